This is an optimization exercise on Yosys and OpenROAD, whose aim is a short achievable clock period and few clock cycles, not a production implementation.
In this exercise RTL edits were held to simulation tests only and were not proved equivalent to the original.
Runs are listed by start time; runs that overlapped did not see each other's results, and the first one shown may already differ from the original design.
The series may have gaps, and a smaller design here may also do less where the tests do not look.
No activity file was given, so power comes from the tool's default toggle rates.

$ cat flow/design.v
module ycpu_core (
    input  wire        clk,
    input  wire        rst,           
    output reg         bus_req,
    output reg         bus_we,
    output reg  [1:0]  bus_sel,       
    output reg  [14:0] bus_addr,
    output reg  [7:0]  bus_wdata,
    input  wire        bus_ack,
    input  wire        bus_err,
    input  wire [7:0]  bus_rdata,
    output wire        halted,
    output wire        fault,
    output wire [7:0]  pc_out
);
    localparam [2:0] S_F0 = 3'd0, S_F1 = 3'd1, S_F2 = 3'd2, S_L1 = 3'd3,
                     S_L2 = 3'd4, S_EX = 3'd5, S_ST = 3'd6, S_STOP = 3'd7;
    localparam [3:0] OP_NOP = 4'd0,  OP_AND = 4'd1,  OP_OR  = 4'd2,  OP_NOT = 4'd3,
                     OP_ADD = 4'd4,  OP_SUB = 4'd5,  OP_MUL = 4'd6,  OP_DIV = 4'd7,
                     OP_SHL = 4'd8,  OP_SHR = 4'd9,  OP_ROL = 4'd10, OP_ROR = 4'd11,
                     OP_CPY = 4'd12, OP_CEQ = 4'd13, OP_CGT = 4'd14, OP_CLT = 4'd15;
    localparam [1:0] SEL_IMEM = 2'd0, SEL_DMEM = 2'd1, SEL_DEV = 2'd2;
    reg [2:0] state;
    reg [7:0] pc;         
    reg [7:0] ibank;
    reg [7:0] dbank;
    reg [7:0] ir;         
    reg [7:0] a1, a2;     
    reg [7:0] b1, b2;     
    reg       err;
    reg       halted_r;
    reg       fault_r;
    reg [1:0] dcnt;
    reg [7:0] drem;       
    reg [7:0] dnum;       
    reg [7:0] dden;       
    reg [7:0] dquo;       
    reg       dneg;       
    wire [3:0] op = ir[3:0];
    wire       h  = ir[7];
    wire       s1 = ir[5];
    wire       s2 = ir[4];
    wire op_bin   = (op == OP_AND) || (op == OP_OR) || (op == OP_ADD) || (op == OP_SUB);
    wire op_cmp   = (op == OP_CEQ) || (op == OP_CGT) || (op == OP_CLT);
    wire op_unary = (op == OP_NOT) || (op == OP_SHL) || (op == OP_SHR) ||
                    (op == OP_ROL) || (op == OP_ROR);
    function [17:0] route;    
        input [7:0] a;
        input [7:0] ib;
        input [7:0] db;
        reg   [5:0] slot;
        begin
            slot = a[5:0] - 6'd2;               
            if (a == 8'd0 || a == 8'd192 || a == 8'd193)
                route = {1'b0, SEL_IMEM, 15'd0};
            else if (!a[7])
                route = {1'b1, SEL_IMEM, ib, a[6:0]};
            else if (!a[6])
                route = {1'b1, SEL_DMEM, db, 1'b0, a[5:0]};
            else
                route = {1'b1, SEL_DEV, 9'd0, slot};
        end
    endfunction
    wire [17:0] r_a1 = route(a1, ibank, dbank);
    wire [17:0] r_a2 = route(a2, ibank, dbank);
    function [7:0] int_val;
        input [7:0] a;
        input [7:0] pcv, ib, db;
        begin
            if (a[7]) int_val = a[0] ? db : ib;
            else      int_val = pcv;
        end
    endfunction
    wire [7:0] pc1 = pc + 8'd1;
    wire [7:0] pc2 = pc + 8'd2;
    wire [7:0] pc3 = pc + 8'd3;
    wire [7:0] pc6 = pc + 8'd6;
    wire       f3  = pc3 >= 8'd126;
    wire       f6  = pc6 >= 8'd126;
    wire [7:0] cur_a   = (state == S_L1) ? a1 : a2;
    wire       fail    = bus_req & bus_sel[1] & bus_err;
    wire [7:0] ival    = int_val(cur_a, pc, ibank, dbank);
    wire [7:0] y       = bus_req ? (fail ? 8'h00 : bus_rdata) : ival;
    wire [7:0] un_res;
    assign un_res = (op == OP_NOT) ? ~y :
                    (op == OP_SHL) ? {y[6:0], 1'b0} :
                    (op == OP_SHR) ? {1'b0, y[7:1]} :
                    (op == OP_ROL) ? {y[6:0], y[7]} :
                    (op == OP_ROR) ? {y[0], y[7:1]} : y;
    wire [7:0] bin_res = (op == OP_AND) ? (b1 & y) :
                         (op == OP_OR)  ? (b1 | y) :
                         (op == OP_ADD) ? (b1 + y) : (b1 - y);
    wire       n1 = s1 & b1[7];
    wire       n2 = s2 & y[7];
    wire signed [8:0] v1 = {n1, b1};
    wire signed [8:0] v2 = {n2, y};
    wire       cmp_skip = (op == OP_CEQ) ? (v1 != v2) :
                          (op == OP_CGT) ? !(v1 > v2) : !(v1 < v2);
    wire [7:0] amag = n1 ? (8'd0 - b1) : b1;
    wire [7:0] t1   = n2 ? y : ~y;
    wire [8:0] q0s  = {1'b0, amag} + {1'b0, t1} + {8'd0, ~n2};
    wire       q0   = !q0s[8];                            
    wire [8:0] t2   = n2 ? {y, 1'b0} : {~y, 1'b1};
    wire [9:0] q1s  = {2'b00, amag} + {1'b0, t2} + {9'd0, ~n2};
    wire       q1   = !q1s[9];                            
    wire       dfast = q1;
    wire [7:0] dfast_res = q0 ? 8'h00 : ((n1 ^ n2) ? 8'hFF : 8'h01);
    wire [7:0] bmag = (s2 & b2[7]) ? (8'd0 - b2) : b2;
    wire [7:0] den  = (dcnt == 2'd0) ? bmag : dden;
    wire [7:0] num  = (dcnt == 2'd0) ? amag : dnum;
    wire [7:0] rin  = (dcnt == 2'd0) ? 8'd0 : drem;
    wire [8:0] p1   = {rin, num[7]};
    wire [9:0] d1   = {1'b0, p1} - {2'b00, den};
    wire       qb1  = !d1[9];
    wire [7:0] r1   = qb1 ? d1[7:0] : p1[7:0];
    wire [8:0] p2   = {r1, num[6]};
    wire [9:0] d2   = {1'b0, p2} - {2'b00, den};
    wire       qb2  = !d2[9];
    wire [7:0] r2   = qb2 ? d2[7:0] : p2[7:0];
    wire [7:0] qnew = {dquo[5:0], qb1, qb2};
    wire       dneg_now = (dcnt == 2'd0) ? ((s1 & b1[7]) ^ (s2 & b2[7])) : dneg;
    wire [7:0] dslow_res = dneg_now ? (8'd0 - qnew) : qnew;
    wire [7:0] mul_res = b1 * b2;
    wire adv = !bus_req || bus_ack;
    task finish;
        input       skip_i;
        input       err_i;
        input [7:0] pc_base;
        input [7:0] ib_new;
        reg   [7:0] npc;
        begin
            npc = pc_base + (skip_i ? 8'd6 : 8'd3);
            bus_we <= 1'b0;
            bus_sel <= SEL_IMEM;
            bus_addr <= {ib_new, npc[6:0]};
            if (h && err_i) begin
                bus_req  <= 1'b0;
                halted_r <= 1'b1;
                state    <= S_STOP;
            end else if (npc >= 8'd126) begin
                pc       <= npc;
                bus_req  <= 1'b0;
                fault_r  <= 1'b1;
                state    <= S_STOP;
            end else begin
                pc       <= npc;
                bus_req  <= 1'b1;
                state    <= S_F0;
            end
        end
    endtask
    always @(posedge clk) begin
        if (rst) begin
            state     <= S_F0;
            pc        <= 8'h00;
            ibank     <= 8'h00;
            dbank     <= 8'h00;
            err       <= 1'b0;
            halted_r  <= 1'b0;
            fault_r   <= 1'b0;
            bus_req   <= 1'b1;
            bus_we    <= 1'b0;
            bus_sel   <= SEL_IMEM;
            bus_addr  <= 15'd0;
            dcnt      <= 2'd0;
        end else if (adv) begin
            case (state)
                S_F0: begin
                    ir       <= bus_rdata;
                    bus_addr <= {ibank, pc1[6:0]};
                    state    <= S_F1;
                end
                S_F1: begin
                    a1       <= bus_rdata;
                    bus_addr <= {ibank, pc2[6:0]};
                    state    <= S_F2;
                end
                S_F2: begin
                    a2  <= bus_rdata;
                    err <= 1'b0;
                    if (op == OP_NOP) begin
                        finish(1'b0, 1'b0, pc, ibank);
                    end else begin
                        {bus_req, bus_sel, bus_addr} <= r_a1;
                        state <= S_L1;
                    end
                end
                S_L1: begin
                    b1  <= y;
                    err <= err | fail;
                    if (op == OP_CPY) begin
                        {bus_req, bus_sel, bus_addr} <= r_a2;
                        bus_we    <= 1'b1;
                        bus_wdata <= y;
                        state     <= S_ST;
                    end else if (op_unary) begin
                        {bus_req, bus_sel, bus_addr} <= r_a1;
                        bus_we    <= 1'b1;
                        bus_wdata <= un_res;
                        state     <= S_ST;
                    end else begin
                        {bus_req, bus_sel, bus_addr} <= r_a2;
                        state <= S_L2;
                    end
                end
                S_L2: begin
                    b2  <= y;
                    err <= err | fail;
                    dcnt <= 2'd0;
                    if (op_cmp) begin
                        finish(cmp_skip, err | fail, pc, ibank);
                    end else if (op_bin || (op == OP_DIV && dfast)) begin
                        {bus_req, bus_sel, bus_addr} <= r_a1;
                        bus_we    <= 1'b1;
                        bus_wdata <= op_bin ? bin_res : dfast_res;
                        state     <= S_ST;
                    end else begin
                        bus_req <= 1'b0;
                        state   <= S_EX;
                    end
                end
                S_EX: begin
                    if (op == OP_MUL) begin
                        {bus_req, bus_sel, bus_addr} <= r_a1;
                        bus_we    <= 1'b1;
                        bus_wdata <= mul_res;
                        state     <= S_ST;
                    end else if (b2 == 8'd0) begin
                        finish(1'b0, 1'b1, pc, ibank);
                    end else begin
                        dcnt  <= dcnt + 2'd1;
                        drem  <= r2;
                        dnum  <= {num[5:0], 2'b00};
                        dden  <= den;
                        dquo  <= qnew;
                        dneg  <= dneg_now;
                        if (dcnt == 2'd3) begin
                            {bus_req, bus_sel, bus_addr} <= r_a1;
                            bus_we    <= 1'b1;
                            bus_wdata <= dslow_res;
                            state     <= S_ST;
                        end
                    end
                end
                S_ST: begin
                    if (bus_req) begin
                        finish(1'b0, err | fail, pc, ibank);
                    end else begin
                        case ((op == OP_CPY) ? a2 : a1)
                            8'd0: begin
                                pc <= bus_wdata;
                                finish(1'b0, err, bus_wdata, ibank);
                            end
                            8'd192: begin
                                ibank <= bus_wdata;
                                finish(1'b0, err, pc, bus_wdata);
                            end
                            default: begin
                                dbank <= bus_wdata;
                                finish(1'b0, err, pc, ibank);
                            end
                        endcase
                    end
                end
                default: ;
            endcase
        end
    end
    assign halted = halted_r;
    assign fault  = fault_r;
    assign pc_out = pc;
endmodule
$ cat flow/run.sh
#!/bin/bash
# synth_recipe.tcl (not shown) runs the flow's synth.tcl, then flattens the netlist and writes it again
# the make line also repeats each setting of config.mk as NAME=value (left out here)
make -C /OpenROAD-flow-scripts/flow DESIGN_CONFIG=/design/flow/config.mk WORK_HOME=/design/flow/orfs CLKGATE_MAP_FILE= SYNTH_SCRIPT=/design/flow/synth_recipe.tcl finish
$ cat flow/config.mk
export PLATFORM = sky130hd
export DESIGN_NAME = ycpu_core
export DESIGN_NICKNAME = ycpu_core
export VERILOG_FILES = /design/flow/design.v
export SDC_FILE = /design/flow/constraint.sdc
export NUM_CORES = 4
export LEC_CHECK = 0
export CAP_MARGIN = 20
export CORE_MARGIN = 2
export CORE_UTILIZATION = 40
export SLEW_MARGIN = 20
$ cat flow/constraint.sdc
create_clock -name core_clock -period 15.0 [get_ports {clk}]
set_input_delay 3.0000 -clock core_clock [delete_from_list [all_inputs] [get_ports {clk}]]
set_output_delay 3.0000 -clock core_clock [all_outputs]
set_load 0.01 [all_outputs]
==> results of run 1 <==
==> cells in the mapped netlist (20+ instances only) <==
library cell | count | area share
sky130_fd_sc_hd__nor2_1 | 171 | 0.054
sky130_fd_sc_hd__a21oi_1 | 109 | 0.046
sky130_fd_sc_hd__nand2_1 | 109 | 0.034
sky130_fd_sc_hd__ha_1 | 92 | 0.097
sky130_fd_sc_hd__inv_1 | 85 | 0.027
sky130_fd_sc_hd__o21ai_0 | 81 | 0.034
sky130_fd_sc_hd__edfxtp_1 | 76 | 0.19
sky130_fd_sc_hd__clkbuf_1 | 69 | 0.022
sky130_fd_sc_hd__xnor2_1 | 60 | 0.044
sky130_fd_sc_hd__dfxtp_1 | 51 | 0.086
sky130_fd_sc_hd__xor2_1 | 33 | 0.024
sky130_fd_sc_hd__mux2i_1 | 32 | 0.027
sky130_fd_sc_hd__nor3_1 | 31 | 0.013
sky130_fd_sc_hd__nor2b_1 | 27 | 0.014
sky130_fd_sc_hd__nand3_1 | 26 | 0.011
sky130_fd_sc_hd__nand4_1 | 24 | 0.013
sky130_fd_sc_hd__and2_1 | 23 | 0.012
sky130_fd_sc_hd__nand2b_1 | 20 | 0.011
==> flip-flops by register name (all words and copies together) (netlist names), 8 cells and up <==
name and cells:
bus_addr 15, bus_wdata 8, drem 8, ibank 8, pc 8, dbank 8
dden 8, b2 8, a1 8, b1 8, a2 8
==> kinds of logic after synthesis <==
| logic type | Yosys count | synth area share |
|---|---|---|
| multiplexers | 49 | 0.0432 |
| flip-flops | 127 | 0.278 |
| AO/OA/AOI/OAI | 404 | 0.229 |
| adder cells (fa/ha/maj) | 107 | 0.122 |
| XOR/XNOR | 96 | 0.0741 |
| AND/OR/NAND/NOR | 488 | 0.198 |
| buffers and inverters | 170 | 0.0555 |
==> layout make-up <==
class	count	area [sq um]	area share
Sequential cell	127	3300	0.246
Clock buffer	17	425	0.0317
Tap cell	390	488	0.0364
Inverter	88	330	0.0246
Multi-Input combinational cell	1144	7950	0.593
Clock inverter	15	223	0.0166
Timing Repair Buffer	76	691	0.0515
==> metrics by stage <==
step	instances	instance area (sq um)	hold slack [ns]	power, W
floorplan	1441	11900	0.474	0.000663
global placement	1825	12800	0.447	0.000784
detailed placement	1825	12800	0.451	0.000786
CTS	1857	13400	0.467	0.00126
global route	1857	13400	0.495	0.00131
finish	1857	13400	0.464	0.00126
==> layer usage <==
| layer | share of wire | up-vias |
|---|---|---|
| met5 | 0 | - |
| met4 | 0.047 | 0 |
| met3 | 0.071 | 92 |
| met2 | 0.47 | 518 |
| met1 | 0.41 | 5450 |
| li1 | - | 5273 |
==> path summary, 6_finish.rpt <==
check	from	endpoint	slack [ns]	cells after the start
max	bus_err	state[1]	5.89	22
min	bus_we	bus_we	0.46	1
max reg2reg	a1[7]	state[1]	7.51	22
min reg2reg	bus_we	bus_we	0.46	1
==> critical path: stages <==
cell and delay, ns:
sky130_fd_sc_hd__clkdlybuf4s50_1 0.54, sky130_fd_sc_hd__a21oi_1 0.26, sky130_fd_sc_hd__a22o_1 0.35, sky130_fd_sc_hd__o21ai_1 0.81, sky130_fd_sc_hd__ha_1 0.43, sky130_fd_sc_hd__nand2b_1 0.11, sky130_fd_sc_hd__nor3_1 0.08, sky130_fd_sc_hd__a2111o_1 0.39
sky130_fd_sc_hd__o32ai_1 0.16, sky130_fd_sc_hd__a21o_1 0.14, sky130_fd_sc_hd__mux2i_1 0.39, sky130_fd_sc_hd__mux2i_1 0.17, sky130_fd_sc_hd__a211oi_1 0.44, sky130_fd_sc_hd__ha_1 0.36, sky130_fd_sc_hd__nor2b_1 0.15, sky130_fd_sc_hd__o21ai_0 0.29
sky130_fd_sc_hd__mux2_2 0.37, sky130_fd_sc_hd__a21oi_1 0.15, sky130_fd_sc_hd__mux2i_1 0.11, sky130_fd_sc_hd__a21oi_1 0.39, sky130_fd_sc_hd__a211oi_1 0.10, sky130_fd_sc_hd__o211a_1 0.25
==> power by group through the flow <==
stage	clock [W]	sequential (W)	combinational [W]
floorplan	0	0.000405	0.000258
global placement	0	0.000413	0.000371
detailed placement	0	0.000413	0.000373
CTS	0.000475	0.000405	0.000376
global route	0.000490	0.000407	0.000417
finish	0.000470	0.000406	0.000383
==> results_dict.tcl, run 1 <==
set metrics [dict create \
    port-buffer-count 48 \
    core_region_area_sq_um 29500 \
    cts_htree_levels 4 \
    top_usage_layer "met2" \
    via_count 11333 \
    worstPathMaxFanout 9 \
    critPathArrivalTime_ns 9.45 \
    cts_bufs_inserted 17 \
    setup_total_negative_slack_ns 0 \
    layout_common_cells "sky130_fd_sc_hd__nor2_1, sky130_fd_sc_hd__nand2_1, sky130_fd_sc_hd__a21oi_1" \
    drv_cap 0 \
    tightest_slew_ns 1.04 \
    vias_per_cell 6.10 \
    insertedDiodeCount 0 \
    cp-end-kind "flip-flop" \
    worst_ep_required_time_ns 15.34 \
    ys_seq_elements 127 \
    gr-usage-met2 0.447 \
    achievable-frequency_mhz 110 \
    syn_avg_cell_area_sq_um 8.26 \
    clkTransAtPathRegs_ns 0.06 \
    power-per-cell-area_nw_per_um2 93.9 \
    final.setup_skew_ns 0.00807 \
    cts-root-to-sink-buffers 2 \
    ys.flop_type "sky130_fd_sc_hd__edfxtp_1" \
    timing.final.crit_period_ns 9.11 \
    maximum_vdd_drop_v 0.0000797 \
    detail_route.drc_violations 0 \
    cts_num_sinks 127 \
    post_cts.repair.setup_buffers 0 \
    filler_cell_count 2970 \
    place_congestion 0.979 \
    grt_max_degree 44 \
    cp-start-kind "primary input" \
    rows 63 \
    grt_antenna_before_repair 0 \
    floorplan.die_area_sq_um 31100 \
    netlist-cell-type-count 92 \
    comb_power_share 0.304 \
    pwr-share-seq 0.322 \
    asyncSetResetFlopFracSynth 0 \
    synth_enable_flop_cells 76 \
    routed_wirelength_um 42200 \
    timing.final.max_slew_violations 0 \
    hpwl_um 31600 \
    io_pins 49 \
    clock_tree_from_tritoncts "built" \
    grt_overflow_total 0 \
    mostFrequentLayoutCell "sky130_fd_sc_hd__nor2_1" \
    final_util 0.455 \
    timing.hold.worst.class "reg -> reg" \
    post_cts_resized 0 \
    dr.first_iter.drc_count 1063 \
    first_global_vias 10761 \
    groute.layer.met1.usage 0.349 \
    min_period_over_period 0.608 \
    start_util 0.404 \
    post-route-worst-setup-slack_ns 5.89 \
    dp_slack_ns 5.66 \
    outcome "complete, no violations" \
    detail-route-antenna-nets 0 \
    yosys_warnings 1 \
    internal_power_w 0.000816 \
    worst-setup-path-type "in -> reg" \
    leakage_nw 5.23 \
    max_slew_margin 0.303 \
    syn_area_sq_um 11900 \
    grt.met3_usage 0.0422 \
    hold_buffer_count_at_cts 0 \
    clock_power_share 0.373 \
    synthToLayoutAreaGrowth_pct 12.7 \
    clock_insertion_delay_worst_skew_ns 0.44 \
    syn_inst 1441 \
    drt-wirelength-per-cell_um 22.7 \
    track_usage 0.273 \
    drtPass1Iterations 6 \
    final_hold_viol_count 0 \
    net_switching_w 0.000443 \
    synth_seq_area_share 0.278 \
    sw_frac_of_total 0.352 \
    setup_repair_after_global_routing_missed_its_margin "false" \
    finalNetCount 1573 \
    grt_first_pass_wirelength_um 64300 \
    setup_violations 0 \
    clock-root-buffer "sky130_fd_sc_hd__clkbuf_16" \
    drive_above_1_share 0.0723 \
    die_x_um 176 \
    die_h_um 176 \
]
Testbench counts, summed over its fixed seeds: cycles 43,717.
==> run 2, diff against run 1 <==
==> flow/design.v (replaced) <==
module ycpu_core (
    input  wire        clk,
    input  wire        rst,           
    output reg         bus_req,
    output reg         bus_we,
    output reg  [1:0]  bus_sel,       
    output reg  [14:0] bus_addr,
    output reg  [7:0]  bus_wdata,
    input  wire        bus_ack,
    input  wire        bus_err,
    input  wire [7:0]  bus_rdata,
    output wire        halted,
    output wire        fault,
    output wire [7:0]  pc_out
);
    localparam [3:0] OP_NOP = 4'd0,  OP_AND = 4'd1,  OP_OR  = 4'd2,  OP_NOT = 4'd3,
                     OP_ADD = 4'd4,  OP_SUB = 4'd5,  OP_MUL = 4'd6,  OP_DIV = 4'd7,
                     OP_SHL = 4'd8,  OP_SHR = 4'd9,  OP_ROL = 4'd10, OP_ROR = 4'd11,
                     OP_CPY = 4'd12, OP_CEQ = 4'd13, OP_CGT = 4'd14, OP_CLT = 4'd15;
    localparam [1:0] SEL_IMEM = 2'd0, SEL_DMEM = 2'd1, SEL_DEV = 2'd2;
    reg st_f0, st_f1, st_f2, st_l1, st_l2, st_ex, st_st;
    reg [7:0] pc;         
    reg [7:0] ibank;
    reg [7:0] dbank;
    reg [7:0] ir;         
    reg [7:0] a1, a2;     
    reg [7:0] b1, b2;     
    reg       err;
    reg       halted_r;
    reg       fault_r;
    reg [1:0] dcnt;
    reg [7:0] drem;       
    reg [7:0] dnum;       
    reg [7:0] dden;       
    reg [7:0] dquo;       
    reg       dneg;       
    wire [3:0] op = ir[3:0];
    wire       h  = ir[7];
    wire       s1 = ir[5];
    wire       s2 = ir[4];
    wire op_bin   = (op == OP_AND) || (op == OP_OR) || (op == OP_ADD) || (op == OP_SUB);
    wire op_cmp   = (op == OP_CEQ) || (op == OP_CGT) || (op == OP_CLT);
    wire op_unary = (op == OP_NOT) || (op == OP_SHL) || (op == OP_SHR) ||
                    (op == OP_ROL) || (op == OP_ROR);
    wire op_cpy   = (op == OP_CPY);
    wire op_mul   = (op == OP_MUL);
    wire op_div   = (op == OP_DIV);
    function is_core;         
        input [7:0] a;
        begin
            is_core = (a == 8'd0) || (a == 8'd192) || (a == 8'd193);
        end
    endfunction
    function [17:0] route;
        input [7:0] a;
        input [7:0] ib;
        input [7:0] db;
        reg   [5:0] slot;
        begin
            slot = a[5:0] - 6'd2;               
            if (!a[7])
                route = {a[6:0] != 7'd0, SEL_IMEM, ib, a[6:0]};
            else if (!a[6])
                route = {1'b1, SEL_DMEM, db, 1'b0, a[5:0]};
            else
                route = {a[5:1] != 5'd0, SEL_DEV, 9'd0, slot};
        end
    endfunction
    function [7:0] int_val;
        input [7:0] a;
        input [7:0] pcv, ib, db;
        begin
            if (a[7]) int_val = a[0] ? db : ib;
            else      int_val = pcv;
        end
    endfunction
    wire [17:0] r_a1 = route(a1, ibank, dbank);
    wire [17:0] r_a2 = route(a2, ibank, dbank);
    wire [17:0] r_rd = route(bus_rdata, ibank, dbank);
    wire        a1_core = is_core(a1);
    wire        a2_core = is_core(a2);
    wire [7:0]  ival1 = int_val(a1, pc, ibank, dbank);
    wire [7:0]  ival2 = int_val(a2, pc, ibank, dbank);
    wire [7:0] pc1 = pc + 8'd1;
    wire [7:0] pc2 = pc + 8'd2;
    wire [7:0] pc3 = pc + 8'd3;
    wire [7:0] pc6 = pc + 8'd6;
    wire       f3  = pc3 >= 8'd126;
    wire       f6  = pc6 >= 8'd126;
    wire       fail = bus_req & bus_sel[1] & bus_err;
    wire       ok   = bus_req & !(bus_sel[1] & bus_err);
    wire [7:0] y    = ({8{ok}} & bus_rdata) | ({8{!bus_req}} & ival2);
    function [7:0] unary;
        input [3:0] o;
        input [7:0] x;
        begin
            case (o)
                OP_NOT:  unary = ~x;
                OP_SHL:  unary = {x[6:0], 1'b0};
                OP_SHR:  unary = {1'b0, x[7:1]};
                OP_ROL:  unary = {x[6:0], x[7]};
                OP_ROR:  unary = {x[0], x[7:1]};
                default: unary = x;
            endcase
        end
    endfunction
    function [7:0] binop;
        input [3:0] o;
        input [7:0] x, z;
        begin
            case (o)
                OP_AND:  binop = x & z;
                OP_OR:   binop = x | z;
                OP_ADD:  binop = x + z;
                default: binop = x - z;
            endcase
        end
    endfunction
    function skipf;           
        input [3:0] o;
        input       sx, sz;
        input [7:0] x, z;
        reg signed [8:0] vx, vz;
        begin
            vx = {sx & x[7], x};
            vz = {sz & z[7], z};
            case (o)
                OP_CEQ:  skipf = (vx != vz);
                OP_CGT:  skipf = !(vx > vz);
                default: skipf = !(vx < vz);
            endcase
        end
    endfunction
    wire [7:0] bin_l2  = binop(op, b1, y);
    wire       skip_l2 = skipf(op, s1, s2, b1, y);
    wire [7:0] bin_l1  = binop(op, y, ival2);
    wire       skip_l1 = skipf(op, s1, s2, y, ival2);
    wire       n1   = s1 & b1[7];
    wire       n2   = s2 & y[7];
    wire [7:0] amag = n1 ? (8'd0 - b1) : b1;
    wire [7:0] t1   = n2 ? y : ~y;
    wire [8:0] q0s  = {1'b0, amag} + {1'b0, t1} + {8'd0, ~n2};
    wire       q0   = !q0s[8];                            
    wire [8:0] t2   = n2 ? {y, 1'b0} : {~y, 1'b1};
    wire [9:0] q1s  = {2'b00, amag} + {1'b0, t2} + {9'd0, ~n2};
    wire       dfast = !q1s[9];                           
    wire [7:0] dfast_res = q0 ? 8'h00 : ((n1 ^ n2) ? 8'hFF : 8'h01);
    wire [7:0] bmag = (s2 & b2[7]) ? (8'd0 - b2) : b2;
    wire [7:0] den  = (dcnt == 2'd0) ? bmag : dden;
    wire [7:0] num  = (dcnt == 2'd0) ? amag : dnum;
    wire [7:0] rin  = (dcnt == 2'd0) ? 8'd0 : drem;
    wire [8:0] p1   = {rin, num[7]};
    wire [9:0] d1   = {1'b0, p1} - {2'b00, den};
    wire       qb1  = !d1[9];
    wire [7:0] r1   = qb1 ? d1[7:0] : p1[7:0];
    wire [8:0] p2   = {r1, num[6]};
    wire [9:0] d2   = {1'b0, p2} - {2'b00, den};
    wire       qb2  = !d2[9];
    wire [7:0] r2   = qb2 ? d2[7:0] : p2[7:0];
    wire [7:0] qnew = {dquo[5:0], qb1, qb2};
    wire       dneg_now = (dcnt == 2'd0) ? ((s1 & b1[7]) ^ (s2 & b2[7])) : dneg;
    wire [7:0] dslow_res = dneg_now ? (8'd0 - qnew) : qnew;
    wire [7:0] mul_res = b1 * b2;
    wire [7:0] ypc3 = y + 8'd3;
    wire       yf3  = ypc3 >= 8'd126;
    wire [7:0] wpc3 = bus_wdata + 8'd3;
    wire       wf3  = wpc3 >= 8'd126;
    wire adv = !bus_req || bus_ack;
    task go_f0;
        begin
            {st_f0, st_f1, st_f2, st_l1, st_l2, st_ex, st_st} <= 7'b1000000;
        end
    endtask
    task go_none;
        begin
            {st_f0, st_f1, st_f2, st_l1, st_l2, st_ex, st_st} <= 7'b0000000;
        end
    endtask
    task go_l2;
        begin
            {st_f0, st_f1, st_f2, st_l1, st_l2, st_ex, st_st} <= 7'b0000100;
        end
    endtask
    task go_st;
        begin
            {st_f0, st_f1, st_f2, st_l1, st_l2, st_ex, st_st} <= 7'b0000001;
        end
    endtask
    task go_ex;
        begin
            {st_f0, st_f1, st_f2, st_l1, st_l2, st_ex, st_st} <= 7'b0000010;
        end
    endtask
    task finish;
        input       halt_i;       
        input [7:0] npc;          
        input       nf;           
        input [7:0] ib_new;       
        begin
            bus_we   <= 1'b0;
            bus_sel  <= SEL_IMEM;
            bus_addr <= {ib_new, npc[6:0]};
            if (halt_i) begin
                bus_req  <= 1'b0;
                halted_r <= 1'b1;
                go_none;
            end else if (nf) begin
                pc       <= npc;
                bus_req  <= 1'b0;
                fault_r  <= 1'b1;
                go_none;
            end else begin
                pc       <= npc;
                bus_req  <= 1'b1;
                go_f0;
            end
        end
    endtask
    always @(posedge clk) begin
        if (rst) begin
            go_f0;
            pc        <= 8'h00;
            ibank     <= 8'h00;
            dbank     <= 8'h00;
            err       <= 1'b0;
            halted_r  <= 1'b0;
            fault_r   <= 1'b0;
            bus_req   <= 1'b1;
            bus_we    <= 1'b0;
            bus_sel   <= SEL_IMEM;
            bus_addr  <= 15'd0;
            dcnt      <= 2'd0;
        end else if (adv) begin
            if (st_f0) begin
                ir       <= bus_rdata;
                bus_addr <= {ibank, pc1[6:0]};
                {st_f0, st_f1} <= 2'b01;
            end
            if (st_f1) begin
                a1       <= bus_rdata;
                bus_addr <= {ibank, pc2[6:0]};
                {st_f1, st_f2} <= 2'b01;
            end
            if (st_f2) begin
                a2  <= bus_rdata;
                err <= 1'b0;
                b1  <= ival1;
                if (op == OP_NOP) begin
                    finish(1'b0, pc3, f3, ibank);
                end else if (!a1_core) begin
                    {bus_req, bus_sel, bus_addr} <= r_a1;
                    {st_f2, st_l1} <= 2'b01;
                end else if (op_unary) begin
                    bus_req   <= 1'b0;
                    bus_wdata <= unary(op, ival1);
                    go_st;
                end else if (op_cpy) begin
                    {bus_req, bus_sel, bus_addr} <= r_rd;
                    bus_we    <= 1'b1;
                    bus_wdata <= ival1;
                    go_st;
                end else begin
                    {bus_req, bus_sel, bus_addr} <= r_rd;
                    go_l2;
                end
            end
            if (st_l1) begin
                b1  <= y;
                b2  <= ival2;
                err <= err | fail;
                if (op_cpy) begin
                    if (!a2_core) begin
                        {bus_req, bus_sel, bus_addr} <= r_a2;
                        bus_we    <= 1'b1;
                        bus_wdata <= y;
                        go_st;
                    end else if (a2 == 8'd0) begin
                        pc <= y;
                        finish(h & (err | fail), ypc3, yf3, ibank);
                    end else if (!a2[0]) begin
                        ibank <= y;
                        finish(h & (err | fail), pc3, f3, y);
                    end else begin
                        dbank <= y;
                        finish(h & (err | fail), pc3, f3, ibank);
                    end
                end else if (op_unary) begin
                    bus_we    <= 1'b1;
                    bus_wdata <= unary(op, y);
                    go_st;
                end else if (a2_core && op_bin) begin
                    {bus_req, bus_sel, bus_addr} <= r_a1;
                    bus_we    <= 1'b1;
                    bus_wdata <= bin_l1;
                    go_st;
                end else if (a2_core && op_cmp) begin
                    finish(h & (err | fail), skip_l1 ? pc6 : pc3, skip_l1 ? f6 : f3, ibank);
                end else begin
                    {bus_req, bus_sel, bus_addr} <= r_a2;
                    go_l2;
                end
            end
            if (st_l2) begin
                b2   <= y;
                err  <= err | fail;
                dcnt <= 2'd0;
                if (op_cmp) begin
                    finish(h & (err | fail), skip_l2 ? pc6 : pc3, skip_l2 ? f6 : f3, ibank);
                end else if (op_bin || (op_div && dfast)) begin
                    {bus_req, bus_sel, bus_addr} <= r_a1;
                    bus_we    <= 1'b1;
                    bus_wdata <= op_bin ? bin_l2 : dfast_res;
                    go_st;
                end else begin
                    bus_req <= 1'b0;
                    go_ex;
                end
            end
            if (st_ex) begin
                if (op_mul) begin
                    {bus_req, bus_sel, bus_addr} <= r_a1;
                    bus_we    <= 1'b1;
                    bus_wdata <= mul_res;
                    go_st;
                end else if (b2 == 8'd0) begin
                    finish(h, pc3, f3, ibank);
                end else begin
                    dcnt  <= dcnt + 2'd1;
                    drem  <= r2;
                    dnum  <= {num[5:0], 2'b00};
                    dden  <= den;
                    dquo  <= qnew;
                    dneg  <= dneg_now;
                    if (dcnt == 2'd3) begin
                        {bus_req, bus_sel, bus_addr} <= r_a1;
                        bus_we    <= 1'b1;
                        bus_wdata <= dslow_res;
                        go_st;
                    end
                end
            end
            if (st_st) begin
                if (bus_req) begin
                    finish(h & (err | fail), pc3, f3, ibank);
                end else begin
                    case (op_cpy ? a2 : a1)
                        8'd0: begin
                            pc <= bus_wdata;
                            finish(h & err, wpc3, wf3, ibank);
                        end
                        8'd192: begin
                            ibank <= bus_wdata;
                            finish(h & err, pc3, f3, bus_wdata);
                        end
                        default: begin
                            dbank <= bus_wdata;
                            finish(h & err, pc3, f3, ibank);
                        end
                    endcase
                end
            end
        end
    end
    assign halted = halted_r;
    assign fault  = fault_r;
    assign pc_out = pc;
endmodule
==> run 2 against run 1 <==
Effect of this change: still clean; worst hold slack better by 0.014 ns; cell count up 50%; cell area up 36%; register-to-register slack better by 0.61 ns; count of clock-buffer cells in the layout up 2; sequential power about the same; combinational power down about 30%; first-iteration DRC count rose to 2.6 times the previous value; global-route usage up 9.7 points; synthesized cell count up 58%; wire length up 93%; critical path depth down 4; highest routed layer is now met5.
==> results_dict.tcl, run 2 <==
set metrics [dict create \
    asyncSetResetFlopFracSynth 0 \
    regArea_sq_um 3380 \
    clock_insertion_delay_worst_skew_ns 0.50 \
    grt_max_degree 58 \
    vias_per_cell 6.83 \
    yosys-top-cells-count "sky130_fd_sc_hd__nand2_1, sky130_fd_sc_hd__nor2_1, sky130_fd_sc_hd__o21ai_0" \
    grt_overflow_total 0 \
    clock_power_share 0.385 \
    dr.first_iter.drc_count 2793 \
    finalNetCount 2399 \
    grt_antenna_before_repair 0 \
    rows 74 \
    min_period_over_period 0.530 \
    drt-wirelength-per-cell_um 29.3 \
    outcome "complete, no violations" \
    critPathArrivalTime_ns 8.29 \
    ys_seq_elements 131 \
    power-per-cell-area_nw_per_um2 60.1 \
    largest_register_by_flop_count "bus_addr" \
    final_hold_viol_count 0 \
    insertedDiodeCount 0 \
    finalHoldWorstSlack_ns 0.479 \
    port-buffer-count 48 \
    ys.flop_type "sky130_fd_sc_hd__edfxtp_1" \
    detail-route-antenna-nets 0 \
    max_stage_delay_ns 0.85 \
    yosys_warnings 1 \
    post_cts_resized 0 \
    place.detailed.instances 2755 \
    tightest_slew_ns 1.15 \
    cp-start-kind "primary input" \
    hold_buffer_count_at_cts 0 \
    clock_tree_from_tritoncts "built" \
    comb_power_share 0.246 \
    leakage_nw 6.90 \
    syn_area_sq_um 16700 \
    netlist.area_leader.share 0.136 \
    max_slew_margin 0.231 \
    critical_path_buf_inv_count 4 \
    first_global_vias 17657 \
    cp-end-kind "flip-flop" \
    cp_cell_sequence "clkdlybuf4s50_1 > a21boi_1 > nand2_1 > o21ai_2 > buf_4 > clkinv_1 > ha_1 > nor2_1 > o311ai_0 > a2111oi_0 > o22ai_1 > nand3_1 > buf_4 > mux2i_1 > xnor2_1 > o22ai_1 > a21oi_1 > o22ai_1" \
    syn_inst 2281 \
    cts_num_sinks 131 \
    timing.final.max_slew_violations 0 \
    critical_path.most_common_cell "sky130_fd_sc_hd__o22ai_1" \
    maximum_vdd_drop_v 0.0000859 \
    start_util 0.407 \
    die_h_um 209 \
    sw_frac_of_total 0.360 \
    cts_htree_levels 4 \
    critPathTopFamily "compound AO/OA/AOI/OAI gates" \
    setup_repair_after_global_routing_missed_its_margin "false" \
    worst_ep_required_time_ns 15.34 \
    syn_avg_cell_area_sq_um 7.34 \
    worstPathMaxFanout 18 \
    synth_enable_flop_cells 76 \
    io_pins 49 \
    detail_route.drc_violations 0 \
    multi_input_comb_area_sq_um 12300 \
    place_congestion 1.04 \
    achievable-frequency_mhz 126 \
    final.setup_skew_ns 0.0157 \
    dominant_cell_type_by_area_after_synthesis "sky130_fd_sc_hd__edfxtp_1" \
    via_count 19032 \
    critical-path-slowest-cell "sky130_fd_sc_hd__a2111oi_0" \
    drtPass1Iterations 8 \
    synthToLayoutAreaGrowth_pct 9.15 \
    filler_cell_count 4271 \
    track_usage 0.370 \
    net_switching_w 0.000395 \
    setup_violations 0 \
    cts_bufs_inserted 17 \
    worst-setup-path-type "in -> reg" \
    mostFrequentLayoutCell "sky130_fd_sc_hd__nand2_1" \
    pwr-share-seq 0.369 \
    post-synth-top-count-cell "sky130_fd_sc_hd__nand2_1" \
    timing.final.crit_period_ns 7.95 \
    die_x_um 209 \
    internal_power_w 0.000703 \
    drv_cap 0 \
    clkTransAtPathRegs_ns 0.07 \
    core_region_area_sq_um 41100 \
    grt_first_pass_wirelength_um 120000 \
    synth_top_cells_by_area "sky130_fd_sc_hd__edfxtp_1, sky130_fd_sc_hd__ha_1, sky130_fd_sc_hd__dfxtp_1" \
    clock-root-buffer "sky130_fd_sc_hd__clkbuf_16" \
    drive_above_1_share 0.0647 \
    routed_wirelength_um 81600 \
    floorplan.die_area_sq_um 43500 \
    largest_register_ff_count 15 \
    post_cts.repair.setup_buffers 0 \
    netlist-cell-type-count 90 \
    hpwl_um 59900 \
    setup_total_negative_slack_ns 0 \
    timing.hold.worst.class "reg -> reg" \
    synth_seq_area_share 0.202 \
    cts-root-to-sink-buffers 2 \
    final_cells 2787 \
    layout_common_cells "sky130_fd_sc_hd__nand2_1, sky130_fd_sc_hd__nor2_1, sky130_fd_sc_hd__o21ai_0" \
]
[run 2: kinds of logic after synthesis]
group	synth area share
muxes	0.0388
and+or+nand+nor	0.204
buffers and inverters	0.0654
DFF	0.202
AOI/OAI and AO/OA	0.298
xor gates and xnor gates	0.0759
adders and majority gates	0.116
[run 2: final cells by class]
type | instances | share of cell area
clock buffers | 19 | 0.0242
well taps | 532 | 0.0364
multi-input cells | 1872 | 0.673
inverters | 106 | 0.0218
clock inverters | 13 | 0.00637
repair buffers | 114 | 0.0531
flip-flops and latches | 131 | 0.185
[run 2: per-stage QoR]
stage | power [W] | setup WS (ns) | util | area [sq um]
after floorplan | 0.000569 | 8.23 | - | 16700
after global placement | 0.000669 | 6.88 | 0.431 | 17700
after detailed placement | 0.000671 | 6.75 | 0.431 | 17700
after CTS | 0.00109 | 7.22 | 0.444 | 18300
after global routing | 0.00113 | 6.69 | 0.444 | 18300
final | 0.00110 | 7.05 | 0.444 | 18300
[run 2: worst paths after layout]
kind	slack (ns)	to	cells past startpoint	start
worst max register to register	8.12	bus_wdata[7]	25	b1[1]
worst max-delay path	7.05	bus_addr[3]	18	bus_err
worst min register to register	0.48	halted_r	2	halted_r
worst min-delay path	0.48	halted_r	2	halted_r
[run 2: worst register-to-register path: cells and delay by family (launching register included)]
| kind | cells | cell delay (ns) |
|---|---|---|
| muxes | 2 | 0.60 |
| xor gates and xnor gates | 1 | 0.13 |
| and+or+nand+nor | 9 | 1.78 |
| adders and majority gates | 2 | 0.56 |
| buffers and inverters | 1 | 0.34 |
| DFF | 1 | 0.62 |
| AOI/OAI and AO/OA | 10 | 2.61 |
[run 2: power by group through the flow]
stage | registers (W) | clock network (W) | logic (W)
after global routing | 0.000405 | 0.000440 | 0.000285
after detailed placement | 0.000412 | 0 | 0.000259
after CTS | 0.000404 | 0.000427 | 0.000260
after floorplan | 0.000402 | 0 | 0.000167
after global placement | 0.000412 | 0 | 0.000257
final | 0.000405 | 0.000423 | 0.000270
[run 2: per-layer routing]
metal | GRT usage | share of wire | up-vias | wire length (um)
li1 | - | - | 8274 | -
met1 | 0.503 | 0.41 | 9113 | 33600
met2 | 0.516 | 0.40 | 1372 | 32400
met3 | 0.126 | 0.13 | 271 | 11000
met4 | 0.187 | 0.055 | 2 | 4490
met5 | 0.0111 | 0.00055 | - | 45
Testbench counts for the RTL of run 2, summed over its fixed seeds: cycles 42,446.
==> run 3, diff against run 2 <==
--- a/flow/config.mk
+++ b/flow/config.mk
@@ -6,6 +6,8 @@
 export NUM_CORES = 4
 export LEC_CHECK = 0
+export ABC_CLOCK_PERIOD_IN_PS = 4000
 export CAP_MARGIN = 20
 export CORE_MARGIN = 2
 export CORE_UTILIZATION = 40
+export SETUP_SLACK_MARGIN = 5
 export SLEW_MARGIN = 20
==> run 3 against run 2 <==
Effect of this change: first-iteration DRC count unchanged; sequential share of layout area unchanged; clock power about the same; cell count unchanged; core utilization unchanged; critical path depth unchanged; via count unchanged; wire length unchanged; total power unchanged; count of clock-buffer cells in the layout unchanged; flip-flop and latch count unchanged; synthesized cell count unchanged; highest routed layer unchanged.
==> results_dict.tcl, run 3 <==
set metrics [dict create \
    outcome "complete, no violations" \
    finalHoldWorstSlack_ns 0.479 \
    setup_total_negative_slack_ns 0 \
    finalNetCount 2399 \
    hpwl_um 59900 \
    detail-route-antenna-nets 0 \
    timing.final.max_slew_violations 0 \
    ys_seq_elements 131 \
    leakage_nw 6.90 \
    hold_buffer_count_at_cts 0 \
    rows 74 \
    dp_slack_ns 6.75 \
    post-route-worst-setup-slack_ns 7.05 \
    timing.final.crit_period_ns 7.95 \
    detail_route.drc_violations 0 \
    final_hold_viol_count 0 \
    filler_cell_count 4271 \
    core_region_area_sq_um 41100 \
    syn_area_sq_um 16700 \
    min_delay_path_depth 2 \
    synth_top_cells_by_area "sky130_fd_sc_hd__edfxtp_1, sky130_fd_sc_hd__ha_1, sky130_fd_sc_hd__dfxtp_1" \
    regArea_sq_um 3380 \
    synth_seq_area_share 0.202 \
    grt_max_degree 58 \
    netlist-cell-type-count 90 \
    final.setup_skew_ns 0.0157 \
    largest_register_by_flop_count "bus_addr" \
    cp_cell_sequence "clkdlybuf4s50_1 > a21boi_1 > nand2_1 > o21ai_2 > buf_4 > clkinv_1 > ha_1 > nor2_1 > o311ai_0 > a2111oi_0 > o22ai_1 > nand3_1 > buf_4 > mux2i_1 > xnor2_1 > o22ai_1 > a21oi_1 > o22ai_1" \
    largest_register_ff_count 15 \
    min_period_over_period 0.530 \
    finish.instance_area_sq_um 18300 \
    drv_cap 0 \
    timing.hold.worst.class "reg -> reg" \
    drtPass1Iterations 8 \
    critical_path.reg2reg.endpoint "bus_wdata[7]" \
    yosys_warnings 1 \
    mostFrequentLayoutCell "sky130_fd_sc_hd__nand2_1" \
    grt_first_pass_wirelength_um 120000 \
    die_x_um 209 \
    clock_insertion_delay_worst_skew_ns 0.50 \
    tightest_slew_ns 1.15 \
    layout_common_cells "sky130_fd_sc_hd__nand2_1, sky130_fd_sc_hd__nor2_1, sky130_fd_sc_hd__o21ai_0" \
    setup_violations 0 \
    floorplan.die_area_sq_um 43500 \
    place_congestion 1.04 \
    critical-path-slowest-cell "sky130_fd_sc_hd__a2111oi_0" \
    dominant_cell_type_by_area_after_synthesis "sky130_fd_sc_hd__edfxtp_1" \
    dpl-instance-area_sq_um 17700 \
    clock_tree_from_tritoncts "built" \
    post_cts.repair.setup_buffers 0 \
    worst_ep_required_time_ns 15.34 \
    cts_htree_levels 4 \
    port-buffer-count 48 \
    max_slew_margin 0.231 \
    critPathArrivalTime_ns 8.29 \
    post-synth-top-count-cell "sky130_fd_sc_hd__nand2_1" \
    achievable-frequency_mhz 126 \
    io_pins 49 \
    worstPathMaxFanout 18 \
    hold_path.startpoint "halted_r" \
    start_util 0.407 \
    insertedDiodeCount 0 \
    power-per-cell-area_nw_per_um2 60.1 \
    drive_above_1_share 0.0647 \
    asyncSetResetFlopFracSynth 0 \
    grt_overflow_total 0 \
    synth_enable_flop_cells 76 \
    crit_path_start "bus_err" \
    timing.reg2reg.worst_path_depth 25 \
    cts_num_sinks 131 \
    syn_inst 2281 \
    netlist.area_leader.share 0.136 \
    cp-start-kind "primary input" \
    cts-root-to-sink-buffers 2 \
    cp-end-kind "flip-flop" \
    vias_per_cell 6.83 \
    regToRegSetupSlack_ns 8.12 \
    max_stage_delay_ns 0.85 \
    drt-wirelength-per-cell_um 29.3 \
    via_count 19032 \
    multi_input_comb_area_sq_um 12300 \
    worst_hold_path.endpoint "halted_r" \
    ys.flop_type "sky130_fd_sc_hd__edfxtp_1" \
    setup_repair_after_global_routing_missed_its_margin "false" \
    maximum_vdd_drop_v 0.0000859 \
    dr.first_iter.drc_count 2793 \
    syn_avg_cell_area_sq_um 7.34 \
    critical_path.most_common_cell "sky130_fd_sc_hd__o22ai_1" \
    first_global_vias 17657 \
    clkTransAtPathRegs_ns 0.07 \
    track_usage 0.370 \
    report.power.total_w 0.00110 \
    timing.rr.start "b1[1]" \
    cts_bufs_inserted 17 \
    clock-root-buffer "sky130_fd_sc_hd__clkbuf_16" \
    worst-setup-path-type "in -> reg" \
    die_h_um 209 \
    synthToLayoutAreaGrowth_pct 9.15 \
    grt_antenna_before_repair 0 \
    post_cts_resized 0 \
    yosys-top-cells-count "sky130_fd_sc_hd__nand2_1, sky130_fd_sc_hd__nor2_1, sky130_fd_sc_hd__o21ai_0" \
    routed_wirelength_um 81600 \
]
[run 3: cell counts after synthesis]
No cell type changed its count.
[run 3: cells by family (layout without fill, tap and decap cells)]
family,after synthesis,in the layout,share of synthesized area
fa+ha+maj,145,145,0.116
compound gates,757,757,0.298
mux,62,62,0.0388
simple gates,763,763,0.204
buf+inv,278,252,0.0654
flops,131,131,0.202
xor+xnor,145,145,0.0759
[run 3: per-stage QoR]
step,std cells,util
floorplan,2281,-
global placement,2755,0.431
detailed placement,2755,0.431
CTS,2787,0.444
global route,2787,0.444
finish,2787,0.444
[run 3: worst max path at each step]
| stage | slack, ns | to | depth (start not counted) |
|---|---|---|---|
| global route | 6.69 | bus_addr[2] | 16 |
| finish | 7.05 | bus_addr[3] | 18 |
| CTS | 7.22 | bus_addr[2] | 16 |
| global placement | 6.88 | bus_addr[3] | 18 |
| detailed placement | 6.75 | bus_addr[3] | 16 |
| floorplan | 8.23 | pc[3] | 17 |
[run 3: layer usage]
layer	GRT usage	vias to the layer above	wire length, um
met5	0.0111	-	45
met4	0.187	2	4490
met3	0.126	271	11000
met2	0.516	1372	32400
met1	0.503	9113	33600
li1	-	8274	-
[run 3: layout make-up]
class | instances | area share
inverter | 106 | 0.0218
clock buffer | 19 | 0.0242
clock inverter | 13 | 0.00637
tap | 532 | 0.0364
timing repair buffer | 114 | 0.0531
sequential | 131 | 0.185
multi-input combinational | 1872 | 0.673
[run 3: worst max-delay path: cells and delay by family]
| family | cells | cell delay [ns] |
|---|---|---|
| xor+xnor | 1 | 0.16 |
| compound gates | 8 | 2.35 |
| simple gates | 3 | 0.40 |
| buf+inv | 4 | 1.54 |
| fa+ha+maj | 1 | 0.47 |
| mux | 1 | 0.33 |
[run 3: where the power goes]
part           internal, W  switching [W]
Sequential        0.000387      0.0000183
Clock             0.000221       0.000202
Combinational    0.0000948       0.000175
==> run 4, diff against run 3 <==
==> flow/flow/run.sh (new file) <==
#!/bin/bash
# Standard ORFS layout, with timing repair aiming well past the clock period
# so that the achieved period shrinks. Full tool output goes to the ORFS logs
# (orfs/logs/...) and to standard.log in the work folder.
set -euo pipefail
bash standard.sh finish SETUP_SLACK_MARGIN=10 > standard.log 2>&1
==> flow/standard.sh (new file) <==
#!/bin/bash
# synth_recipe.tcl (not shown) runs the flow's synth.tcl, then flattens the netlist and writes it again
# the make line also repeats each setting of config.mk as NAME=value (left out here)
make -C /OpenROAD-flow-scripts/flow DESIGN_CONFIG=/design/flow/config.mk WORK_HOME=/design/flow/orfs CLKGATE_MAP_FILE= SYNTH_SCRIPT=/design/flow/synth_recipe.tcl "${@:-finish}"
--- a/flow/config.mk
+++ b/flow/config.mk
@@ -6,8 +6,6 @@
 export NUM_CORES = 4
 export LEC_CHECK = 0
-export ABC_CLOCK_PERIOD_IN_PS = 4000
 export CAP_MARGIN = 20
 export CORE_MARGIN = 2
 export CORE_UTILIZATION = 40
-export SETUP_SLACK_MARGIN = 5
 export SLEW_MARGIN = 20
removed: flow/run.sh
==> run 4 against run 3 <==
Effect of this change: still clean; non-clock buffer count grew 195; synthesized area stayed put; clock power up 1%; worst hold slack worse by 0.0037 ns; total power is 10% higher; critical path type unchanged; highest routed layer unchanged.
==> results_dict.tcl, run 4 <==
set metrics [dict create \
    ys_seq_elements 131 \
    grt_overflow_total 0 \
    place_congestion 1.05 \
    grt_antenna_before_repair 5 \
    syn_avg_cell_area_sq_um 7.34 \
    setup_total_negative_slack_ns 0 \
    detail_route.drc_violations 0 \
    io_pins 49 \
    grt_first_pass_wirelength_um 126000 \
    max_slew_margin 0.260 \
    insertedDiodeCount 0 \
    timing.final.crit_period_ns 6.06 \
    first_global_vias 18872 \
    die_x_um 209 \
    drt-wirelength-per-cell_um 29.1 \
    synth_enable_flop_cells 76 \
    clock_tree_from_tritoncts "built" \
    timing.final.max_slew_violations 0 \
    hpwl_um 58800 \
    cts_bufs_inserted 17 \
    cp-end-kind "flip-flop" \
    clkTransAtPathRegs_ns 0.07 \
    asyncSetResetFlopFracSynth 0 \
    final_hold_viol_count 0 \
    clock_insertion_delay_worst_skew_ns 0.50 \
    core_region_area_sq_um 41100 \
    floorplan.die_area_sq_um 43500 \
    via_count 20236 \
    detail-route-antenna-nets 0 \
    min_period_over_period 0.404 \
    largest_register_by_flop_count "bus_addr" \
    grt_max_degree 51 \
    cts_htree_levels 4 \
    yosys-top-cells-count "sky130_fd_sc_hd__nand2_1, sky130_fd_sc_hd__nor2_1, sky130_fd_sc_hd__o21ai_0" \
    final.setup_skew_ns 0.0146 \
    track_usage 0.389 \
    outcome "complete, no violations" \
    syn_inst 2281 \
    drive_above_1_share 0.235 \
    dp_slack_ns 7.15 \
    cp-start-kind "primary input" \
    yosys_warnings 1 \
    hold_buffer_count_at_cts 0 \
    leakage_nw 8.24 \
    vias_per_cell 6.78 \
    dominant_cell_type_by_area_after_synthesis "sky130_fd_sc_hd__edfxtp_1" \
    dr.first_iter.drc_count 3215 \
    clock-root-buffer "sky130_fd_sc_hd__clkbuf_16" \
    power-per-cell-area_nw_per_um2 55.3 \
    timing.hold.worst.class "reg -> reg" \
    synthToLayoutAreaGrowth_pct 30.5 \
    worst_ep_required_time_ns 15.35 \
    critPathArrivalTime_ns 6.41 \
    regToRegSetupSlack_ns 9.52 \
    rows 74 \
    ys.flop_type "sky130_fd_sc_hd__edfxtp_1" \
    largest_register_ff_count 15 \
    die_h_um 209 \
    mostFrequentLayoutCell "sky130_fd_sc_hd__nand2_1" \
    cts_num_sinks 131 \
    filler_cell_count 3880 \
    netlist-cell-type-count 90 \
    drv_cap 0 \
    netlist.area_leader.share 0.136 \
    port-buffer-count 48 \
    achievable-frequency_mhz 165 \
    multi_input_comb_area_sq_um 13900 \
    post-synth-top-count-cell "sky130_fd_sc_hd__nand2_1" \
    start_util 0.407 \
    post-route-worst-setup-slack_ns 8.94 \
    regArea_sq_um 3390 \
    drtPass1Iterations 7 \
    tightest_slew_ns 1.10 \
    syn_area_sq_um 16700 \
    synth_seq_area_share 0.202 \
    worst-setup-path-type "in -> reg" \
    setup_repair_after_global_routing_missed_its_margin "true" \
    routed_wirelength_um 86900 \
    setup_violations 0 \
    synth_top_cells_by_area "sky130_fd_sc_hd__edfxtp_1, sky130_fd_sc_hd__ha_1, sky130_fd_sc_hd__dfxtp_1" \
    finalNetCount 2595 \
    layout_common_cells "sky130_fd_sc_hd__nand2_1, sky130_fd_sc_hd__nor2_1, sky130_fd_sc_hd__buf_4" \
    worstPathMaxFanout 5 \
    maximum_vdd_drop_v 0.0000945 \
    cts-root-to-sink-buffers 2 \
]
## run 4: cell counts after synthesis
Identical to the previous run, type by type.
## run 4: worst max-delay path: stages
cell and delay (ns):
sky130_fd_sc_hd__buf_8 0.11, sky130_fd_sc_hd__a21boi_4 0.30, sky130_fd_sc_hd__buf_6 0.18, sky130_fd_sc_hd__nand2_4 0.05, sky130_fd_sc_hd__o21ai_4 0.11, sky130_fd_sc_hd__buf_6 0.19
sky130_fd_sc_hd__buf_6 0.12, sky130_fd_sc_hd__ha_4 0.12, sky130_fd_sc_hd__nand4_1 0.11, sky130_fd_sc_hd__or3_1 0.37, sky130_fd_sc_hd__o211ai_1 0.19, sky130_fd_sc_hd__a21boi_4 0.28
sky130_fd_sc_hd__a21oi_4 0.12, sky130_fd_sc_hd__o211ai_1 0.50, sky130_fd_sc_hd__xor2_1 0.24, sky130_fd_sc_hd__nand2_1 0.09, sky130_fd_sc_hd__a41oi_2 0.22, sky130_fd_sc_hd__o22ai_1 0.10
## run 4: kinds of logic (layout without fill, tap and decap cells)
logic type / count (synthesis) / in the layout / synth area share
compound gates: 757 / 757 / 0.298
buf+inv: 278 / 447 / 0.0654
flops: 131 / 131 / 0.202
mux: 62 / 62 / 0.0388
xor+xnor: 145 / 145 / 0.0759
fa+ha+maj: 145 / 145 / 0.116
simple gates: 763 / 764 / 0.204
## run 4: stage by stage
stage / instances / hold slack, ns / power, W / utilization / instance area [sq um]
6_report: 2983 / 0.475 / 0.00121 / 0.531 / 21800
3_3_place_gp: 2752 / 0.455 / 0.000677 / 0.440 / 18100
3_5_place_dp: 2752 / 0.465 / 0.000679 / 0.440 / 18100
5_1_grt: 2983 / 0.519 / 0.00124 / 0.531 / 21800
4_1_cts: 2941 / 0.485 / 0.00117 / 0.512 / 21000
2_1_floorplan: 2281 / 0.464 / 0.000584 / - / 17300
## run 4: area by class of cell
type                            instances  area share
Clock buffer                           18      0.0196
Timing Repair Buffer                  309       0.131
Clock inverter                         14     0.00596
Sequential cell                       131       0.155
Tap cell                              532      0.0305
Multi-Input combinational cell       1873       0.637
Inverter                              106      0.0207
## run 4: final timing paths
kind / endpoint / cells after the start / startpoint
setup / recovery: bus_addr[3] / 18 / bus_err
setup reg to reg: bus_wdata[6] / 28 / b2[0]
hold reg to reg: halted_r / 2 / halted_r
hold / removal: halted_r / 2 / halted_r
## run 4: layer usage
| layer | vias up | track usage | part of all wire |
|---|---|---|---|
| met4 | 8 | 0.190 | 0.058 |
| li1 | 8668 | - | - |
| met1 | 9641 | 0.515 | 0.39 |
| met5 | - | 0 | 0.00058 |
| met3 | 333 | 0.128 | 0.14 |
| met2 | 1586 | 0.567 | 0.41 |
## run 4: where the power goes
part	internal (W)	total, W	switching, W
clock	0.000229	0.000429	0.000200
combinational	0.000158	0.000378	0.000220
sequential	0.000387	0.000402	0.0000150
total	0.000774	0.00121	0.000435
## run 4: repair_timing
item	in CTS	in global routing
cloned	1	0
pin swaps	127	81
resized for setup	268	82
setup buffers	156	42
setup endpoints to repair	76	65
==> run 5, diff against run 4 <==
--- a/flow/design.v
+++ b/flow/design.v
@@ -29,5 +29,6 @@
     reg       halted_r;
     reg       fault_r;
-    reg [1:0] dcnt;
+    reg [1:0] dcnt;       
+    reg       ex_first;   
     reg [7:0] drem;       
     reg [7:0] dnum;       
@@ -146,19 +147,40 @@
     wire       dfast = !q1s[9];                           
     wire [7:0] dfast_res = q0 ? 8'h00 : ((n1 ^ n2) ? 8'hFF : 8'h01);
-    wire [7:0] bmag = (s2 & b2[7]) ? (8'd0 - b2) : b2;
-    wire [7:0] den  = (dcnt == 2'd0) ? bmag : dden;
-    wire [7:0] num  = (dcnt == 2'd0) ? amag : dnum;
-    wire [7:0] rin  = (dcnt == 2'd0) ? 8'd0 : drem;
-    wire [8:0] p1   = {rin, num[7]};
-    wire [9:0] d1   = {1'b0, p1} - {2'b00, den};
-    wire       qb1  = !d1[9];
-    wire [7:0] r1   = qb1 ? d1[7:0] : p1[7:0];
-    wire [8:0] p2   = {r1, num[6]};
-    wire [9:0] d2   = {1'b0, p2} - {2'b00, den};
-    wire       qb2  = !d2[9];
-    wire [7:0] r2   = qb2 ? d2[7:0] : p2[7:0];
-    wire [7:0] qnew = {dquo[5:0], qb1, qb2};
-    wire       dneg_now = (dcnt == 2'd0) ? ((s1 & b1[7]) ^ (s2 & b2[7])) : dneg;
-    wire [7:0] dslow_res = dneg_now ? (8'd0 - qnew) : qnew;
+    wire       n1b  = s1 & b1[7];
+    wire       n2b  = s2 & b2[7];
+    wire [7:0] bmag = n2b ? (8'd0 - b2) : b2;
+    wire       qneg = n1b ^ n2b;
+    function [9:0] dstep2;    
+        input [7:0] r;
+        input       u1, u0;
+        input [7:0] d;
+        reg   [9:0] t;
+        reg         qa, qb;
+        reg   [7:0] ra;
+        begin
+            t  = {1'b0, r, u1} - {2'b00, d};
+            qa = !t[9];
+            ra = qa ? t[7:0] : {r[6:0], u1};
+            t  = {1'b0, ra, u0} - {2'b00, d};
+            qb = !t[9];
+            dstep2 = {qa, qb, qb ? t[7:0] : {ra[6:0], u0}};
+        end
+    endfunction
+    wire       ge6 = {2'b00, amag[7:6]} >= bmag;
+    wire       ge4 = {4'b0000, amag[7:4]} >= bmag;
+    wire       ge2 = {6'b000000, amag[7:2]} >= bmag;
+    wire [9:0] s_j0 = dstep2({2'b00, amag[7:2]}, amag[1], amag[0], bmag);
+    wire [9:0] s_j1 = dstep2({4'b0000, amag[7:4]}, amag[3], amag[2], bmag);
+    wire [9:0] s_j2 = dstep2({6'b000000, amag[7:6]}, amag[5], amag[4], bmag);
+    wire [9:0] s_j3 = dstep2(8'd0, amag[7], amag[6], bmag);
+    wire [9:0] s_0  = ge6 ? s_j3 : ge4 ? s_j2 : ge2 ? s_j1 : s_j0;
+    wire [1:0] j0   = ge6 ? 2'd3 : ge4 ? 2'd2 : ge2 ? 2'd1 : 2'd0;
+    wire [7:0] nrest = ge6 ? {amag[5:0], 2'b00} : ge4 ? {amag[3:0], 4'b0000} :
+                       {amag[1:0], 6'b000000};
+    wire [7:0] q_first = {6'd0, s_0[9:8]};
+    wire [7:0] r_first = qneg ? (8'd0 - q_first) : q_first;
+    wire [9:0] s_n   = dstep2(drem, dnum[7], dnum[6], dden);
+    wire [7:0] q_next = {dquo[5:0], s_n[9:8]};
+    wire [7:0] r_next = dneg ? (8'd0 - q_next) : q_next;
     wire [7:0] mul_res = b1 * b2;
     wire [7:0] ypc3 = y + 8'd3;
@@ -231,4 +253,5 @@
             bus_addr  <= 15'd0;
             dcnt      <= 2'd0;
+            ex_first  <= 1'b0;
         end else if (adv) begin
             if (st_f0) begin
@@ -296,4 +319,8 @@
                 end else if (a2_core && op_cmp) begin
                     finish(h & (err | fail), skip_l1 ? pc6 : pc3, skip_l1 ? f6 : f3, ibank);
+                end else if (a2_core) begin
+                    ex_first <= 1'b1;
+                    bus_req  <= 1'b0;
+                    go_ex;
                 end else begin
                     {bus_req, bus_sel, bus_addr} <= r_a2;
@@ -302,9 +329,11 @@
             end
             if (st_l2) begin
-                b2   <= y;
-                err  <= err | fail;
-                dcnt <= 2'd0;
+                b2       <= y;
+                err      <= err | fail;
+                ex_first <= 1'b1;
                 if (op_cmp) begin
                     finish(h & (err | fail), skip_l2 ? pc6 : pc3, skip_l2 ? f6 : f3, ibank);
+                end else if (op_div && y == 8'd0) begin
+                    finish(h, pc3, f3, ibank);
                 end else if (op_bin || (op_div && dfast)) begin
                     {bus_req, bus_sel, bus_addr} <= r_a1;
@@ -318,4 +347,5 @@
             end
             if (st_ex) begin
+                ex_first <= 1'b0;
                 if (op_mul) begin
                     {bus_req, bus_sel, bus_addr} <= r_a1;
@@ -323,17 +353,28 @@
                     bus_wdata <= mul_res;
                     go_st;
-                end else if (b2 == 8'd0) begin
-                    finish(h, pc3, f3, ibank);
+                end else if (ex_first) begin
+                    if (b2 == 8'd0) begin
+                        finish(h, pc3, f3, ibank);
+                    end else if (j0 == 2'd0) begin
+                        {bus_req, bus_sel, bus_addr} <= r_a1;
+                        bus_we    <= 1'b1;
+                        bus_wdata <= r_first;
+                        go_st;
+                    end
+                    dcnt <= j0;
+                    drem <= s_0[7:0];
+                    dnum <= nrest;
+                    dden <= bmag;
+                    dquo <= q_first;
+                    dneg <= qneg;
                 end else begin
-                    dcnt  <= dcnt + 2'd1;
-                    drem  <= r2;
-                    dnum  <= {num[5:0], 2'b00};
-                    dden  <= den;
-                    dquo  <= qnew;
-                    dneg  <= dneg_now;
-                    if (dcnt == 2'd3) begin
+                    dcnt <= dcnt - 2'd1;
+                    drem <= s_n[7:0];
+                    dnum <= {dnum[5:0], 2'b00};
+                    dquo <= q_next;
+                    if (dcnt == 2'd1) begin
                         {bus_req, bus_sel, bus_addr} <= r_a1;
                         bus_we    <= 1'b1;
-                        bus_wdata <= dslow_res;
+                        bus_wdata <= r_next;
                         go_st;
                     end
==> run 5 against run 4 <==
Effect of this change: still clean; wire length grew 29%; fmax shrank 0.25%; flip-flop and latch count grew 1; sequential share of layout area shrank 2.3 points; clock power grew 3%; synthesized cell count grew 21%; first-iteration DRC count grew 4.7%; cell area grew 18%; combinational power grew 59%; setup slack lost 0.015 ns; total power grew 20%; non-clock buffer count shrank 7; critical path type unchanged; largest power group is now combinational logic; highest routed layer unchanged.
==> results_dict.tcl, run 5 <==
set metrics [dict create \
    drive_above_1_share 0.210 \
    yosys-top-cells-count "sky130_fd_sc_hd__nor2_1, sky130_fd_sc_hd__nand2_1, sky130_fd_sc_hd__a21oi_1" \
    grt_first_pass_wirelength_um 162000 \
    netlist-cell-type-count 116 \
    die_h_um 232 \
    vias_per_cell 6.90 \
    final.setup_skew_ns 0.0158 \
    clkTransAtPathRegs_ns 0.07 \
    worst-setup-path-type "in -> reg" \
    die_x_um 232 \
    yosys_warnings 1 \
    cts-root-to-sink-buffers 2 \
    netlist.area_leader.share 0.113 \
    top_usage_layer "met2" \
    first_global_vias 23421 \
    ys_seq_elements 132 \
    report.power.total_w 0.00145 \
    timing.hold.worst.class "reg -> reg" \
    dr.first_iter.drc_count 3365 \
    asyncSetResetFlopFracSynth 0 \
    leakage_nw 9.73 \
    worst_ep_required_time_ns 15.25 \
    drtPass1Iterations 6 \
    largest_register_by_flop_count "bus_addr" \
    floorplan.die_area_sq_um 53800 \
    achievable-frequency_mhz 165 \
    dominant_cell_type_by_area_after_synthesis "sky130_fd_sc_hd__ha_1" \
    finalNetCount 3127 \
    synth_enable_flop_cells 76 \
    syn_area_sq_um 20800 \
    rows 83 \
    syn_inst 2768 \
    setup_violations 0 \
    layout_common_cells "sky130_fd_sc_hd__nor2_1, sky130_fd_sc_hd__nand2_1, sky130_fd_sc_hd__buf_4" \
    hpwl_um 79500 \
    post-synth-top-count-cell "sky130_fd_sc_hd__nor2_1" \
    power-per-cell-area_nw_per_um2 56.3 \
    gr-usage-met2 0.604 \
    port-buffer-count 48 \
    place_congestion 1.01 \
    critPathArrivalTime_ns 6.32 \
    regToRegSetupSlack_ns 9.18 \
    cts_htree_levels 4 \
    drv_cap 0 \
    via_count 24848 \
    largest_register_ff_count 15 \
    cts_num_sinks 132 \
    worstPathMaxFanout 7 \
    setup_repair_after_global_routing_missed_its_margin "true" \
    outcome "complete, no violations" \
    grt_max_degree 48 \
    core_region_area_sq_um 51400 \
    max_slew_margin 0.135 \
    mostFrequentLayoutCell "sky130_fd_sc_hd__nor2_1" \
    grt.met3_usage 0.119 \
    synth_seq_area_share 0.164 \
    maximum_vdd_drop_v 0.0000941 \
    final_hold_viol_count 0 \
    ys.flop_type "sky130_fd_sc_hd__edfxtp_1" \
    cp-start-kind "primary input" \
    syn_avg_cell_area_sq_um 7.52 \
    timing.final.crit_period_ns 6.07 \
    groute.layer.met1.usage 0.548 \
    synth_top_cells_by_area "sky130_fd_sc_hd__ha_1, sky130_fd_sc_hd__edfxtp_1, sky130_fd_sc_hd__dfxtp_1" \
    grt_antenna_before_repair 7 \
    start_util 0.405 \
    track_usage 0.410 \
    detail_route.drc_violations 0 \
    clock-root-buffer "sky130_fd_sc_hd__clkbuf_16" \
    drt-wirelength-per-cell_um 31.2 \
    clock_insertion_delay_worst_skew_ns 0.51 \
    timing.final.max_slew_violations 0 \
    synthToLayoutAreaGrowth_pct 23.9 \
    setup_total_negative_slack_ns 0 \
    filler_cell_count 4997 \
    cp-end-kind "flip-flop" \
    routed_wirelength_um 112000 \
    min_period_over_period 0.405 \
    tightest_slew_ns 1.29 \
    io_pins 49 \
    grt_overflow_total 0 \
    detail-route-antenna-nets 0 \
    cts_bufs_inserted 17 \
    clock_tree_from_tritoncts "built" \
]
-- run 5: worst paths after layout --
kind	startpoint	to	depth (start not counted)
hold / removal	halted_r	halted_r	2
hold reg to reg	halted_r	halted_r	2
setup / recovery	bus_rdata[7]	bus_wdata[1]	16
setup reg to reg	b1[0]	bus_wdata[5]	26
-- run 5: kinds of logic after synthesis --
kind of cell	Yosys count	synth area share
flops	132	0.164
xor+xnor	141	0.0601
mux	96	0.0491
simple gates	909	0.211
compound gates	951	0.316
buf+inv	327	0.0645
other cells	1	0.000180
fa+ha+maj	211	0.135
-- run 5: cell type report --
class	count	area, sq um	area share
Inverter	137	606	0.0235
Antenna cell	3	7.51	0.000291
Clock inverter	15	149	0.00578
Sequential cell	132	3410	0.132
Multi-Input combinational cell	2314	17600	0.685
Clock buffer	17	425	0.0165
Timing Repair Buffer	302	2670	0.104
Tap cell	680	851	0.0330
-- run 5: layer usage --
metal / up-vias / routed length (um)
met2: 1755 / 46900
li1: 10652 / -
met1: 12014 / 45800
met5: - / 54
met4: 8 / 5840
met3: 419 / 13600
-- run 5: critical path: stages --
cell                        delay [ns]
sky130_fd_sc_hd__buf_8            0.10
sky130_fd_sc_hd__buf_12           0.12
sky130_fd_sc_hd__and3_4           0.17
sky130_fd_sc_hd__buf_12           0.12
sky130_fd_sc_hd__o21ai_4          0.37
sky130_fd_sc_hd__xnor2_4          0.17
sky130_fd_sc_hd__ha_1             0.25
sky130_fd_sc_hd__o21a_1           0.19
sky130_fd_sc_hd__o2111ai_1        0.17
sky130_fd_sc_hd__a21oi_1          0.08
sky130_fd_sc_hd__a2111o_1         0.48
sky130_fd_sc_hd__a211oi_4         0.31
sky130_fd_sc_hd__buf_4            0.18
sky130_fd_sc_hd__o31a_4           0.18
sky130_fd_sc_hd__o21ai_1          0.09
sky130_fd_sc_hd__a311o_1          0.34
-- run 5: power breakdown --
group / internal [W] / total (W) / switching, W
Clock: 0.000232 / 0.000444 / 0.000212
Combinational: 0.000236 / 0.000600 / 0.000364
Sequential: 0.000391 / 0.000406 / 0.0000152
Total: 0.000859 / 0.00145 / 0.000592
-- run 5: timing repair --
| action | in CTS | in global routing |
|---|---|---|
| cloned | 1 | 0 |
| setup buffers | 134 | 45 |
| endpoints found under the setup margin | 80 | 92 |
| pin swaps | 65 | 68 |
| hold buffers | 0 | 0 |
| resized for setup | 258 | 104 |
| hold endpoints to repair | 0 | 0 |
-- run 5: through the flow --
stage / util / hold slack, ns / cells / area [sq um] / worst slack [ns]
global route: 0.501 / 0.489 / 3597 / 25800 / 8.86
global placement: 0.431 / 0.437 / 3385 / 22100 / 6.89
floorplan: - / 0.444 / 2773 / 21100 / 8.45
CTS: 0.483 / 0.458 / 3552 / 24800 / 9.05
finish: 0.501 / 0.456 / 3600 / 25800 / 8.93
detailed placement: 0.431 / 0.447 / 3385 / 22100 / 6.76
Testbench counts for the RTL of run 5, summed over its fixed seeds: cycles 42,053.
==> run 6, diff against run 5 <==
==> flow/design.v (replaced) <==
module ycpu_core (
    input  wire        clk,
    input  wire        rst,           
    output reg         bus_req,
    output reg         bus_we,
    output reg  [1:0]  bus_sel,       
    output reg  [14:0] bus_addr,
    output reg  [7:0]  bus_wdata,
    input  wire        bus_ack,
    input  wire        bus_err,
    input  wire [7:0]  bus_rdata,
    output wire        halted,
    output wire        fault,
    output wire [7:0]  pc_out
);
    localparam [3:0] OP_NOP = 4'd0,  OP_AND = 4'd1,  OP_OR  = 4'd2,  OP_NOT = 4'd3,
                     OP_ADD = 4'd4,  OP_SUB = 4'd5,  OP_MUL = 4'd6,  OP_DIV = 4'd7,
                     OP_SHL = 4'd8,  OP_SHR = 4'd9,  OP_ROL = 4'd10, OP_ROR = 4'd11,
                     OP_CPY = 4'd12, OP_CEQ = 4'd13, OP_CGT = 4'd14, OP_CLT = 4'd15;
    localparam [1:0] SEL_IMEM = 2'd0, SEL_DMEM = 2'd1, SEL_DEV = 2'd2;
    localparam [6:0] Q_F0 = 7'b1000000, Q_F1 = 7'b0100000, Q_F2 = 7'b0010000,
                     Q_L1 = 7'b0001000, Q_L2 = 7'b0000100, Q_EX = 7'b0000010,
                     Q_ST = 7'b0000001, Q_NONE = 7'b0000000;
    reg [6:0] st;
    wire st_f0 = st[6], st_f1 = st[5], st_f2 = st[4], st_l1 = st[3],
         st_l2 = st[2], st_ex = st[1], st_st = st[0];
    reg [7:0] pc;         
    reg [7:0] ibank;
    reg [7:0] dbank;
    reg [7:0] ir;         
    reg [7:0] a1, a2;     
    reg [7:0] b1, b2;     
    reg       err;
    reg       halted_r;
    reg       fault_r;
    reg [1:0] dcnt;       
    reg       ex_first;   
    reg [7:0] drem;       
    reg [7:0] dnum;       
    reg [7:0] dden;       
    reg [7:0] dquo;       
    reg       dneg;       
    wire [3:0] op = ir[3:0];
    wire       h  = ir[7];
    wire       s1 = ir[5];
    wire       s2 = ir[4];
    wire op_nop   = (op == OP_NOP);
    wire op_bin   = (op == OP_AND) || (op == OP_OR) || (op == OP_ADD) || (op == OP_SUB);
    wire op_cmp   = (op == OP_CEQ) || (op == OP_CGT) || (op == OP_CLT);
    wire op_unary = (op == OP_NOT) || (op == OP_SHL) || (op == OP_SHR) ||
                    (op == OP_ROL) || (op == OP_ROR);
    wire op_cpy   = (op == OP_CPY);
    wire op_mul   = (op == OP_MUL);
    wire op_div   = (op == OP_DIV);
    function [10:0] add10;
        input [9:0] a, b;
        input       cin;
        reg   [9:0] g, p, gg, pp, gn, pn;
        integer     i, k;
        begin
            g = a & b;
            p = a ^ b;
            gg = g;
            pp = p;
            gg[0] = g[0] | (p[0] & cin);
            for (k = 1; k < 10; k = k * 2) begin
                gn = gg;
                pn = pp;
                for (i = k; i < 10; i = i + 1) begin
                    gn[i] = gg[i] | (pp[i] & gg[i - k]);
                    pn[i] = pp[i] & pp[i - k];
                end
                gg = gn;
                pp = pn;
            end
            add10 = {gg[9], p ^ {gg[8:0], cin}};
        end
    endfunction
    function [7:0] add8;      
        input [7:0] a, b;
        reg   [10:0] t;
        begin
            t = add10({2'b00, a}, {2'b00, b}, 1'b0);
            add8 = t[7:0];
        end
    endfunction
    function [7:0] sub8;      
        input [7:0] a, b;
        reg   [10:0] t;
        begin
            t = add10({2'b00, a}, {2'b11, ~b}, 1'b1);
            sub8 = t[7:0];
        end
    endfunction
    function [7:0] neg8;      
        input [7:0] a;
        begin
            neg8 = sub8(8'd0, a);
        end
    endfunction
    function uge9;            
        input [8:0] a, b;
        reg   [10:0] t;
        begin
            t = add10({1'b0, a}, {1'b0, ~b}, 1'b1);
            uge9 = t[9];
        end
    endfunction
    function is_core;         
        input [7:0] a;
        begin
            is_core = (a == 8'd0) || (a == 8'd192) || (a == 8'd193);
        end
    endfunction
    function [17:0] route;
        input [7:0] a;
        input [7:0] ib;
        input [7:0] db;
        reg   [5:0] slot;
        begin
            slot = sub8({2'b00, a[5:0]}, 8'd2);     
            if (!a[7])
                route = {a[6:0] != 7'd0, SEL_IMEM, ib, a[6:0]};
            else if (!a[6])
                route = {1'b1, SEL_DMEM, db, 1'b0, a[5:0]};
            else
                route = {a[5:1] != 5'd0, SEL_DEV, 9'd0, slot};
        end
    endfunction
    function [7:0] int_val;
        input [7:0] a;
        input [7:0] pcv, ib, db;
        begin
            if (a[7]) int_val = a[0] ? db : ib;
            else      int_val = pcv;
        end
    endfunction
    wire [17:0] r_a1 = route(a1, ibank, dbank);
    wire [17:0] r_a2 = route(a2, ibank, dbank);
    wire [17:0] r_rd = route(bus_rdata, ibank, dbank);
    wire        a1_core = is_core(a1);
    wire        a2_core = is_core(a2);
    wire [7:0]  ival1 = int_val(a1, pc, ibank, dbank);
    wire [7:0]  ival2 = int_val(a2, pc, ibank, dbank);
    wire [7:0] pc1 = add8(pc, 8'd1);
    wire [7:0] pc2 = add8(pc, 8'd2);
    wire [7:0] pc3 = add8(pc, 8'd3);
    wire [7:0] pc6 = add8(pc, 8'd6);
    wire       f3  = pc >= 8'd123 && pc <= 8'd252;       
    wire       f6  = pc >= 8'd120 && pc <= 8'd249;       
    wire       dev  = bus_req & bus_sel[1];
    wire       fail = dev & bus_err;
    wire [7:0] yr   = bus_req ? bus_rdata : ival2;
    wire [7:0] y    = fail ? 8'h00 : yr;
    function [7:0] unary;
        input [3:0] o;
        input [7:0] x;
        begin
            case (o)
                OP_NOT:  unary = ~x;
                OP_SHL:  unary = {x[6:0], 1'b0};
                OP_SHR:  unary = {1'b0, x[7:1]};
                OP_ROL:  unary = {x[6:0], x[7]};
                OP_ROR:  unary = {x[0], x[7:1]};
                default: unary = x;
            endcase
        end
    endfunction
    function [7:0] binop;
        input [3:0] o;
        input [7:0] x, z;
        begin
            case (o)
                OP_AND:  binop = x & z;
                OP_OR:   binop = x | z;
                OP_ADD:  binop = add8(x, z);
                default: binop = sub8(x, z);
            endcase
        end
    endfunction
    function skipf;           
        input [3:0] o;
        input       sx, sz;
        input [7:0] x, z;
        reg [8:0] vx, vz;     
        begin
            vx = {!(sx & x[7]), x};
            vz = {!(sz & z[7]), z};
            case (o)
                OP_CEQ:  skipf = (vx != vz);
                OP_CGT:  skipf = uge9(vz, vx);
                default: skipf = uge9(vx, vz);
            endcase
        end
    endfunction
    wire [7:0] bin_l2  = fail ? binop(op, b1, 8'h00) : binop(op, b1, yr);
    wire       skip_l2 = fail ? skipf(op, s1, s2, b1, 8'h00) : skipf(op, s1, s2, b1, yr);
    wire [7:0] bin_l1  = fail ? binop(op, 8'h00, ival2) : binop(op, yr, ival2);
    wire       skip_l1 = fail ? skipf(op, s1, s2, 8'h00, ival2) : skipf(op, s1, s2, yr, ival2);
    wire [7:0] un_l1   = fail ? unary(op, 8'h00) : unary(op, yr);
    wire       y_zero  = fail | (yr == 8'h00);
    wire       n1   = s1 & b1[7];
    wire       n2   = s2 & yr[7];
    wire [7:0] amag = n1 ? neg8(b1) : b1;
    wire [7:0]  t1   = n2 ? yr : ~yr;
    wire [10:0] q0s  = add10({2'b00, amag}, {2'b00, t1}, ~n2);
    wire        q0   = !q0s[8];                           
    wire [8:0]  t2   = n2 ? {yr, 1'b0} : {~yr, 1'b1};
    wire [10:0] q1s  = add10({2'b00, amag}, {1'b0, t2}, ~n2);
    wire        dfast = !q1s[9];                          
    wire [7:0] dfast_res = q0 ? 8'h00 : ((n1 ^ n2) ? 8'hFF : 8'h01);
    wire       n1b  = s1 & b1[7];
    wire       n2b  = s2 & b2[7];
    wire [7:0] bmag = n2b ? neg8(b2) : b2;
    wire       qneg = n1b ^ n2b;
    function [9:0] dstep2;    
        input [7:0] r;
        input       u1, u0;
        input [7:0] d;
        reg   [10:0] t;
        reg          qa, qb;
        reg   [7:0]  ra;
        begin
            t  = add10({1'b0, r, u1}, {2'b11, ~d}, 1'b1);
            qa = !t[9];
            ra = qa ? t[7:0] : {r[6:0], u1};
            t  = add10({1'b0, ra, u0}, {2'b11, ~d}, 1'b1);
            qb = !t[9];
            dstep2 = {qa, qb, qb ? t[7:0] : {ra[6:0], u0}};
        end
    endfunction
    wire       ge6 = uge9({7'd0, amag[7:6]}, {1'b0, bmag});
    wire       ge4 = uge9({5'd0, amag[7:4]}, {1'b0, bmag});
    wire       ge2 = uge9({3'd0, amag[7:2]}, {1'b0, bmag});
    wire [9:0] s_j0 = dstep2({2'b00, amag[7:2]}, amag[1], amag[0], bmag);
    wire [9:0] s_j1 = dstep2({4'b0000, amag[7:4]}, amag[3], amag[2], bmag);
    wire [9:0] s_j2 = dstep2({6'b000000, amag[7:6]}, amag[5], amag[4], bmag);
    wire [9:0] s_j3 = dstep2(8'd0, amag[7], amag[6], bmag);
    wire [9:0] s_0  = ge6 ? s_j3 : ge4 ? s_j2 : ge2 ? s_j1 : s_j0;
    wire [1:0] j0   = ge6 ? 2'd3 : ge4 ? 2'd2 : ge2 ? 2'd1 : 2'd0;
    wire [7:0] nrest = ge6 ? {amag[5:0], 2'b00} : ge4 ? {amag[3:0], 4'b0000} :
                       {amag[1:0], 6'b000000};
    wire [7:0] q_first = {6'd0, s_0[9:8]};
    wire [7:0] r_first = qneg ? neg8(q_first) : q_first;
    wire [9:0] s_n   = dstep2(drem, dnum[7], dnum[6], dden);
    wire [7:0] q_next = {dquo[5:0], s_n[9:8]};
    wire [7:0] r_next = dneg ? neg8(q_next) : q_next;
    wire [7:0] pp0 = b2[0] ? b1        : 8'd0;
    wire [7:0] pp1 = b2[1] ? {b1[6:0], 1'b0} : 8'd0;
    wire [7:0] pp2 = b2[2] ? {b1[5:0], 2'b0} : 8'd0;
    wire [7:0] pp3 = b2[3] ? {b1[4:0], 3'b0} : 8'd0;
    wire [7:0] pp4 = b2[4] ? {b1[3:0], 4'b0} : 8'd0;
    wire [7:0] pp5 = b2[5] ? {b1[2:0], 5'b0} : 8'd0;
    wire [7:0] pp6 = b2[6] ? {b1[1:0], 6'b0} : 8'd0;
    wire [7:0] pp7 = b2[7] ? {b1[0], 7'b0}   : 8'd0;
    wire [7:0] mul_res = add8(add8(add8(pp0, pp1), add8(pp2, pp3)),
                              add8(add8(pp4, pp5), add8(pp6, pp7)));
    wire [7:0] yrpc3 = add8(yr, 8'd3);
    wire [7:0] ypc3  = fail ? 8'd3 : yrpc3;
    wire       yf3   = !fail && (yr >= 8'd123) && (yr <= 8'd252);
    wire [7:0] wpc3 = add8(bus_wdata, 8'd3);
    wire       wf3  = (bus_wdata >= 8'd123) && (bus_wdata <= 8'd252);
    reg [6:0]  n_st;
    reg        n_req, n_we;
    reg [1:0]  n_sel;
    reg [14:0] n_addr;
    reg [7:0]  n_wdata;
    reg [7:0]  n_pc, n_ibank, n_dbank, n_ir, n_a1, n_a2, n_b1, n_b2;
    reg        n_err, n_halted, n_fault;
    reg [1:0]  n_dcnt;
    reg        n_ex_first;
    reg [7:0]  n_drem, n_dnum, n_dden, n_dquo;
    reg        n_dneg;
    task finish;
        input       halt_i;       
        input [7:0] pc_halt;      
        input [7:0] npc;          
        input       nf;           
        input [7:0] ib_new;       
        begin
            n_we     = 1'b0;
            n_sel    = SEL_IMEM;
            n_addr   = {ib_new, npc[6:0]};
            n_pc     = halt_i ? pc_halt : npc;
            n_req    = !halt_i && !nf;
            n_halted = halt_i;
            n_fault  = !halt_i && nf;
            n_st     = (halt_i || nf) ? Q_NONE : Q_F0;
        end
    endtask
    always @(*) begin
        n_st = st; n_req = bus_req; n_we = bus_we; n_sel = bus_sel; n_addr = bus_addr;
        n_wdata = bus_wdata; n_pc = pc; n_ibank = ibank; n_dbank = dbank; n_ir = ir;
        n_a1 = a1; n_a2 = a2; n_b1 = b1; n_b2 = b2; n_err = err; n_halted = halted_r;
        n_fault = fault_r; n_dcnt = dcnt; n_ex_first = ex_first; n_drem = drem;
        n_dnum = dnum; n_dden = dden; n_dquo = dquo; n_dneg = dneg;
        if (st_f0) begin
            n_addr = {ibank, pc1[6:0]};
            n_st   = Q_F1;
        end
        if (st_f1) begin
            n_addr = {ibank, pc2[6:0]};
            n_st   = Q_F2;
        end
        if (st_f2) begin
            n_err = 1'b0;
            n_b1  = ival1;
            if (op_nop) begin
                finish(1'b0, pc, pc3, f3, ibank);
            end else if (!a1_core) begin
                {n_req, n_sel, n_addr} = r_a1;
                n_st = Q_L1;
            end else if (op_unary) begin
                n_req   = 1'b0;
                n_wdata = unary(op, ival1);
                n_st    = Q_ST;
            end else if (op_cpy) begin
                n_we    = 1'b1;
                n_wdata = ival1;
                n_st    = Q_ST;
            end else begin
                n_st = Q_L2;
            end
        end
        if (st_l1) begin
            n_b2 = ival2;
            if (op_cpy) begin
                if (!a2_core) begin
                    {n_req, n_sel, n_addr} = r_a2;
                    n_we = 1'b1;
                    n_st = Q_ST;
                end
            end else if (op_unary) begin
                n_we = 1'b1;
                n_st = Q_ST;
            end else if (a2_core && op_bin) begin
                {n_req, n_sel, n_addr} = r_a1;
                n_we = 1'b1;
                n_st = Q_ST;
            end else if (a2_core && !op_cmp) begin
                n_ex_first = 1'b1;
                n_req      = 1'b0;
                n_st       = Q_EX;
            end else if (!a2_core) begin
                {n_req, n_sel, n_addr} = r_a2;
                n_st = Q_L2;
            end
        end
        if (st_l2) begin
            n_ex_first = 1'b1;
            if (op_bin || op_div) begin
                {n_req, n_sel, n_addr} = r_a1;
                n_we = 1'b1;
                n_st = Q_ST;
            end else if (op_mul) begin
                n_req = 1'b0;
                n_st  = Q_EX;
            end
        end
        if (st_ex) begin
            n_ex_first = 1'b0;
            if (op_mul) begin
                {n_req, n_sel, n_addr} = r_a1;
                n_we    = 1'b1;
                n_wdata = mul_res;
                n_st    = Q_ST;
            end else if (ex_first) begin
                n_dcnt = j0;
                n_drem = s_0[7:0];
                n_dnum = nrest;
                n_dden = bmag;
                n_dquo = q_first;
                n_dneg = qneg;
                if (b2 == 8'd0) begin
                    finish(h, pc, pc3, f3, ibank);
                end else if (j0 == 2'd0) begin
                    {n_req, n_sel, n_addr} = r_a1;
                    n_we    = 1'b1;
                    n_wdata = r_first;
                    n_st    = Q_ST;
                end
            end else begin
                n_dcnt = dcnt - 2'd1;
                n_drem = s_n[7:0];
                n_dnum = {dnum[5:0], 2'b00};
                n_dquo = q_next;
                if (dcnt == 2'd1) begin
                    {n_req, n_sel, n_addr} = r_a1;
                    n_we    = 1'b1;
                    n_wdata = r_next;
                    n_st    = Q_ST;
                end
            end
        end
        if (st_st && !bus_req) begin
            case (op_cpy ? a2 : a1)
                8'd0: begin
                    n_pc = bus_wdata;
                    finish(h & err, bus_wdata, wpc3, wf3, ibank);
                end
                8'd192: begin
                    n_ibank = bus_wdata;
                    finish(h & err, pc, pc3, f3, bus_wdata);
                end
                default: begin
                    n_dbank = bus_wdata;
                    finish(h & err, pc, pc3, f3, ibank);
                end
            endcase
        end
        if (st_f0) n_ir = bus_rdata;
        if (st_f1) n_a1 = bus_rdata;
        if (st_f2) begin
            n_a2 = bus_rdata;
            if (!op_nop && a1_core && !op_unary)
                {n_req, n_sel, n_addr} = r_rd;
        end
        if (st_l1) begin
            n_b1  = y;
            n_err = err | fail;
            if (op_cpy) begin
                n_wdata = y;
                if (a2_core) begin
                    if (a2 == 8'd0) begin
                        finish(h & (err | fail), y, ypc3, yf3, ibank);
                    end else if (!a2[0]) begin
                        n_ibank = y;
                        finish(h & (err | fail), pc, pc3, f3, y);
                    end else begin
                        n_dbank = y;
                        finish(h & (err | fail), pc, pc3, f3, ibank);
                    end
                end
            end else if (op_unary) begin
                n_wdata = un_l1;
            end else if (a2_core && op_bin) begin
                n_wdata = bin_l1;
            end else if (a2_core && op_cmp) begin
                finish(h & (err | fail), pc, skip_l1 ? pc6 : pc3, skip_l1 ? f6 : f3, ibank);
            end
        end
        if (st_l2) begin
            n_b2  = y;
            n_err = err | fail;
            n_wdata = op_bin ? bin_l2 : dfast_res;
            if (op_cmp) begin
                finish(h & (err | fail), pc, skip_l2 ? pc6 : pc3, skip_l2 ? f6 : f3, ibank);
            end else if (op_div) begin
                if (y_zero) begin
                    finish(h, pc, pc3, f3, ibank);
                end else if (!dfast) begin
                    n_req = 1'b0;
                    n_st  = Q_EX;
                end
            end
        end
        if (st_st && bus_req) begin
            finish(h & (err | fail), pc, pc3, f3, ibank);
        end
    end
    wire adv = !bus_req || bus_ack;
    always @(posedge clk) begin
        if (rst) begin
            st        <= Q_F0;
            pc        <= 8'h00;
            ibank     <= 8'h00;
            dbank     <= 8'h00;
            err       <= 1'b0;
            halted_r  <= 1'b0;
            fault_r   <= 1'b0;
            bus_req   <= 1'b1;
            bus_we    <= 1'b0;
            bus_sel   <= SEL_IMEM;
            bus_addr  <= 15'd0;
            dcnt      <= 2'd0;
            ex_first  <= 1'b0;
        end else if (adv) begin
            st        <= n_st;
            pc        <= n_pc;
            ibank     <= n_ibank;
            dbank     <= n_dbank;
            err       <= n_err;
            halted_r  <= n_halted;
            fault_r   <= n_fault;
            bus_req   <= n_req;
            bus_we    <= n_we;
            bus_sel   <= n_sel;
            bus_addr  <= n_addr;
            dcnt      <= n_dcnt;
            ex_first  <= n_ex_first;
        end
    end
    always @(posedge clk) begin
        if (adv) begin
            bus_wdata <= n_wdata;
            ir        <= n_ir;
            a1        <= n_a1;
            a2        <= n_a2;
            b1        <= n_b1;
            b2        <= n_b2;
            drem      <= n_drem;
            dnum      <= n_dnum;
            dden      <= n_dden;
            dquo      <= n_dquo;
            dneg      <= n_dneg;
        end
    end
    assign halted = halted_r;
    assign fault  = fault_r;
    assign pc_out = pc;
endmodule
==> run 6 against run 5 <==
Effect of this change: sequential share of layout area fell by 1.6 points; synthesized area rose by 8.5%; synthesized cell count rose by 11%; non-clock buffer count rose by 122; flip-flop and latch count unchanged; wire length increased by 15%; count of clock-buffer cells in the layout up 1; via count up 15%; critical endpoint is now bus_wdata[5]; largest cell class unchanged; largest power group unchanged.
==> results_dict.tcl, run 6 <==
set metrics [dict create \
    outcome "complete, no violations" \
    post-route-worst-setup-slack_ns 8.96 \
    setup_repair_after_global_routing_missed_its_margin "true" \
    largest_register_ff_count 15 \
    critPathArrivalTime_ns 6.24 \
    cts_htree_levels 4 \
    syn_inst 3077 \
    synth_seq_area_share 0.151 \
    tightest_slew_ns 1.27 \
    cts_bufs_inserted 17 \
    clock-root-buffer "sky130_fd_sc_hd__clkbuf_16" \
    core_region_area_sq_um 56100 \
    dr.first_iter.drc_count 4197 \
    final_util 0.521 \
    via_count 28513 \
    grt_overflow_total 0 \
    clock_tree_from_tritoncts "built" \
    drive_above_1_share 0.245 \
    finalHoldWorstSlack_ns 0.485 \
    grt_max_degree 50 \
    met3_wirelength_um 18000 \
    place_congestion 1.02 \
    achievable-frequency_mhz 165 \
    largest_register_by_flop_count "bus_addr" \
    met2_length_um 51900 \
    yosys-top-cells-count "sky130_fd_sc_hd__nor2_1, sky130_fd_sc_hd__nand2_1, sky130_fd_sc_hd__a21oi_1" \
    maxUsedRoutingLayer "met5" \
    die_h_um 242 \
    drtPass1Iterations 9 \
    timing.hold.worst.class "reg -> reg" \
    netlist.area_leader.share 0.112 \
    grt_first_pass_wirelength_um 184000 \
    synth_enable_flop_cells 76 \
    worst-setup-path-type "reg -> reg" \
    critical-path-slowest-cell "sky130_fd_sc_hd__or4_4" \
    cts_num_sinks 132 \
    synth_top_cells_by_area "sky130_fd_sc_hd__ha_1, sky130_fd_sc_hd__edfxtp_1, sky130_fd_sc_hd__nor2_1" \
    final_hold_viol_count 0 \
    die_x_um 242 \
    wl_met1_um 50500 \
    timing.final.crit_period_ns 6.04 \
    final.setup_skew_ns 0.0205 \
    ys.flop_type "sky130_fd_sc_hd__edfxtp_1" \
    layout_common_cells "sky130_fd_sc_hd__nor2_1, sky130_fd_sc_hd__buf_4, sky130_fd_sc_hd__nand2_1" \
    clock_insertion_delay_worst_skew_ns 0.48 \
    cts-root-to-sink-buffers 2 \
    max_slew_margin 0.152 \
    min_period_over_period 0.403 \
    power-per-cell-area_nw_per_um2 52.3 \
    rows 87 \
    yosys_warnings 1 \
    leakage_nw 11.1 \
    maximum_vdd_drop_v 0.0000966 \
    drv_cap 0 \
    floorplan.die_area_sq_um 58400 \
    hold_buffer_count_at_cts 0 \
    cp-start-kind "flip-flop" \
    detail-route-antenna-nets 0 \
    port-buffer-count 48 \
    asyncSetResetFlopFracSynth 0 \
    start_util 0.403 \
    timing.final.max_slew_violations 0 \
    setup_violations 0 \
    setup_total_negative_slack_ns 0 \
    dominant_cell_type_by_area_after_synthesis "sky130_fd_sc_hd__ha_1" \
    detail_route.drc_violations 0 \
    finalNetCount 3540 \
    post-synth-top-count-cell "sky130_fd_sc_hd__nor2_1" \
    routed_wirelength_um 129000 \
    io_pins 49 \
    worstPathMaxFanout 8 \
    mostFrequentLayoutCell "sky130_fd_sc_hd__nor2_1" \
    syn_avg_cell_area_sq_um 7.34 \
    first_global_vias 26341 \
    finish.instance_area_sq_um 29200 \
    synthToLayoutAreaGrowth_pct 29.3 \
    clkTransAtPathRegs_ns 0.08 \
    vias_per_cell 6.99 \
    netlist-cell-type-count 127 \
    ys_seq_elements 132 \
    hpwl_um 89600 \
    grt_antenna_before_repair 6 \
    critical_path.most_common_cell "sky130_fd_sc_hd__ha_4" \
    worst_ep_required_time_ns 15.20 \
    drt-wirelength-per-cell_um 31.5 \
    dpl-instance-area_sq_um 24300 \
    syn_area_sq_um 22600 \
    cp-end-kind "flip-flop" \
    track_usage 0.420 \
    max_stage_delay_ns 0.56 \
    dp_slack_ns 6.98 \
]
run 6: worst paths after layout:
kind,from,endpoint,slack (ns),cells after the start
setup / recovery,b1[1],bus_wdata[5],8.96,29
hold / removal,dcnt[0],dcnt[0],0.48,2
setup reg to reg,b1[1],bus_wdata[5],8.96,29
hold reg to reg,dcnt[0],dcnt[0],0.48,2
run 6: power breakdown:
part	internal (W)	switching, W	total (W)
clock	0.000218	0.000222	0.000440
combinational	0.000276	0.000400	0.000676
sequential	0.000391	0.0000203	0.000412
run 6: worst max-delay path: cells and delay by family (launching register included):
kind	cells	cell delay (ns)
compound gates	13	2.14
fa+ha+maj	4	0.93
buf+inv	5	0.90
simple gates	5	0.86
flops	1	0.53
mux	1	0.22
xor+xnor	1	0.14
run 6: cells by family (layout without fill, tap and decap cells):
kind of cell	count (synthesis)	in the layout	synth area share
xor+xnor	154	154	0.0606
simple gates	1041	1042	0.224
fa+ha+maj	220	220	0.128
mux	88	88	0.0411
compound gates	1093	1093	0.333
buf+inv	348	587	0.0635
other cells	1	7	0.000166
flops	132	132	0.151
run 6: metrics by stage:
step | std cells | power [W]
after global routing | 4077 | 0.00156
after global placement | 3770 | 0.000902
after detailed placement | 3772 | 0.000905
after floorplan | 3081 | 0.000727
after CTS | 4005 | 0.00144
final | 4079 | 0.00153
run 6: timing repair:
action                                  4_1_cts  5_1_grt
cloned                                        2        1
setup buffers                               199       71
endpoints found under the setup margin       58       55
resized for setup                           341      135
pin swaps                                   108      106
run 6: layout make-up:
type                    count  area, sq um
fillers                  5374        26900
multi-input cells        2602        20000
repair buffers            424         3720
flip-flops and latches    132         3400
well taps                 756          946
inverters                 131          572
clock buffers              18          429
clock inverters            14          120
diodes                      2         5.00
run 6: metal layers:
metal | up-vias | track usage
met3 | 524 | 0.119
met4 | 14 | 0.208
li1 | 11995 | -
met1 | 13686 | 0.570
met5 | - | 0
met2 | 2294 | 0.605
Testbench counts for the RTL of run 6, summed over its fixed seeds: cycles 42,053.
==> run 7, diff against run 6 <==
--- a/flow/design.v
+++ b/flow/design.v
@@ -36,4 +36,6 @@
     reg [1:0] dcnt;       
     reg       ex_first;   
+    reg       ex_dset;    
+    reg [7:0] damag;      
     reg [7:0] drem;       
     reg [7:0] dnum;       
@@ -194,24 +196,19 @@
         end
     endfunction
-    wire [7:0] bin_l2  = fail ? binop(op, b1, 8'h00) : binop(op, b1, yr);
-    wire       skip_l2 = fail ? skipf(op, s1, s2, b1, 8'h00) : skipf(op, s1, s2, b1, yr);
-    wire [7:0] bin_l1  = fail ? binop(op, 8'h00, ival2) : binop(op, yr, ival2);
-    wire       skip_l1 = fail ? skipf(op, s1, s2, 8'h00, ival2) : skipf(op, s1, s2, yr, ival2);
     wire [7:0] un_l1   = fail ? unary(op, 8'h00) : unary(op, yr);
-    wire       y_zero  = fail | (yr == 8'h00);
+    wire [7:0] bin_ex  = binop(op, b1, b2);
+    wire       skip_ex = skipf(op, s1, s2, b1, b2);
     wire       n1   = s1 & b1[7];
-    wire       n2   = s2 & yr[7];
+    wire       n2   = s2 & b2[7];
+    wire       qneg = n1 ^ n2;
     wire [7:0] amag = n1 ? neg8(b1) : b1;
-    wire [7:0]  t1   = n2 ? yr : ~yr;
+    wire [7:0] bmag = n2 ? neg8(b2) : b2;
+    wire [7:0]  t1   = n2 ? b2 : ~b2;
     wire [10:0] q0s  = add10({2'b00, amag}, {2'b00, t1}, ~n2);
     wire        q0   = !q0s[8];                           
-    wire [8:0]  t2   = n2 ? {yr, 1'b0} : {~yr, 1'b1};
+    wire [8:0]  t2   = n2 ? {b2, 1'b0} : {~b2, 1'b1};
     wire [10:0] q1s  = add10({2'b00, amag}, {1'b0, t2}, ~n2);
     wire        dfast = !q1s[9];                          
-    wire [7:0] dfast_res = q0 ? 8'h00 : ((n1 ^ n2) ? 8'hFF : 8'h01);
-    wire       n1b  = s1 & b1[7];
-    wire       n2b  = s2 & b2[7];
-    wire [7:0] bmag = n2b ? neg8(b2) : b2;
-    wire       qneg = n1b ^ n2b;
+    wire [7:0] dfast_res = q0 ? 8'h00 : (qneg ? 8'hFF : 8'h01);
     function [9:0] dstep2;    
         input [7:0] r;
@@ -230,17 +227,17 @@
         end
     endfunction
-    wire       ge6 = uge9({7'd0, amag[7:6]}, {1'b0, bmag});
-    wire       ge4 = uge9({5'd0, amag[7:4]}, {1'b0, bmag});
-    wire       ge2 = uge9({3'd0, amag[7:2]}, {1'b0, bmag});
-    wire [9:0] s_j0 = dstep2({2'b00, amag[7:2]}, amag[1], amag[0], bmag);
-    wire [9:0] s_j1 = dstep2({4'b0000, amag[7:4]}, amag[3], amag[2], bmag);
-    wire [9:0] s_j2 = dstep2({6'b000000, amag[7:6]}, amag[5], amag[4], bmag);
-    wire [9:0] s_j3 = dstep2(8'd0, amag[7], amag[6], bmag);
+    wire       ge6 = uge9({7'd0, damag[7:6]}, {1'b0, dden});
+    wire       ge4 = uge9({5'd0, damag[7:4]}, {1'b0, dden});
+    wire       ge2 = uge9({3'd0, damag[7:2]}, {1'b0, dden});
+    wire [9:0] s_j0 = dstep2({2'b00, damag[7:2]}, damag[1], damag[0], dden);
+    wire [9:0] s_j1 = dstep2({4'b0000, damag[7:4]}, damag[3], damag[2], dden);
+    wire [9:0] s_j2 = dstep2({6'b000000, damag[7:6]}, damag[5], damag[4], dden);
+    wire [9:0] s_j3 = dstep2(8'd0, damag[7], damag[6], dden);
     wire [9:0] s_0  = ge6 ? s_j3 : ge4 ? s_j2 : ge2 ? s_j1 : s_j0;
     wire [1:0] j0   = ge6 ? 2'd3 : ge4 ? 2'd2 : ge2 ? 2'd1 : 2'd0;
-    wire [7:0] nrest = ge6 ? {amag[5:0], 2'b00} : ge4 ? {amag[3:0], 4'b0000} :
-                       {amag[1:0], 6'b000000};
+    wire [7:0] nrest = ge6 ? {damag[5:0], 2'b00} : ge4 ? {damag[3:0], 4'b0000} :
+                       {damag[1:0], 6'b000000};
     wire [7:0] q_first = {6'd0, s_0[9:8]};
-    wire [7:0] r_first = qneg ? neg8(q_first) : q_first;
+    wire [7:0] r_first = dneg ? neg8(q_first) : q_first;
     wire [9:0] s_n   = dstep2(drem, dnum[7], dnum[6], dden);
     wire [7:0] q_next = {dquo[5:0], s_n[9:8]};
@@ -269,6 +266,6 @@
     reg        n_err, n_halted, n_fault;
     reg [1:0]  n_dcnt;
-    reg        n_ex_first;
-    reg [7:0]  n_drem, n_dnum, n_dden, n_dquo;
+    reg        n_ex_first, n_ex_dset;
+    reg [7:0]  n_drem, n_dnum, n_dden, n_dquo, n_damag;
     reg        n_dneg;
     task finish;
@@ -293,6 +290,7 @@
         n_wdata = bus_wdata; n_pc = pc; n_ibank = ibank; n_dbank = dbank; n_ir = ir;
         n_a1 = a1; n_a2 = a2; n_b1 = b1; n_b2 = b2; n_err = err; n_halted = halted_r;
-        n_fault = fault_r; n_dcnt = dcnt; n_ex_first = ex_first; n_drem = drem;
-        n_dnum = dnum; n_dden = dden; n_dquo = dquo; n_dneg = dneg;
+        n_fault = fault_r; n_dcnt = dcnt; n_ex_first = ex_first; n_ex_dset = ex_dset;
+        n_drem = drem; n_dnum = dnum; n_dden = dden; n_dquo = dquo; n_dneg = dneg;
+        n_damag = damag;
         if (st_f0) begin
             n_addr = {ibank, pc1[6:0]};
@@ -306,4 +304,5 @@
             n_err = 1'b0;
             n_b1  = ival1;
+            n_ex_first = 1'b1;
             if (op_nop) begin
                 finish(1'b0, pc, pc3, f3, ibank);
@@ -325,4 +324,5 @@
         if (st_l1) begin
             n_b2 = ival2;
+            n_ex_first = 1'b1;
             if (op_cpy) begin
                 if (!a2_core) begin
@@ -334,13 +334,8 @@
                 n_we = 1'b1;
                 n_st = Q_ST;
-            end else if (a2_core && op_bin) begin
-                {n_req, n_sel, n_addr} = r_a1;
-                n_we = 1'b1;
-                n_st = Q_ST;
-            end else if (a2_core && !op_cmp) begin
-                n_ex_first = 1'b1;
-                n_req      = 1'b0;
-                n_st       = Q_EX;
-            end else if (!a2_core) begin
+            end else if (a2_core) begin
+                n_req = 1'b0;
+                n_st  = Q_EX;
+            end else begin
                 {n_req, n_sel, n_addr} = r_a2;
                 n_st = Q_L2;
@@ -349,30 +344,32 @@
         if (st_l2) begin
             n_ex_first = 1'b1;
-            if (op_bin || op_div) begin
-                {n_req, n_sel, n_addr} = r_a1;
-                n_we = 1'b1;
-                n_st = Q_ST;
-            end else if (op_mul) begin
-                n_req = 1'b0;
-                n_st  = Q_EX;
-            end
+            n_req = 1'b0;
+            n_st  = Q_EX;
         end
         if (st_ex) begin
             n_ex_first = 1'b0;
-            if (op_mul) begin
-                {n_req, n_sel, n_addr} = r_a1;
-                n_we    = 1'b1;
-                n_wdata = mul_res;
-                n_st    = Q_ST;
-            end else if (ex_first) begin
+            n_ex_dset  = 1'b0;
+            if (ex_first) begin
+                if (op_cmp) begin
+                    finish(h & err, pc, skip_ex ? pc6 : pc3, skip_ex ? f6 : f3, ibank);
+                end else if (op_div && b2 == 8'd0) begin
+                    finish(h, pc, pc3, f3, ibank);
+                end else if (op_div && !dfast) begin
+                    n_ex_dset = 1'b1;
+                    n_damag   = amag;
+                    n_dden    = bmag;
+                    n_dneg    = qneg;
+                end else begin
+                    {n_req, n_sel, n_addr} = r_a1;
+                    n_we    = 1'b1;
+                    n_wdata = op_bin ? bin_ex : op_mul ? mul_res : dfast_res;
+                    n_st    = Q_ST;
+                end
+            end else if (ex_dset) begin
                 n_dcnt = j0;
                 n_drem = s_0[7:0];
                 n_dnum = nrest;
-                n_dden = bmag;
                 n_dquo = q_first;
-                n_dneg = qneg;
-                if (b2 == 8'd0) begin
-                    finish(h, pc, pc3, f3, ibank);
-                end else if (j0 == 2'd0) begin
+                if (j0 == 2'd0) begin
                     {n_req, n_sel, n_addr} = r_a1;
                     n_we    = 1'b1;
@@ -434,8 +431,4 @@
             end else if (op_unary) begin
                 n_wdata = un_l1;
-            end else if (a2_core && op_bin) begin
-                n_wdata = bin_l1;
-            end else if (a2_core && op_cmp) begin
-                finish(h & (err | fail), pc, skip_l1 ? pc6 : pc3, skip_l1 ? f6 : f3, ibank);
             end
         end
@@ -443,15 +436,4 @@
             n_b2  = y;
             n_err = err | fail;
-            n_wdata = op_bin ? bin_l2 : dfast_res;
-            if (op_cmp) begin
-                finish(h & (err | fail), pc, skip_l2 ? pc6 : pc3, skip_l2 ? f6 : f3, ibank);
-            end else if (op_div) begin
-                if (y_zero) begin
-                    finish(h, pc, pc3, f3, ibank);
-                end else if (!dfast) begin
-                    n_req = 1'b0;
-                    n_st  = Q_EX;
-                end
-            end
         end
         if (st_st && bus_req) begin
@@ -475,4 +457,5 @@
             dcnt      <= 2'd0;
             ex_first  <= 1'b0;
+            ex_dset   <= 1'b0;
         end else if (adv) begin
             st        <= n_st;
@@ -489,4 +472,5 @@
             dcnt      <= n_dcnt;
             ex_first  <= n_ex_first;
+            ex_dset   <= n_ex_dset;
         end
     end
@@ -504,4 +488,5 @@
             dquo      <= n_dquo;
             dneg      <= n_dneg;
+            damag     <= n_damag;
         end
     end
==> run 7 against run 6 <==
Effect of this change: still clean on timing, DRC and antenna; cell count shrank 22%; setup slack improved by 1.0 ns; flip-flop and latch count increased by 9.
==> results_dict.tcl, run 7 <==
set metrics [dict create \
    grt_first_pass_wirelength_um 137000 \
    grt_overflow_total 0 \
    yosys-top-cells-count "sky130_fd_sc_hd__nor2_1, sky130_fd_sc_hd__a21oi_1, sky130_fd_sc_hd__nand2_1" \
    groute.layer.met1.usage 0.445 \
    place_congestion 1.02 \
    finalNetCount 2748 \
    dp_slack_ns 8.61 \
    grt.met3_usage 0.0770 \
    worst-setup-path-type "reg -> reg" \
    maximum_vdd_drop_v 0.0000626 \
    drv_cap 0 \
    worstPathMaxFanout 7 \
    drtPass1Iterations 8 \
    min_period_over_period 0.333 \
    largest_register_ff_count 15 \
    yosys_warnings 1 \
    cts-root-to-sink-buffers 2 \
    routed_wirelength_um 94600 \
    ys_seq_elements 141 \
    place.detailed.instances 3075 \
    final.setup_skew_ns 0.0220 \
    start_util 0.403 \
    clkTransAtPathRegs_ns 0.07 \
    regArea_sq_um 3660 \
    cp-start-kind "flip-flop" \
    tightest_slew_ns 1.14 \
    dominant_cell_type_by_area_after_synthesis "sky130_fd_sc_hd__edfxtp_1" \
    achievable-frequency_mhz 200 \
    timing.final.max_slew_violations 0 \
    power-per-cell-area_nw_per_um2 52.3 \
    clock_tree_from_tritoncts "built" \
    cts_bufs_inserted 17 \
    finish.instance_area_sq_um 21900 \
    timing.hold.worst.class "reg -> reg" \
    gr-usage-met2 0.595 \
    rows 80 \
    largest_register_by_flop_count "bus_addr" \
    critPathArrivalTime_ns 5.30 \
    cts_num_sinks 141 \
    synth_enable_flop_cells 84 \
    cts_htree_levels 4 \
    syn_area_sq_um 19100 \
    drt-wirelength-per-cell_um 29.7 \
    mostFrequentLayoutCell "sky130_fd_sc_hd__nor2_1" \
    setup_repair_after_global_routing_missed_its_margin "true" \
    timing.reg2reg.worst_path_depth 23 \
    max_stage_delay_ns 0.41 \
    dr.first_iter.drc_count 2898 \
    synth_seq_area_share 0.192 \
    leakage_nw 8.39 \
    vias_per_cell 6.76 \
    track_usage 0.372 \
    first_global_vias 20412 \
    io_pins 49 \
    asyncSetResetFlopFracSynth 0 \
    critical-path-slowest-cell "sky130_fd_sc_hd__edfxtp_1" \
    cp_cell_sequence "clkinvlp_4 > buf_4 > ha_1 > nor2b_1 > o21ai_0 > a211oi_2 > buf_4 > mux2i_2 > ha_1 > o21a_1 > o21ai_1 > a21o_1 > a211o_4 > a221oi_4 > o21ai_2 > ha_1 > nor3_1 > nand4_1 > buf_4 > nor2_1 > a21oi_1 > o211ai_1 > a2bb2oi_1" \
    synthToLayoutAreaGrowth_pct 14.4 \
    final_cells 3182 \
    report.power.total_w 0.00114 \
    detail-route-antenna-nets 0 \
    syn_inst 2498 \
    post-synth-top-count-cell "sky130_fd_sc_hd__nor2_1" \
    multi_input_comb_area_sq_um 14800 \
    hold_buffer_count_at_cts 0 \
    core_region_area_sq_um 47400 \
    clock-root-buffer "sky130_fd_sc_hd__clkbuf_16" \
    netlist.area_leader.share 0.132 \
    dpl-instance-area_sq_um 20300 \
    worst_ep_required_time_ns 15.31 \
    final_hold_viol_count 0 \
    die_x_um 223 \
    setup_total_negative_slack_ns 0 \
    ys.flop_type "sky130_fd_sc_hd__edfxtp_1" \
    layout_common_cells "sky130_fd_sc_hd__nor2_1, sky130_fd_sc_hd__a21oi_1, sky130_fd_sc_hd__nand2_1" \
    grt_max_degree 48 \
    min_delay_path_depth 2 \
    max_slew_margin 0.241 \
    via_count 21518 \
    outcome "complete, no violations" \
    filler_cell_count 4825 \
    clock_insertion_delay_worst_skew_ns 0.47 \
    setup_violations 0 \
    hpwl_um 69100 \
    top_usage_layer "met2" \
    syn_avg_cell_area_sq_um 7.65 \
    netlist-cell-type-count 104 \
    cp-end-kind "flip-flop" \
    timing.final.crit_period_ns 4.99 \
    drive_above_1_share 0.128 \
    port-buffer-count 48 \
    floorplan.die_area_sq_um 49500 \
    die_h_um 223 \
    post-route-worst-setup-slack_ns 10.01 \
    detail_route.drc_violations 0 \
    synth_top_cells_by_area "sky130_fd_sc_hd__edfxtp_1, sky130_fd_sc_hd__ha_1, sky130_fd_sc_hd__dfxtp_1" \
    grt_antenna_before_repair 0 \
]
[run 7: final timing paths]
check,startpoint,endpoint,slack (ns)
min,halted_r,halted_r,0.48
max,dden[1],bus_wdata[3],10.01
max reg2reg,dden[1],bus_wdata[3],10.01
min reg2reg,halted_r,halted_r,0.48
[run 7: cell type report]
class / instances / area share
Multi-Input combinational cell: 2081 / 0.677
Sequential cell: 141 / 0.168
Timing Repair Buffer: 175 / 0.0666
Tap cell: 615 / 0.0352
Inverter: 136 / 0.0246
Clock buffer: 19 / 0.0212
Clock inverter: 13 / 0.00693
Timing Repair inverter: 1 / 0.000229
Antenna cell: 1 / 0.000115
[run 7: per-stage QoR]
step	utilization	hold slack, ns
6_report	0.461	0.481
5_1_grt	0.461	0.506
4_1_cts	0.451	0.485
3_5_place_dp	0.427	0.470
3_3_place_gp	0.427	0.466
2_1_floorplan	-	0.457
[run 7: layer usage]
metal	vias up	part of all wire
met2	1395	0.45
met5	-	0
met1	10253	0.38
met3	392	0.091
met4	0	0.084
li1	9478	-
[run 7: cells by family (layout without fill, tap and decap cells)]
kind of cell / Yosys count / after routing / share of synthesized area
other: 1 / 6 / 0.000196
flip-flops: 141 / 141 / 0.192
AND/OR/NAND/NOR: 802 / 802 / 0.201
XOR/XNOR: 129 / 129 / 0.0613
buffers and inverters: 280 / 344 / 0.0600
adder cells (fa/ha/maj): 183 / 183 / 0.126
AO/OA/AOI/OAI: 873 / 873 / 0.311
multiplexers: 89 / 89 / 0.0487
[run 7: repair_timing]
item,in CTS,in global routing
setup endpoints to repair,71,27
pin swaps,11,12
resized for setup,66,60
cloned,1,0
setup buffers,42,31
[run 7: where the power goes]
part | internal, W | switching (W)
Clock | 0.000263 | 0.000208
Combinational | 0.0000773 | 0.000160
Sequential | 0.000417 | 0.0000185
Total | 0.000757 | 0.000386
[run 7: worst max-delay path: cells and delay by family, from the launching register on]
kind / cells / cell delay [ns]
AO/OA/AOI/OAI: 11 / 2.14
buffers and inverters: 4 / 0.79
AND/OR/NAND/NOR: 4 / 0.58
flip-flops: 1 / 0.41
adder cells (fa/ha/maj): 3 / 0.64
multiplexers: 1 / 0.26
Testbench counts for the RTL of run 7, summed over its fixed seeds: cycles 46,032.
==> run 8, diff against run 7 <==
==> flow/flow/run.sh (replaced) <==
#!/bin/bash
# Standard ORFS layout with two changes to how it is made:
#  - synthesis leaves adders to ABC instead of mapping them to full-adder
#    cells first (ADDER_MAP_FILE empty), so they are timing-optimised like
#    the rest of the logic; registers are unchanged;
#  - timing repair aims well past the clock period (SETUP_SLACK_MARGIN 10),
#    so that the achieved period shrinks.
# Full tool output goes to the ORFS logs (orfs/logs/...) and to standard.log.
set -euo pipefail
bash standard.sh finish SETUP_SLACK_MARGIN=10 ADDER_MAP_FILE= > standard.log 2>&1
==> run 8 against run 7 <==
Effect of this change: still clean on timing, DRC and antenna; worst hold slack improved by 0.059 ns; synthesized area fell by 4.1%; first-iteration DRC count grew 6.5%; count of clock-buffer cells in the layout did not move; register-to-register slack better by 0.20 ns; synthesized cell count grew 6.8%; fmax up 0.90%; wire length is 7.9% lower; setup slack better by 0.045 ns; combinational power fell by 3%; clock skew fell by 0.0060 ns; largest cell class unchanged; largest power group unchanged; highest routed layer unchanged.
==> results_dict.tcl, run 8 <==
set metrics [dict create \
    track_usage 0.359 \
    mostFrequentLayoutCell "sky130_fd_sc_hd__nand2_1" \
    post-route-worst-setup-slack_ns 10.05 \
    final_util 0.445 \
    net_switching_w 0.000378 \
    routed_wirelength_um 87100 \
    clock_tree_from_tritoncts "built" \
    io_pins 49 \
    setup_violations 0 \
    drt-wirelength-per-cell_um 27.1 \
    final_hold_viol_count 0 \
    achievable-frequency_mhz 202 \
    outcome "complete, no violations" \
    syn_avg_cell_area_sq_um 6.86 \
    critPathArrivalTime_ns 5.36 \
    clock_power_share 0.403 \
    yosys_warnings 1 \
    max_slew_margin 0.206 \
    syn_inst 2669 \
    syn_area_sq_um 18300 \
    setup_repair_after_global_routing_missed_its_margin "false" \
    leakage_nw 6.76 \
    hold_buffer_count_at_cts 0 \
    timing.final.max_slew_violations 0 \
    timing.rr.start "ir[1]" \
    grt_antenna_before_repair 0 \
    final.setup_skew_ns 0.0160 \
    finalNetCount 2618 \
    synth_enable_flop_cells 84 \
    die_x_um 218 \
    die_h_um 218 \
    maximum_vdd_drop_v 0.0000572 \
    yosys-top-cells-count "sky130_fd_sc_hd__nand2_1, sky130_fd_sc_hd__nor2_1, sky130_fd_sc_hd__o21ai_0" \
    floorplan.die_area_sq_um 47500 \
    place.detailed.instances 3164 \
    multi_input_comb_area_sq_um 13600 \
    cts-root-to-sink-buffers 2 \
    detail-route-antenna-nets 0 \
    netlist.area_leader.share 0.138 \
    grt_max_degree 40 \
    hpwl_um 62700 \
    rows 78 \
    clock_insertion_delay_worst_skew_ns 0.47 \
    ys_seq_elements 141 \
    post-synth-top-count-cell "sky130_fd_sc_hd__nand2_1" \
    worstPathMaxFanout 33 \
    filler_cell_count 4741 \
    detail_route.drc_violations 0 \
    cts_num_sinks 141 \
    clkTransAtPathRegs_ns 0.07 \
    worst_hold_path.endpoint "bus_addr[10]" \
    drv_cap 0 \
    finalHoldWorstSlack_ns 0.540 \
    hold_path.startpoint "bus_addr[10]" \
    comb_power_share 0.208 \
    layout_common_cells "sky130_fd_sc_hd__nand2_1, sky130_fd_sc_hd__nor2_1, sky130_fd_sc_hd__o21ai_0" \
    pwr-share-seq 0.389 \
    cts_htree_levels 4 \
    place_congestion 1.06 \
    min_period_over_period 0.330 \
    dp_slack_ns 8.86 \
    worst-setup-path-type "in -> reg" \
    ys.flop_type "sky130_fd_sc_hd__edfxtp_1" \
    synth_top_cells_by_area "sky130_fd_sc_hd__edfxtp_1, sky130_fd_sc_hd__o21ai_0, sky130_fd_sc_hd__xnor2_1" \
    clock-root-buffer "sky130_fd_sc_hd__clkbuf_16" \
    vias_per_cell 6.81 \
    final_cells 3219 \
    grt_overflow_total 0 \
    insertedDiodeCount 0 \
    sw_frac_of_total 0.342 \
    via_count 21913 \
    synth_seq_area_share 0.200 \
    timing.hold.worst.class "reg -> reg" \
    grt_first_pass_wirelength_um 130000 \
    setup_total_negative_slack_ns 0 \
    largest_register_ff_count 15 \
    regArea_sq_um 3660 \
    timing.final.crit_period_ns 4.95 \
    first_global_vias 20359 \
    internal_power_w 0.000728 \
    timing.reg2reg.worst_path_depth 10 \
    drtPass1Iterations 7 \
    cts_bufs_inserted 17 \
    drive_above_1_share 0.0905 \
    critical_path.reg2reg.endpoint "bus_addr[14]" \
    cp-start-kind "primary input" \
    worst_ep_required_time_ns 15.41 \
    synthToLayoutAreaGrowth_pct 9.99 \
    dominant_cell_type_by_area_after_synthesis "sky130_fd_sc_hd__edfxtp_1" \
    cp-end-kind "flip-flop" \
    min_delay_path_depth 1 \
    asyncSetResetFlopFracSynth 0 \
    core_region_area_sq_um 45300 \
    start_util 0.404 \
    regToRegSetupSlack_ns 10.21 \
    tightest_slew_ns 1.18 \
    dr.first_iter.drc_count 3086 \
    largest_register_by_flop_count "bus_addr" \
    port-buffer-count 48 \
    power-per-cell-area_nw_per_um2 54.9 \
    netlist-cell-type-count 100 \
]
[run 8: cell count changes after synthesis, sizes merged, moves of 17 or more]
cell    change
inv        -73
clkbuf     +92
o21ai      +99
a21o       -28
maj3       +26
ha        -167
xnor2      +48
o211ai     +19
a21oi      +49
a22oi      +20
nor3       -23
xor2       +17
nand2     +115
[run 8: kinds of logic (layout without fill, tap and decap cells)]
group                      Yosys count  count (layout)  synth area share
AOI/OAI and AO/OA                 1019            1019             0.361
xor gates and xnor gates           191             191            0.0913
adders and majority gates           26              26            0.0144
buffers and inverters              301             249            0.0644
DFF                                141             141             0.200
muxes                               61              61            0.0343
and+or+nand+nor                    930             932             0.235
[run 8: metrics by stage]
| step | power (W) | cell area [sq um] |
|---|---|---|
| floorplan | 0.000567 | 18300 |
| global placement | 0.000653 | 19300 |
| detailed placement | 0.000654 | 19300 |
| CTS | 0.00110 | 19900 |
| global route | 0.00114 | 20100 |
| finish | 0.00111 | 20100 |
[run 8: final cells by class]
cell class / count / share of cell area
multi-input combinational: 2229 / 0.677
sequential: 141 / 0.182
inverter: 66 / 0.0124
tap: 600 / 0.0373
timing repair buffer: 151 / 0.0619
clock inverter: 13 / 0.00708
clock buffer: 19 / 0.0230
[run 8: worst max path at each step]
stage	end	slack (ns)	start	cells after the start
floorplan	bus_wdata[3]	10.03	bus_err	9
global route	bus_addr[9]	10.01	bus_ack	8
global placement	pc[6]	8.86	bus_rdata[0]	12
detailed placement	pc[6]	8.86	bus_rdata[1]	12
CTS	bus_addr[7]	10.00	bus_err	10
finish	bus_addr[9]	10.05	bus_ack	8
[run 8: critical path, stage by stage]
cell	delay, ns
sky130_fd_sc_hd__clkdlybuf4s50_1	0.49
sky130_fd_sc_hd__nor2b_2	0.05
sky130_fd_sc_hd__buf_6	0.19
sky130_fd_sc_hd__clkinv_2	0.20
sky130_fd_sc_hd__buf_4	0.38
sky130_fd_sc_hd__nand2_1	0.40
sky130_fd_sc_hd__a221oi_1	0.41
sky130_fd_sc_hd__a22o_1	0.20
[run 8: power by group through the flow]
stage | sequential, W | clock, W | combinational, W
after detailed placement | 0.000438 | 0 | 0.000216
final | 0.000430 | 0.000446 | 0.000230
after floorplan | 0.000432 | 0 | 0.000135
after global routing | 0.000430 | 0.000464 | 0.000242
after CTS | 0.000430 | 0.000450 | 0.000218
after global placement | 0.000438 | 0 | 0.000215
[run 8: what timing repair did]
action,4_1_cts,5_1_grt
resized for setup,32,27
cloned,1,1
setup endpoints to repair,44,39
setup buffers,0,21
pin swaps,0,5
[run 8: routing by layer]
metal | GRT usage | vias up | share of wire
li1 | - | 9763 | -
met1 | 0.444 | 10378 | 0.39
met2 | 0.566 | 1421 | 0.44
met3 | 0.0709 | 351 | 0.096
met4 | 0.234 | 0 | 0.074
met5 | 0 | - | 0
==> run 9, diff against run 8 <==
==> flow/flow/run.sh (replaced) <==
#!/bin/bash
# Standard ORFS layout with two changes to how it is made:
#  - synthesis leaves adders to ABC instead of mapping them to full-adder
#    cells first (ADDER_MAP_FILE empty), so they are timing-optimised like
#    the rest of the logic; registers are unchanged;
#  - timing repair aims well past the clock period (SETUP_SLACK_MARGIN 11.5),
#    so that the achieved period shrinks.
# Full tool output goes to the ORFS logs (orfs/logs/...) and to standard.log.
set -euo pipefail
bash standard.sh finish SETUP_SLACK_MARGIN=11.5 ADDER_MAP_FILE= > standard.log 2>&1
==> run 9 against run 8 <==
Effect of this change: combinational power up 44%; wire length rose by 16%; total power up 8.7%; first-iteration DRC count up 31%; sequential share of layout area fell by 3.7 points; fmax rose by 11%; global-route usage up 4.7 points; highest routed layer is now met5.
==> results_dict.tcl, run 9 <==
set metrics [dict create \
    outcome "complete, no violations" \
    die_x_um 218 \
    cts_num_sinks 141 \
    tightest_slew_ns 0.934 \
    timing.rr.start "b2[5]" \
    drive_above_1_share 0.302 \
    worst_ep_required_time_ns 15.40 \
    cp-start-kind "primary input" \
    min_period_over_period 0.298 \
    io_pins 49 \
    place.detailed.instances 3158 \
    yosys_warnings 1 \
    syn_avg_cell_area_sq_um 6.86 \
    critPathCapture "fault_r" \
    clock_power_share 0.366 \
    ys_seq_elements 141 \
    cts-root-to-sink-buffers 2 \
    critical_path.reg2reg.endpoint "pc[6]" \
    setup_violations 0 \
    yosys-top-cells-count "sky130_fd_sc_hd__nand2_1, sky130_fd_sc_hd__nor2_1, sky130_fd_sc_hd__o21ai_0" \
    port-buffer-count 48 \
    clock_tree_from_tritoncts "built" \
    grt_max_degree 41 \
    mostFrequentLayoutCell "sky130_fd_sc_hd__buf_4" \
    core_region_area_sq_um 45300 \
    timing.hold.worst.class "reg -> reg" \
    floorplan.die_area_sq_um 47500 \
    post-synth-top-count-cell "sky130_fd_sc_hd__nand2_1" \
    asyncSetResetFlopFracSynth 0 \
    met2_length_um 43400 \
    syn_area_sq_um 18300 \
    wl_met1_um 35900 \
    synth_top_cells_by_area "sky130_fd_sc_hd__edfxtp_1, sky130_fd_sc_hd__o21ai_0, sky130_fd_sc_hd__xnor2_1" \
    finalHoldWorstSlack_ns 0.563 \
    first_global_vias 22619 \
    largest_register_by_flop_count "bus_addr" \
    worst-setup-path-type "in -> reg" \
    hpwl_um 61700 \
    clkTransAtPathRegs_ns 0.07 \
    cp-end-kind "flip-flop" \
    finalNetCount 2936 \
    dp_slack_ns 9.09 \
    maxUsedRoutingLayer "met5" \
    start_util 0.404 \
    crit_path_start "bus_rdata[0]" \
    synth_enable_flop_cells 84 \
    setup_repair_after_global_routing_missed_its_margin "true" \
    critPathArrivalTime_ns 4.87 \
    max_slew_margin 0.377 \
    netlist-cell-type-count 100 \
    drtPass1Iterations 8 \
    power-per-cell-area_nw_per_um2 46.5 \
    met3_wirelength_um 11900 \
    via_count 24524 \
    detail_route.drc_violations 0 \
    leakage_nw 9.31 \
    dr.first_iter.drc_count 4030 \
    timing.final.crit_period_ns 4.47 \
    worstPathMaxFanout 5 \
    comb_power_share 0.276 \
    maximum_vdd_drop_v 0.0000609 \
    sw_frac_of_total 0.347 \
    cts_htree_levels 4 \
    cts_bufs_inserted 17 \
    setup_total_negative_slack_ns 0 \
    timing.reg2reg.worst_path_depth 14 \
    final_hold_viol_count 0 \
    post-route-worst-setup-slack_ns 10.53 \
    filler_cell_count 4134 \
    die_h_um 218 \
    syn_inst 2669 \
    net_switching_w 0.000417 \
    drt-wirelength-per-cell_um 28.5 \
    timing.final.max_slew_violations 0 \
    drv_cap 0 \
    final_cells 3539 \
    layout_common_cells "sky130_fd_sc_hd__buf_4, sky130_fd_sc_hd__nand2_1, sky130_fd_sc_hd__nor2_1" \
    dominant_cell_type_by_area_after_synthesis "sky130_fd_sc_hd__edfxtp_1" \
    ys.flop_type "sky130_fd_sc_hd__edfxtp_1" \
    routed_wirelength_um 101000 \
    regArea_sq_um 3730 \
    clock-root-buffer "sky130_fd_sc_hd__clkbuf_16" \
    netlist.area_leader.share 0.138 \
    clock_insertion_delay_worst_skew_ns 0.49 \
    achievable-frequency_mhz 224 \
    detail-route-antenna-nets 0 \
    pwr-share-seq 0.358 \
    multi_input_comb_area_sq_um 15500 \
    internal_power_w 0.000784 \
    final_util 0.570 \
    vias_per_cell 6.93 \
    synth_seq_area_share 0.200 \
    final.setup_skew_ns 0.0307 \
    rows 78 \
    grt_first_pass_wirelength_um 145000 \
    grt_overflow_total 0 \
    regToRegSetupSlack_ns 10.78 \
    place_congestion 1.01 \
    largest_register_ff_count 15 \
    track_usage 0.406 \
    grt_antenna_before_repair 4 \
    synthToLayoutAreaGrowth_pct 41.0 \
]
-- run 9: cell counts after synthesis --
Identical to the previous run, type by type.
-- run 9: how the worst min path moves through the flow --
stage / startpoint / end / slack, ns / depth (start not counted)
floorplan: b1[0] / damag[0] / 0.42 / 0
finish: dcnt[0] / dcnt[0] / 0.56 / 2
global route: dcnt[0] / dcnt[0] / 0.59 / 2
global placement: bus_addr[10] / bus_addr[10] / 0.52 / 1
CTS: dcnt[1] / dcnt[1] / 0.54 / 2
detailed placement: bus_addr[9] / bus_addr[9] / 0.52 / 1
-- run 9: kinds of logic after synthesis --
family,after synthesis,share of synthesized area
adders and majority gates,26,0.0144
and+or+nand+nor,930,0.235
DFF,141,0.200
xor gates and xnor gates,191,0.0913
muxes,61,0.0343
AOI/OAI and AO/OA,1019,0.361
buffers and inverters,301,0.0644
-- run 9: layer usage --
layer | global-route usage | vias to the layer above
li1 | - | 10441
met2 | 0.630 | 1971
met3 | 0.0960 | 601
met5 | 0 | -
met4 | 0.307 | 4
met1 | 0.485 | 11507
-- run 9: area by class of cell --
cell class,count,area share
clock buffer,18,0.0166
clock inverter,13,0.00499
inverter,66,0.0117
antenna,3,0.000291
timing repair buffer,462,0.190
multi-input combinational,2233,0.601
timing repair inverter,3,0.00145
tap,600,0.0291
sequential,141,0.145
-- run 9: per-stage QoR --
| stage | instance area (sq um) | total power, W |
|---|---|---|
| after detailed placement | 19500 | 0.000658 |
| after floorplan | 18800 | 0.000579 |
| after global routing | 25800 | 0.00123 |
| after CTS | 24400 | 0.00116 |
| final | 25800 | 0.00120 |
| after global placement | 19500 | 0.000657 |
-- run 9: power by group through the flow --
stage	Sequential [W]	Combinational [W]	Clock, W
final	0.000431	0.000332	0.000439
after global routing	0.000431	0.000342	0.000453
after CTS	0.000430	0.000296	0.000436
after detailed placement	0.000442	0.000216	0
after global placement	0.000442	0.000215	0
after floorplan	0.000432	0.000147	0
-- run 9: timing repair --
item,in CTS,in global routing
endpoints found under the hold margin,0,0
setup buffers,245,75
hold buffers,0,0
resized for setup,710,155
endpoints found under the setup margin,214,209
cloned,22,5
pin swaps,163,111
-- run 9: worst max-delay path, stage by stage --
cell and delay (ns):
sky130_fd_sc_hd__buf_12 0.08, sky130_fd_sc_hd__nand2_4 0.04, sky130_fd_sc_hd__o21a_4 0.15, sky130_fd_sc_hd__buf_4 0.13
sky130_fd_sc_hd__buf_8 0.12, sky130_fd_sc_hd__o21ai_0 0.16, sky130_fd_sc_hd__nand3_1 0.11, sky130_fd_sc_hd__o21ai_1 0.21
sky130_fd_sc_hd__o211ai_1 0.17, sky130_fd_sc_hd__o21ai_1 0.14, sky130_fd_sc_hd__a31oi_1 0.10, sky130_fd_sc_hd__nor3_1 0.25
sky130_fd_sc_hd__a21oi_1 0.07, sky130_fd_sc_hd__o22ai_1 0.12
==> run 10, diff against run 9 <==
--- a/flow/design.v
+++ b/flow/design.v
@@ -197,4 +197,5 @@
     endfunction
     wire [7:0] un_l1   = fail ? unary(op, 8'h00) : unary(op, yr);
+    wire       skip_l2 = fail ? skipf(op, s1, s2, b1, 8'h00) : skipf(op, s1, s2, b1, yr);
     wire [7:0] bin_ex  = binop(op, b1, b2);
     wire       skip_ex = skipf(op, s1, s2, b1, b2);
@@ -436,4 +437,6 @@
             n_b2  = y;
             n_err = err | fail;
+            if (op_cmp)
+                finish(h & (err | fail), pc, skip_l2 ? pc6 : pc3, skip_l2 ? f6 : f3, ibank);
         end
         if (st_st && bus_req) begin
==> run 10 against run 9 <==
Effect of this change: still clean on timing, DRC and antenna; cell area is 1.6% higher; count of clock-buffer cells in the layout up 3; register-to-register slack got worse by 0.88 ns.
==> results_dict.tcl, run 10 <==
set metrics [dict create \
    die_h_um 224 \
    syn_inst 2795 \
    yosys_warnings 1 \
    via_count 25163 \
    clock-root-buffer "sky130_fd_sc_hd__clkbuf_16" \
    post-synth-top-count-cell "sky130_fd_sc_hd__nand2_1" \
    worst_ep_required_time_ns 15.32 \
    finalNetCount 2990 \
    asyncSetResetFlopFracSynth 0 \
    filler_cell_count 4466 \
    clock_insertion_delay_worst_skew_ns 0.50 \
    grt_overflow_total 0 \
    power-per-cell-area_nw_per_um2 60.5 \
    clock_tree_from_tritoncts "built" \
    synth_seq_area_share 0.190 \
    largest_register_ff_count 15 \
    cp-end-kind "flip-flop" \
    tightest_slew_ns 1.06 \
    synth_enable_flop_cells 84 \
    dp_slack_ns 7.87 \
    timing.reg2reg.worst_path_depth 12 \
    worstPathMaxFanout 9 \
    final_hold_viol_count 0 \
    critPathArrivalTime_ns 5.89 \
    first_global_vias 23515 \
    drv_cap 0 \
    dpl-instance-area_sq_um 20600 \
    grt_max_degree 49 \
    timing.final.max_slew_violations 0 \
    track_usage 0.418 \
    worst_hold_path.endpoint "bus_addr[5]" \
    insertedDiodeCount 0 \
    synthToLayoutAreaGrowth_pct 36.0 \
    floorplan.die_area_sq_um 50000 \
    rows 80 \
    detail_route.drc_violations 0 \
    min_delay_path_depth 2 \
    critical_path.reg2reg.endpoint "bus_addr[4]" \
    dominant_cell_type_by_area_after_synthesis "sky130_fd_sc_hd__edfxtp_1" \
    regToRegSetupSlack_ns 9.90 \
    timing.hold.worst.class "reg -> reg" \
    yosys-top-cells-count "sky130_fd_sc_hd__nand2_1, sky130_fd_sc_hd__nor2_1, sky130_fd_sc_hd__o21ai_0" \
    layout_common_cells "sky130_fd_sc_hd__nand2_1, sky130_fd_sc_hd__nor2_1, sky130_fd_sc_hd__buf_4" \
    syn_avg_cell_area_sq_um 6.90 \
    crit_path_start "bus_rdata[7]" \
    netlist.area_leader.share 0.131 \
    regArea_sq_um 3730 \
    netlist-cell-type-count 108 \
    cts-root-to-sink-buffers 2 \
    min_period_over_period 0.371 \
    dr.first_iter.drc_count 3396 \
    setup_total_negative_slack_ns 0 \
    largest_register_by_flop_count "bus_addr" \
    post-route-worst-setup-slack_ns 9.43 \
    finish.instance_area_sq_um 26200 \
    clkTransAtPathRegs_ns 0.06 \
    io_pins 49 \
    core_region_area_sq_um 47600 \
    hpwl_um 69800 \
    cts_bufs_inserted 17 \
    cts_num_sinks 141 \
    timing.final.crit_period_ns 5.57 \
    drtPass1Iterations 6 \
    achievable-frequency_mhz 179 \
    leakage_nw 9.32 \
    maximum_vdd_drop_v 0.0000642 \
    vias_per_cell 6.98 \
    ys_seq_elements 141 \
    cp-start-kind "primary input" \
    ys.flop_type "sky130_fd_sc_hd__edfxtp_1" \
    drt-wirelength-per-cell_um 29.9 \
    grt_antenna_before_repair 2 \
    detail-route-antenna-nets 0 \
    syn_area_sq_um 19300 \
    drive_above_1_share 0.284 \
    synth_top_cells_by_area "sky130_fd_sc_hd__edfxtp_1, sky130_fd_sc_hd__xnor2_1, sky130_fd_sc_hd__nand2_1" \
    grt_first_pass_wirelength_um 156000 \
    mostFrequentLayoutCell "sky130_fd_sc_hd__nand2_1" \
    final.setup_skew_ns 0.0165 \
    place_congestion 1.03 \
    timing.rr.start "b2[5]" \
    hold_path.startpoint "bus_addr[5]" \
    start_util 0.405 \
    port-buffer-count 48 \
    cts_htree_levels 4 \
    multi_input_comb_area_sq_um 16500 \
    final_util 0.551 \
    setup_repair_after_global_routing_missed_its_margin "true" \
    max_slew_margin 0.288 \
    routed_wirelength_um 108000 \
    die_x_um 224 \
    hold_buffer_count_at_cts 0 \
    outcome "complete, no violations" \
    setup_violations 0 \
    worst-setup-path-type "in -> reg" \
]
[run 10: cell types whose count changed after synthesis, moves of 10 or more]
cell                       before  now
sky130_fd_sc_hd__and2_1        23   33
sky130_fd_sc_hd__o21ai_0      267  242
sky130_fd_sc_hd__xor2_1        47   34
sky130_fd_sc_hd__xnor2_1      144  154
sky130_fd_sc_hd__a21o_1        15   29
sky130_fd_sc_hd__mux2i_1       47   59
sky130_fd_sc_hd__buf_1         22   41
sky130_fd_sc_hd__o22ai_1       58   71
sky130_fd_sc_hd__a211oi_1      48   37
sky130_fd_sc_hd__inv_1         54   44
sky130_fd_sc_hd__o31ai_1       20   34
sky130_fd_sc_hd__nand2_1      294  324
sky130_fd_sc_hd__a21oi_1      244  214
[run 10: critical path, cell delays in order]
cell and delay, ns:
sky130_fd_sc_hd__buf_12 0.10, sky130_fd_sc_hd__buf_12 0.12, sky130_fd_sc_hd__nand2_4 0.05, sky130_fd_sc_hd__o21a_4 0.13, sky130_fd_sc_hd__mux2_4 0.30, sky130_fd_sc_hd__or4_4 0.46
sky130_fd_sc_hd__o32a_1 0.33, sky130_fd_sc_hd__a41oi_2 0.24, sky130_fd_sc_hd__a31oi_4 0.18, sky130_fd_sc_hd__buf_6 0.20, sky130_fd_sc_hd__buf_4 0.19, sky130_fd_sc_hd__and3_1 0.20
sky130_fd_sc_hd__o21ai_2 0.15, sky130_fd_sc_hd__o21a_1 0.13, sky130_fd_sc_hd__a311oi_1 0.08
[run 10: timing repair]
action                     CTS  global route
setup endpoints to repair  215           213
cloned                      18             5
pin swaps                   86            81
resized for setup          588           212
setup buffers              202            63
[run 10: report_power, final]
group	switching (W)	leakage, nW	internal [W]	total, W
Clock	0.000195	0.278	0.000227	0.000421
Sequential	0.0000268	1.24	0.000430	0.000457
Combinational	0.000427	7.80	0.000282	0.000709
Total	0.000648	9.32	0.000939	0.00159
[run 10: cell type report]
| class | instances | area share |
|---|---|---|
| multi-input cells | 2343 | 0.628 |
| clock buffers | 21 | 0.0180 |
| repair inverters | 2 | 0.000572 |
| repair buffers | 415 | 0.168 |
| flip-flops and latches | 141 | 0.142 |
| well taps | 615 | 0.0293 |
| inverters | 58 | 0.0106 |
| clock inverters | 11 | 0.00320 |
[run 10: worst max-delay path by stage]
| stage | slack (ns) | end | depth (start not counted) |
|---|---|---|---|
| 3_5_place_dp | 7.87 | pc[6] | 13 |
| 4_1_cts | 9.48 | pc[1] | 15 |
| 2_1_floorplan | 9.11 | pc[6] | 13 |
| 6_report | 9.43 | pc[1] | 15 |
| 5_1_grt | 9.27 | bus_addr[2] | 15 |
| 3_3_place_gp | 7.91 | pc[6] | 13 |
[run 10: per-layer routing]
| layer | GRT usage | up-vias | wire length, um |
|---|---|---|---|
| met3 | 0.0969 | 626 | 11700 |
| met4 | 0.349 | 2 | 11400 |
| met1 | 0.489 | 11872 | 37900 |
| met2 | 0.651 | 1841 | 46900 |
| li1 | - | 10822 | - |
| met5 | 0 | - | 13 |
[run 10: cell families (layout without fill, tap and decap cells)]
kind of cell               count (synthesis)  after routing  share of synthesized area
AOI/OAI and AO/OA                       1034           1035                      0.358
xor gates and xnor gates                 190            190                     0.0877
adders and majority gates                 28             28                     0.0146
buffers and inverters                    314            507                     0.0640
DFF                                      141            141                      0.190
muxes                                     79             79                     0.0427
and+or+nand+nor                         1009           1011                      0.244
[run 10: stage by stage]
| step | std cells | total power [W] | hold slack (ns) |
|---|---|---|---|
| floorplan | 2795 | 0.000795 | 0.475 |
| global placement | 3286 | 0.000975 | 0.467 |
| detailed placement | 3286 | 0.000975 | 0.461 |
| CTS | 3538 | 0.00151 | 0.501 |
| global route | 3606 | 0.00163 | 0.522 |
| finish | 3606 | 0.00159 | 0.516 |
Testbench counts for the RTL of run 10, summed over its fixed seeds: cycles 44,721.
==> run 11, diff against run 10 <==
--- a/flow/design.v
+++ b/flow/design.v
@@ -197,5 +197,5 @@
     endfunction
     wire [7:0] un_l1   = fail ? unary(op, 8'h00) : unary(op, yr);
-    wire       skip_l2 = fail ? skipf(op, s1, s2, b1, 8'h00) : skipf(op, s1, s2, b1, yr);
+    wire [7:0] bin_l2  = fail ? binop(op, b1, 8'h00) : binop(op, b1, yr);
     wire [7:0] bin_ex  = binop(op, b1, b2);
     wire       skip_ex = skipf(op, s1, s2, b1, b2);
@@ -345,6 +345,12 @@
         if (st_l2) begin
             n_ex_first = 1'b1;
-            n_req = 1'b0;
-            n_st  = Q_EX;
+            if (op_bin) begin
+                {n_req, n_sel, n_addr} = r_a1;
+                n_we = 1'b1;
+                n_st = Q_ST;
+            end else begin
+                n_req = 1'b0;
+                n_st  = Q_EX;
+            end
         end
         if (st_ex) begin
@@ -435,8 +441,7 @@
         end
         if (st_l2) begin
-            n_b2  = y;
-            n_err = err | fail;
-            if (op_cmp)
-                finish(h & (err | fail), pc, skip_l2 ? pc6 : pc3, skip_l2 ? f6 : f3, ibank);
+            n_b2    = y;
+            n_err   = err | fail;
+            n_wdata = bin_l2;
         end
         if (st_st && bus_req) begin
==> run 11 against run 10 <==
Effect of this change: still clean; wire length is 1.8% lower; cell area is 1.8% lower; global-route usage is 1.0 points lower; die area is 1.4% lower; core utilization is 0.066 points higher; cell count is 0.80% lower; sequential share of layout area is 0.31 points higher; register-to-register slack better by 0.47 ns; highest routed layer is now met4.
==> results_dict.tcl, run 11 <==
set metrics [dict create \
    outcome "complete, no violations" \
    post-route-worst-setup-slack_ns 9.80 \
    critPathArrivalTime_ns 5.50 \
    dr.first_iter.drc_count 3787 \
    largest_register_ff_count 15 \
    mostFrequentLayoutCell "sky130_fd_sc_hd__nand2_1" \
    floorplan.die_area_sq_um 49300 \
    cts_num_sinks 141 \
    cp-start-kind "primary input" \
    finish.instance_area_sq_um 25800 \
    yosys-top-cells-count "sky130_fd_sc_hd__nand2_1, sky130_fd_sc_hd__nor2_1, sky130_fd_sc_hd__o21ai_0" \
    netlist.area_leader.share 0.133 \
    drtPass1Iterations 6 \
    place.detailed.instances 3241 \
    leakage_nw 9.20 \
    max_slew_margin 0.174 \
    final_hold_viol_count 0 \
    sw_frac_of_total 0.356 \
    cts_htree_levels 4 \
    drt-wirelength-per-cell_um 29.6 \
    die_h_um 222 \
    grt_first_pass_wirelength_um 152000 \
    power-per-cell-area_nw_per_um2 48.4 \
    synth_seq_area_share 0.193 \
    largest_register_by_flop_count "bus_addr" \
    syn_inst 2759 \
    io_pins 49 \
    asyncSetResetFlopFracSynth 0 \
    synthToLayoutAreaGrowth_pct 35.6 \
    detail_route.drc_violations 0 \
    place_congestion 1.09 \
    ys_seq_elements 141 \
    dpl-instance-area_sq_um 20300 \
    grt_antenna_before_repair 0 \
    dominant_cell_type_by_area_after_synthesis "sky130_fd_sc_hd__edfxtp_1" \
    worst-setup-path-type "in -> reg" \
    ys.flop_type "sky130_fd_sc_hd__edfxtp_1" \
    insertedDiodeCount 0 \
    first_global_vias 23043 \
    net_switching_w 0.000444 \
    start_util 0.407 \
    worstPathMaxFanout 4 \
    clock_insertion_delay_worst_skew_ns 0.48 \
    cts_bufs_inserted 17 \
    cts-root-to-sink-buffers 2 \
    grt_overflow_total 0 \
    min_period_over_period 0.346 \
    netlist-cell-type-count 98 \
    max_stage_delay_ns 0.34 \
    syn_area_sq_um 19000 \
    track_usage 0.408 \
    dp_slack_ns 8.65 \
    final.setup_skew_ns 0.0162 \
    critical_path.most_common_cell "sky130_fd_sc_hd__maj3_2" \
    cp-end-kind "flip-flop" \
    synth_top_cells_by_area "sky130_fd_sc_hd__edfxtp_1, sky130_fd_sc_hd__o21ai_0, sky130_fd_sc_hd__xnor2_1" \
    port-buffer-count 48 \
    clkTransAtPathRegs_ns 0.07 \
    critical-path-slowest-cell "sky130_fd_sc_hd__maj3_2" \
    timing.hold.worst.class "reg -> reg" \
    timing.final.crit_period_ns 5.20 \
    timing.final.max_slew_violations 0 \
    achievable-frequency_mhz 192 \
    cp_cell_sequence "buf_12 > and2_4 > o21ai_4 > maj3_2 > maj3_2 > maj3_2 > buf_4 > xnor2_2 > nand2_1 > o21ai_2 > a211oi_2 > o21ai_1 > and3_4 > a311oi_2" \
    grt_max_degree 43 \
    final_cells 3577 \
    internal_power_w 0.000803 \
    via_count 25471 \
    syn_avg_cell_area_sq_um 6.89 \
    routed_wirelength_um 106000 \
    maximum_vdd_drop_v 0.0000871 \
    clock_tree_from_tritoncts "built" \
    vias_per_cell 7.12 \
    detail-route-antenna-nets 0 \
    layout_common_cells "sky130_fd_sc_hd__nand2_1, sky130_fd_sc_hd__buf_4, sky130_fd_sc_hd__nor2_1" \
    clock_power_share 0.358 \
    tightest_slew_ns 1.23 \
    setup_violations 0 \
    worst_ep_required_time_ns 15.31 \
    yosys_warnings 1 \
    finalNetCount 2969 \
    rows 79 \
    clock-root-buffer "sky130_fd_sc_hd__clkbuf_16" \
    setup_repair_after_global_routing_missed_its_margin "true" \
    setup_total_negative_slack_ns 0 \
    comb_power_share 0.297 \
    drive_above_1_share 0.281 \
    hpwl_um 67600 \
    drv_cap 0 \
    die_x_um 222 \
    synth_enable_flop_cells 84 \
    post-synth-top-count-cell "sky130_fd_sc_hd__nand2_1" \
    pwr-share-seq 0.345 \
    core_region_area_sq_um 46800 \
]
[run 11: per-layer routing]
metal	up-vias	global-route usage	wire length, um
met5	-	0	0
met4	0	0.304	9890
met3	618	0.110	13600
met2	2098	0.616	44800
met1	12011	0.496	37800
li1	10744	-	-
[run 11: power groups by stage]
stage	clock network [W]	registers, W	logic, W
6_report	0.000447	0.000430	0.000370
5_1_grt	0.000461	0.000430	0.000379
4_1_cts	0.000446	0.000429	0.000324
3_5_place_dp	0	0.000447	0.000253
3_3_place_gp	0	0.000448	0.000252
2_1_floorplan	0	0.000434	0.000175
[run 11: critical path: cells and delay by family]
kind | cells | cell delay (ns)
AND/OR/NAND/NOR | 3 | 0.47
AO/OA/AOI/OAI | 5 | 0.64
adder cells (fa/ha/maj) | 3 | 1.02
XOR/XNOR | 1 | 0.14
buffers and inverters | 2 | 0.23
[run 11: cell type report]
type	instances	area [sq um]
clock inverter	14	129
tap	607	759
sequential	141	3750
clock buffer	18	450
fill	4414	21000
multi-input combinational	2306	16000
timing repair inverter	1	8.76
timing repair buffer	427	4440
inverter	63	285
[run 11: timing repair]
item / in CTS / in global routing
endpoints found under the setup margin: 212 / 204
setup buffers: 211 / 73
hold buffers: 0 / 0
pin swaps: 93 / 66
resized for setup: 639 / 138
gates cloned: 17 / 3
[run 11: final timing paths]
kind | start | end | slack [ns] | depth (start not counted)
hold reg to reg | dcnt[0] | dcnt[0] | 0.56 | 2
setup / recovery | bus_rdata[0] | bus_wdata[4] | 9.80 | 14
setup reg to reg | a2[0] | bus_wdata[7] | 10.37 | 14
hold / removal | dcnt[0] | dcnt[0] | 0.56 | 2
[run 11: metrics by stage]
step | power, W | util | hold slack, ns
global route | 0.00127 | 0.551 | 0.579
global placement | 0.000699 | 0.433 | 0.486
finish | 0.00125 | 0.551 | 0.562
CTS | 0.00120 | 0.525 | 0.569
detailed placement | 0.000700 | 0.433 | 0.480
floorplan | 0.000609 | - | 0.421
[run 11: cells by family after synthesis]
| group | synth area share |
|---|---|
| muxes | 0.0358 |
| adders and majority gates | 0.0191 |
| DFF | 0.193 |
| AOI/OAI and AO/OA | 0.364 |
| and+or+nand+nor | 0.236 |
| xor gates and xnor gates | 0.0869 |
| buffers and inverters | 0.0652 |
Testbench counts for the RTL of run 11, summed over its fixed seeds: cycles 44,432.
==> run 12, diff against run 11 <==
--- a/flow/design.v
+++ b/flow/design.v
@@ -197,5 +197,4 @@
     endfunction
     wire [7:0] un_l1   = fail ? unary(op, 8'h00) : unary(op, yr);
-    wire [7:0] bin_l2  = fail ? binop(op, b1, 8'h00) : binop(op, b1, yr);
     wire [7:0] bin_ex  = binop(op, b1, b2);
     wire       skip_ex = skipf(op, s1, s2, b1, b2);
@@ -254,7 +253,4 @@
     wire [7:0] mul_res = add8(add8(add8(pp0, pp1), add8(pp2, pp3)),
                               add8(add8(pp4, pp5), add8(pp6, pp7)));
-    wire [7:0] yrpc3 = add8(yr, 8'd3);
-    wire [7:0] ypc3  = fail ? 8'd3 : yrpc3;
-    wire       yf3   = !fail && (yr >= 8'd123) && (yr <= 8'd252);
     wire [7:0] wpc3 = add8(bus_wdata, 8'd3);
     wire       wf3  = (bus_wdata >= 8'd123) && (bus_wdata <= 8'd252);
@@ -327,9 +323,7 @@
             n_ex_first = 1'b1;
             if (op_cpy) begin
-                if (!a2_core) begin
-                    {n_req, n_sel, n_addr} = r_a2;
-                    n_we = 1'b1;
-                    n_st = Q_ST;
-                end
+                {n_req, n_sel, n_addr} = r_a2;
+                n_we = 1'b1;
+                n_st = Q_ST;
             end else if (op_unary) begin
                 n_we = 1'b1;
@@ -345,12 +339,6 @@
         if (st_l2) begin
             n_ex_first = 1'b1;
-            if (op_bin) begin
-                {n_req, n_sel, n_addr} = r_a1;
-                n_we = 1'b1;
-                n_st = Q_ST;
-            end else begin
-                n_req = 1'b0;
-                n_st  = Q_EX;
-            end
+            n_req = 1'b0;
+            n_st  = Q_EX;
         end
         if (st_ex) begin
@@ -425,15 +413,4 @@
             if (op_cpy) begin
                 n_wdata = y;
-                if (a2_core) begin
-                    if (a2 == 8'd0) begin
-                        finish(h & (err | fail), y, ypc3, yf3, ibank);
-                    end else if (!a2[0]) begin
-                        n_ibank = y;
-                        finish(h & (err | fail), pc, pc3, f3, y);
-                    end else begin
-                        n_dbank = y;
-                        finish(h & (err | fail), pc, pc3, f3, ibank);
-                    end
-                end
             end else if (op_unary) begin
                 n_wdata = un_l1;
@@ -441,7 +418,6 @@
         end
         if (st_l2) begin
-            n_b2    = y;
-            n_err   = err | fail;
-            n_wdata = bin_l2;
+            n_b2  = y;
+            n_err = err | fail;
         end
         if (st_st && bus_req) begin
==> run 12 against run 11 <==
Effect of this change: flip-flop and latch count unchanged; register-to-register slack improved by 0.53 ns; synthesized cell count fell by 11%; synthesized area shrank 9.9%; clock skew rose by 0.0016 ns; core utilization grew 1.4 points; critical path depth is 6 lower; non-clock buffer count decreased by 8; cell area is 7.6% lower.
==> results_dict.tcl, run 12 <==
set metrics [dict create \
    cts-root-to-sink-buffers 2 \
    die_x_um 211 \
    synth_top_cells_by_area "sky130_fd_sc_hd__edfxtp_1, sky130_fd_sc_hd__xnor2_1, sky130_fd_sc_hd__dfxtp_1" \
    worst_ep_required_time_ns 15.20 \
    syn_area_sq_um 17100 \
    grt_max_degree 61 \
    max_stage_delay_ns 0.29 \
    min_period_over_period 0.279 \
    final.setup_skew_ns 0.0178 \
    cts_bufs_inserted 17 \
    via_count 22010 \
    io_pins 49 \
    finalNetCount 2675 \
    yosys.area_share.simple 0.239 \
    cts_num_sinks 141 \
    clock_insertion_delay_worst_skew_ns 0.46 \
    yosys-top-cells-count "sky130_fd_sc_hd__nand2_1, sky130_fd_sc_hd__nor2_1, sky130_fd_sc_hd__o21ai_0" \
    achievable-frequency_mhz 239 \
    worst-setup-path-type "in -> reg" \
    first_global_vias 20222 \
    setup_repair_after_global_routing_missed_its_margin "true" \
    drtPass1Iterations 9 \
    main_combinational_cell_family_by_area_after_synthesis "compound AO/OA/AOI/OAI gates" \
    netlist-cell-type-count 98 \
    final_hold_viol_count 0 \
    outcome "complete, no violations" \
    grt_antenna_before_repair 2 \
    rows 75 \
    clock-root-buffer "sky130_fd_sc_hd__clkbuf_16" \
    syn_inst 2442 \
    dp_slack_ns 9.50 \
    max_slew_margin 0.209 \
    cp_cell_sequence "buf_8 > nand3_4 > and3_4 > buf_6 > a221oi_4 > o22ai_2 > a211oi_2 > a31oi_1" \
    clock_tree_from_tritoncts "built" \
    ys_seq_elements 141 \
    timing.final.crit_period_ns 4.19 \
    mostFrequentLayoutCell "sky130_fd_sc_hd__buf_4" \
    critPathTopFamily "compound AO/OA/AOI/OAI gates" \
    netlist.area_leader.share 0.147 \
    largest_register_by_flop_count "bus_addr" \
    post-synth-top-count-cell "sky130_fd_sc_hd__nand2_1" \
    largest_register_ff_count 15 \
    cp-start-kind "primary input" \
    dr.first_iter.drc_count 3165 \
    power-per-cell-area_nw_per_um2 48.2 \
    track_usage 0.360 \
    synth_xor_area_frac 0.0900 \
    maximum_vdd_drop_v 0.0000862 \
    synth-compound-area-share 0.338 \
    floorplan.die_area_sq_um 44500 \
    port-buffer-count 48 \
    detail-route-antenna-nets 0 \
    hold_buffer_count_at_cts 0 \
    critical-path-slowest-cell "sky130_fd_sc_hd__a211oi_2" \
    setup_total_negative_slack_ns 0 \
    post-route-worst-setup-slack_ns 10.81 \
    synthToLayoutAreaGrowth_pct 39.0 \
    timing.hold.worst.class "reg -> reg" \
    tightest_slew_ns 1.18 \
    adder_and_majority_gate_portion_of_the_synthesized_area 0.0186 \
    place_congestion 1.00 \
    layout_common_cells "sky130_fd_sc_hd__buf_4, sky130_fd_sc_hd__nand2_1, sky130_fd_sc_hd__nor2_1" \
    dominant_cell_type_by_area_after_synthesis "sky130_fd_sc_hd__edfxtp_1" \
    start_util 0.406 \
    detail_route.drc_violations 0 \
    synth_seq_area_share 0.214 \
    routed_wirelength_um 82800 \
    critPathArrivalTime_ns 4.39 \
    core_region_area_sq_um 42100 \
    yosys_warnings 1 \
    die_h_um 211 \
    cp-end-kind "flip-flop" \
    worstPathMaxFanout 5 \
    clkTransAtPathRegs_ns 0.07 \
    hpwl_um 50300 \
    vias_per_cell 6.84 \
    drt-wirelength-per-cell_um 25.7 \
    critical_path_buf_inv_count 2 \
    cts_htree_levels 4 \
    leakage_nw 8.56 \
    synth_enable_flop_cells 84 \
    finalHoldWorstSlack_ns 0.508 \
    grt_overflow_total 0 \
    grt_first_pass_wirelength_um 123000 \
    setup_violations 0 \
    synth.mux.area_fraction 0.0373 \
    filler_cell_count 3811 \
    asyncSetResetFlopFracSynth 0 \
    drive_above_1_share 0.303 \
    timing.final.max_slew_violations 0 \
    drv_cap 0 \
    syn_avg_cell_area_sq_um 7.01 \
    ys.flop_type "sky130_fd_sc_hd__edfxtp_1" \
]
run 12: path summary, 6_finish.rpt:
path / from / end / slack (ns) / depth (start not counted)
worst max-delay path: bus_err / bus_wdata[1] / 10.81 / 8
worst min-delay path: halted_r / halted_r / 0.51 / 2
worst max register to register: dden[1] / drem[1] / 10.90 / 16
worst min register to register: halted_r / halted_r / 0.51 / 2
run 12: worst reg2reg max path, delay by kind of cell (launching register included):
family,cells,cell delay (ns)
flops,1,0.39
buf+inv,4,0.68
mux,1,0.28
simple gates,1,0.04
fa+ha+maj,2,0.72
compound gates,8,1.75
run 12: kinds of logic after synthesis:
logic type,Yosys count
buffers and inverters,280
flip-flops,141
multiplexers,63
XOR/XNOR,176
AO/OA/AOI/OAI,869
AND/OR/NAND/NOR,882
adder cells (fa/ha/maj),31
run 12: report_power, final:
| part | switching (W) | leakage [nW] | total [W] | internal, W |
|---|---|---|---|---|
| clock | 0.000188 | 0.272 | 0.000433 | 0.000245 |
| sequential | 0.0000123 | 1.26 | 0.000430 | 0.000418 |
| combinational | 0.000166 | 7.03 | 0.000285 | 0.000119 |
run 12: repair_timing:
action / 4_1_cts / 5_1_grt
resized for setup: 591 / 144
setup buffers: 206 / 85
endpoints found under the setup margin: 222 / 183
cloned: 20 / 2
pin swaps: 117 / 115
run 12: through the flow:
step	instance area [sq um]	cells	util	total power, W
2_1_floorplan	17800	2442	-	0.000575
3_3_place_gp	18400	2870	0.436	0.000641
3_5_place_dp	18400	2870	0.436	0.000643
4_1_cts	22500	3128	0.533	0.00112
5_1_grt	23800	3215	0.565	0.00118
6_report	23800	3219	0.565	0.00115
run 12: routing by layer:
layer | track usage | wire length [um] | vias up
met4 | 0.194 | 5160 | 2
li1 | - | - | 9553
met5 | 0.0122 | 76 | -
met2 | 0.570 | 36900 | 1589
met3 | 0.0739 | 9010 | 380
met1 | 0.460 | 31700 | 10486
run 12: cell type report:
type,count,area [sq um],area share
Timing Repair Buffer,419,4310,0.181
Multi-Input combinational cell,2023,14200,0.598
Clock buffer,19,433,0.0182
Sequential cell,141,3730,0.157
Timing Repair inverter,2,13.8,0.000578
Inverter,59,273,0.0115
Antenna cell,4,10.0,0.000420
Clock inverter,13,140,0.00589
Tap cell,539,674,0.0283
Testbench counts for the RTL of run 12, summed over its fixed seeds: cycles 46,683.
==> run 13, diff against run 12 <==
==> flow/flow/run.sh (replaced) <==
#!/bin/bash
# Standard ORFS layout with two changes to how it is made:
#  - synthesis leaves adders to ABC instead of mapping them to full-adder
#    cells first (ADDER_MAP_FILE empty), so they are timing-optimised like
#    the rest of the logic; registers are unchanged;
#  - timing repair aims well past the clock period (SETUP_SLACK_MARGIN 12.5),
#    so that the achieved period shrinks.
# Full tool output goes to the ORFS logs (orfs/logs/...) and to standard.log.
set -euo pipefail
bash standard.sh finish SETUP_SLACK_MARGIN=12.5 ADDER_MAP_FILE= > standard.log 2>&1
==> run 13 against run 12 <==
Effect of this change: global-route usage up 0.089 points; largest cell class unchanged; die area unchanged; synthesized area unchanged; total power about the same; critical endpoint is now bus_wdata[6]; cell count up 1.0%; first-iteration DRC count up 6.3%; worst hold slack better by 0.0041 ns; wire length up 2.3%; clock skew about the same; highest routed layer unchanged; sequential power about the same.
==> results_dict.tcl, run 13 <==
set metrics [dict create \
    floorplan.die_area_sq_um 44500 \
    cts_bufs_inserted 17 \
    place_congestion 0.995 \
    drive_above_1_share 0.332 \
    final_cells 3252 \
    core_region_area_sq_um 42100 \
    max_slew_margin 0.230 \
    cp-end-kind "flip-flop" \
    critPathArrivalTime_ns 4.42 \
    achievable-frequency_mhz 237 \
    timing.hold.worst.class "reg -> reg" \
    dr.first_iter.drc_count 3363 \
    post-route-worst-setup-slack_ns 10.78 \
    worstPathMaxFanout 6 \
    final_util 0.585 \
    finish.instance_area_sq_um 24600 \
    timing.final.max_slew_violations 0 \
    detail_route.drc_violations 0 \
    cts-root-to-sink-buffers 2 \
    grt_antenna_before_repair 4 \
    track_usage 0.361 \
    hpwl_um 49800 \
    tightest_slew_ns 1.15 \
    clock_tree_from_tritoncts "built" \
    clock-root-buffer "sky130_fd_sc_hd__clkbuf_16" \
    critical_path_buf_inv_count 3 \
    max_stage_delay_ns 0.23 \
    setup_violations 0 \
    min_period_over_period 0.281 \
    dominant_cell_type_by_area_after_synthesis "sky130_fd_sc_hd__edfxtp_1" \
    detail-route-antenna-nets 0 \
    setup_repair_after_global_routing_missed_its_margin "true" \
    place.detailed.instances 2865 \
    grt_overflow_total 0 \
    die_h_um 211 \
    largest_register_ff_count 15 \
    first_global_vias 20359 \
    final_hold_viol_count 0 \
    worst-setup-path-type "in -> reg" \
    timing.final.crit_period_ns 4.22 \
    netlist.area_leader.share 0.147 \
    synth_top_cells_by_area "sky130_fd_sc_hd__edfxtp_1, sky130_fd_sc_hd__xnor2_1, sky130_fd_sc_hd__dfxtp_1" \
    ys_seq_elements 141 \
    top_usage_layer "met2" \
    layout_common_cells "sky130_fd_sc_hd__buf_4, sky130_fd_sc_hd__nand2_1, sky130_fd_sc_hd__nor2_1" \
    synthToLayoutAreaGrowth_pct 43.9 \
    critical-path-slowest-cell "sky130_fd_sc_hd__a41oi_1" \
    setup_total_negative_slack_ns 0 \
    largest_register_by_flop_count "bus_addr" \
    syn_inst 2442 \
    grt_max_degree 38 \
    clkTransAtPathRegs_ns 0.07 \
    yosys-top-cells-count "sky130_fd_sc_hd__nand2_1, sky130_fd_sc_hd__nor2_1, sky130_fd_sc_hd__o21ai_0" \
    clock_insertion_delay_worst_skew_ns 0.46 \
    syn_area_sq_um 17100 \
    start_util 0.406 \
    ys.flop_type "sky130_fd_sc_hd__edfxtp_1" \
    vias_per_cell 6.84 \
    synth_seq_area_share 0.214 \
    drv_cap 0 \
    critPathTopFamily "compound AO/OA/AOI/OAI gates" \
    netlist-cell-type-count 98 \
    syn_avg_cell_area_sq_um 7.01 \
    drtPass1Iterations 6 \
    cp_cell_sequence "buf_8 > nand3_4 > buf_4 > buf_6 > nand2_2 > o22ai_2 > a21oi_2 > o221ai_1 > a41oi_1 > o21ai_1" \
    yosys_warnings 1 \
    groute.layer.met1.usage 0.446 \
    via_count 22238 \
    drt-wirelength-per-cell_um 26.1 \
    cts_htree_levels 4 \
    gr-usage-met2 0.557 \
    filler_cell_count 3630 \
    rows 75 \
    post-synth-top-count-cell "sky130_fd_sc_hd__nand2_1" \
    outcome "complete, no violations" \
    cts_num_sinks 141 \
    grt.met3_usage 0.0907 \
    cp-start-kind "primary input" \
    leakage_nw 8.94 \
    finalNetCount 2709 \
    worst_ep_required_time_ns 15.21 \
    mostFrequentLayoutCell "sky130_fd_sc_hd__buf_4" \
    port-buffer-count 48 \
    power-per-cell-area_nw_per_um2 46.6 \
    routed_wirelength_um 84800 \
    maximum_vdd_drop_v 0.0000791 \
    final.setup_skew_ns 0.0180 \
    grt_first_pass_wirelength_um 123000 \
    die_x_um 211 \
    dp_slack_ns 9.46 \
    synth_enable_flop_cells 84 \
    dpl-instance-area_sq_um 18400 \
    io_pins 49 \
    asyncSetResetFlopFracSynth 0 \
]
## run 13: repair_timing
item	in CTS	in global routing
hold endpoints to repair	0	0
setup endpoints to repair	239	239
hold buffers	0	0
pin swaps	144	134
gates cloned	21	3
setup buffers	228	100
gates resized for setup	635	163
## run 13: kinds of logic (layout without fill, tap and decap cells)
kind of cell / count (synthesis) / after routing / synth area share
compound gates: 869 / 870 / 0.338
xor+xnor: 176 / 176 / 0.0900
fa+ha+maj: 31 / 31 / 0.0186
buf+inv: 280 / 544 / 0.0636
flops: 141 / 141 / 0.214
mux: 63 / 63 / 0.0373
other cells: 0 / 3 / 0
simple gates: 882 / 885 / 0.239
## run 13: metal layers
layer	vias to the layer above	wire [um]
met1	10517	31700
met3	464	9510
met5	-	21
met4	4	6200
li1	9635	-
met2	1618	37400
## run 13: final timing paths
check	cells past startpoint	end	startpoint	slack (ns)
worst max register to register	19	bus_wdata[1]	dden[0]	10.81
worst max-delay path	10	bus_wdata[6]	bus_err	10.78
worst min-delay path	2	ex_dset	ex_dset	0.51
worst min register to register	2	ex_dset	ex_dset	0.51
## run 13: layout make-up
class | count | area [sq um] | area share
antenna | 3 | 7.51 | 0.000305
timing repair buffer | 451 | 4720 | 0.192
multi-input combinational | 2025 | 14600 | 0.594
clock buffer | 19 | 453 | 0.0184
sequential | 141 | 3740 | 0.152
inverter | 59 | 268 | 0.0109
tap | 539 | 674 | 0.0274
clock inverter | 13 | 104 | 0.00422
timing repair inverter | 2 | 27.5 | 0.00112
## run 13: worst reg2reg max path: cells and delay by family (launching register included)
kind | cells | cell delay, ns
AO/OA/AOI/OAI | 9 | 1.61
buffers and inverters | 6 | 0.90
AND/OR/NAND/NOR | 3 | 0.62
flip-flops | 1 | 0.43
adder cells (fa/ha/maj) | 1 | 0.38
## run 13: power breakdown
part / switching [W] / total (W) / leakage (nW) / internal, W
logic: 0.000171 / 0.000297 / 7.41 / 0.000126
clock network: 0.000199 / 0.000423 / 0.273 / 0.000224
registers: 0.0000113 / 0.000428 / 1.26 / 0.000417
## run 13: metrics by stage
step	power (W)	hold slack [ns]
after floorplan	0.000575	0.461
after global placement	0.000639	0.474
after detailed placement	0.000641	0.472
after CTS	0.00111	0.501
after global routing	0.00117	0.553
final	0.00115	0.512
==> run 14, diff against run 13 <==
==> flow/flow/run.sh (replaced) <==
#!/bin/bash
# Standard ORFS layout with two changes to how it is made:
#  - synthesis leaves adders to ABC instead of mapping them to full-adder
#    cells first (ADDER_MAP_FILE empty), so they are timing-optimised like
#    the rest of the logic; registers are unchanged;
#  - timing repair aims well past the clock period (SETUP_SLACK_MARGIN 11.5),
#    so that the achieved period shrinks;
#  - a denser core (CORE_UTILIZATION 55, PLACE_DENSITY 0.75) for shorter wires.
# Full tool output goes to the ORFS logs (orfs/logs/...) and to standard.log.
set -euo pipefail
bash standard.sh finish SETUP_SLACK_MARGIN=11.5 ADDER_MAP_FILE= CORE_UTILIZATION=55 PLACE_DENSITY=0.75 > standard.log 2>&1
==> run 14 against run 13 <==
Effect of this change: core utilization increased by 18 points; clock skew is 0.0026 ns lower; setup slack lost 0.48 ns; flip-flop and latch count did not move; sequential power increased by 1%; synthesized cell count stayed put; non-clock buffer count down 78; cell count decreased by 6.7%; register-to-register slack worse by 0.51 ns; cell area shrank 4.7%; via count up 5.1%; total power is 1.6% higher; critical endpoint is now bus_wdata[1]; largest power group is now clock.
==> results_dict.tcl, run 14 <==
set metrics [dict create \
    timing.rr.start "dden[6]" \
    drtPass1Iterations 17 \
    power-per-cell-area_nw_per_um2 49.7 \
    yosys-top-cells-count "sky130_fd_sc_hd__nand2_1, sky130_fd_sc_hd__nor2_1, sky130_fd_sc_hd__o21ai_0" \
    synth.mux.area_fraction 0.0373 \
    critical_path.most_common_cell "sky130_fd_sc_hd__buf_4" \
    timing.final.max_slew_violations 0 \
    setup_violations 0 \
    regToRegSetupSlack_ns 10.30 \
    detail_route.drc_violations 0 \
    critPathCapture "bus_wdata[1]" \
    dominant_cell_type_by_area_after_synthesis "sky130_fd_sc_hd__edfxtp_1" \
    yosys_warnings 1 \
    floorplan.die_area_sq_um 32600 \
    worst-setup-path-type "reg -> reg" \
    asyncSetResetFlopFracSynth 0 \
    cts-root-to-sink-buffers 2 \
    layout_common_cells "sky130_fd_sc_hd__nand2_1, sky130_fd_sc_hd__buf_4, sky130_fd_sc_hd__nor2_1" \
    syn_area_sq_um 17100 \
    timing.final.crit_period_ns 4.70 \
    synth_enable_flop_cells 84 \
    synth_seq_area_share 0.214 \
    critPathTopFamily "compound AO/OA/AOI/OAI gates" \
    finalHoldWorstSlack_ns 0.522 \
    io_pins 49 \
    crit_path_start "dden[6]" \
    main_combinational_cell_family_by_area_after_synthesis "compound AO/OA/AOI/OAI gates" \
    place_congestion 1.02 \
    finalNetCount 2633 \
    track_usage 0.477 \
    outcome "complete, no violations" \
    yosys.area_share.simple 0.239 \
    netlist.area_leader.share 0.147 \
    clock-root-buffer "sky130_fd_sc_hd__clkbuf_16" \
    ys_seq_elements 141 \
    cp-end-kind "flip-flop" \
    tightest_slew_ns 1.22 \
    syn_avg_cell_area_sq_um 7.01 \
    netlist-cell-type-count 98 \
    report.power.total_w 0.00117 \
    cts_num_sinks 141 \
    critical_path.reg2reg.endpoint "bus_wdata[1]" \
    synth-compound-area-share 0.338 \
    synth_xor_area_frac 0.0900 \
    critical_path_buf_inv_count 3 \
    dr.first_iter.drc_count 4585 \
    grt_antenna_before_repair 4 \
    adder_and_majority_gate_portion_of_the_synthesized_area 0.0186 \
    mostFrequentLayoutCell "sky130_fd_sc_hd__nand2_1" \
    max_stage_delay_ns 0.56 \
    clkTransAtPathRegs_ns 0.07 \
    cp_cell_sequence "buf_4 > inv_4 > maj3_4 > a211oi_2 > a2111oi_0 > nor3_1 > nor3_2 > a221o_1 > a211o_4 > o31ai_4 > buf_4 > or2_4 > a21oi_1 > o21ai_2 > a31oi_1" \
    core_region_area_sq_um 30600 \
    worstPathMaxFanout 17 \
    leakage_nw 8.45 \
    first_global_vias 20655 \
    critPathArrivalTime_ns 4.86 \
    critical-path-slowest-cell "sky130_fd_sc_hd__nor3_1" \
    grt_max_degree 61 \
    maximum_vdd_drop_v 0.0000765 \
    cp-start-kind "flip-flop" \
    min_period_over_period 0.313 \
    synthToLayoutAreaGrowth_pct 37.1 \
    max_slew_margin 0.180 \
    detail-route-antenna-nets 0 \
    clock_insertion_delay_worst_skew_ns 0.44 \
    cts_htree_levels 4 \
    achievable-frequency_mhz 213 \
    setup_repair_after_global_routing_missed_its_margin "true" \
    syn_inst 2442 \
    drv_cap 0 \
    die_x_um 180 \
    final.setup_skew_ns 0.0154 \
    setup_total_negative_slack_ns 0 \
    routed_wirelength_um 87300 \
    final_hold_viol_count 0 \
    worst_ep_required_time_ns 15.16 \
    crit_cells 15 \
    cts_bufs_inserted 17 \
    start_util 0.560 \
    timing.reg2reg.worst_path_depth 15 \
    rows 64 \
    drt-wirelength-per-cell_um 28.8 \
    synth_top_cells_by_area "sky130_fd_sc_hd__edfxtp_1, sky130_fd_sc_hd__xnor2_1, sky130_fd_sc_hd__dfxtp_1" \
    port-buffer-count 48 \
    via_count 23363 \
    die_h_um 180 \
    largest_register_by_flop_count "bus_addr" \
    clock_tree_from_tritoncts "built" \
    grt_overflow_total 0 \
    vias_per_cell 7.70 \
    grt_first_pass_wirelength_um 122000 \
    post-synth-top-count-cell "sky130_fd_sc_hd__nand2_1" \
    largest_register_ff_count 15 \
    drive_above_1_share 0.298 \
    hpwl_um 47500 \
    ys.flop_type "sky130_fd_sc_hd__edfxtp_1" \
    timing.hold.worst.class "reg -> reg" \
]
==> run 14: cell counts after synthesis <==
Identical to the previous run, type by type.
==> run 14: timing repair <==
action / in CTS / in global routing
gates cloned: 17 / 3
setup buffers: 189 / 76
hold buffers: 0 / 0
setup endpoints to repair: 227 / 203
pin swaps: 119 / 105
gates resized for setup: 582 / 175
==> run 14: metrics by stage <==
| step | util | cells | instance area [sq um] | worst slack [ns] |
|---|---|---|---|---|
| 5_1_grt | 0.767 | 3030 | 23500 | 10.25 |
| 2_1_floorplan | - | 2442 | 17800 | 10.58 |
| 6_report | 0.767 | 3034 | 23500 | 10.30 |
| 4_1_cts | 0.718 | 2951 | 22000 | 10.77 |
| 3_5_place_dp | 0.591 | 2713 | 18100 | 9.42 |
| 3_3_place_gp | 0.591 | 2713 | 18100 | 9.45 |
==> run 14: how the worst min path moves through the flow <==
| stage | startpoint | to | slack [ns] | cells after the start |
|---|---|---|---|---|
| after detailed placement | halted_r | halted_r | 0.48 | 2 |
| after CTS | halted_r | halted_r | 0.49 | 2 |
| after floorplan | bus_we | bus_we | 0.49 | 2 |
| final | halted_r | halted_r | 0.52 | 2 |
| after global placement | halted_r | halted_r | 0.48 | 2 |
| after global routing | halted_r | halted_r | 0.55 | 2 |
==> run 14: metal layers <==
metal,part of all wire,track usage
met1,0.32,0.564
met2,0.41,0.733
met3,0.15,0.140
met4,0.11,0.353
met5,0.0010,0
==> run 14: cell type report <==
type / instances / area [sq um]
Tap cell: 396 / 495
Timing Repair Buffer: 373 / 3870
Timing Repair inverter: 3 / 52.6
Clock inverter: 15 / 164
Clock buffer: 17 / 425
Fill cell: 2032 / 7120
Antenna cell: 4 / 10.0
Inverter: 59 / 275
Multi-Input combinational cell: 2026 / 14400
Sequential cell: 141 / 3730
==> run 14: where the power goes <==
part / internal, W / switching [W] / leakage (nW)
combinational: 0.000116 / 0.000169 / 6.90
sequential: 0.000418 / 0.0000166 / 1.26
clock: 0.000248 / 0.000199 / 0.284
total: 0.000782 / 0.000384 / 8.45
==> run 14: cells by family (layout without fill, tap and decap cells) <==
group                      Yosys count  in the layout
AOI/OAI and AO/OA                  869            870
xor gates and xnor gates           176            176
adders and majority gates           31             31
buffers and inverters              280            467
DFF                                141            141
muxes                               63             63
other                                0              4
and+or+nand+nor                    882            886
==> run 14: tightest hold or removal path: stages (launching register included) <==
cell and delay (ns):
sky130_fd_sc_hd__dfxtp_2 0.33, sky130_fd_sc_hd__o21ai_0 0.08, sky130_fd_sc_hd__a21oi_1 0.07
==> run 15, diff against run 14 <==
--- a/flow/design.v
+++ b/flow/design.v
@@ -19,10 +19,11 @@
                      OP_CPY = 4'd12, OP_CEQ = 4'd13, OP_CGT = 4'd14, OP_CLT = 4'd15;
     localparam [1:0] SEL_IMEM = 2'd0, SEL_DMEM = 2'd1, SEL_DEV = 2'd2;
-    localparam [6:0] Q_F0 = 7'b1000000, Q_F1 = 7'b0100000, Q_F2 = 7'b0010000,
-                     Q_L1 = 7'b0001000, Q_L2 = 7'b0000100, Q_EX = 7'b0000010,
-                     Q_ST = 7'b0000001, Q_NONE = 7'b0000000;
-    reg [6:0] st;
-    wire st_f0 = st[6], st_f1 = st[5], st_f2 = st[4], st_l1 = st[3],
-         st_l2 = st[2], st_ex = st[1], st_st = st[0];
+    localparam [8:0] Q_F0 = 9'b100000000, Q_F1 = 9'b010000000, Q_F2 = 9'b001000000,
+                     Q_L1 = 9'b000100000, Q_L2 = 9'b000010000, Q_EX = 9'b000001000,
+                     Q_ST = 9'b000000100, Q_FX = 9'b000000010, Q_FN = 9'b000000001,
+                     Q_NONE = 9'b000000000;
+    reg [8:0] st;
+    wire st_f0 = st[8], st_f1 = st[7], st_f2 = st[6], st_l1 = st[5],
+         st_l2 = st[4], st_ex = st[3], st_st = st[2], st_fx = st[1], st_fn = st[0];
     reg [7:0] pc;         
     reg [7:0] ibank;
@@ -37,4 +38,6 @@
     reg       ex_first;   
     reg       ex_dset;    
+    reg       ex_dpos;    
+    reg [1:0] dj;         
     reg [7:0] damag;      
     reg [7:0] drem;       
@@ -153,5 +156,5 @@
     wire       dev  = bus_req & bus_sel[1];
     wire       fail = dev & bus_err;
-    wire [7:0] yr   = bus_req ? bus_rdata : ival2;
+    wire [7:0] yr   = bus_req ? bus_rdata : st_l1 ? ival1 : ival2;
     wire [7:0] y    = fail ? 8'h00 : yr;
     function [7:0] unary;
@@ -196,5 +199,5 @@
         end
     endfunction
-    wire [7:0] un_l1   = fail ? unary(op, 8'h00) : unary(op, yr);
+    wire [7:0] un_l1   = unary(op, yr);      
     wire [7:0] bin_ex  = binop(op, b1, b2);
     wire       skip_ex = skipf(op, s1, s2, b1, b2);
@@ -234,8 +237,8 @@
     wire [9:0] s_j2 = dstep2({6'b000000, damag[7:6]}, damag[5], damag[4], dden);
     wire [9:0] s_j3 = dstep2(8'd0, damag[7], damag[6], dden);
-    wire [9:0] s_0  = ge6 ? s_j3 : ge4 ? s_j2 : ge2 ? s_j1 : s_j0;
     wire [1:0] j0   = ge6 ? 2'd3 : ge4 ? 2'd2 : ge2 ? 2'd1 : 2'd0;
-    wire [7:0] nrest = ge6 ? {damag[5:0], 2'b00} : ge4 ? {damag[3:0], 4'b0000} :
-                       {damag[1:0], 6'b000000};
+    wire [9:0] s_0  = (dj == 2'd3) ? s_j3 : (dj == 2'd2) ? s_j2 : (dj == 2'd1) ? s_j1 : s_j0;
+    wire [7:0] nrest = (dj == 2'd3) ? {damag[5:0], 2'b00} :
+                       (dj == 2'd2) ? {damag[3:0], 4'b0000} : {damag[1:0], 6'b000000};
     wire [7:0] q_first = {6'd0, s_0[9:8]};
     wire [7:0] r_first = dneg ? neg8(q_first) : q_first;
@@ -255,5 +258,5 @@
     wire [7:0] wpc3 = add8(bus_wdata, 8'd3);
     wire       wf3  = (bus_wdata >= 8'd123) && (bus_wdata <= 8'd252);
-    reg [6:0]  n_st;
+    reg [8:0]  n_st;
     reg        n_req, n_we;
     reg [1:0]  n_sel;
@@ -263,5 +266,6 @@
     reg        n_err, n_halted, n_fault;
     reg [1:0]  n_dcnt;
-    reg        n_ex_first, n_ex_dset;
+    reg        n_ex_first, n_ex_dset, n_ex_dpos;
+    reg [1:0]  n_dj;
     reg [7:0]  n_drem, n_dnum, n_dden, n_dquo, n_damag;
     reg        n_dneg;
@@ -287,5 +291,5 @@
         n_wdata = bus_wdata; n_pc = pc; n_ibank = ibank; n_dbank = dbank; n_ir = ir;
         n_a1 = a1; n_a2 = a2; n_b1 = b1; n_b2 = b2; n_err = err; n_halted = halted_r;
-        n_fault = fault_r; n_dcnt = dcnt; n_ex_first = ex_first; n_ex_dset = ex_dset;
+        n_fault = fault_r; n_dcnt = dcnt; n_ex_first = ex_first; n_ex_dset = ex_dset; n_ex_dpos = ex_dpos; n_dj = dj;
         n_drem = drem; n_dnum = dnum; n_dden = dden; n_dquo = dquo; n_dneg = dneg;
         n_damag = damag;
@@ -311,10 +315,7 @@
                 n_wdata = unary(op, ival1);
                 n_st    = Q_ST;
-            end else if (op_cpy) begin
-                n_we    = 1'b1;
-                n_wdata = ival1;
-                n_st    = Q_ST;
             end else begin
-                n_st = Q_L2;
+                n_req = 1'b0;
+                n_st  = Q_L1;
             end
         end
@@ -346,4 +347,5 @@
             n_ex_dset  = 1'b0;
             if (ex_first) begin
+                n_ex_dpos = 1'b0;
                 if (op_cmp) begin
                     finish(h & err, pc, skip_ex ? pc6 : pc3, skip_ex ? f6 : f3, ibank);
@@ -362,9 +364,13 @@
                 end
             end else if (ex_dset) begin
-                n_dcnt = j0;
+                n_dj      = j0;
+                n_ex_dpos = 1'b1;
+            end else if (ex_dpos) begin
+                n_ex_dpos = 1'b0;
+                n_dcnt = dj;
                 n_drem = s_0[7:0];
                 n_dnum = nrest;
                 n_dquo = q_first;
-                if (j0 == 2'd0) begin
+                if (dj == 2'd0) begin
                     {n_req, n_sel, n_addr} = r_a1;
                     n_we    = 1'b1;
@@ -401,10 +407,25 @@
             endcase
         end
+        if (st_fx) begin
+            {n_req, n_sel, n_addr} = op_cpy ? r_a2 : r_a1;
+            n_we    = 1'b1;
+            n_wdata = op_cpy ? 8'h00 : unary(op, 8'h00);
+            n_st    = Q_ST;
+        end
+        if (st_fn) begin
+            finish(h & err, pc, pc3, f3, ibank);
+        end
+        if (st_st && bus_req) begin
+            if (h) begin
+                n_req = 1'b0;
+                n_st  = Q_FN;
+            end else begin
+                finish(1'b0, pc, pc3, f3, ibank);
+            end
+        end
         if (st_f0) n_ir = bus_rdata;
         if (st_f1) n_a1 = bus_rdata;
         if (st_f2) begin
             n_a2 = bus_rdata;
-            if (!op_nop && a1_core && !op_unary)
-                {n_req, n_sel, n_addr} = r_rd;
         end
         if (st_l1) begin
@@ -412,7 +433,15 @@
             n_err = err | fail;
             if (op_cpy) begin
-                n_wdata = y;
+                n_wdata = yr;
+                if (fail) begin
+                    n_req = 1'b0;
+                    n_st  = Q_FX;
+                end
             end else if (op_unary) begin
                 n_wdata = un_l1;
+                if (fail) begin
+                    n_req = 1'b0;
+                    n_st  = Q_FX;
+                end
             end
         end
@@ -422,5 +451,5 @@
         end
         if (st_st && bus_req) begin
-            finish(h & (err | fail), pc, pc3, f3, ibank);
+            n_err = err | fail;
         end
     end
@@ -442,4 +471,6 @@
             ex_first  <= 1'b0;
             ex_dset   <= 1'b0;
+            ex_dpos   <= 1'b0;
+            bus_wdata <= 8'h00;
         end else if (adv) begin
             st        <= n_st;
@@ -457,10 +488,12 @@
             ex_first  <= n_ex_first;
             ex_dset   <= n_ex_dset;
+            ex_dpos   <= n_ex_dpos;
+            bus_wdata <= n_wdata;
         end
     end
     always @(posedge clk) begin
         if (adv) begin
-            bus_wdata <= n_wdata;
             ir        <= n_ir;
+            dj        <= n_dj;
             a1        <= n_a1;
             a2        <= n_a2;
==> flow/flow/run.sh (replaced) <==
#!/bin/bash
# Standard ORFS layout with two changes to how it is made:
#  - synthesis leaves adders to ABC instead of mapping them to full-adder
#    cells first (ADDER_MAP_FILE empty), so they are timing-optimised like
#    the rest of the logic; registers are unchanged;
#  - timing repair aims well past the clock period (SETUP_SLACK_MARGIN 11.5),
#    so that the achieved period shrinks.
# Full tool output goes to the ORFS logs (orfs/logs/...) and to standard.log.
set -euo pipefail
bash standard.sh finish SETUP_SLACK_MARGIN=11.5 ADDER_MAP_FILE= > standard.log 2>&1
==> run 15 against run 14 <==
Effect of this change: cell count up 12%; die area up 43%; critical path depth down 1; setup slack better by 0.58 ns; cell area up 7.8%; wire length up 2.3%; combinational power up 2%; largest power group unchanged; highest routed layer is now met4.
==> results_dict.tcl, run 15 <==
set metrics [dict create \
    outcome "complete, no violations" \
    regToRegSetupSlack_ns 10.88 \
    setup_repair_after_global_routing_missed_its_margin "true" \
    achievable-frequency_mhz 243 \
    dr.first_iter.drc_count 3444 \
    largest_register_by_flop_count "bus_addr" \
    drt-wirelength-per-cell_um 26.4 \
    filler_cell_count 3923 \
    drive_above_1_share 0.314 \
    max_slew_margin 0.252 \
    clock_insertion_delay_worst_skew_ns 0.46 \
    largest_register_ff_count 15 \
    layout_common_cells "sky130_fd_sc_hd__buf_4, sky130_fd_sc_hd__nor2_1, sky130_fd_sc_hd__nand2_1" \
    rows 77 \
    cts_htree_levels 4 \
    syn_avg_cell_area_sq_um 7.06 \
    die_x_um 216 \
    routed_wirelength_um 89300 \
    timing.hold.worst.class "reg -> reg" \
    critical_path.reg2reg.endpoint "bus_wdata[4]" \
    cts_num_sinks 146 \
    netlist.area_leader.share 0.131 \
    detail-route-antenna-nets 0 \
    hold_path.startpoint "dcnt[0]" \
    leakage_nw 9.36 \
    first_global_vias 21309 \
    cts_bufs_inserted 17 \
    hold_buffer_count_at_cts 0 \
    dominant_cell_type_by_area_after_synthesis "sky130_fd_sc_hd__edfxtp_1" \
    die_h_um 216 \
    timing.reg2reg.worst_path_depth 14 \
    grt_max_degree 38 \
    setup_violations 0 \
    cp_cell_sequence "buf_4 > nand2_1 > a21oi_1 > o31a_1 > a211o_1 > maj3_1 > o221ai_1 > a32oi_1 > o21ai_1 > o21ai_0 > a222oi_1 > o21ai_0 > a2111oi_2 > nor4_1" \
    post-synth-top-count-cell "sky130_fd_sc_hd__nor2_1" \
    maximum_vdd_drop_v 0.0000866 \
    timing.final.max_slew_violations 0 \
    grt_first_pass_wirelength_um 132000 \
    largest_registers "bus_addr: 15 flops, st: 9 flops" \
    cp-end-kind "flip-flop" \
    cp-start-kind "flip-flop" \
    final.setup_skew_ns 0.0175 \
    critical_path.most_common_cell "sky130_fd_sc_hd__o21ai_0" \
    min_delay_path_depth 1 \
    synth_top_cells_by_area "sky130_fd_sc_hd__edfxtp_1, sky130_fd_sc_hd__dfxtp_1, sky130_fd_sc_hd__nor2_1" \
    syn_inst 2538 \
    synth_enable_flop_cells 78 \
    tightest_slew_ns 1.11 \
    asyncSetResetFlopFracSynth 0 \
    critPathArrivalTime_ns 4.45 \
    yosys-top-cells-count "sky130_fd_sc_hd__nor2_1, sky130_fd_sc_hd__nand2_1, sky130_fd_sc_hd__o21ai_0" \
    critical_path_buf_inv_count 1 \
    core_region_area_sq_um 44200 \
    setup_total_negative_slack_ns 0 \
    io_pins 49 \
    dp_slack_ns 9.70 \
    start_util 0.405 \
    clkTransAtPathRegs_ns 0.07 \
    power-per-cell-area_nw_per_um2 46.8 \
    clock_tree_from_tritoncts "built" \
    worst-setup-path-type "reg -> reg" \
    netlist-cell-type-count 98 \
    timing.final.crit_period_ns 4.12 \
    vias_per_cell 6.77 \
    grt_antenna_before_repair 1 \
    clock-root-buffer "sky130_fd_sc_hd__clkbuf_16" \
    ys_seq_elements 146 \
    grt_overflow_total 0 \
    worst_hold_path.endpoint "dcnt[0]" \
    max_stage_delay_ns 0.58 \
    post-route-worst-setup-slack_ns 10.88 \
    drtPass1Iterations 9 \
    critical-path-slowest-cell "sky130_fd_sc_hd__a222oi_1" \
    worstPathMaxFanout 12 \
    via_count 22954 \
    min_period_over_period 0.275 \
    synthToLayoutAreaGrowth_pct 41.3 \
    drv_cap 0 \
    multi_input_comb_area_sq_um 15300 \
    syn_area_sq_um 17900 \
    floorplan.die_area_sq_um 46500 \
    hpwl_um 54100 \
    timing.rr.start "b2[7]" \
    final_hold_viol_count 0 \
    place_congestion 0.990 \
    ys.flop_type "sky130_fd_sc_hd__edfxtp_1" \
    mostFrequentLayoutCell "sky130_fd_sc_hd__buf_4" \
    crit_path_start "b2[7]" \
    worst_ep_required_time_ns 15.33 \
    cts-root-to-sink-buffers 2 \
    regArea_sq_um 3790 \
    synth_seq_area_share 0.207 \
    track_usage 0.366 \
    yosys_warnings 1 \
    port-buffer-count 48 \
    detail_route.drc_violations 0 \
    finalNetCount 2795 \
    critPathTopFamily "compound AO/OA/AOI/OAI gates" \
]
-- run 15: power breakdown --
group / switching, W / internal (W) / leakage, nW
sequential: 0.0000144 / 0.000428 / 1.30
combinational: 0.000166 / 0.000127 / 7.77
clock: 0.000182 / 0.000268 / 0.292
total: 0.000362 / 0.000822 / 9.36
-- run 15: worst max path at each step --
stage | to | slack, ns | depth (start not counted)
after floorplan | bus_wdata[3] | 10.78 | 8
after global placement | bus_addr[10] | 9.75 | 7
after detailed placement | bus_addr[10] | 9.70 | 7
after CTS | bus_wdata[0] | 10.94 | 8
after global routing | drem[0] | 10.80 | 18
final | bus_wdata[4] | 10.88 | 14
-- run 15: cell type report --
type,instances,area share
timing repair buffer,445,0.183
sequential,146,0.150
multi-input combinational,2109,0.603
antenna,1,0.0000989
tap,592,0.0293
clock inverter,8,0.00391
inverter,64,0.0107
clock buffer,24,0.0199
-- run 15: per-stage QoR --
step | power [W] | utilization | hold slack (ns) | cell area, sq um | std cells
after floorplan | 0.000586 | - | 0.471 | 18600 | 2538
after global placement | 0.000651 | 0.436 | 0.488 | 19300 | 3015
after detailed placement | 0.000653 | 0.436 | 0.487 | 19300 | 3015
after CTS | 0.00115 | 0.541 | 0.528 | 23900 | 3306
after global routing | 0.00121 | 0.572 | 0.559 | 25300 | 3388
final | 0.00118 | 0.572 | 0.533 | 25300 | 3389
-- run 15: logic make-up (layout without fill, tap and decap cells) --
| group | count (synthesis) | after routing | share of synthesized area |
|---|---|---|---|
| AND/OR/NAND/NOR | 920 | 927 | 0.238 |
| AO/OA/AOI/OAI | 886 | 886 | 0.335 |
| buffers and inverters | 290 | 541 | 0.0624 |
| XOR/XNOR | 148 | 148 | 0.0732 |
| flip-flops | 146 | 146 | 0.207 |
| multiplexers | 114 | 114 | 0.0655 |
| adder cells (fa/ha/maj) | 34 | 34 | 0.0191 |
| other | 0 | 1 | 0 |
-- run 15: worst register-to-register path, stage by stage, from the launching register on --
cell	delay, ns
sky130_fd_sc_hd__edfxtp_1	0.45
sky130_fd_sc_hd__buf_4	0.19
sky130_fd_sc_hd__nand2_1	0.36
sky130_fd_sc_hd__a21oi_1	0.13
sky130_fd_sc_hd__o31a_1	0.25
sky130_fd_sc_hd__a211o_1	0.28
sky130_fd_sc_hd__maj3_1	0.34
sky130_fd_sc_hd__o221ai_1	0.08
sky130_fd_sc_hd__a32oi_1	0.20
sky130_fd_sc_hd__o21ai_1	0.29
sky130_fd_sc_hd__o21ai_0	0.15
sky130_fd_sc_hd__a222oi_1	0.58
sky130_fd_sc_hd__o21ai_0	0.21
sky130_fd_sc_hd__a2111oi_2	0.38
sky130_fd_sc_hd__nor4_1	0.10
-- run 15: repair_timing --
action,CTS,global route
gates cloned,23,2
gates resized for setup,614,171
pin swaps,149,130
endpoints found under the setup margin,208,199
setup buffers,236,80
-- run 15: layer usage --
| metal | vias up | global-route usage | part of all wire |
|---|---|---|---|
| li1 | 9962 | - | - |
| met1 | 10835 | 0.449 | 0.37 |
| met2 | 1667 | 0.578 | 0.44 |
| met3 | 490 | 0.0791 | 0.11 |
| met4 | 0 | 0.246 | 0.080 |
| met5 | - | 0 | 0 |
Testbench counts for the RTL of run 15, summed over its fixed seeds: cycles 47,593.
==> run 16, diff against run 15 <==
==> flow/design.v: back to that of run 12 <==
==> flow/flow/run.sh (replaced) <==
#!/bin/bash
# Standard ORFS layout with two changes to how it is made:
#  - synthesis leaves adders to ABC instead of mapping them to full-adder
#    cells first (ADDER_MAP_FILE empty), so they are timing-optimised like
#    the rest of the logic; registers are unchanged;
#  - timing repair aims well past the clock period (SETUP_SLACK_MARGIN 11),
#    so that the achieved period shrinks.
# Full tool output goes to the ORFS logs (orfs/logs/...) and to standard.log.
set -euo pipefail
bash standard.sh finish SETUP_SLACK_MARGIN=11 ADDER_MAP_FILE= > standard.log 2>&1
==> run 16 against run 15 <==
Effect of this change: register-to-register slack got worse by 0.03 ns; core utilization decreased by 5.5 points; sequential power decreased by 2%; synthesized cell count decreased by 3.8%; combinational power decreased by about 20%; still clean; highest routed layer is now met5; clock power increased by 1%; cell area decreased by 14%; via count decreased by 8.6%; clock skew about the same.
==> results_dict.tcl, run 16 <==
set metrics [dict create \
    routed_wirelength_um 78400 \
    timing.final.crit_period_ns 4.16 \
    final_cells 3092 \
    netlist-cell-type-count 98 \
    core_region_area_sq_um 42100 \
    detail_route.drc_violations 0 \
    finalNetCount 2551 \
    leakage_nw 7.74 \
    netlist.area_leader.share 0.147 \
    worstPathMaxFanout 7 \
    cts_num_sinks 141 \
    synth_enable_flop_cells 84 \
    wl_met1_um 29800 \
    critPathArrivalTime_ns 4.37 \
    synth_top_cells_by_area "sky130_fd_sc_hd__edfxtp_1, sky130_fd_sc_hd__xnor2_1, sky130_fd_sc_hd__dfxtp_1" \
    detail-route-antenna-nets 0 \
    ys_seq_elements 141 \
    clock_insertion_delay_worst_skew_ns 0.46 \
    worst-setup-path-type "reg -> reg" \
    clock_tree_from_tritoncts "built" \
    post-synth-top-count-cell "sky130_fd_sc_hd__nand2_1" \
    crit_path_start "dden[0]" \
    rows 75 \
    dominant_cell_type_by_area_after_synthesis "sky130_fd_sc_hd__edfxtp_1" \
    min_period_over_period 0.277 \
    place_congestion 0.972 \
    drt-wirelength-per-cell_um 25.4 \
    grt_first_pass_wirelength_um 117000 \
    achievable-frequency_mhz 241 \
    report.power.total_w 0.00112 \
    drtPass1Iterations 6 \
    syn_avg_cell_area_sq_um 7.01 \
    timing.final.max_slew_violations 0 \
    met2_length_um 35300 \
    hold_buffer_count_at_cts 0 \
    drv_cap 0 \
    tightest_slew_ns 0.976 \
    cp_cell_sequence "buf_12 > or2b_4 > a211oi_4 > nor3_4 > a2111oi_4 > nor2_4 > buf_4 > a221o_1 > o211ai_1 > maj3_2 > nor2_4 > buf_12 > buf_4 > o22ai_1 > o311ai_2 > xor2_1 > o32a_1" \
    clock-root-buffer "sky130_fd_sc_hd__clkbuf_16" \
    yosys-top-cells-count "sky130_fd_sc_hd__nand2_1, sky130_fd_sc_hd__nor2_1, sky130_fd_sc_hd__o21ai_0" \
    hold_path.startpoint "ex_dset" \
    timing.hold.worst.class "reg -> reg" \
    comb_power_share 0.209 \
    final.setup_skew_ns 0.0173 \
    pwr-share-seq 0.386 \
    port-buffer-count 48 \
    outcome "complete, no violations" \
    io_pins 49 \
    cts_bufs_inserted 17 \
    cp-end-kind "flip-flop" \
    layout_common_cells "sky130_fd_sc_hd__nand2_1, sky130_fd_sc_hd__nor2_1, sky130_fd_sc_hd__buf_4" \
    drive_above_1_share 0.236 \
    finalHoldWorstSlack_ns 0.501 \
    setup_repair_after_global_routing_missed_its_margin "true" \
    worst_ep_required_time_ns 15.22 \
    final_hold_viol_count 0 \
    grt_max_degree 61 \
    cts-root-to-sink-buffers 2 \
    via_count 20985 \
    synthToLayoutAreaGrowth_pct 27.1 \
    critical-path-slowest-cell "sky130_fd_sc_hd__a2111oi_4" \
    max_stage_delay_ns 0.44 \
    syn_area_sq_um 17100 \
    critPathTopFamily "compound AO/OA/AOI/OAI gates" \
    floorplan.die_area_sq_um 44500 \
    net_switching_w 0.000350 \
    grt_overflow_total 0 \
    ys.flop_type "sky130_fd_sc_hd__edfxtp_1" \
    largest_register_by_flop_count "bus_addr" \
    timing.rr.start "dden[0]" \
    maxUsedRoutingLayer "met5" \
    grt_antenna_before_repair 2 \
    synth_seq_area_share 0.214 \
    cp-start-kind "flip-flop" \
    clkTransAtPathRegs_ns 0.08 \
    die_h_um 211 \
    maximum_vdd_drop_v 0.0000833 \
    asyncSetResetFlopFracSynth 0 \
    yosys_warnings 1 \
    finish.instance_area_sq_um 21800 \
    place.detailed.instances 2859 \
    critical_path_buf_inv_count 4 \
    dpl-instance-area_sq_um 18000 \
    hpwl_um 50000 \
    first_global_vias 19692 \
    cts_htree_levels 4 \
    largest_register_ff_count 15 \
    max_slew_margin 0.347 \
    clock_power_share 0.405 \
    mostFrequentLayoutCell "sky130_fd_sc_hd__nand2_1" \
    power-per-cell-area_nw_per_um2 51.6 \
    sw_frac_of_total 0.311 \
    start_util 0.406 \
    setup_violations 0 \
    syn_inst 2442 \
    track_usage 0.341 \
    vias_per_cell 6.79 \
    met3_wirelength_um 7920 \
    internal_power_w 0.000774 \
    dr.first_iter.drc_count 2724 \
    die_x_um 211 \
    setup_total_negative_slack_ns 0 \
]
==> run 16: changes by cell type after synthesis, moves of 15 or more <==
cell	delta
sky130_fd_sc_hd__o21ai_0	-15
sky130_fd_sc_hd__nor2_1	-56
sky130_fd_sc_hd__nand2b_1	-15
sky130_fd_sc_hd__a222oi_1	-18
sky130_fd_sc_hd__mux2i_1	-32
sky130_fd_sc_hd__mux2_2	-19
sky130_fd_sc_hd__a31oi_1	+20
sky130_fd_sc_hd__xnor2_1	+30
sky130_fd_sc_hd__o22ai_1	+15
==> run 16: timing repair <==
action                                 4_1_cts  5_1_grt
cloned                                      13        3
endpoints found under the hold margin        0        0
resized for setup                          453      128
setup endpoints to repair                  190       79
pin swaps                                   59       60
setup buffers                              133       51
==> run 16: path summary, 6_finish.rpt <==
path | end | slack (ns) | cells past startpoint
setup / recovery | drem[1] | 10.84 | 17
setup reg to reg | drem[1] | 10.84 | 17
hold reg to reg | ex_dset | 0.50 | 2
hold / removal | ex_dset | 0.50 | 2
==> run 16: through the flow <==
step                      setup WS (ns)  utilization
after floorplan                   10.58            -
after global placement             9.55        0.427
after detailed placement           9.44        0.427
after CTS                         10.83        0.491
after global routing              10.71        0.517
final                             10.84        0.517
==> run 16: cells by family (layout without fill, tap and decap cells) <==
family                   after synthesis  after routing  share of synthesized area
AO/OA/AOI/OAI                        869            870                      0.338
XOR/XNOR                             176            176                     0.0900
adder cells (fa/ha/maj)               31             31                     0.0186
flip-flops                           141            141                      0.214
AND/OR/NAND/NOR                      882            885                      0.239
multiplexers                          63             63                     0.0373
other                                  0              1                          0
buffers and inverters                280            386                     0.0636
==> run 16: layout make-up <==
| cell class | instances | area, sq um |
|---|---|---|
| diodes | 1 | 2.50 |
| repair inverters | 1 | 5.00 |
| repair buffers | 294 | 2810 |
| flip-flops and latches | 141 | 3730 |
| clock buffers | 22 | 485 |
| well taps | 539 | 674 |
| multi-input cells | 2025 | 13700 |
| fillers | 4063 | 20400 |
| clock inverters | 10 | 129 |
| inverters | 59 | 260 |
==> run 16: worst register-to-register path, delay by kind of cell (launching register included) <==
kind,cells,cell delay (ns)
compound gates,7,1.91
fa+ha+maj,1,0.30
buf+inv,4,0.57
flops,1,0.40
xor+xnor,1,0.19
simple gates,4,0.56
==> run 16: per-layer routing <==
metal,track usage,vias up
met4,0.215,2
met2,0.547,1421
li1,-,9287
met5,0,-
met1,0.422,9941
met3,0.0672,334
==> run 16: power groups by stage <==
| stage | logic [W] | clock network (W) | registers, W |
|---|---|---|---|
| floorplan | 0.000132 | 0 | 0.000435 |
| global placement | 0.000183 | 0 | 0.000451 |
| detailed placement | 0.000184 | 0 | 0.000451 |
| CTS | 0.000215 | 0.000458 | 0.000434 |
| global route | 0.000248 | 0.000473 | 0.000435 |
| finish | 0.000235 | 0.000455 | 0.000434 |
Testbench counts for the RTL of run 16, summed over its fixed seeds: cycles 46,683.
==> run 17, diff against run 16 <==
==> flow/flow/run.sh (replaced) <==
#!/bin/bash
# Standard ORFS layout with two changes to how it is made:
#  - synthesis leaves adders to ABC instead of mapping them to full-adder
#    cells first (ADDER_MAP_FILE empty), so they are timing-optimised like
#    the rest of the logic; registers are unchanged;
#  - timing repair aims well past the clock period (SETUP_SLACK_MARGIN 11.5),
#    so that the achieved period shrinks;
#  - a sparser core (CORE_UTILIZATION 30) for room to buffer and route.
# Full tool output goes to the ORFS logs (orfs/logs/...) and to standard.log.
set -euo pipefail
bash standard.sh finish SETUP_SLACK_MARGIN=11.5 ADDER_MAP_FILE= CORE_UTILIZATION=30 > standard.log 2>&1
==> run 17 against run 16 <==
Effect of this change: still clean on timing, DRC and antenna; setup slack worse by 0.071 ns; critical path depth down 9; sequential power fell by 0.9%; global-route usage down 7.5 points; fmax fell by 1.7%; clock power down 3%; cell count grew 11%; synthesized area is the same; count of clock-buffer cells in the layout is 5 lower; flip-flop and latch count unchanged; sequential share of layout area fell by 1.6 points; critical path type is now in -> reg; critical endpoint is now pc[7]; largest cell class unchanged.
==> results_dict.tcl, run 17 <==
set metrics [dict create \
    ys_seq_elements 141 \
    timing.final.max_slew_violations 0 \
    timing.hold.worst.class "reg -> reg" \
    timing.reg2reg.worst_path_depth 16 \
    syn_area_sq_um 17100 \
    internal_power_w 0.000785 \
    floorplan.die_area_sq_um 59000 \
    setup_violations 0 \
    drv_cap 0 \
    clock_insertion_delay_worst_skew_ns 0.46 \
    critical-path-slowest-cell "sky130_fd_sc_hd__a222oi_1" \
    detail-route-antenna-nets 0 \
    tightest_slew_ns 1.13 \
    via_count 21711 \
    track_usage 0.267 \
    main_combinational_cell_family_by_area_after_synthesis "compound AO/OA/AOI/OAI gates" \
    insertedDiodeCount 0 \
    synth.mux.area_fraction 0.0373 \
    worst-setup-path-type "in -> reg" \
    leakage_nw 8.56 \
    largest_register_by_flop_count "bus_addr" \
    place.detailed.instances 3084 \
    outcome "complete, no violations" \
    grt_overflow_total 0 \
    vias_per_cell 6.35 \
    final_cells 3419 \
    dp_slack_ns 9.38 \
    synthToLayoutAreaGrowth_pct 40.5 \
    hold_buffer_count_at_cts 0 \
    synth-compound-area-share 0.338 \
    setup_total_negative_slack_ns 0 \
    max_stage_delay_ns 0.35 \
    dr.first_iter.drc_count 2694 \
    finalHoldWorstSlack_ns 0.533 \
    critPathCapture "pc[7]" \
    core_region_area_sq_um 56400 \
    clock-root-buffer "sky130_fd_sc_hd__clkbuf_16" \
    crit_path_start "bus_err" \
    detail_route.drc_violations 0 \
    worst_ep_required_time_ns 15.31 \
    regToRegSetupSlack_ns 10.88 \
    cp-start-kind "primary input" \
    start_util 0.304 \
    port-buffer-count 48 \
    cp_cell_sequence "buf_8 > and3_4 > o21ai_4 > o22ai_4 > a211o_4 > buf_12 > a222oi_1 > o21ai_1" \
    dominant_cell_type_by_area_after_synthesis "sky130_fd_sc_hd__edfxtp_1" \
    yosys_warnings 1 \
    routed_wirelength_um 83800 \
    drive_above_1_share 0.300 \
    cts-root-to-sink-buffers 2 \
    cts_num_sinks 141 \
    ys.flop_type "sky130_fd_sc_hd__edfxtp_1" \
    io_pins 49 \
    post-synth-top-count-cell "sky130_fd_sc_hd__nand2_1" \
    maximum_vdd_drop_v 0.0000884 \
    synth_enable_flop_cells 84 \
    drtPass1Iterations 7 \
    largest_register_ff_count 15 \
    asyncSetResetFlopFracSynth 0 \
    die_h_um 243 \
    comb_power_share 0.249 \
    worstPathMaxFanout 5 \
    achievable-frequency_mhz 237 \
    critPathArrivalTime_ns 4.53 \
    critical_path_buf_inv_count 2 \
    layout_common_cells "sky130_fd_sc_hd__nand2_1, sky130_fd_sc_hd__buf_4, sky130_fd_sc_hd__nor2_1" \
    syn_inst 2442 \
    grt_first_pass_wirelength_um 123000 \
    report.power.total_w 0.00116 \
    pwr-share-seq 0.371 \
    timing.final.crit_period_ns 4.23 \
    drt-wirelength-per-cell_um 24.5 \
    netlist.area_leader.share 0.147 \
    cp-end-kind "flip-flop" \
    setup_repair_after_global_routing_missed_its_margin "true" \
    net_switching_w 0.000374 \
    cts_bufs_inserted 17 \
    clock_power_share 0.380 \
    synth_seq_area_share 0.214 \
    die_x_um 243 \
    grt_antenna_before_repair 1 \
    max_slew_margin 0.243 \
    adder_and_majority_gate_portion_of_the_synthesized_area 0.0186 \
    mostFrequentLayoutCell "sky130_fd_sc_hd__nand2_1" \
    rows 87 \
    finalNetCount 2662 \
    final.setup_skew_ns 0.0188 \
    clock_tree_from_tritoncts "built" \
    place_congestion 0.969 \
    min_period_over_period 0.282 \
    cts_htree_levels 4 \
    synth_top_cells_by_area "sky130_fd_sc_hd__edfxtp_1, sky130_fd_sc_hd__xnor2_1, sky130_fd_sc_hd__dfxtp_1" \
    first_global_vias 20064 \
    synth_xor_area_frac 0.0900 \
    post-route-worst-setup-slack_ns 10.77 \
    grt_max_degree 61 \
    clkTransAtPathRegs_ns 0.06 \
    final_hold_viol_count 0 \
    netlist-cell-type-count 98 \
    crit_cells 8 \
    timing.rr.start "dden[0]" \
    critPathTopFamily "compound AO/OA/AOI/OAI gates" \
    critical_path.reg2reg.endpoint "drem[1]" \
    power-per-cell-area_nw_per_um2 48.2 \
    hpwl_um 50900 \
    syn_avg_cell_area_sq_um 7.01 \
    yosys-top-cells-count "sky130_fd_sc_hd__nand2_1, sky130_fd_sc_hd__nor2_1, sky130_fd_sc_hd__o21ai_0" \
    sw_frac_of_total 0.323 \
    yosys.area_share.simple 0.239 \
]
## run 17: cell counts after synthesis
No cell type changed its count.
## run 17: layout make-up
type | instances | area, sq um
fillers | 5622 | 32300
multi-input cells | 2025 | 14200
repair buffers | 405 | 4260
flip-flops and latches | 141 | 3740
well taps | 756 | 946
clock buffers | 17 | 425
inverters | 59 | 275
clock inverters | 15 | 160
repair inverters | 1 | 16.3
## run 17: through the flow
step,area (sq um),utilization
floorplan,17800,-
global placement,18600,0.330
detailed placement,18600,0.330
CTS,22800,0.404
global route,24100,0.427
finish,24100,0.427
## run 17: layer usage
metal / up-vias / wire length [um] / share of wire / global-route usage
li1: 9502 / - / - / -
met1: 10342 / 32900 / 0.39 / 0.341
met2: 1507 / 37200 / 0.44 / 0.423
met3: 358 / 8270 / 0.099 / 0.0502
met4: 2 / 5350 / 0.064 / 0.147
met5: - / 19 / 0.00023 / 0
## run 17: worst min path at each step
stage                         from       end  slack, ns  depth (start not counted)
after floorplan             bus_we    bus_we       0.49                          2
after global placement       st[6]     st[6]       0.50                          1
after detailed placement     st[6]     st[6]       0.51                          1
after CTS                 halted_r  halted_r       0.52                          2
after global routing        bus_we    bus_we       0.56                          2
final                       bus_we    bus_we       0.53                          2
## run 17: cell families (layout without fill, tap and decap cells)
family / count (synthesis) / in the layout
buffers and inverters: 280 / 497
muxes: 63 / 63
and+or+nand+nor: 882 / 886
DFF: 141 / 141
adders and majority gates: 31 / 31
xor gates and xnor gates: 176 / 176
AOI/OAI and AO/OA: 869 / 869
## run 17: timing repair
action | in CTS | in global routing
pin swaps | 111 | 90
endpoints found under the setup margin | 229 | 185
resized for setup | 607 | 136
gates cloned | 18 | 4
endpoints found under the hold margin | 0 | 0
setup buffers | 206 | 75
## run 17: worst register-to-register path: stages, from the launching register on
cell,delay [ns]
sky130_fd_sc_hd__edfxtp_1,0.44
sky130_fd_sc_hd__buf_12,0.17
sky130_fd_sc_hd__nor2b_4,0.13
sky130_fd_sc_hd__maj3_2,0.35
sky130_fd_sc_hd__buf_6,0.15
sky130_fd_sc_hd__a2111oi_4,0.35
sky130_fd_sc_hd__nor4_4,0.09
sky130_fd_sc_hd__o31ai_4,0.32
sky130_fd_sc_hd__mux2i_2,0.30
sky130_fd_sc_hd__xnor2_2,0.15
sky130_fd_sc_hd__maj3_2,0.36
sky130_fd_sc_hd__nor2_4,0.26
sky130_fd_sc_hd__or2_4,0.26
sky130_fd_sc_hd__buf_12,0.12
sky130_fd_sc_hd__o311ai_4,0.08
sky130_fd_sc_hd__xor2_1,0.17
sky130_fd_sc_hd__o32a_1,0.18
## run 17: power groups by stage
stage | Clock, W | Sequential [W] | Combinational (W)
after CTS | 0.000445 | 0.000430 | 0.000261
after global routing | 0.000459 | 0.000430 | 0.000301
after global placement | 0 | 0.000443 | 0.000199
after detailed placement | 0 | 0.000443 | 0.000200
final | 0.000441 | 0.000430 | 0.000289
after floorplan | 0 | 0.000435 | 0.000140
==> run 18, diff against run 17 <==
--- a/flow/design.v
+++ b/flow/design.v
@@ -2,8 +2,8 @@
     input  wire        clk,
     input  wire        rst,           
-    output reg         bus_req,
+    output wire        bus_req,
     output reg         bus_we,
     output reg  [1:0]  bus_sel,       
-    output reg  [14:0] bus_addr,
+    output wire [14:0] bus_addr,
     output reg  [7:0]  bus_wdata,
     input  wire        bus_ack,
@@ -32,4 +32,10 @@
     reg [7:0] b1, b2;     
     reg       err;
+    reg        req_r;
+    reg [14:0] addr_r;
+    reg        use_alt;   
+    reg        req_alt;   
+    reg [6:0]  alt_lo;    
+    reg        adv3;      
     reg       halted_r;
     reg       fault_r;
@@ -151,7 +157,14 @@
     wire       f3  = pc >= 8'd123 && pc <= 8'd252;       
     wire       f6  = pc >= 8'd120 && pc <= 8'd249;       
-    wire       dev  = bus_req & bus_sel[1];
+    wire [7:0] pc4 = add8(pc, 8'd4);
+    wire [7:0] pc7 = add8(pc, 8'd7);
+    wire [7:0] pc_f0  = adv3 ? (use_alt ? pc6 : pc3) : pc;
+    wire [7:0] pc1_f0 = adv3 ? (use_alt ? pc7 : pc4) : pc1;
+    wire       skip_l2 = fail ? skipf(op, s1, s2, b1, 8'h00) : skipf(op, s1, s2, b1, yr);
+    assign bus_req  = use_alt ? req_alt : req_r;
+    assign bus_addr = {addr_r[14:7], use_alt ? alt_lo : addr_r[6:0]};
+    wire       dev  = req_r & bus_sel[1];
     wire       fail = dev & bus_err;
-    wire [7:0] yr   = bus_req ? bus_rdata : ival2;
+    wire [7:0] yr   = req_r ? bus_rdata : ival2;
     wire [7:0] y    = fail ? 8'h00 : yr;
     function [7:0] unary;
@@ -256,5 +269,6 @@
     wire       wf3  = (bus_wdata >= 8'd123) && (bus_wdata <= 8'd252);
     reg [6:0]  n_st;
-    reg        n_req, n_we;
+    reg        n_req, n_we, n_use_alt, n_req_alt, n_adv3;
+    reg [6:0]  n_alt_lo;
     reg [1:0]  n_sel;
     reg [14:0] n_addr;
@@ -284,5 +298,6 @@
     endtask
     always @(*) begin
-        n_st = st; n_req = bus_req; n_we = bus_we; n_sel = bus_sel; n_addr = bus_addr;
+        n_st = st; n_req = req_r; n_we = bus_we; n_sel = bus_sel; n_addr = addr_r;
+        n_use_alt = 1'b0; n_req_alt = 1'b0; n_adv3 = 1'b0; n_alt_lo = alt_lo;
         n_wdata = bus_wdata; n_pc = pc; n_ibank = ibank; n_dbank = dbank; n_ir = ir;
         n_a1 = a1; n_a2 = a2; n_b1 = b1; n_b2 = b2; n_err = err; n_halted = halted_r;
@@ -291,6 +306,14 @@
         n_damag = damag;
         if (st_f0) begin
-            n_addr = {ibank, pc1[6:0]};
-            n_st   = Q_F1;
+            n_pc = pc_f0;
+            if (bus_req) begin
+                n_req  = 1'b1;
+                n_addr = {ibank, pc1_f0[6:0]};
+                n_st   = Q_F1;
+            end else begin
+                n_req   = 1'b0;
+                n_fault = 1'b1;
+                n_st    = Q_NONE;
+            end
         end
         if (st_f1) begin
@@ -385,5 +408,5 @@
             end
         end
-        if (st_st && !bus_req) begin
+        if (st_st && !req_r) begin
             case (op_cpy ? a2 : a1)
                 8'd0: begin
@@ -420,10 +443,27 @@
             n_b2  = y;
             n_err = err | fail;
+            if (op_cmp) begin
+                n_we      = 1'b0;
+                n_sel     = SEL_IMEM;
+                n_addr    = {ibank, pc3[6:0]};
+                n_alt_lo  = pc6[6:0];
+                n_adv3    = 1'b1;
+                n_use_alt = skip_l2;
+                if (h & (err | fail)) begin
+                    n_req    = 1'b0;
+                    n_halted = 1'b1;
+                    n_st     = Q_NONE;
+                end else begin
+                    n_req     = !f3;
+                    n_req_alt = !f6;
+                    n_st      = Q_F0;
+                end
+            end
         end
-        if (st_st && bus_req) begin
+        if (st_st && req_r) begin
             finish(h & (err | fail), pc, pc3, f3, ibank);
         end
     end
-    wire adv = !bus_req || bus_ack;
+    wire adv = !bus_req || bus_ack;      
     always @(posedge clk) begin
         if (rst) begin
@@ -435,8 +475,12 @@
             halted_r  <= 1'b0;
             fault_r   <= 1'b0;
-            bus_req   <= 1'b1;
+            req_r     <= 1'b1;
             bus_we    <= 1'b0;
             bus_sel   <= SEL_IMEM;
-            bus_addr  <= 15'd0;
+            addr_r    <= 15'd0;
+            use_alt   <= 1'b0;
+            req_alt   <= 1'b0;
+            adv3      <= 1'b0;
+            bus_wdata <= 8'h00;
             dcnt      <= 2'd0;
             ex_first  <= 1'b0;
@@ -450,8 +494,12 @@
             halted_r  <= n_halted;
             fault_r   <= n_fault;
-            bus_req   <= n_req;
+            req_r     <= n_req;
             bus_we    <= n_we;
             bus_sel   <= n_sel;
-            bus_addr  <= n_addr;
+            addr_r    <= n_addr;
+            use_alt   <= n_use_alt;
+            req_alt   <= n_req_alt;
+            adv3      <= n_adv3;
+            bus_wdata <= n_wdata;
             dcnt      <= n_dcnt;
             ex_first  <= n_ex_first;
@@ -461,6 +509,6 @@
     always @(posedge clk) begin
         if (adv) begin
-            bus_wdata <= n_wdata;
             ir        <= n_ir;
+            alt_lo    <= n_alt_lo;
             a1        <= n_a1;
             a2        <= n_a2;
==> flow/flow/run.sh (replaced) <==
#!/bin/bash
# Standard ORFS layout with two changes to how it is made:
#  - synthesis leaves adders to ABC instead of mapping them to full-adder
#    cells first (ADDER_MAP_FILE empty), so they are timing-optimised like
#    the rest of the logic; registers are unchanged;
#  - timing repair aims well past the clock period (SETUP_SLACK_MARGIN 11.5),
#    so that the achieved period shrinks.
# Full tool output goes to the ORFS logs (orfs/logs/...) and to standard.log.
set -euo pipefail
bash standard.sh finish SETUP_SLACK_MARGIN=11.5 ADDER_MAP_FILE= > standard.log 2>&1
==> run 18 against run 17 <==
Effect of this change: die area shrank 21%; largest power group is now registers; critical path type is now reg -> out; critical endpoint is now bus_addr[5]; wire length grew 4.2%; still clean; synthesized cell count is 6.4% higher; core utilization increased by 14 points; critical path depth is 4 lower; flip-flop and latch count grew 10; non-clock buffer count down 5.
==> results_dict.tcl, run 18 <==
set metrics [dict create \
    die_h_um 216 \
    dominant_cell_type_by_area_after_synthesis "sky130_fd_sc_hd__edfxtp_1" \
    crit_cells 4 \
    critical_path_buf_inv_count 3 \
    drive_above_1_share 0.294 \
    synth_xor_area_frac 0.0712 \
    main_combinational_cell_family_by_area_after_synthesis "compound AO/OA/AOI/OAI gates" \
    grt_max_degree 69 \
    syn_area_sq_um 18000 \
    detail_route.drc_violations 0 \
    cp-start-kind "flip-flop" \
    critPathCapture "bus_addr[5]" \
    routed_wirelength_um 87300 \
    yosys_warnings 1 \
    critical-path-slowest-cell "sky130_fd_sc_hd__dfxtp_2" \
    largest_register_by_flop_count "addr_r" \
    worst_ep_required_time_ns 12.00 \
    synth-compound-area-share 0.334 \
    finish.instance_area_sq_um 25000 \
    start_util 0.407 \
    final.setup_skew_ns 0.0162 \
    largest_register_ff_count 15 \
    drt-wirelength-per-cell_um 25.7 \
    adder_and_majority_gate_portion_of_the_synthesized_area 0.0162 \
    leakage_nw 8.84 \
    place_congestion 0.983 \
    post-synth-top-count-cell "sky130_fd_sc_hd__nand2_1" \
    crit_path_start "use_alt" \
    regToRegSetupSlack_ns 10.87 \
    critPathArrivalTime_ns 1.55 \
    dpl-instance-area_sq_um 19200 \
    port-buffer-count 48 \
    hold_path.startpoint "dcnt[1]" \
    yosys-top-cells-count "sky130_fd_sc_hd__nand2_1, sky130_fd_sc_hd__nor2_1, sky130_fd_sc_hd__o21ai_0" \
    drtPass1Iterations 7 \
    timing.reg2reg.worst_path_depth 16 \
    synth.mux.area_fraction 0.0485 \
    first_global_vias 21341 \
    grt_overflow_total 0 \
    timing.final.crit_period_ns 4.55 \
    finalNetCount 2797 \
    clock_tree_from_tritoncts "built" \
    track_usage 0.360 \
    final_hold_viol_count 0 \
    clock_insertion_delay_worst_skew_ns 0.50 \
    max_stage_delay_ns 0.34 \
    setup_total_negative_slack_ns 0 \
    clock-root-buffer "sky130_fd_sc_hd__clkbuf_16" \
    detail-route-antenna-nets 0 \
    hpwl_um 53900 \
    cp_cell_sequence "buf_12 > buf_8 > mux2_4 > buf_6" \
    tightest_slew_ns 1.13 \
    io_pins 49 \
    worst-setup-path-type "reg -> out" \
    synth_seq_area_share 0.214 \
    asyncSetResetFlopFracSynth 0 \
    syn_avg_cell_area_sq_um 6.93 \
    grt_antenna_before_repair 1 \
    timing.hold.worst.class "reg -> reg" \
    cts-root-to-sink-buffers 2 \
    mostFrequentLayoutCell "sky130_fd_sc_hd__nand2_1" \
    rows 77 \
    syn_inst 2599 \
    ys.flop_type "sky130_fd_sc_hd__edfxtp_1" \
    min_period_over_period 0.303 \
    netlist.area_leader.share 0.138 \
    achievable-frequency_mhz 220 \
    die_x_um 216 \
    synth_enable_flop_cells 83 \
    vias_per_cell 6.76 \
    critPathTopFamily "buffers and inverters" \
    cts_num_sinks 151 \
    maximum_vdd_drop_v 0.0000641 \
    synthToLayoutAreaGrowth_pct 38.5 \
    setup_repair_after_global_routing_missed_its_margin "true" \
    layout_common_cells "sky130_fd_sc_hd__nand2_1, sky130_fd_sc_hd__nor2_1, sky130_fd_sc_hd__buf_4" \
    setup_violations 0 \
    cp-end-kind "primary output" \
    ys_seq_elements 151 \
    power-per-cell-area_nw_per_um2 52.7 \
    netlist-cell-type-count 94 \
    outcome "complete, no violations" \
    cts_htree_levels 4 \
    core_region_area_sq_um 44300 \
    drv_cap 0 \
    worstPathMaxFanout 7 \
    timing.final.max_slew_violations 0 \
    timing.rr.start "dden[2]" \
    dr.first_iter.drc_count 3138 \
    cts_bufs_inserted 17 \
    grt_first_pass_wirelength_um 130000 \
    synth_top_cells_by_area "sky130_fd_sc_hd__edfxtp_1, sky130_fd_sc_hd__dfxtp_1, sky130_fd_sc_hd__o21ai_0" \
    yosys.area_share.simple 0.251 \
    clkTransAtPathRegs_ns 0.08 \
    floorplan.die_area_sq_um 46800 \
    max_slew_margin 0.242 \
    via_count 22918 \
    critical_path.reg2reg.endpoint "bus_wdata[1]" \
]
run 18: cell count changes after synthesis, sizes merged, moves of 12 or more:
cell,delta
o21ai,+27
a221o,-13
xor2,-16
nand2,+21
a221oi,-15
nor2,+44
a21oi,+18
clkbuf,+12
o211ai,-12
o221ai,+13
xnor2,-16
or3,+13
run 18: logic make-up after synthesis:
group                      after synthesis
buffers and inverters                  296
xor gates and xnor gates               145
DFF                                    151
adders and majority gates               29
muxes                                   85
and+or+nand+nor                        979
AOI/OAI and AO/OA                      914
run 18: worst register-to-register path, cell delays in order (launching register included):
cell,delay (ns)
sky130_fd_sc_hd__edfxtp_1,0.44
sky130_fd_sc_hd__buf_12,0.17
sky130_fd_sc_hd__buf_12,0.13
sky130_fd_sc_hd__nor2b_2,0.27
sky130_fd_sc_hd__o21a_1,0.24
sky130_fd_sc_hd__o2111ai_4,0.18
sky130_fd_sc_hd__a211oi_1,0.39
sky130_fd_sc_hd__xnor2_2,0.20
sky130_fd_sc_hd__or2_1,0.32
sky130_fd_sc_hd__maj3_1,0.37
sky130_fd_sc_hd__o211ai_1,0.21
sky130_fd_sc_hd__buf_4,0.20
sky130_fd_sc_hd__buf_4,0.15
sky130_fd_sc_hd__o21ai_0,0.11
sky130_fd_sc_hd__xnor2_1,0.20
sky130_fd_sc_hd__a2111oi_2,0.41
sky130_fd_sc_hd__nor2_1,0.06
run 18: per-layer routing:
layer	global-route usage	share of wire
met5	0	0
met4	0.236	0.078
met3	0.0720	0.10
met2	0.565	0.44
met1	0.448	0.38
run 18: timing repair:
action | CTS | global route
hold buffers | 0 | 0
hold endpoints to repair | 0 | 0
setup buffers | 216 | 66
setup endpoints to repair | 220 | 211
pin swaps | 159 | 113
gates resized for setup | 674 | 147
gates cloned | 21 | 1
run 18: how the worst min path moves through the flow:
stage,cells after the start,slack [ns],end
after floorplan,0,0.46,damag[0]
after global placement,2,0.48,dcnt[1]
after detailed placement,2,0.49,dcnt[1]
after CTS,2,0.50,dcnt[1]
after global routing,2,0.54,dcnt[1]
final,2,0.51,dcnt[1]
run 18: area by class of cell:
cell class / count / area [sq um]
Fill cell: 4015 / 19400
Multi-Input combinational cell: 2159 / 15200
Timing Repair Buffer: 400 / 4260
Sequential cell: 151 / 3930
Tap cell: 592 / 741
Clock buffer: 17 / 425
Inverter: 55 / 246
Clock inverter: 15 / 161
Timing Repair inverter: 1 / 5.00
Antenna cell: 1 / 2.50
run 18: per-stage QoR:
step | utilization | worst slack (ns) | hold WS, ns | total power [W] | std cells
after floorplan | - | 10.27 | 0.459 | 0.000665 | 2599
after CTS | 0.535 | 10.45 | 0.503 | 0.00128 | 3323
after detailed placement | 0.432 | 8.97 | 0.492 | 0.000756 | 3054
final | 0.563 | 10.45 | 0.511 | 0.00132 | 3391
after global routing | 0.563 | 10.44 | 0.540 | 0.00136 | 3390
after global placement | 0.432 | 9.06 | 0.482 | 0.000755 | 3054
run 18: power by group:
| group | internal, W | switching [W] | total, W |
|---|---|---|---|
| Clock | 0.000222 | 0.000224 | 0.000446 |
| Combinational | 0.000167 | 0.000236 | 0.000403 |
| Sequential | 0.000448 | 0.0000197 | 0.000467 |
| Total | 0.000836 | 0.000480 | 0.00132 |
Testbench counts for the RTL of run 18, summed over its fixed seeds: cycles 45,372.
==> run 19, diff against run 18 <==
--- a/flow/design.v
+++ b/flow/design.v
@@ -2,8 +2,8 @@
     input  wire        clk,
     input  wire        rst,           
-    output wire        bus_req,
+    output reg         bus_req,
     output reg         bus_we,
     output reg  [1:0]  bus_sel,       
-    output wire [14:0] bus_addr,
+    output reg  [14:0] bus_addr,
     output reg  [7:0]  bus_wdata,
     input  wire        bus_ack,
@@ -32,10 +32,4 @@
     reg [7:0] b1, b2;     
     reg       err;
-    reg        req_r;
-    reg [14:0] addr_r;
-    reg        use_alt;   
-    reg        req_alt;   
-    reg [6:0]  alt_lo;    
-    reg        adv3;      
     reg       halted_r;
     reg       fault_r;
@@ -157,14 +151,7 @@
     wire       f3  = pc >= 8'd123 && pc <= 8'd252;       
     wire       f6  = pc >= 8'd120 && pc <= 8'd249;       
-    wire [7:0] pc4 = add8(pc, 8'd4);
-    wire [7:0] pc7 = add8(pc, 8'd7);
-    wire [7:0] pc_f0  = adv3 ? (use_alt ? pc6 : pc3) : pc;
-    wire [7:0] pc1_f0 = adv3 ? (use_alt ? pc7 : pc4) : pc1;
-    wire       skip_l2 = fail ? skipf(op, s1, s2, b1, 8'h00) : skipf(op, s1, s2, b1, yr);
-    assign bus_req  = use_alt ? req_alt : req_r;
-    assign bus_addr = {addr_r[14:7], use_alt ? alt_lo : addr_r[6:0]};
-    wire       dev  = req_r & bus_sel[1];
+    wire       dev  = bus_req & bus_sel[1];
     wire       fail = dev & bus_err;
-    wire [7:0] yr   = req_r ? bus_rdata : ival2;
+    wire [7:0] yr   = bus_req ? bus_rdata : ival2;
     wire [7:0] y    = fail ? 8'h00 : yr;
     function [7:0] unary;
@@ -210,4 +197,6 @@
     endfunction
     wire [7:0] un_l1   = fail ? unary(op, 8'h00) : unary(op, yr);
+    wire       op_logic = (op == OP_AND) || (op == OP_OR);
+    wire [7:0] logic_l2 = (op == OP_AND) ? (b1 & y) : (b1 | y);
     wire [7:0] bin_ex  = binop(op, b1, b2);
     wire       skip_ex = skipf(op, s1, s2, b1, b2);
@@ -269,6 +258,5 @@
     wire       wf3  = (bus_wdata >= 8'd123) && (bus_wdata <= 8'd252);
     reg [6:0]  n_st;
-    reg        n_req, n_we, n_use_alt, n_req_alt, n_adv3;
-    reg [6:0]  n_alt_lo;
+    reg        n_req, n_we;
     reg [1:0]  n_sel;
     reg [14:0] n_addr;
@@ -298,6 +286,5 @@
     endtask
     always @(*) begin
-        n_st = st; n_req = req_r; n_we = bus_we; n_sel = bus_sel; n_addr = addr_r;
-        n_use_alt = 1'b0; n_req_alt = 1'b0; n_adv3 = 1'b0; n_alt_lo = alt_lo;
+        n_st = st; n_req = bus_req; n_we = bus_we; n_sel = bus_sel; n_addr = bus_addr;
         n_wdata = bus_wdata; n_pc = pc; n_ibank = ibank; n_dbank = dbank; n_ir = ir;
         n_a1 = a1; n_a2 = a2; n_b1 = b1; n_b2 = b2; n_err = err; n_halted = halted_r;
@@ -306,14 +293,6 @@
         n_damag = damag;
         if (st_f0) begin
-            n_pc = pc_f0;
-            if (bus_req) begin
-                n_req  = 1'b1;
-                n_addr = {ibank, pc1_f0[6:0]};
-                n_st   = Q_F1;
-            end else begin
-                n_req   = 1'b0;
-                n_fault = 1'b1;
-                n_st    = Q_NONE;
-            end
+            n_addr = {ibank, pc1[6:0]};
+            n_st   = Q_F1;
         end
         if (st_f1) begin
@@ -362,6 +341,12 @@
         if (st_l2) begin
             n_ex_first = 1'b1;
-            n_req = 1'b0;
-            n_st  = Q_EX;
+            if (op_logic) begin
+                {n_req, n_sel, n_addr} = r_a1;
+                n_we = 1'b1;
+                n_st = Q_ST;
+            end else begin
+                n_req = 1'b0;
+                n_st  = Q_EX;
+            end
         end
         if (st_ex) begin
@@ -408,5 +393,5 @@
             end
         end
-        if (st_st && !req_r) begin
+        if (st_st && !bus_req) begin
             case (op_cpy ? a2 : a1)
                 8'd0: begin
@@ -436,4 +421,13 @@
             if (op_cpy) begin
                 n_wdata = y;
+                if (a2_core && a2[7]) begin
+                    if (!a2[0]) begin
+                        n_ibank = y;
+                        finish(h & (err | fail), pc, pc3, f3, y);
+                    end else begin
+                        n_dbank = y;
+                        finish(h & (err | fail), pc, pc3, f3, ibank);
+                    end
+                end
             end else if (op_unary) begin
                 n_wdata = un_l1;
@@ -443,27 +437,12 @@
             n_b2  = y;
             n_err = err | fail;
-            if (op_cmp) begin
-                n_we      = 1'b0;
-                n_sel     = SEL_IMEM;
-                n_addr    = {ibank, pc3[6:0]};
-                n_alt_lo  = pc6[6:0];
-                n_adv3    = 1'b1;
-                n_use_alt = skip_l2;
-                if (h & (err | fail)) begin
-                    n_req    = 1'b0;
-                    n_halted = 1'b1;
-                    n_st     = Q_NONE;
-                end else begin
-                    n_req     = !f3;
-                    n_req_alt = !f6;
-                    n_st      = Q_F0;
-                end
-            end
+            if (op_logic)
+                n_wdata = logic_l2;
         end
-        if (st_st && req_r) begin
+        if (st_st && bus_req) begin
             finish(h & (err | fail), pc, pc3, f3, ibank);
         end
     end
-    wire adv = !bus_req || bus_ack;      
+    wire adv = !bus_req || bus_ack;
     always @(posedge clk) begin
         if (rst) begin
@@ -475,12 +454,8 @@
             halted_r  <= 1'b0;
             fault_r   <= 1'b0;
-            req_r     <= 1'b1;
+            bus_req   <= 1'b1;
             bus_we    <= 1'b0;
             bus_sel   <= SEL_IMEM;
-            addr_r    <= 15'd0;
-            use_alt   <= 1'b0;
-            req_alt   <= 1'b0;
-            adv3      <= 1'b0;
-            bus_wdata <= 8'h00;
+            bus_addr  <= 15'd0;
             dcnt      <= 2'd0;
             ex_first  <= 1'b0;
@@ -494,12 +469,8 @@
             halted_r  <= n_halted;
             fault_r   <= n_fault;
-            req_r     <= n_req;
+            bus_req   <= n_req;
             bus_we    <= n_we;
             bus_sel   <= n_sel;
-            addr_r    <= n_addr;
-            use_alt   <= n_use_alt;
-            req_alt   <= n_req_alt;
-            adv3      <= n_adv3;
-            bus_wdata <= n_wdata;
+            bus_addr  <= n_addr;
             dcnt      <= n_dcnt;
             ex_first  <= n_ex_first;
@@ -509,6 +480,6 @@
     always @(posedge clk) begin
         if (adv) begin
+            bus_wdata <= n_wdata;
             ir        <= n_ir;
-            alt_lo    <= n_alt_lo;
             a1        <= n_a1;
             a2        <= n_a2;
==> flow/flow/run.sh (replaced) <==
#!/bin/bash
# Standard ORFS layout with two changes to how it is made:
#  - synthesis leaves adders to ABC instead of mapping them to full-adder
#    cells first (ADDER_MAP_FILE empty), so they are timing-optimised like
#    the rest of the logic; registers are unchanged;
#  - timing repair aims well past the clock period (SETUP_SLACK_MARGIN 11),
#    so that the achieved period shrinks.
# Full tool output goes to the ORFS logs (orfs/logs/...) and to standard.log.
set -euo pipefail
bash standard.sh finish SETUP_SLACK_MARGIN=11 ADDER_MAP_FILE= > standard.log 2>&1
==> run 19 against run 18 <==
Effect of this change: still clean on timing, DRC and antenna; worst hold slack worse by 0.037 ns; cell area shrank 9.8%; cell count fell by 2.7%; fmax up 3.7%; non-clock buffer count is 96 lower; register-to-register slack barely moved; total power decreased by 13%; sequential power fell by 7.1%; flip-flop and latch count fell by 10; wire length grew 6.7%; critical endpoint is now bus_wdata[6].
==> results_dict.tcl, run 19 <==
set metrics [dict create \
    largest_register_ff_count 15 \
    start_util 0.403 \
    maximum_vdd_drop_v 0.0000796 \
    syn_area_sq_um 18200 \
    yosys-top-cells-count "sky130_fd_sc_hd__nand2_1, sky130_fd_sc_hd__nor2_1, sky130_fd_sc_hd__a21oi_1" \
    via_count 22987 \
    ys_seq_elements 141 \
    critPathArrivalTime_ns 4.73 \
    achievable-frequency_mhz 228 \
    netlist.area_leader.share 0.138 \
    io_pins 49 \
    worst_ep_required_time_ns 15.35 \
    finalNetCount 2697 \
    die_x_um 217 \
    setup_repair_after_global_routing_missed_its_margin "true" \
    met3_wirelength_um 12000 \
    cts-root-to-sink-buffers 2 \
    dp_slack_ns 8.91 \
    setup_total_negative_slack_ns 0 \
    post-synth-top-count-cell "sky130_fd_sc_hd__nand2_1" \
    dominant_cell_type_by_area_after_synthesis "sky130_fd_sc_hd__edfxtp_1" \
    insertedDiodeCount 0 \
    netlist-cell-type-count 117 \
    cts_bufs_inserted 17 \
    critical-path-slowest-cell "sky130_fd_sc_hd__a221o_1" \
    core_region_area_sq_um 45200 \
    power-per-cell-area_nw_per_um2 51.1 \
    grt_first_pass_wirelength_um 136000 \
    ys.flop_type "sky130_fd_sc_hd__edfxtp_1" \
    first_global_vias 20890 \
    synth_seq_area_share 0.201 \
    wl_met1_um 35000 \
    cp-end-kind "flip-flop" \
    leakage_nw 7.93 \
    grt_max_degree 38 \
    vias_per_cell 6.97 \
    filler_cell_count 4488 \
    grt_overflow_total 0 \
    clock_insertion_delay_worst_skew_ns 0.49 \
    track_usage 0.383 \
    port-buffer-count 48 \
    synth_enable_flop_cells 84 \
    syn_avg_cell_area_sq_um 7.03 \
    met2_length_um 40000 \
    final_util 0.498 \
    drive_above_1_share 0.227 \
    cp-start-kind "primary input" \
    rows 78 \
    hold_buffer_count_at_cts 0 \
    layout_common_cells "sky130_fd_sc_hd__nand2_1, sky130_fd_sc_hd__nor2_1, sky130_fd_sc_hd__buf_4" \
    floorplan.die_area_sq_um 47300 \
    synthToLayoutAreaGrowth_pct 23.5 \
    critical_path_buf_inv_count 3 \
    cts_htree_levels 4 \
    syn_inst 2593 \
    drt-wirelength-per-cell_um 28.3 \
    setup_violations 0 \
    yosys_warnings 1 \
    asyncSetResetFlopFracSynth 0 \
    clock_tree_from_tritoncts "built" \
    detail_route.drc_violations 0 \
    timing.hold.worst.class "reg -> reg" \
    dpl-instance-area_sq_um 19200 \
    place.detailed.instances 3081 \
    critPathTopFamily "compound AO/OA/AOI/OAI gates" \
    cts_num_sinks 141 \
    max_slew_margin 0.236 \
    timing.final.max_slew_violations 0 \
    place_congestion 0.988 \
    max_stage_delay_ns 0.37 \
    finish.instance_area_sq_um 22500 \
    worst-setup-path-type "in -> reg" \
    synth_top_cells_by_area "sky130_fd_sc_hd__edfxtp_1, sky130_fd_sc_hd__xnor2_1, sky130_fd_sc_hd__dfxtp_1" \
    largest_register_by_flop_count "bus_addr" \
    clkTransAtPathRegs_ns 0.07 \
    die_h_um 217 \
    dr.first_iter.drc_count 3719 \
    hpwl_um 61800 \
    outcome "complete, no violations" \
    mostFrequentLayoutCell "sky130_fd_sc_hd__nand2_1" \
    drv_cap 0 \
    worstPathMaxFanout 3 \
    timing.final.crit_period_ns 4.39 \
    maxUsedRoutingLayer "met4" \
    cp_cell_sequence "buf_12 > inv_8 > mux2_4 > or2_4 > buf_4 > o21ai_1 > a31oi_2 > o211ai_1 > a21oi_2 > a221o_1 > a31oi_1" \
    final_hold_viol_count 0 \
    final.setup_skew_ns 0.0130 \
    routed_wirelength_um 93200 \
    tightest_slew_ns 1.14 \
    final_cells 3298 \
    min_period_over_period 0.293 \
    clock-root-buffer "sky130_fd_sc_hd__clkbuf_16" \
    drtPass1Iterations 7 \
    grt_antenna_before_repair 0 \
    post-route-worst-setup-slack_ns 10.61 \
    detail-route-antenna-nets 0 \
]
## run 19: stage by stage
| stage | hold WS [ns] | total power [W] |
|---|---|---|
| after floorplan | 0.482 | 0.000564 |
| after global placement | 0.471 | 0.000639 |
| after detailed placement | 0.478 | 0.000640 |
| after CTS | 0.476 | 0.00113 |
| after global routing | 0.505 | 0.00117 |
| final | 0.473 | 0.00115 |
## run 19: power by group
group	internal (W)	switching, W
registers	0.000417	0.0000166
clock network	0.000250	0.000207
logic	0.000101	0.000160
## run 19: path summary, 6_finish.rpt
path / from / to / slack, ns / cells past startpoint
max: bus_rdata[6] / bus_wdata[6] / 10.61 / 11
min: halted_r / halted_r / 0.47 / 2
max reg2reg: b1[0] / bus_wdata[7] / 10.86 / 13
min reg2reg: halted_r / halted_r / 0.47 / 2
## run 19: tightest hold or removal path: stages, from the launching register on
cell	delay [ns]
sky130_fd_sc_hd__dfxtp_2	0.33
sky130_fd_sc_hd__nand2_1	0.05
sky130_fd_sc_hd__a21oi_1	0.05
## run 19: cells by family after synthesis
| logic type | synth area share |
|---|---|
| AND/OR/NAND/NOR | 0.245 |
| flip-flops | 0.201 |
| XOR/XNOR | 0.0884 |
| AO/OA/AOI/OAI | 0.354 |
| multiplexers | 0.0264 |
| buffers and inverters | 0.0676 |
| adder cells (fa/ha/maj) | 0.0175 |
## run 19: cell type report
cell class / instances / area (sq um) / share of cell area
Clock inverter: 13 / 118 / 0.00523
Inverter: 60 / 280 / 0.0125
Clock buffer: 19 / 475 / 0.0211
Multi-Input combinational cell: 2160 / 14300 / 0.638
Tap cell: 600 / 751 / 0.0334
Timing Repair Buffer: 304 / 2790 / 0.124
Timing Repair inverter: 1 / 16.3 / 0.000723
Sequential cell: 141 / 3720 / 0.165
## run 19: metal layers
layer | vias up | global-route usage
li1 | 9859 | -
met3 | 425 | 0.0987
met1 | 10887 | 0.491
met2 | 1816 | 0.578
met5 | - | 0
met4 | 0 | 0.227
## run 19: what timing repair did
action                     CTS  global route
pin swaps                   49            40
setup buffers              122            54
cloned                       9             0
setup endpoints to repair  200           103
resized for setup          411            97
Testbench counts for the RTL of run 19, summed over its fixed seeds: cycles 45,957.

-- separate check: timing with driven ports --
How much do the figures lean on ideal ports? The routed layouts below were timed once more, with nothing changed but the port constraints.
Step 1 (the two cells are an assumption about what drives the block):
set clk [get_ports {clk}]
set_driving_cell -lib_cell sky130_fd_sc_hd__clkbuf_16 $clk
set_driving_cell -lib_cell sky130_fd_sc_hd__buf_2 [delete_from_list [all_inputs] $clk]
Step 2 adds t to the input delays and takes it off the output delays; t is the mean of the earliest and latest rising clock arrival at the registers after step 1. Input paths then give back, and output paths get back, about the clock's delay inside the block.
a / b / c = ideal ports / drivers / drivers and shift; a / b = the first two.
run | shift t [ns] | slack for setup (ns) | cell pins on the clock port's net
run 1 | 0.486 | 5.887 / 5.911 / 5.425 | 1
run 2 | 0.546 | 7.048 / 7.086 / 6.540 | 1
run 3 | 0.546 | 7.048 / 7.086 / 6.540 | 1
run 4 | 0.550 | 8.943 / 8.962 / 8.411 | 1
run 5 | 0.563 | 8.928 / 8.943 / 8.380 | 1
run 6 | 0.527 | 8.957 / 8.957 / 8.611 | 1
run 7 | 0.522 | 10.006 / 10.006 / 9.526 | 1
run 8 | 0.520 | 10.051 / 10.004 / 9.565 | 1
run 9 | 0.540 | 10.526 / 10.522 / 9.981 | 1
run 10 | 0.548 | 9.428 / 9.428 / 8.880 | 1
run 11 | 0.526 | 9.805 / 9.801 / 9.275 | 1
run 12 | 0.503 | 10.808 / 10.767 / 10.312 | 1
run 13 | 0.504 | 10.782 / 10.735 / 10.274 | 1
run 14 | 0.491 | 10.300 / 10.299 / 10.069 | 1
run 15 | 0.506 | 10.879 / 10.879 / 10.454 | 1
run 16 | 0.503 | 10.845 / 10.801 / 10.326 | 1
run 17 | 0.508 | 10.773 / 10.781 / 10.274 | 1
run 18 | 0.559 | 10.451 / 10.387 / 9.875 | 1
run 19 | 0.542 | 10.612 / 10.601 / 10.059 | 1
After both steps setup and hold are still met in every run listed. The setup slack of run 18, which loses most, moves by -0.064 ns with the drivers and by -0.576 ns with both steps.
